Background: an optimization exercise with open tools, aiming at small area. Do not read the settings as production practice.
Function was checked by simulation only, so behaviour that the tests miss may differ from the original.
Order is by start time. A run may have started before the one above it ended, and the first run may already hold edits.
Not every run is shown, and edits may drop behaviour that the tests do not exercise.
Power is estimated from default activity; no workload was simulated.

==> flow/design.v <==
module r30x_engine (
    input  wire         clk,
    input  wire         rst,
    input  wire         cmd_valid,
    output wire         cmd_ready,
    input  wire [8:0]   cmd_op,
    input  wire [7:0]   cmd_buf,
    input  wire [15:0]  cmd_page,
    input  wire [15:0]  cmd_start,
    input  wire [15:0]  cmd_count,
    input  wire [31:0]  cmd_word,
    input  wire [7:0]   cmd_num,
    input  wire [7:0]   cmd_content,
    input  wire [7:0]   cmd_code,
    input  wire [8:0]   cmd_dlen,
    input  wire         din_valid,
    output wire         din_ready,
    input  wire [7:0]   din_data,
    output wire         rsp_valid,
    input  wire         rsp_take,
    output reg  [3:0]   rsp_result,
    output wire [8:0]   rsp_op,
    output wire [7:0]   rsp_status,
    output reg          rsp_has_status,
    output reg  [31:0]  rsp_value,
    output wire [31:0]  rsp_addr,
    output wire [3:0]   rsp_enr_state,
    output wire [4:0]   rsp_data_len,
    output wire [159:0] rsp_data,
    output reg  [15:0]  p_status_reg,
    output reg  [15:0]  p_sys_id,
    output reg  [15:0]  p_lib_size,
    output reg  [15:0]  p_sec_level,
    output reg  [31:0]  p_dev_addr,
    output reg  [15:0]  p_pkt_size,
    output reg  [15:0]  p_baud,
    output wire         tx_valid,
    input  wire         tx_ready,
    output wire [7:0]   tx_data,
    output wire         tx_last,
    output wire         tx_write,
    input  wire         rx_valid,
    input  wire [7:0]   rx_data,
    input  wire         rx_last,
    input  wire         ev_timeout,
    input  wire         ev_tpclosed,
    input  wire         ev_delay_elapsed,
    input  wire         ev_cancel,
    output reg          close_evt,
    output reg          delay_start
);
    localparam [3:0] R_SUCCESS          = 4'h0,
                     R_DEVICE_REJECTED  = 4'h1,
                     R_NO_MATCH         = 4'h2,
                     R_TIMEOUT          = 4'h3,
                     R_TRANSPORT_CLOSED = 4'h4,
                     R_RECEIVE_REJECTED = 4'h6,
                     R_SHORT_REPLY      = 4'h7,
                     R_BAD_REPLY        = 4'h8,
                     R_ILLEGAL_OP       = 4'h9,
                     R_CANCELLED        = 4'hA,
                     R_RX_OVERFLOW      = 4'hB,
                     R_ILLEGAL_ARG      = 4'hC;
    localparam [8:0] OP_CAPTURE   = 9'h001,
                     OP_IMG2CHR   = 9'h002,
                     OP_RSTBUF    = 9'h003,
                     OP_SEARCH    = 9'h004,
                     OP_GENTPL    = 9'h005,
                     OP_STORE     = 9'h006,
                     OP_LOAD      = 9'h007,
                     OP_GETCHR    = 9'h008,
                     OP_INSCHR    = 9'h009,
                     OP_UPIMG     = 9'h00A,
                     OP_INSIMG    = 9'h00B,
                     OP_DELETE    = 9'h00C,
                     OP_EMPTY     = 9'h00D,
                     OP_SETSYS    = 9'h00E,
                     OP_READSYS   = 9'h00F,
                     OP_SETPWD    = 9'h012,
                     OP_VFYPWD    = 9'h013,
                     OP_SETADDR   = 9'h015,
                     OP_SETPORT   = 9'h017,
                     OP_TPLCNT    = 9'h01D,
                     OP_ENROLL    = 9'h100,
                     OP_CLOSE     = 9'h101,
                     OP_CFG_WRITE = 9'h102,
                     OP_CFG_READ  = 9'h103;
    localparam [2:0] S_IDLE   = 3'd0,
                     S_BUILD  = 3'd1,    
                     S_SEND   = 3'd2,    
                     S_AWAIT  = 3'd3,    
                     S_DECODE = 3'd4,    
                     S_DATA   = 3'd5,    
                     S_RESP   = 3'd6,    
                     S_SEQ    = 3'd7;    
    localparam [3:0] E_IDLE   = 4'd0,
                     E_RESET  = 4'd1,
                     E_AWAIT1 = 4'd2,
                     E_I2C1   = 4'd3,
                     E_DELAY  = 4'd4,
                     E_AWAIT2 = 4'd5,
                     E_I2C2   = 4'd6,
                     E_GEN    = 4'd7,
                     E_STORE  = 4'd8,
                     E_DONE   = 4'd9,
                     E_FAILED = 4'd10;
    localparam [2:0] V_ZERO = 3'd0,
                     V_ONE  = 3'd1,
                     V_STAT = 3'd2,      
                     V_HALF = 3'd3,      
                     V_DEV  = 3'd4,      
                     V_CAP  = 3'd5;      
    reg [2:0]   st;
    reg [3:0]   enr_state;
    reg [31:0]  dev_addr;
    reg         policy;
    reg [31:0]  enr_captures;
    reg         closed;
    reg         mb_full;
    reg [8:0]   cur_op;
    reg [7:0]   opb;         
    reg [31:0]  opw;         
    reg         closed_at_data;
    reg         cancel_req;
    reg [5:0]   idx;         
    reg [7:0]   acc;         
    reg [7:0]   len_lo;      
    reg         len_hi;      
    reg         hdr_ok;
    reg         cks_ok;
    reg [7:0]   stat;
    reg [31:0]  addr_r;
    reg [7:0]   vhi, vlo;
    reg [2:0]   vsel;
    reg         dflag;
    reg [7:0]   rdata [0:19];
    genvar gi;
    generate
        for (gi = 0; gi < 20; gi = gi + 1) begin : g_rdata
            assign rsp_data[8*gi +: 8] = rdata[gi];
        end
    endgenerate
    wire enr_active = (enr_state != E_IDLE) && (enr_state <= E_STORE);
    assign cmd_ready      = (st == S_IDLE) && !enr_active;
    assign rsp_valid      = (st == S_RESP);
    assign rsp_op         = cur_op;
    assign rsp_enr_state  = enr_state;
    assign rsp_status     = stat & {8{rsp_has_status}};
    assign rsp_addr       = addr_r & {32{rsp_has_status}};
    assign rsp_data_len   = dflag ? (idx[4:0] - 5'd12) : 5'd0;
    always @(*) begin
        case (vsel)
            V_ONE:   rsp_value = 32'd1;
            V_STAT:  rsp_value = {24'd0, stat};
            V_HALF:  rsp_value = {16'd0, vhi, vlo};
            V_DEV:   rsp_value = dev_addr;
            V_CAP:   rsp_value = enr_captures;
            default: rsp_value = 32'd0;
        endcase
    end
    function op_is_device;
        input [8:0] op;
        begin
            case (op)
                OP_CAPTURE, OP_IMG2CHR, OP_RSTBUF, OP_SEARCH, OP_GENTPL,
                OP_STORE, OP_LOAD, OP_GETCHR, OP_INSCHR, OP_UPIMG, OP_INSIMG,
                OP_DELETE, OP_EMPTY, OP_SETSYS, OP_READSYS, OP_SETPWD,
                OP_VFYPWD, OP_SETADDR, OP_SETPORT, OP_TPLCNT:
                    op_is_device = 1'b1;
                default:
                    op_is_device = 1'b0;
            endcase
        end
    endfunction
    function op_uses_buf;
        input [8:0] op;
        begin
            case (op)
                OP_IMG2CHR, OP_STORE, OP_LOAD, OP_SEARCH, OP_GETCHR, OP_INSCHR:
                    op_uses_buf = 1'b1;
                default:
                    op_uses_buf = 1'b0;
            endcase
        end
    endfunction
    function [7:0] op_len;
        input [8:0] op;
        begin
            case (op)
                OP_IMG2CHR, OP_GETCHR, OP_INSCHR, OP_SETPORT: op_len = 8'd4;
                OP_SETSYS:                                    op_len = 8'd5;
                OP_STORE, OP_LOAD:                            op_len = 8'd6;
                OP_DELETE, OP_SETPWD, OP_VFYPWD, OP_SETADDR:  op_len = 8'd7;
                OP_SEARCH:                                    op_len = 8'd8;
                default:                                      op_len = 8'd3;
            endcase
        end
    endfunction
    wire op_bfirst = !((cur_op == OP_DELETE) || (cur_op == OP_SETPWD) ||
                       (cur_op == OP_VFYPWD) || (cur_op == OP_SETADDR));
    wire [8:0] idx_m8 = {3'd0, idx} - 9'd8;    
    reg  [7:0] fbyte;
    reg  [7:0] obyte;
    always @(*) begin
        case ({op_bfirst, idx[2:0]})
            4'b1_010: obyte = opb;             
            4'b1_011: obyte = opw[31:24];
            4'b1_100: obyte = opw[23:16];
            4'b1_101: obyte = opw[15:8];
            4'b1_110: obyte = opw[7:0];
            4'b0_010: obyte = opw[31:24];
            4'b0_011: obyte = opw[23:16];
            4'b0_100: obyte = opw[15:8];
            4'b0_101: obyte = opw[7:0];
            default:  obyte = 8'h00;
        endcase
        case (idx[3:0])
            4'd0:    fbyte = 8'hEF;
            4'd1:    fbyte = 8'h01;
            4'd2:    fbyte = dev_addr[31:24];
            4'd3:    fbyte = dev_addr[23:16];
            4'd4:    fbyte = dev_addr[15:8];
            4'd5:    fbyte = dev_addr[7:0];
            4'd6:    fbyte = 8'h01;
            4'd7:    fbyte = 8'h00;
            4'd8:    fbyte = len_lo;
            4'd9:    fbyte = cur_op[7:0];
            default: fbyte = obyte;
        endcase
        if (idx_m8 == {1'b0, len_lo})
            fbyte = acc;
        else if (idx_m8 == {1'b0, len_lo} - 9'd1)
            fbyte = 8'h00;
    end
    wire f_last = (idx_m8 == {1'b0, len_lo});
    wire sending = (st == S_SEND);
    wire strobe  = sending ? tx_ready : ((st == S_AWAIT) && rx_valid);
    wire [7:0] sb = sending ? fbyte : rx_data;
    wire reply_evt = rx_valid && rx_last;
    wire in_sum = (idx >= 6'd7) && ((idx <= 6'd8) || ({3'd0, idx} <= {1'b0, len_lo} + 9'd6));
    always @(posedge clk) begin
        if (strobe) begin
            if (idx != 6'd33)
                idx <= idx + 6'd1;
            if (idx == 6'd6)
                acc <= sb;
            else if (in_sum)
                acc <= acc + sb;
            if (idx == 6'd0) hdr_ok <= (sb == 8'hEF);
            if (idx == 6'd1) hdr_ok <= hdr_ok && (sb == 8'h01);
            if (idx == 6'd2) addr_r[31:24] <= sb;
            if (idx == 6'd3) addr_r[23:16] <= sb;
            if (idx == 6'd4) addr_r[15:8]  <= sb;
            if (idx == 6'd5) addr_r[7:0]   <= sb;
            if (idx == 6'd7) len_hi <= (sb != 8'h00);
            if (idx == 6'd8) len_lo <= sb;
            if (idx == 6'd9) stat <= sb;
            if (idx == 6'd10) begin
                if (cur_op == OP_SEARCH) vlo <= sb; else vhi <= sb;
            end
            if (idx == 6'd11) begin
                if (cur_op == OP_SEARCH) vhi <= sb; else vlo <= sb;
            end
            if (idx_m8 == {1'b0, len_lo})
                cks_ok <= (sb == acc);
        end
        if (st == S_BUILD) begin
            idx    <= 6'd0;
            len_lo <= op_len(cur_op);
        end
        if (sending && tx_ready && f_last)
            idx <= 6'd0;
        if (st == S_IDLE && cmd_valid && cmd_ready && cmd_op == OP_CFG_READ) begin
            case (cmd_num)
                8'd1:    stat <= {7'd0, policy};
                8'd3:    stat <= {4'd0, enr_state};
                default: stat <= {6'd0, mb_full, closed};
            endcase
        end
    end
    integer k;
    always @(posedge clk) begin
        for (k = 0; k < 20; k = k + 1)
            if (strobe && idx == k + 12)
                rdata[k] <= sb;
    end
    wire [5:0] rlen = idx;
    wire r_valid = (rlen >= 6'd12) && hdr_ok && !len_hi && (len_lo >= 8'd3) &&
                   ({1'b0, len_lo} + 9'd9 <= {3'd0, rlen}) && cks_ok;
    reg        d_respond;
    reg [3:0]  d_result;
    reg [2:0]  d_vsel;
    reg        d_has;
    reg        d_params;
    reg        d_data;
    always @(*) begin
        d_respond = 1'b1;
        d_result  = R_SUCCESS;
        d_vsel    = V_ZERO;
        d_has     = 1'b1;
        d_params  = 1'b0;
        d_data    = 1'b0;
        if (rlen == 6'd33) begin
            d_result = R_RX_OVERFLOW;
            d_has    = 1'b0;
        end else if (rlen < 6'd10) begin
            d_result = R_SHORT_REPLY;
            d_has    = 1'b0;
        end else if (policy && !r_valid) begin
            d_result = R_BAD_REPLY;
            d_has    = 1'b0;
        end else begin
            case (cur_op)
                OP_VFYPWD: begin
                    d_vsel = (stat == 8'h00) ? V_ONE : V_ZERO;
                end
                OP_CAPTURE: begin
                    d_vsel = V_STAT;
                end
                OP_READSYS: begin
                    if (rlen < 6'd26) begin
                        d_result = R_SHORT_REPLY;
                    end else begin
                        d_params = 1'b1;
                        if (stat != 8'h00)
                            d_result = R_DEVICE_REJECTED;
                    end
                end
                OP_TPLCNT: begin
                    if (stat != 8'h00)
                        d_result = R_DEVICE_REJECTED;
                    else if (rlen < 6'd12)
                        d_result = R_SHORT_REPLY;
                    else
                        d_vsel = V_HALF;
                end
                OP_SEARCH: begin
                    if (stat == 8'h00) begin
                        if (rlen < 6'd12)
                            d_result = R_SHORT_REPLY;
                        else
                            d_vsel = V_HALF;
                    end else if (stat == 8'h09) begin
                        d_result = R_NO_MATCH;
                    end else begin
                        d_result = R_DEVICE_REJECTED;
                    end
                end
                OP_GETCHR, OP_UPIMG: begin
                    if (stat != 8'h00)
                        d_result = R_DEVICE_REJECTED;
                    else
                        d_data = (rlen > 6'd12);
                end
                OP_INSCHR, OP_INSIMG: begin
                    if (stat != 8'h00)
                        d_result = R_RECEIVE_REJECTED;
                    else
                        d_respond = 1'b0;
                end
                OP_DELETE: begin
                    if (stat != 8'h00)
                        d_result = R_DEVICE_REJECTED;
                    else
                        d_vsel = V_ONE;
                end
                default: begin
                    if (stat != 8'h00)
                        d_result = R_DEVICE_REJECTED;
                end
            endcase
        end
    end
    wire seq_capture = (enr_state == E_AWAIT1) || (enr_state == E_AWAIT2);
    wire seq_issue   = enr_active && (st == S_IDLE) && (enr_state != E_DELAY);
    wire host_accept = cmd_valid && cmd_ready;
    wire r_ok        = (rsp_result == R_SUCCESS);
    wire [2:0] s_done = enr_active ? S_SEQ : S_RESP;
    reg [8:0] seq_op;
    always @(*) begin
        case (enr_state)
            E_RESET:             seq_op = OP_RSTBUF;
            E_AWAIT1, E_AWAIT2:  seq_op = OP_CAPTURE;
            E_I2C1, E_I2C2:      seq_op = OP_IMG2CHR;
            E_GEN:               seq_op = OP_GENTPL;
            default:             seq_op = OP_STORE;
        endcase
    end
    reg        t_end;
    reg        t_rej;           
    reg [3:0]  t_next;
    reg        t_arm;
    always @(*) begin
        t_end  = 1'b0;
        t_rej  = 1'b0;
        t_next = enr_state;
        t_arm  = 1'b0;
        if (!r_ok) begin
            t_end = 1'b1;
        end else begin
            case (enr_state)
                E_RESET:  t_next = E_AWAIT1;
                E_AWAIT1, E_AWAIT2: begin
                    if (stat == 8'h00)
                        t_next = (enr_state == E_AWAIT1) ? E_I2C1 : E_I2C2;
                    else if (stat != 8'h02) begin
                        t_end = 1'b1;
                        t_rej = 1'b1;
                    end
                end
                E_I2C1:  begin t_next = E_DELAY; t_arm = 1'b1; end
                E_I2C2:  t_next = E_GEN;
                E_GEN:   t_next = E_STORE;
                default: t_end = 1'b1;
            endcase
        end
    end
    reg [2:0] cfg_vsel;
    always @(*) begin
        case (cmd_num)
            8'd0:    cfg_vsel = V_DEV;
            8'd1:    cfg_vsel = V_STAT;
            8'd2:    cfg_vsel = V_CAP;
            8'd3:    cfg_vsel = V_STAT;
            8'd4:    cfg_vsel = V_STAT;
            default: cfg_vsel = V_ZERO;
        endcase
    end
    always @(posedge clk) begin
        if (rst) begin
            st           <= S_IDLE;
            enr_state    <= E_IDLE;
            dev_addr     <= 32'hFFFF_FFFF;
            policy       <= 1'b0;
            enr_captures <= 32'd0;
            closed       <= 1'b0;
            mb_full      <= 1'b0;
            p_status_reg <= 16'd0;
            p_sys_id     <= 16'd0;
            p_lib_size   <= 16'd0;
            p_sec_level  <= 16'd0;
            p_dev_addr   <= 32'd0;
            p_pkt_size   <= 16'd0;
            p_baud       <= 16'd0;
            close_evt    <= 1'b0;
            delay_start  <= 1'b0;
        end else begin
            close_evt   <= 1'b0;
            delay_start <= 1'b0;
            if (ev_tpclosed)
                closed <= 1'b1;
            if (ev_cancel && enr_active)
                cancel_req <= 1'b1;
            if (reply_evt && st != S_AWAIT)
                mb_full <= 1'b1;
            if (ev_delay_elapsed && enr_state == E_DELAY)
                enr_state <= E_AWAIT2;
            case (st)
                S_IDLE: begin
                    if (host_accept) begin
                        cur_op         <= cmd_op;
                        rsp_has_status <= 1'b0;
                        vsel           <= V_ZERO;
                        dflag          <= 1'b0;
                        opb <= (cmd_op == OP_SETPORT) ? cmd_code :
                               (cmd_op == OP_SETSYS)  ? cmd_num  : cmd_buf;
                        case (cmd_op)
                            OP_SETPWD, OP_VFYPWD, OP_SETADDR:
                                opw <= cmd_word;
                            OP_STORE, OP_LOAD, OP_ENROLL:
                                opw <= {cmd_page, 16'd0};
                            OP_SETSYS:
                                opw <= {cmd_content, 24'd0};
                            OP_INSCHR, OP_INSIMG:
                                opw <= {23'd0, cmd_dlen};
                            default:
                                opw <= {cmd_start, cmd_count};
                        endcase
                        if (!op_is_device(cmd_op) && cmd_op[8:2] != 7'b1000000) begin
                            rsp_result <= R_ILLEGAL_OP;
                            st         <= S_RESP;
                        end else if (op_uses_buf(cmd_op) && cmd_buf != 8'd1 && cmd_buf != 8'd2) begin
                            rsp_result <= R_ILLEGAL_ARG;
                            st         <= S_RESP;
                        end else if ((cmd_op == OP_INSCHR || cmd_op == OP_INSIMG) &&
                                     cmd_dlen[8] && cmd_dlen[7:0] != 8'd0) begin
                            rsp_result <= R_ILLEGAL_ARG;
                            st         <= S_RESP;
                        end else begin
                            case (cmd_op)
                                OP_ENROLL: begin
                                    enr_captures <= 32'd0;
                                    cancel_req   <= 1'b0;
                                    enr_state    <= E_RESET;
                                end
                                OP_CLOSE: begin
                                    if (!closed)
                                        close_evt <= 1'b1;
                                    closed     <= 1'b1;
                                    rsp_result <= R_SUCCESS;
                                    st         <= S_RESP;
                                end
                                OP_CFG_WRITE: begin
                                    if (cmd_num == 8'd0) begin
                                        dev_addr   <= cmd_word;
                                        rsp_result <= R_SUCCESS;
                                    end else if (cmd_num == 8'd1) begin
                                        policy     <= cmd_word[0];
                                        rsp_result <= R_SUCCESS;
                                    end else begin
                                        rsp_result <= R_ILLEGAL_ARG;
                                    end
                                    st <= S_RESP;
                                end
                                OP_CFG_READ: begin
                                    rsp_result <= R_SUCCESS;
                                    vsel       <= cfg_vsel;
                                    st         <= S_RESP;
                                end
                                default: begin
                                    st <= S_BUILD;
                                end
                            endcase
                        end
                    end else if (seq_issue) begin
                        if (seq_capture && cancel_req) begin
                            cur_op         <= OP_ENROLL;
                            rsp_result     <= R_CANCELLED;
                            rsp_has_status <= 1'b0;
                            vsel           <= V_ZERO;
                            dflag          <= 1'b0;
                            st             <= S_RESP;
                        end else begin
                            if (seq_capture)
                                enr_captures <= enr_captures + 32'd1;
                            cur_op <= seq_op;
                            opb    <= (enr_state == E_I2C2) ? 8'd2 : 8'd1;
                            st     <= S_BUILD;
                        end
                    end
                end
                S_BUILD: begin
                    if (closed) begin
                        rsp_result     <= R_TRANSPORT_CLOSED;
                        rsp_has_status <= 1'b0;
                        vsel           <= V_ZERO;
                        dflag          <= 1'b0;
                        st             <= s_done;
                    end else begin
                        mb_full <= 1'b0;
                        st      <= S_SEND;
                    end
                end
                S_SEND: begin
                    if (tx_ready && f_last)
                        st <= S_AWAIT;
                end
                S_AWAIT: begin
                    if (reply_evt) begin
                        st <= S_DECODE;
                    end else if (ev_tpclosed || ev_timeout) begin
                        rsp_result     <= ev_tpclosed ? R_TRANSPORT_CLOSED : R_TIMEOUT;
                        rsp_has_status <= 1'b0;
                        vsel           <= V_ZERO;
                        dflag          <= 1'b0;
                        st             <= s_done;
                    end
                    closed_at_data <= closed;
                end
                S_DECODE: begin
                    rsp_result     <= d_result;
                    rsp_has_status <= d_has;
                    vsel           <= d_vsel;
                    dflag          <= d_data;
                    if (d_params) begin
                        p_status_reg <= {vhi, vlo};
                        p_sys_id     <= {rdata[0], rdata[1]};
                        p_lib_size   <= {rdata[2], rdata[3]};
                        p_sec_level  <= {rdata[4], rdata[5]};
                        p_dev_addr   <= {rdata[6], rdata[7], rdata[8], rdata[9]};
                        p_pkt_size   <= {rdata[10], rdata[11]};
                        p_baud       <= {rdata[12], rdata[13]};
                    end
                    st <= d_respond ? s_done : S_DATA;
                end
                S_DATA: begin
                    if (closed_at_data || opw[8:0] == 9'd0) begin
                        rsp_result     <= closed_at_data ? R_TRANSPORT_CLOSED : R_SUCCESS;
                        rsp_has_status <= 1'b0;
                        st             <= S_RESP;
                    end else if (din_valid && tx_ready) begin
                        opw[8:0] <= opw[8:0] - 9'd1;
                    end
                end
                S_RESP: begin
                    if (rsp_take) begin
                        st <= S_IDLE;
                        if (enr_active)
                            enr_state <= r_ok ? E_DONE : E_FAILED;
                    end
                end
                S_SEQ: begin
                    if (t_end) begin
                        vsel <= V_ZERO;
                        if (t_rej)
                            rsp_result <= R_DEVICE_REJECTED;
                        if (r_ok && !t_rej)
                            cur_op <= OP_ENROLL;
                        st <= S_RESP;
                    end else begin
                        enr_state <= t_next;
                        if (t_arm)
                            delay_start <= 1'b1;
                        st <= S_IDLE;
                    end
                end
                default: st <= S_IDLE;
            endcase
        end
    end
    wire data_phase = (st == S_DATA) && !closed_at_data && (opw[8:0] != 9'd0);
    assign din_ready = data_phase && tx_ready;
    assign tx_valid  = data_phase ? din_valid : sending;
    assign tx_data   = data_phase ? din_data  : fbyte;
    assign tx_last   = data_phase ? (opw[8:0] == 9'd1) : f_last;
    assign tx_write  = data_phase;
endmodule
==> flow/run.sh <==
#!/bin/bash
# synth_recipe.tcl (not shown) runs the flow's synth.tcl, then flattens the netlist and writes it again
# the make line also repeats each setting of config.mk as NAME=value (left out here)
make -C /OpenROAD-flow-scripts/flow DESIGN_CONFIG=/design/flow/config.mk WORK_HOME=/design/flow/orfs CLKGATE_MAP_FILE= SYNTH_SCRIPT=/design/flow/synth_recipe.tcl finish
==> flow/config.mk <==
export PLATFORM = sky130hd
export DESIGN_NAME = r30x_engine
export DESIGN_NICKNAME = r30x_engine
export VERILOG_FILES = /design/flow/design.v
export SDC_FILE = /design/flow/constraint.sdc
export NUM_CORES = 4
export LEC_CHECK = 0
export CAP_MARGIN = 20
export CORE_MARGIN = 2
export CORE_UTILIZATION = 35
export SLEW_MARGIN = 20
==> flow/constraint.sdc <==
create_clock -name core_clock -period 45.0 [get_ports {clk}]
set_input_delay 9.0000 -clock core_clock [delete_from_list [all_inputs] [get_ports {clk}]]
set_output_delay 9.0000 -clock core_clock [all_outputs]
set_load 0.01 [all_outputs]
==> run notes, run 1 <==
* Primary FF master, synth: edfxtp_1
* Vias in the first global route at approximately 20000
* Simple logic cell fraction of the synthesized area at between 15 and 20%
* Xor/xnor share of the synthesized area at around 2.4%
* Die area at a little under 0.07 mm²
* Setup TNS at 0 ns
* Worst-path fanout max at 4
* First-pass GRT wire length at ~130000 µm
* Clk sinks at slightly above 500
* Detailed Route WL at 91200 µm
* Final period util at a little over two fifths
* Post-route ant nets at 0
* Pin count of the biggest net entering global routing at between 90 and 100
* CP Capture Type: output pin
* H-tree depth at 2
* HP Class: reg -> reg
* Core Area at approximately 0.067 mm²
* Die Wd at about 260 µm
* Placement Cell Area at approximately 0.03 mm²
* Residual DRC at 0
* Util after Layout at between 40% and 50%
* Post-Syn Area at 0.0235 mm²
* Largest family of logic cells by synthesized area: simple AND/OR/NAND/NOR gates
* Yosys reg bits at between 500 and 600
* Pins Over Slew Limit at 0
* Setup ws final at roughly 26 ns
* Post_cts resized at 0
* PortBufs at about 560
* Min Tclk post-route at ~19 ns
* Most frequent cell after synthesis: nand2_1
* Commonest cells post-synth: 419 x nand2_1, 295 x edfxtp_1, 215 x a21oi_1
* MaxCap Viol Count at 0
* Asr flop ratio synth at 0%
* Ports at 557
* Cell Rows at 95
* Syn Inst Count at ~2300
* Filler cell count at between 6000 and 7000
* Setup CP Type: in -> out
* Initial Util at between 30% and 40%
* Layout Cells excl Fill at ~3700
* Die Y at about 260 µm
* Initial DRC count at ~2000
* Slew HR at 27.1%
* Leak at 10.9 nW
* Mean Syn Cell Area at about 10 µm²
* Top area cells in the synthesized netlist: edfxtp_1 38%, dfxtp_1 18%, nand2_1 6.7%
* Syn-to-layout area delta at 35.3%
* Crit. Startpoint: tx_ready
* Compound-Gate Fraction of Synth Area at between 10% and 20%
* Setup crit start kind: input pin
* CTS tree: built
* RSZ-0062 raised after global routing: no
* Final RePlAce weighted congestion at about 0.96
* Setup WS pre-CTS at ~26 ns
* Bufs on Longest Clock Path at 3
* DR pass1 iterations at 7
* Largest area contributor in the synthesized netlist: edfxtp_1
* Hold path start: p_sys_id[4]
* Top cell type's share of synthesized area at 37.7%
* Final Instance Area at between 0.03 and 0.04 mm²
* DR vias/cell at 5.49
* Synth cell types at a little under 90
* Critical path required time at 36.00 ns
* Post-CTS Setup Repair Bufs at 0
* Worst-path clk slew at 0.06 ns
* Worst-Margin Slew at 1.09 ns
* FF-to-FF Start: cur_op[1]
* Vias at 20388
* CTS buffer count at 55
* VDD IR max at around 0.027 mV
* NumNets Final at between 2000 and 3000
* Largest reg by FF count: rdata
* Routed WL per cell at between 20 and 25 µm
* Area share of fa/ha/maj cells after synthesis at 2.16%
* CTS root buf: clkbuf_16
* Total track usage at roughly 25%
* Power density over cell area at 48.6 mW/mm²
* DP Wirelength at 68100 µm
* # hold bufs at CTS at 0
* Crit path DAT at approximately 10 ns
* Number of antenna violations at the first check in global routing at 5
* Overflow after GRT at 0
* Max reg flops at between 150 and 200
* Mux cell area share after synthesis at roughly 5.6%
* Yosys warns at 2
* Placed cell count at roughly 3600
* Final hold viol count at 0
* Clock latency on the worst-skew pair at between 0.6 and 0.7 ns
* Ratio of cells with drive above 1 in the final layout at 6.40%
* Outcome: complete, no violations
* Post-synth EDFFs at just under 300
* Peak Freq at around 52 MHz
* Setup violators final at 0
* Final Skew at 0.0324 ns
* Syn nets at ~2500
* Seq/Total Area, Yosys at 55.9%
==> per-layer routing <==
metal | part of all wire (%) | track usage (%) | up-vias
met2 | 48 | 43.9 | 1023
met4 | 4.4 | 11.0 | 8
li1 | - | - | 9267
met3 | 7.3 | 5.11 | 183
met5 | 0.053 | 0 | -
met1 | 40 | 30.9 | 9907
==> power by group <==
group	internal, mW	switching, mW
Sequential	0.549	0.0297
Combinational	0.192	0.304
Clock	0.277	0.195
Total	1.02	0.529
==> critical path: stages <==
cell             delay [ns]
clkdlybuf4s50_1        0.55
and2_1                 0.28
clkdlybuf4s50_1        0.59
==> cells by family after synthesis <==
family                     count (synthesis)
muxes                                    127
DFF                                      509
adders and majority gates                 40
and+or+nand+nor                          879
xor gates and xnor gates                  65
buffers and inverters                    200
AOI/OAI and AO/OA                        478
==> metrics by stage <==
| stage | hold WS, ns | power (mW) |
|---|---|---|
| CTS | 0.452 | 1.55 |
| detailed placement | 0.443 | 1.08 |
| global route | 0.470 | 1.61 |
| floorplan | 0.455 | 0.845 |
| global placement | 0.439 | 1.07 |
| finish | 0.449 | 1.55 |
==> cells in the final DEF, fill, tap and decap left out, types with 14 or more instances in the layout <==
| master | netlist | layout |
|---|---|---|
| a221o_1 | 15 | 15 |
| dfxtp_1 | 214 | 214 |
| xor2_1 | 30 | 30 |
| a222oi_1 | 26 | 26 |
| inv_1 | 49 | 49 |
| nand3_1 | 37 | 37 |
| edfxtp_1 | 295 | 295 |
| mux2_2 | 27 | 27 |
| a21oi_1 | 215 | 212 |
| o21ai_0 | 56 | 54 |
| a22o_1 | 27 | 27 |
| xnor2_1 | 35 | 35 |
| ha_1 | 39 | 39 |
| a31oi_1 | 16 | 16 |
| clkdlybuf4s50_1 | 0 | 555 |
| nor2_1 | 164 | 163 |
| clkbuf_16 | 0 | 59 |
| a211oi_1 | 20 | 20 |
| mux2i_1 | 98 | 98 |
| nand4_1 | 14 | 14 |
| nand2b_1 | 18 | 18 |
| and3_1 | 33 | 33 |
| and2_1 | 60 | 60 |
| nor3_1 | 40 | 40 |
| buf_4 | 2 | 32 |
| nand2_1 | 419 | 419 |
==> area by class of cell <==
cell class	instances	area (µm²)	share of cell area [%]
diodes	1	2.50	0.00786
clock buffers	78	1630	5.12
clock inverters	26	300	0.944
inverters	53	201	0.633
multi-input cells	1589	9640	30.3
flip-flops and latches	509	13100	41.3
well taps	873	1090	3.43
repair buffers	588	5810	18.3
==> worst paths after layout <==
path / end / slack [ns] / cells after the start
max reg2reg: acc[7] / 38.92 / 17
max: din_ready / 25.58 / 3
min: p_sys_id[4] / 0.45 / 2
min reg2reg: p_sys_id[4] / 0.45 / 2
==> inputs of run 2 (changes only) <==
==> flow/flow/run.sh (new file) <==
#!/bin/bash
# Standard ORFS layout with two changes that only affect cell choice:
#  - port buffers use buf_1 instead of the default (clkdlybuf4s50_1)
#  - clock tree built from smaller clock buffers, without dummy loads
set -euo pipefail
bash standard.sh \
  "BUFFER_PORTS_ARGS=-buffer_cell sky130_fd_sc_hd__buf_1" \
  "CTS_ARGS=-sink_clustering_enable -repair_clock_nets -dont_use_dummy_load -buf_list {sky130_fd_sc_hd__clkbuf_4 sky130_fd_sc_hd__clkbuf_8}" \
  finish > standard_flow.log 2>&1
==> flow/standard.sh (new file) <==
#!/bin/bash
# synth_recipe.tcl (not shown) runs the flow's synth.tcl, then flattens the netlist and writes it again
# the make line also repeats each setting of config.mk as NAME=value (left out here)
make -C /OpenROAD-flow-scripts/flow DESIGN_CONFIG=/design/flow/config.mk WORK_HOME=/design/flow/orfs CLKGATE_MAP_FILE= SYNTH_SCRIPT=/design/flow/synth_recipe.tcl "${@:-finish}"
removed: flow/run.sh
==> run notes, run 2 <==
* Post-CTS Setup Repair Bufs at 0 (unchanged)
* Fin Hold WS at 0.448 ns (was 0.449 ns)
* Yosys warns at 2 (unchanged)
* Post-Syn Area at 0.0235 mm² (unchanged)
* Worst-path clk slew at 0.05 ns (was 0.06 ns)
* DR pass1 iterations at 6 (was 7)
* Largest reg by FF count: rdata (unchanged)
* CP max stage delay at 0.30 ns (was 0.59 ns)
* CTS buffer count at 88 (was 55)
* CTS root buf: clkbuf_8 (was clkbuf_16)
* Primary FF master, synth: edfxtp_1 (unchanged)
* CP Capture Type: output pin (unchanged)
* Number of antenna violations at the first check in global routing at 4 (was 5)
* Setup CP Type: in -> out (unchanged)
* PortBufs at 556 (unchanged)
* Ports at 557 (unchanged)
* Syn-to-layout area delta at 17.5% (was 35.3%)
* Power density over cell area at 49.5 mW/mm² (was 48.6 mW/mm²)
* DP Wirelength at 66300 µm (was 68100 µm)
* Placement Cell Area at 0.0264 mm² (was 0.0299 mm²)
* Die Y at 263 µm (unchanged)
* Outcome: complete, no violations (unchanged)
* Commonest non-fill, non-tap cell in the layout: buf_1 (was clkdlybuf4s50_1)
* Peak Freq at 53.6 MHz (was 51.5 MHz)
* Seq/Total Area, Yosys at 55.9% (unchanged)
* Clock latency on the worst-skew pair at 0.68 ns (was 0.63 ns)
* Post_cts resized at 0 (unchanged)
* Critical path buffer and inverter count at 2 (unchanged)
* Overflow after GRT at 0 (unchanged)
* DR vias/cell at 5.49 (about the same)
* Setup crit start kind: input pin (unchanged)
* Post-synth EDFFs at 295 (unchanged)
* Routed WL per cell at 24.0 µm (was 24.5 µm)
* Setup violators final at 0 (unchanged)
* Core Area at 0.0668 mm² (unchanged)
* VDD IR max at 0.0269 mV (was 0.0271 mV)
* Initial DRC count at 1653 (was 1947)
* Slew HR at 27.1% (about the same)
* Final hold viol count at 0 (unchanged)
* Yosys reg bits at 509 (unchanged)
* Total power draw at 1.37 mW (was 1.55 mW)
* CP most frequent cell: buf_1 (was clkdlybuf4s50_1)
* MaxCap Viol Count at 0 (unchanged)
* Critical path required time at 36.00 ns (about the same)
* Cell Rows at 95 (unchanged)
* Final Skew at 0.100 ns (was 0.0324 ns)
* Post-route ant nets at 0 (unchanged)
* Die area at 0.0693 mm² (unchanged)
* Leak at 9.20 nW (was 10.9 nW)
* H-tree depth at 3 (was 2)
* # hold bufs at CTS at 0 (unchanged)
* Top area cells in the synthesized netlist: edfxtp_1 38%, dfxtp_1 18%, nand2_1 6.7% (unchanged)
* Synth cell types at 88 (unchanged)
* Residual DRC at 0 (unchanged)
* Ratio of cells with drive above 1 in the final layout at 6.51% (was 6.40%)
* Commonest cells post-synth: 419 x nand2_1, 295 x edfxtp_1, 215 x a21oi_1 (unchanged)
* Total track usage at 24.7% (was 25.5%)
* Die Wd at 263 µm (unchanged)
* Placed cell count at 3610 (was 3611)
* Worst-path fanout max at 4 (unchanged)
* Setup TNS at 0 ns (unchanged)
* Vias at 20335 (was 20388)
* Initial Util at 35.2% (unchanged)
* Pins Over Slew Limit at 0 (unchanged)
* Final RePlAce weighted congestion at 0.955 (was 0.959)
* Final Instance Area at 0.0276 mm² (was 0.0318 mm²)
* Worst-Margin Slew at 1.09 ns (about the same)
* Top cell type's share of synthesized area at 37.7% (unchanged)
* Clk sinks at 509 (unchanged)
* Bufs on Longest Clock Path at 3 (unchanged)
* Max reg flops at 160 (unchanged)
* Detailed Route WL at 88900 µm (was 91200 µm)
* Pin count of the biggest net entering global routing at 87 (was 99)
* Delay-heaviest family, CP: buffers and inverters (unchanged)
* First-pass GRT wire length at 128000 µm (was 133000 µm)
* Crit path DAT at 9.67 ns (was 10.42 ns)
* Critical-path cell list: buf_1 > and2_1 > buf_1 (was clkdlybuf4s50_1 > and2_1 > clkdlybuf4s50_1)
* RSZ-0062 raised after global routing: no (unchanged)
* Mean Syn Cell Area at 10.2 µm² (unchanged)
* Crit path max-delay cell type: and2_1 (was clkdlybuf4s50_1)
* Most frequent cell after synthesis: nand2_1 (unchanged)
* HP Class: reg -> reg (unchanged)
* Largest area contributor in the synthesized netlist: edfxtp_1 (unchanged)
* NumNets Final at 3027 (was 2994)
* CTS tree: built (unchanged)
* Min Tclk post-route at 18.67 ns (was 19.42 ns)
* Final period util at 41.5% (was 43.1%)
* Most frequent cells in the layout: 555 x buf_1, 419 x nand2_1, 295 x edfxtp_1 (was 555 x clkdlybuf4s50_1, 419 x nand2_1, 295 x edfxtp_1)
* Syn nets at 2496 (unchanged)
* Syn Inst Count at 2298 (unchanged)
* Layout Cells excl Fill at 3702 (was 3717)
* Vias in the first global route at 19515 (was 19737)
* Asr flop ratio synth at 0% (unchanged)
## run 2: cell counts after synthesis
No cell type changed its count.
## run 2: kinds of logic (layout without fill, tap and decap cells)
family,after synthesis,count (layout),share of synthesized area (%)
AND/OR/NAND/NOR,879,879,17.4
flip-flops,509,509,55.9
AO/OA/AOI/OAI,478,478,13.2
buffers and inverters,200,729,3.32
multiplexers,127,127,5.62
XOR/XNOR,65,65,2.42
adder cells (fa/ha/maj),40,40,2.16
other,0,2,0
## run 2: through the flow
stage	worst slack (ns)	util, %
5_1_grt	26.32	41.4
3_5_place_dp	26.39	39.5
4_1_cts	26.35	41.3
3_3_place_gp	26.40	39.5
6_report	26.33	41.4
2_1_floorplan	26.72	-
## run 2: worst min-delay path, stage by stage (launching register included)
cell and delay, ns:
dfxtp_1 0.30, nand2_1 0.05, a21oi_1 0.05
## run 2: report_power, final
| group | switching (mW) | internal (mW) |
|---|---|---|
| Clock | 0.167 | 0.171 |
| Sequential | 0.0288 | 0.549 |
| Combinational | 0.306 | 0.145 |
## run 2: final cells by class
| cell class | count | area, µm² |
|---|---|---|
| timing repair buffer | 588 | 2340 |
| sequential | 509 | 13100 |
| multi-input combinational | 1589 | 9650 |
| tap | 873 | 1090 |
| fill | 6660 | 39200 |
| antenna | 2 | 5.00 |
| inverter | 53 | 201 |
| clock buffer | 88 | 1210 |
## run 2: path summary, 6_finish.rpt
path                                    start            end  slack, ns  cells after the start
worst max-delay path                 tx_ready      din_ready      26.33                      3
worst min-delay path            p_pkt_size[7]  p_pkt_size[7]       0.45                      2
worst max register to register      cur_op[1]         acc[7]      38.78                     17
worst min register to register  p_pkt_size[7]  p_pkt_size[7]       0.45                      2
## run 2: metal layers
metal / routed length, µm / up-vias / GRT usage, %
li1: - / 9291 / -
met4: 3740 / 6 / 11.0
met3: 6500 / 167 / 5.31
met5: 41 / - / 0
met2: 43400 / 1026 / 42.7
met1: 35200 / 9845 / 29.4
==> inputs of run 3 (changes only) <==
==> flow/flow/run.sh (replaced) <==
#!/bin/bash
# Standard ORFS layout; port buffers are buf_1, clock tree from clkbuf_4/8, sink clusters of up to 20
set -euo pipefail
bash standard.sh \
  "BUFFER_PORTS_ARGS=-buffer_cell sky130_fd_sc_hd__buf_1" \
  "CTS_ARGS=-sink_clustering_enable -repair_clock_nets -dont_use_dummy_load -sink_clustering_size 20 -sink_clustering_max_diameter 60 -buf_list {sky130_fd_sc_hd__clkbuf_4 sky130_fd_sc_hd__clkbuf_8}" \
  finish > standard_flow.log 2>&1
--- a/flow/config.mk
+++ b/flow/config.mk
@@ -7,5 +7,5 @@
 export LEC_CHECK = 0
 export CAP_MARGIN = 20
 export CORE_MARGIN = 2
-export CORE_UTILIZATION = 35
+export CORE_UTILIZATION = 55
 export SLEW_MARGIN = 20
==> run notes, run 3 <==
* Vias at 20261 (was 20335)
* Core Area at 0.0420 mm² (was 0.0668 mm²)
* Combinational power share at 35.6% (was 33.0%)
* Final period util at 41.9% (was 41.5%)
* Synth cell types at 88 (unchanged)
* Initial DRC count at 2348 (was 1653)
* Clk sinks at 509 (unchanged)
* Die Y at 211 µm (was 263 µm)
* Commonest cells post-synth: 419 x nand2_1, 295 x edfxtp_1, 215 x a21oi_1 (unchanged)
* Post-Syn Area at 0.0235 mm² (unchanged)
* Leak at 8.84 nW (was 9.20 nW)
* Primary FF master, synth: edfxtp_1 (unchanged)
* Worst-path clk slew at 0.11 ns (was 0.05 ns)
* Clock latency on the worst-skew pair at 0.66 ns (was 0.68 ns)
* Switching Share at 37.6% (was 36.7%)
* Final hold viol count at 0 (unchanged)
* Total track usage at 36.6% (was 24.7%)
* Number of antenna violations at the first check in global routing at 5 (was 4)
* Post_cts resized at 0 (unchanged)
* Top area cells in the synthesized netlist: edfxtp_1 38%, dfxtp_1 18%, nand2_1 6.7% (unchanged)
* DR pass1 iterations at 8 (was 6)
* CTS buffer count at 39 (was 88)
* RSZ-0062 raised after global routing: no (unchanged)
* Setup TNS at 0 ns (unchanged)
* Detailed Route WL at 83900 µm (was 88900 µm)
* Top cell type's share of synthesized area at 37.7% (unchanged)
* Syn-to-layout area delta at 12.9% (was 17.5%)
* Post-synth EDFFs at 295 (unchanged)
* Vias in the first global route at 18930 (was 19515)
* Post-CTS Setup Repair Bufs at 0 (unchanged)
* Peak Freq at 53.1 MHz (was 53.6 MHz)
* Pin count of the biggest net entering global routing at 83 (was 87)
* Most frequent cell after synthesis: nand2_1 (unchanged)
* Residual DRC at 0 (unchanged)
* Overflow after GRT at 0 (unchanged)
* Largest area contributor in the synthesized netlist: edfxtp_1 (unchanged)
* CTS root buf: clkbuf_8 (unchanged)
* Post-route ant nets at 0 (unchanged)
* Sw Pwr at 0.465 mW (was 0.502 mW)
* Setup crit start kind: input pin (unchanged)
* Max reg flops at 160 (unchanged)
* Setup violators final at 0 (unchanged)
* Syn Inst Count at 2298 (unchanged)
* DR vias/cell at 6.11 (was 5.49)
* Setup CP Type: in -> out (unchanged)
* Mean Syn Cell Area at 10.2 µm² (unchanged)
* Die area at 0.0444 mm² (was 0.0693 mm²)
* Bufs on Longest Clock Path at 3 (unchanged)
* # hold bufs at CTS at 0 (unchanged)
* Cell Rows at 75 (was 95)
* Pint at 0.771 mW (was 0.866 mW)
* DP Wirelength at 62400 µm (was 66300 µm)
* Die Wd at 211 µm (was 263 µm)
* Ports at 557 (unchanged)
* Yosys reg bits at 509 (unchanged)
* H-tree depth at 2 (was 3)
* Routed WL per cell at 25.3 µm (was 24.0 µm)
* CTS tree: built (unchanged)
* First-pass GRT wire length at 121000 µm (was 128000 µm)
* Final RePlAce weighted congestion at 1.04 (was 0.955)
* Pins Over Slew Limit at 0 (unchanged)
* Worst-path fanout max at 4 (unchanged)
* PortBufs at 556 (unchanged)
* Most frequent cells in the layout: 555 x buf_1, 419 x nand2_1, 295 x edfxtp_1 (unchanged)
* Slew HR at 31.7% (was 27.1%)
* Final Skew at 0.104 ns (was 0.100 ns)
* Seq/Total Area, Yosys at 55.9% (unchanged)
* Yosys warns at 2 (unchanged)
* Largest reg by FF count: rdata (unchanged)
* Syn nets at 2496 (unchanged)
* CP Capture Type: output pin (unchanged)
* Power density over cell area at 46.6 mW/mm² (was 49.5 mW/mm²)
* Worst-Margin Slew at 1.02 ns (was 1.09 ns)
* VDD IR max at 0.0353 mV (was 0.0269 mV)
* Min Tclk post-route at 18.85 ns (was 18.67 ns)
* Layout Cells excl Fill at 3318 (was 3702)
* Placed cell count at 3275 (was 3610)
* Initial Util at 55.9% (was 35.2%)
* Commonest non-fill, non-tap cell in the layout: buf_1 (unchanged)
* NumNets Final at 2976 (was 3027)
* Outcome: complete, no violations (unchanged)
* HP Class: reg -> reg (unchanged)
* Clk pwr share at 17.8% (was 24.8%)
* Crit path DAT at 9.85 ns (was 9.67 ns)
* MaxCap Viol Count at 0 (unchanged)
* Critical path required time at 36.00 ns (about the same)
* Ratio of cells with drive above 1 in the final layout at 4.79% (was 6.51%)
* Asr flop ratio synth at 0% (unchanged)
* Flop pwr share at 46.6% (was 42.3%)
## run 3: cell counts after synthesis
No cell type changed its count.
## run 3: logic make-up after synthesis
| group | count (synthesis) | share of synthesized area (%) |
|---|---|---|
| multiplexers | 127 | 5.62 |
| AO/OA/AOI/OAI | 478 | 13.2 |
| flip-flops | 509 | 55.9 |
| AND/OR/NAND/NOR | 879 | 17.4 |
| buffers and inverters | 200 | 3.32 |
| XOR/XNOR | 65 | 2.42 |
| adder cells (fa/ha/maj) | 40 | 2.16 |
## run 3: routing by layer
metal / up-vias / GRT usage (%) / part of all wire [%]
met3: 209 / 6.56 / 9.0
li1: 9186 / - / -
met1: 9719 / 44.6 / 37
met2: 1143 / 62.1 / 48
met4: 4 / 19.5 / 5.7
met5: - / 0 / 0.020
## run 3: critical path, cell delays in order
cell and delay [ns]:
buf_1 0.44, and2_1 0.24, buf_1 0.16
## run 3: power by group through the flow
stage	Clock [mW]	Combinational [mW]	Sequential, mW
after floorplan	0	0.277	0.568
after detailed placement	0	0.429	0.586
final	0.220	0.440	0.576
after CTS	0.222	0.431	0.576
after global placement	0	0.425	0.586
after global routing	0.237	0.470	0.578
## run 3: final timing paths
kind,from,endpoint,slack (ns),cells after the start
worst max-delay path,tx_ready,din_ready,26.15,3
worst min-delay path,p_pkt_size[9],p_pkt_size[9],0.46,2
worst max register to register,cur_op[8],acc[7],39.05,17
worst min register to register,p_pkt_size[9],p_pkt_size[9],0.46,2
## run 3: layout make-up
type                            instances  area (µm²)
Antenna cell                            3        7.51
Clock buffer                           39         537
Fill cell                            3564       15500
Inverter                               53         201
Multi-Input combinational cell       1589        9650
Sequential cell                       509       13100
Tap cell                              539         674
Timing Repair Buffer                  586        2340
## run 3: stage by stage
step / utilization [%] / power [mW] / setup slack (ns) / hold slack, ns / instance area [µm²]
finish: 63.1 / 1.24 / 26.15 / 0.457 / 26500
global route: 63.1 / 1.28 / 26.20 / 0.470 / 26500
CTS: 63.1 / 1.23 / 26.21 / 0.458 / 26500
detailed placement: 61.8 / 1.02 / 26.21 / 0.444 / 26000
global placement: 61.8 / 1.01 / 26.23 / 0.437 / 26000
floorplan: - / 0.845 / 26.72 / 0.455 / 23500
==> inputs of run 4 (changes only) <==
--- a/flow/design.v
+++ b/flow/design.v
@@ -124,7 +124,7 @@
     reg         cancel_req;
     reg [5:0]   idx;         
     reg [7:0]   acc;         
-    reg [7:0]   len_lo;      
+    reg [4:0]   len_lo;      
     reg         len_hi;      
     reg         hdr_ok;
     reg         cks_ok;
@@ -183,22 +183,22 @@
             endcase
         end
     endfunction
-    function [7:0] op_len;
+    function [4:0] op_len;
         input [8:0] op;
         begin
             case (op)
-                OP_IMG2CHR, OP_GETCHR, OP_INSCHR, OP_SETPORT: op_len = 8'd4;
-                OP_SETSYS:                                    op_len = 8'd5;
-                OP_STORE, OP_LOAD:                            op_len = 8'd6;
-                OP_DELETE, OP_SETPWD, OP_VFYPWD, OP_SETADDR:  op_len = 8'd7;
-                OP_SEARCH:                                    op_len = 8'd8;
-                default:                                      op_len = 8'd3;
+                OP_IMG2CHR, OP_GETCHR, OP_INSCHR, OP_SETPORT: op_len = 5'd4;
+                OP_SETSYS:                                    op_len = 5'd5;
+                OP_STORE, OP_LOAD:                            op_len = 5'd6;
+                OP_DELETE, OP_SETPWD, OP_VFYPWD, OP_SETADDR:  op_len = 5'd7;
+                OP_SEARCH:                                    op_len = 5'd8;
+                default:                                      op_len = 5'd3;
             endcase
         end
     endfunction
     wire op_bfirst = !((cur_op == OP_DELETE) || (cur_op == OP_SETPWD) ||
                        (cur_op == OP_VFYPWD) || (cur_op == OP_SETADDR));
-    wire [8:0] idx_m8 = {3'd0, idx} - 9'd8;    
+    wire [6:0] idx_m8 = {1'b0, idx} - 7'd8;    
     reg  [7:0] fbyte;
     reg  [7:0] obyte;
     always @(*) begin
@@ -223,28 +223,26 @@
             4'd5:    fbyte = dev_addr[7:0];
             4'd6:    fbyte = 8'h01;
             4'd7:    fbyte = 8'h00;
-            4'd8:    fbyte = len_lo;
+            4'd8:    fbyte = {3'd0, len_lo};
             4'd9:    fbyte = cur_op[7:0];
             default: fbyte = obyte;
         endcase
-        if (idx_m8 == {1'b0, len_lo})
+        if (idx_m8 == {2'b0, len_lo})
             fbyte = acc;
-        else if (idx_m8 == {1'b0, len_lo} - 9'd1)
+        else if (idx_m8 == {2'b0, len_lo} - 7'd1)
             fbyte = 8'h00;
     end
-    wire f_last = (idx_m8 == {1'b0, len_lo});
+    wire f_last = (idx_m8 == {2'b0, len_lo});
     wire sending = (st == S_SEND);
     wire strobe  = sending ? tx_ready : ((st == S_AWAIT) && rx_valid);
     wire [7:0] sb = sending ? fbyte : rx_data;
     wire reply_evt = rx_valid && rx_last;
-    wire in_sum = (idx >= 6'd7) && ((idx <= 6'd8) || ({3'd0, idx} <= {1'b0, len_lo} + 9'd6));
+    wire in_sum = (idx >= 6'd6) && ((idx <= 6'd8) || ({1'b0, idx} <= {2'b0, len_lo} + 7'd6));
     always @(posedge clk) begin
         if (strobe) begin
             if (idx != 6'd33)
                 idx <= idx + 6'd1;
-            if (idx == 6'd6)
-                acc <= sb;
-            else if (in_sum)
+            if (in_sum)
                 acc <= acc + sb;
             if (idx == 6'd0) hdr_ok <= (sb == 8'hEF);
             if (idx == 6'd1) hdr_ok <= hdr_ok && (sb == 8'h01);
@@ -253,7 +251,10 @@
             if (idx == 6'd4) addr_r[15:8]  <= sb;
             if (idx == 6'd5) addr_r[7:0]   <= sb;
             if (idx == 6'd7) len_hi <= (sb != 8'h00);
-            if (idx == 6'd8) len_lo <= sb;
+            if (idx == 6'd8) begin
+                len_lo <= sb[4:0];
+                if (sb[7:5] != 3'd0) len_hi <= 1'b1;
+            end
             if (idx == 6'd9) stat <= sb;
             if (idx == 6'd10) begin
                 if (cur_op == OP_SEARCH) vlo <= sb; else vhi <= sb;
@@ -261,15 +262,18 @@
             if (idx == 6'd11) begin
                 if (cur_op == OP_SEARCH) vhi <= sb; else vlo <= sb;
             end
-            if (idx_m8 == {1'b0, len_lo})
+            if (idx_m8 == {2'b0, len_lo})
                 cks_ok <= (sb == acc);
         end
         if (st == S_BUILD) begin
             idx    <= 6'd0;
+            acc    <= 8'd0;
             len_lo <= op_len(cur_op);
         end
-        if (sending && tx_ready && f_last)
+        if (sending && tx_ready && f_last) begin
             idx <= 6'd0;
+            acc <= 8'd0;
+        end
         if (st == S_IDLE && cmd_valid && cmd_ready && cmd_op == OP_CFG_READ) begin
             case (cmd_num)
                 8'd1:    stat <= {7'd0, policy};
@@ -285,8 +289,8 @@
                 rdata[k] <= sb;
     end
     wire [5:0] rlen = idx;
-    wire r_valid = (rlen >= 6'd12) && hdr_ok && !len_hi && (len_lo >= 8'd3) &&
-                   ({1'b0, len_lo} + 9'd9 <= {3'd0, rlen}) && cks_ok;
+    wire r_valid = (rlen >= 6'd12) && hdr_ok && !len_hi && (len_lo >= 5'd3) &&
+                   ({1'b0, len_lo} + 6'd9 <= rlen) && cks_ok;
     reg        d_respond;
     reg [3:0]  d_result;
     reg [2:0]  d_vsel;
==> flow/flow/run.sh (replaced) <==
#!/bin/bash
# Standard ORFS layout (standard.sh) with two changes that only affect cell choice:
#  - port buffers use buf_1 instead of the default clkdlybuf4s50_1
#  - the clock tree uses clkbuf_4/clkbuf_8 with sink clusters of up to 16, without dummy loads
# The whole make output goes to standard_flow.log; ORFS keeps each step's log under orfs/logs.
set -euo pipefail
bash standard.sh \
  "BUFFER_PORTS_ARGS=-buffer_cell sky130_fd_sc_hd__buf_1" \
  "CTS_ARGS=-sink_clustering_enable -repair_clock_nets -dont_use_dummy_load -sink_clustering_size 16 -sink_clustering_max_diameter 50 -buf_list {sky130_fd_sc_hd__clkbuf_4 sky130_fd_sc_hd__clkbuf_8}" \
  finish > standard_flow.log 2>&1
--- a/flow/config.mk
+++ b/flow/config.mk
@@ -7,5 +7,5 @@
 export LEC_CHECK = 0
 export CAP_MARGIN = 20
 export CORE_MARGIN = 2
-export CORE_UTILIZATION = 55
+export CORE_UTILIZATION = 45
 export SLEW_MARGIN = 20
==> run notes, run 4 <==
* Yosys warns at 2 (unchanged)
* DR vias/cell at 5.78 (was 6.11)
* Detailed Route WL at 82800 µm (was 83900 µm)
* PortBufs at 556 (unchanged)
* Syn nets at 2351 (was 2496)
* Overflow after GRT at 0 (unchanged)
* DR pass1 iterations at 6 (was 8)
* Die Wd at 232 µm (was 211 µm)
* Setup TNS at 0 ns (unchanged)
* Post-CTS Setup Repair Bufs at 0 (unchanged)
* Leak at 10.2 nW (was 8.84 nW)
* Worst-path clk slew at 0.06 ns (was 0.11 ns)
* CP most frequent cell: buf_1 (unchanged)
* Crit path max-delay cell type: and2_1 (was buf_1)
* Number of antenna violations at the first check in global routing at 2 (was 5)
* Max reg flops at 160 (unchanged)
* Post-route ant nets at 0 (unchanged)
* Routed WL per cell at 24.7 µm (was 25.3 µm)
* Critical-path cell list: buf_1 > and2_1 > buf_1 (unchanged)
* CP Capture Type: output pin (unchanged)
* Commonest non-fill, non-tap cell in the layout: buf_1 (unchanged)
* Initial Util at 45.5% (was 55.9%)
* Post-Syn Area at 0.0233 mm² (was 0.0235 mm²)
* Initial DRC count at 1514 (was 2348)
* First-pass GRT wire length at 118000 µm (was 121000 µm)
* Critical path required time at 36.00 ns (about the same)
* Setup CP Type: in -> out (unchanged)
* Clock latency on the worst-skew pair at 0.67 ns (was 0.66 ns)
* MaxCap Viol Count at 0 (unchanged)
* CTS tree: built (unchanged)
* Setup WS pre-CTS at 26.38 ns (was 26.21 ns)
* Filler cell count at 4714 (was 3564)
* DP Wirelength at 62800 µm (was 62400 µm)
* Die Y at 232 µm (was 211 µm)
* Setup crit start kind: input pin (unchanged)
* # hold bufs at CTS at 0 (unchanged)
* Final hold viol count at 0 (unchanged)
* Ports at 557 (unchanged)
* HP Class: reg -> reg (unchanged)
* Final period util at 41.3% (was 41.9%)
* RSZ-0062 raised after global routing: no (unchanged)
* Final Skew at 0.0825 ns (was 0.104 ns)
* CTS buffer count at 48 (was 39)
* Worst-path fanout max at 4 (unchanged)
* Worst-Margin Slew at 1.12 ns (was 1.02 ns)
* Synth cell types at 88 (unchanged)
* Core Area at 0.0513 mm² (was 0.0420 mm²)
* Cell Rows at 83 (was 75)
* Post-synth EDFFs at 284 (was 295)
* Syn Inst Count at 2152 (was 2298)
* Peak Freq at 53.8 MHz (was 53.1 MHz)
* Crit path DAT at 9.59 ns (was 9.85 ns)
* CP max stage delay at 0.24 ns (was 0.44 ns)
* Outcome: complete, no violations (unchanged)
* NumNets Final at 2868 (was 2976)
* Syn-to-layout area delta at 14.9% (was 12.9%)
* Pins Over Slew Limit at 0 (unchanged)
* Seq/Total Area, Yosys at 55.6% (was 55.9%)
* Bufs on Longest Clock Path at 3 (unchanged)
* Residual DRC at 0 (unchanged)
* CTS root buf: clkbuf_8 (unchanged)
* Die area at 0.0537 mm² (was 0.0444 mm²)
* Top cell type's share of synthesized area at 36.6% (was 37.7%)
* Yosys reg bits at 506 (was 509)
* Ratio of cells with drive above 1 in the final layout at 5.21% (was 4.79%)
* Slew HR at 25.2% (was 31.7%)
* Vias in the first global route at 18089 (was 18930)
* Power density over cell area at 45.3 mW/mm² (was 46.6 mW/mm²)
* Setup violators final at 0 (unchanged)
* Pin count of the biggest net entering global routing at 73 (was 83)
* Largest area contributor in the synthesized netlist: edfxtp_1 (unchanged)
* VDD IR max at 0.0317 mV (was 0.0353 mV)
* Mean Syn Cell Area at 10.8 µm² (was 10.2 µm²)
* Vias at 19342 (was 20261)
* Most frequent cells in the layout: 555 x buf_1, 307 x nor2_1, 284 x edfxtp_1 (was 555 x buf_1, 419 x nand2_1, 295 x edfxtp_1)
* Primary FF master, synth: edfxtp_1 (unchanged)
* Most frequent cell after synthesis: nor2_1 (was nand2_1)
* Post_cts resized at 0 (unchanged)
* Total track usage at 29.7% (was 36.6%)
* Top area cells in the synthesized netlist: edfxtp_1 37%, dfxtp_1 19%, mux2i_1 9.2% (was edfxtp_1 38%, dfxtp_1 18%, nand2_1 6.7%)
* Final RePlAce weighted congestion at 0.980 (was 1.04)
* Largest reg by FF count: rdata (unchanged)
* Asr flop ratio synth at 0% (unchanged)
* H-tree depth at 2 (unchanged)
* Setup ws final at 26.41 ns (was 26.15 ns)
* Clk sinks at 506 (was 509)
* Commonest cells post-synth: 309 x nor2_1, 284 x edfxtp_1, 222 x dfxtp_1 (was 419 x nand2_1, 295 x edfxtp_1, 215 x a21oi_1)
* Min Tclk post-route at 18.59 ns (was 18.85 ns)
## run 4: worst paths after layout
path                     end  cells past startpoint  slack, ns       start
setup / recovery   din_ready                      3      26.41    tx_ready
hold / removal    p_baud[11]                      2       0.49  p_baud[11]
setup reg to reg      acc[7]                     20      38.91      idx[1]
hold reg to reg   p_baud[11]                      2       0.49  p_baud[11]
## run 4: routing by layer
metal | GRT usage (%) | part of all wire (%) | vias up
li1 | - | - | 8846
met3 | 4.39 | 7.1 | 155
met2 | 51.3 | 48 | 958
met5 | 0 | 0 | -
met4 | 11.3 | 4.1 | 0
met1 | 37.6 | 40 | 9383
## run 4: critical path: cells and delay by family
kind	cells	cell delay (ns)
buffers and inverters	2	0.35
AND/OR/NAND/NOR	1	0.24
## run 4: per-stage QoR
stage          power [mW]  area, µm²  std cells  hold slack, ns  util [%]
5_1_grt              1.27      26800       3348           0.516      52.2
3_5_place_dp        0.978      26100       3298           0.482      50.9
6_report             1.21      26800       3348           0.492      52.2
2_1_floorplan       0.807      23300       2152           0.463         -
3_3_place_gp        0.975      26100       3297           0.474      50.8
4_1_cts              1.22      26800       3346           0.498      52.2
## run 4: cell families after synthesis
kind of cell	after synthesis	synth area share [%]
simple gates	790	16.2
flops	506	55.6
compound gates	365	11.1
mux	227	9.81
buf+inv	166	2.89
xor+xnor	57	2.14
fa+ha+maj	41	2.23
## run 4: final cells by class
cell class | instances | area (µm²) | share of cell area [%]
sequential | 506 | 13000 | 48.4
multi-input combinational | 1480 | 9750 | 36.4
timing repair buffer | 598 | 2420 | 9.02
antenna | 1 | 2.50 | 0.00934
inverter | 35 | 131 | 0.490
clock buffer | 48 | 661 | 2.47
tap | 680 | 851 | 3.18
## run 4: where the power goes
part	internal (mW)	switching (mW)
logic	0.126	0.279
registers	0.541	0.0292
clock network	0.0947	0.145
==> inputs of run 5 (changes only) <==
--- a/flow/design.v
+++ b/flow/design.v
@@ -265,11 +265,12 @@
             if (idx_m8 == {2'b0, len_lo})
                 cks_ok <= (sb == acc);
         end
-        if (st == S_BUILD) begin
-            idx    <= 6'd0;
-            acc    <= 8'd0;
-            len_lo <= op_len(cur_op);
+        if (st == S_IDLE) begin
+            idx <= 6'd0;
+            acc <= 8'd0;
         end
+        if (sending && idx == 6'd0)
+            len_lo <= op_len(cur_op);
         if (sending && tx_ready && f_last) begin
             idx <= 6'd0;
             acc <= 8'd0;
@@ -522,7 +523,13 @@
                                     st         <= S_RESP;
                                 end
                                 default: begin
-                                    st <= S_BUILD;
+                                    if (closed) begin
+                                        rsp_result <= R_TRANSPORT_CLOSED;
+                                        st         <= S_RESP;
+                                    end else begin
+                                        mb_full <= 1'b0;
+                                        st      <= S_SEND;
+                                    end
                                 end
                             endcase
                         end
@@ -539,22 +546,19 @@
                                 enr_captures <= enr_captures + 32'd1;
                             cur_op <= seq_op;
                             opb    <= (enr_state == E_I2C2) ? 8'd2 : 8'd1;
-                            st     <= S_BUILD;
+                            if (closed) begin
+                                rsp_result     <= R_TRANSPORT_CLOSED;
+                                rsp_has_status <= 1'b0;
+                                vsel           <= V_ZERO;
+                                dflag          <= 1'b0;
+                                st             <= S_SEQ;
+                            end else begin
+                                mb_full <= 1'b0;
+                                st      <= S_SEND;
+                            end
                         end
                     end
                 end
-                S_BUILD: begin
-                    if (closed) begin
-                        rsp_result     <= R_TRANSPORT_CLOSED;
-                        rsp_has_status <= 1'b0;
-                        vsel           <= V_ZERO;
-                        dflag          <= 1'b0;
-                        st             <= s_done;
-                    end else begin
-                        mb_full <= 1'b0;
-                        st      <= S_SEND;
-                    end
-                end
                 S_SEND: begin
                     if (tx_ready && f_last)
                         st <= S_AWAIT;
==> run notes, run 5 <==
* DP Wirelength at 64600 µm (was 62800 µm)
* Total track usage at 31.1% (was 29.7%)
* H-tree depth at 2 (unchanged)
* Pins Over Slew Limit at 0 (unchanged)
* Outcome: complete, no violations (unchanged)
* Core Area at 0.0511 mm² (was 0.0513 mm²)
* Syn nets at 2527 (was 2351)
* Number of antenna violations at the first check in global routing at 2 (unchanged)
* CP Capture Type: output pin (unchanged)
* RSZ-0062 raised after global routing: no (unchanged)
* Asr flop ratio synth at 0% (unchanged)
* Xor/xnor share of the synthesized area at 1.96% (was 2.14%)
* Post_cts resized at 0 (unchanged)
* Max reg flops at 160 (unchanged)
* Syn Inst Count at 2328 (was 2152)
* Area share of fa/ha/maj cells after synthesis at 2.24% (was 2.23%)
* Critical-path cell list: buf_1 > mux2_2 > buf_1 (was buf_1 > and2_1 > buf_1)
* Setup crit start kind: input pin (unchanged)
* Initial DRC count at 2024 (was 1514)
* CP most frequent cell: buf_1 (unchanged)
* Commonest non-fill, non-tap cell in the layout: buf_1 (unchanged)
* Setup violators final at 0 (unchanged)
* Largest reg by FF count: rdata (unchanged)
* Leak at 8.81 nW (was 10.2 nW)
* Setup TNS at 0 ns (unchanged)
* Vias at 20222 (was 19342)
* Compound-Gate Fraction of Synth Area at 14.0% (was 11.1%)
* Initial Util at 45.4% (was 45.5%)
* Worst-path fanout max at 1 (was 4)
* Vias in the first global route at 18483 (was 18089)
* Util after Layout at 52.0% (was 52.2%)
* Post-route ant nets at 0 (unchanged)
* Residual DRC at 0 (unchanged)
* Register area at 0.0130 mm² (unchanged)
* DR pass1 iterations at 8 (was 6)
* Final RePlAce weighted congestion at 0.928 (was 0.980)
* Crit path DAT at 9.45 ns (was 9.59 ns)
* Primary FF master, synth: edfxtp_1 (unchanged)
* Post-synth EDFFs at 284 (unchanged)
* Simple logic cell fraction of the synthesized area at 18.3% (was 16.2%)
* CTS buffer count at 51 (was 48)
* VDD IR max at 0.0206 mV (was 0.0317 mV)
* Post-Syn Area at 0.0232 mm² (was 0.0233 mm²)
* # hold bufs at CTS at 0 (unchanged)
* Ports at 557 (unchanged)
* HP Class: reg -> reg (unchanged)
* Min Tclk post-route at 18.45 ns (was 18.59 ns)
* Final hold viol count at 0 (unchanged)
* Yosys warns at 2 (unchanged)
* Pin count of the biggest net entering global routing at 86 (was 73)
* Final Skew at 0.0860 ns (was 0.0825 ns)
* MaxCap Viol Count at 0 (unchanged)
* Routed WL per cell at 24.5 µm (was 24.7 µm)
* Die Wd at 231 µm (was 232 µm)
* Die area at 0.0534 mm² (was 0.0537 mm²)
* Mux cell area share after synthesis at 4.38% (was 9.81%)
* Commonest cells post-synth: 429 x nand2_1, 284 x edfxtp_1, 224 x a21oi_1 (was 309 x nor2_1, 284 x edfxtp_1, 222 x dfxtp_1)
* Seq/Total Area, Yosys at 55.9% (was 55.6%)
* Die Y at 231 µm (was 232 µm)
* Cell Rows at 83 (unchanged)
* Peak Freq at 54.2 MHz (was 53.8 MHz)
* Top cell type's share of synthesized area at 36.8% (was 36.6%)
* Bufs on Longest Clock Path at 3 (unchanged)
* Synth cell types at 87 (was 88)
* First-pass GRT wire length at 124000 µm (was 118000 µm)
* Mean Syn Cell Area at 9.97 µm² (was 10.8 µm²)
* CP max stage delay at 0.25 ns (was 0.24 ns)
* Most frequent cells in the layout: 555 x buf_1, 429 x nand2_1, 284 x edfxtp_1 (was 555 x buf_1, 307 x nor2_1, 284 x edfxtp_1)
* NumNets Final at 3021 (was 2868)
* Largest area contributor in the synthesized netlist: edfxtp_1 (unchanged)
* Overflow after GRT at 0 (unchanged)
* Crit path max-delay cell type: mux2_2 (was and2_1)
* Syn-to-layout area delta at 14.6% (was 14.9%)
* Final period util at 41.0% (was 41.3%)
* Critical path buffer and inverter count at 2 (unchanged)
* CTS root buf: clkbuf_8 (unchanged)
* Worst-path clk slew at 0.07 ns (was 0.06 ns)
* Yosys reg bits at 506 (unchanged)
* Multi-input logic area at 0.00955 mm² (was 0.00975 mm²)
* Clk sinks at 506 (unchanged)
* Most frequent cell after synthesis: nand2_1 (was nor2_1)
* Detailed Route WL at 85700 µm (was 82800 µm)
* DR vias/cell at 5.78 (about the same)
* Top area cells in the synthesized netlist: edfxtp_1 37%, dfxtp_1 19%, nand2_1 6.9% (was edfxtp_1 37%, dfxtp_1 19%, mux2i_1 9.2%)
* Post-CTS Setup Repair Bufs at 0 (unchanged)
* Slew HR at 26.1% (was 25.2%)
* Largest family of logic cells by synthesized area: simple AND/OR/NAND/NOR gates (unchanged)
* Worst-Margin Slew at 1.10 ns (was 1.12 ns)
* PortBufs at 556 (unchanged)
* Delay-heaviest family, CP: multiplexers (was buffers and inverters)
* Setup CP Type: in -> out (unchanged)
* Critical path required time at 36.00 ns (about the same)
* Filler cell count at 4777 (was 4714)
* Power density over cell area at 41.9 mW/mm² (was 45.3 mW/mm²)
* CTS tree: built (unchanged)
* Clock latency on the worst-skew pair at 0.68 ns (was 0.67 ns)
* Ratio of cells with drive above 1 in the final layout at 4.54% (was 5.21%)
-- run 5: changes by cell type in the layout (fill, tap and decap cells not counted), sizes merged, moves of 18 or more --
cell / delta
a21oi: +147
inv: +18
mux2i: -124
nand2: +256
nor2: -118
o21ai: +23
-- run 5: worst paths after layout --
check / start / to / slack (ns) / cells after the start
max: din_data[4] / tx_data[4] / 26.55 / 3
min: p_status_reg[6] / p_status_reg[6] / 0.45 / 2
min reg2reg: p_status_reg[6] / p_status_reg[6] / 0.45 / 2
max reg2reg: idx[2] / acc[7] / 38.39 / 13
-- run 5: cell type report --
class                           instances  area share (%)
Clock buffer                           51            2.64
Sequential cell                       506            48.8
Antenna cell                            1         0.00941
Inverter                               53           0.758
Tap cell                              680            3.20
Timing Repair Buffer                  582            8.66
Multi-Input combinational cell       1628            35.9
-- run 5: kinds of logic (layout without fill, tap and decap cells) --
family / count (synthesis) / count (layout)
buf+inv: 194 / 686
flops: 506 / 506
mux: 99 / 99
xor+xnor: 52 / 52
other cells: 0 / 1
fa+ha+maj: 41 / 41
compound gates: 511 / 511
simple gates: 925 / 925
-- run 5: stage by stage --
step | area [µm²] | hold WS, ns | setup slack, ns | power (mW) | std cells
global route | 26600 | 0.468 | 26.53 | 1.16 | 3501
detailed placement | 25900 | 0.444 | 26.56 | 0.869 | 3448
CTS | 26600 | 0.454 | 26.55 | 1.11 | 3499
finish | 26600 | 0.451 | 26.55 | 1.11 | 3501
global placement | 25800 | 0.437 | 26.56 | 0.865 | 3447
floorplan | 23200 | 0.406 | 26.72 | 0.739 | 2328
-- run 5: metal layers --
layer	GRT usage, %	part of all wire [%]
met5	0	0
met4	11.8	4.2
met3	4.33	7.3
met2	51.9	48
met1	41.0	41
-- run 5: report_power, final --
part	internal (mW)	total, mW	switching (mW)
clock network	0.100	0.249	0.149
registers	0.540	0.574	0.0338
logic	0.0876	0.290	0.203
-- run 5: worst min-delay path: cells and delay by family, from the launching register on --
family           cells  cell delay [ns]
AO/OA/AOI/OAI        1             0.05
flip-flops           1             0.31
AND/OR/NAND/NOR      1             0.05
==> inputs of run 6 (changes only) <==
--- a/flow/design.v
+++ b/flow/design.v
@@ -118,8 +118,6 @@
     reg         closed;
     reg         mb_full;
     reg [8:0]   cur_op;
-    reg [7:0]   opb;         
-    reg [31:0]  opw;         
     reg         closed_at_data;
     reg         cancel_req;
     reg [5:0]   idx;         
@@ -130,10 +128,14 @@
     reg         cks_ok;
     reg [7:0]   stat;
     reg [31:0]  addr_r;
-    reg [7:0]   vhi, vlo;
     reg [2:0]   vsel;
     reg         dflag;
     reg [7:0]   rdata [0:19];
+    wire [7:0]  opb = rdata[0];
+    wire [31:0] opw = {rdata[1], rdata[2], rdata[3], rdata[4]};
+    wire [7:0]  vhi = rdata[14];
+    wire [7:0]  vlo = rdata[15];
+    wire [8:0]  dleft = {rdata[3][0], rdata[4]};
     genvar gi;
     generate
         for (gi = 0; gi < 20; gi = gi + 1) begin : g_rdata
@@ -141,6 +143,9 @@
         end
     endgenerate
     wire enr_active = (enr_state != E_IDLE) && (enr_state <= E_STORE);
+    wire seq_capture = (enr_state == E_AWAIT1) || (enr_state == E_AWAIT2);
+    wire seq_issue   = enr_active && (st == S_IDLE) && (enr_state != E_DELAY);
+    wire host_accept = cmd_valid && cmd_ready;
     assign cmd_ready      = (st == S_IDLE) && !enr_active;
     assign rsp_valid      = (st == S_RESP);
     assign rsp_op         = cur_op;
@@ -237,6 +242,7 @@
     wire strobe  = sending ? tx_ready : ((st == S_AWAIT) && rx_valid);
     wire [7:0] sb = sending ? fbyte : rx_data;
     wire reply_evt = rx_valid && rx_last;
+    wire rstrobe   = (st == S_AWAIT) && rx_valid;
     wire in_sum = (idx >= 6'd6) && ((idx <= 6'd8) || ({1'b0, idx} <= {2'b0, len_lo} + 7'd6));
     always @(posedge clk) begin
         if (strobe) begin
@@ -244,26 +250,22 @@
                 idx <= idx + 6'd1;
             if (in_sum)
                 acc <= acc + sb;
-            if (idx == 6'd0) hdr_ok <= (sb == 8'hEF);
-            if (idx == 6'd1) hdr_ok <= hdr_ok && (sb == 8'h01);
-            if (idx == 6'd2) addr_r[31:24] <= sb;
-            if (idx == 6'd3) addr_r[23:16] <= sb;
-            if (idx == 6'd4) addr_r[15:8]  <= sb;
-            if (idx == 6'd5) addr_r[7:0]   <= sb;
-            if (idx == 6'd7) len_hi <= (sb != 8'h00);
+        end
+        if (rstrobe) begin
+            if (idx == 6'd0) hdr_ok <= (rx_data == 8'hEF);
+            if (idx == 6'd1) hdr_ok <= hdr_ok && (rx_data == 8'h01);
+            if (idx == 6'd2) addr_r[31:24] <= rx_data;
+            if (idx == 6'd3) addr_r[23:16] <= rx_data;
+            if (idx == 6'd4) addr_r[15:8]  <= rx_data;
+            if (idx == 6'd5) addr_r[7:0]   <= rx_data;
+            if (idx == 6'd7) len_hi <= (rx_data != 8'h00);
             if (idx == 6'd8) begin
-                len_lo <= sb[4:0];
-                if (sb[7:5] != 3'd0) len_hi <= 1'b1;
-            end
-            if (idx == 6'd9) stat <= sb;
-            if (idx == 6'd10) begin
-                if (cur_op == OP_SEARCH) vlo <= sb; else vhi <= sb;
-            end
-            if (idx == 6'd11) begin
-                if (cur_op == OP_SEARCH) vhi <= sb; else vlo <= sb;
+                len_lo <= rx_data[4:0];
+                if (rx_data[7:5] != 3'd0) len_hi <= 1'b1;
             end
+            if (idx == 6'd9) stat <= rx_data;
             if (idx_m8 == {2'b0, len_lo})
-                cks_ok <= (sb == acc);
+                cks_ok <= (rx_data == acc);
         end
         if (st == S_IDLE) begin
             idx <= 6'd0;
@@ -283,11 +285,55 @@
             endcase
         end
     end
+    wire ld_cmd  = (st == S_IDLE) && host_accept;
+    wire ld_seq  = (st == S_IDLE) && !host_accept && seq_issue;
+    wire data_op = (cur_op == OP_GETCHR) || (cur_op == OP_UPIMG) || (cur_op == OP_READSYS);
+    wire v_op    = (cur_op == OP_TPLCNT) || (cur_op == OP_SEARCH) || (cur_op == OP_READSYS);
+    wire srch    = (cur_op == OP_SEARCH);
+    wire dec     = (st == S_DATA) && !closed_at_data && (dleft != 9'd0) && din_valid && tx_ready;
+    reg [7:0]  ld_b;
+    reg [31:0] ld_w;
+    always @(*) begin
+        ld_b = (cmd_op == OP_SETPORT) ? cmd_code :
+               (cmd_op == OP_SETSYS)  ? cmd_num  : cmd_buf;
+        case (cmd_op)
+            OP_SETPWD, OP_VFYPWD, OP_SETADDR:
+                ld_w = cmd_word;
+            OP_STORE, OP_LOAD, OP_ENROLL:
+                ld_w = {cmd_page, cmd_count};
+            OP_SETSYS:
+                ld_w = {cmd_content, cmd_start[7:0], cmd_count};
+            OP_INSCHR, OP_INSIMG:
+                ld_w = {cmd_start, cmd_count[15:9], cmd_dlen};
+            default:
+                ld_w = {cmd_start, cmd_count};
+        endcase
+    end
+    reg wr [0:19];
     integer k;
+    always @(*) begin
+        for (k = 0; k < 20; k = k + 1)
+            wr[k] = (idx == k + 12);
+        for (k = 0; k < 5; k = k + 1)
+            wr[k] = wr[k] && data_op;
+        wr[14] = v_op ? (idx == (srch ? 6'd11 : 6'd10)) : (idx == 6'd26);
+        wr[15] = v_op ? (idx == (srch ? 6'd10 : 6'd11)) : (idx == 6'd27);
+    end
     always @(posedge clk) begin
+        if (ld_cmd) begin
+            rdata[0] <= ld_b;
+            rdata[1] <= ld_w[31:24];
+            rdata[2] <= ld_w[23:16];
+            rdata[3] <= ld_w[15:8];
+            rdata[4] <= ld_w[7:0];
+        end
+        if (ld_seq)
+            rdata[0] <= (enr_state == E_I2C2) ? 8'd2 : 8'd1;
+        if (dec)
+            {rdata[3][0], rdata[4]} <= dleft - 9'd1;
         for (k = 0; k < 20; k = k + 1)
-            if (strobe && idx == k + 12)
-                rdata[k] <= sb;
+            if (rstrobe && wr[k])
+                rdata[k] <= rx_data;
     end
     wire [5:0] rlen = idx;
     wire r_valid = (rlen >= 6'd12) && hdr_ok && !len_hi && (len_lo >= 5'd3) &&
@@ -376,9 +422,6 @@
             endcase
         end
     end
-    wire seq_capture = (enr_state == E_AWAIT1) || (enr_state == E_AWAIT2);
-    wire seq_issue   = enr_active && (st == S_IDLE) && (enr_state != E_DELAY);
-    wire host_accept = cmd_valid && cmd_ready;
     wire r_ok        = (rsp_result == R_SUCCESS);
     wire [2:0] s_done = enr_active ? S_SEQ : S_RESP;
     reg [8:0] seq_op;
@@ -467,20 +510,6 @@
                         rsp_has_status <= 1'b0;
                         vsel           <= V_ZERO;
                         dflag          <= 1'b0;
-                        opb <= (cmd_op == OP_SETPORT) ? cmd_code :
-                               (cmd_op == OP_SETSYS)  ? cmd_num  : cmd_buf;
-                        case (cmd_op)
-                            OP_SETPWD, OP_VFYPWD, OP_SETADDR:
-                                opw <= cmd_word;
-                            OP_STORE, OP_LOAD, OP_ENROLL:
-                                opw <= {cmd_page, 16'd0};
-                            OP_SETSYS:
-                                opw <= {cmd_content, 24'd0};
-                            OP_INSCHR, OP_INSIMG:
-                                opw <= {23'd0, cmd_dlen};
-                            default:
-                                opw <= {cmd_start, cmd_count};
-                        endcase
                         if (!op_is_device(cmd_op) && cmd_op[8:2] != 7'b1000000) begin
                             rsp_result <= R_ILLEGAL_OP;
                             st         <= S_RESP;
@@ -545,7 +574,6 @@
                             if (seq_capture)
                                 enr_captures <= enr_captures + 32'd1;
                             cur_op <= seq_op;
-                            opb    <= (enr_state == E_I2C2) ? 8'd2 : 8'd1;
                             if (closed) begin
                                 rsp_result     <= R_TRANSPORT_CLOSED;
                                 rsp_has_status <= 1'b0;
@@ -592,12 +620,10 @@
                     st <= d_respond ? s_done : S_DATA;
                 end
                 S_DATA: begin
-                    if (closed_at_data || opw[8:0] == 9'd0) begin
+                    if (closed_at_data || dleft == 9'd0) begin
                         rsp_result     <= closed_at_data ? R_TRANSPORT_CLOSED : R_SUCCESS;
                         rsp_has_status <= 1'b0;
                         st             <= S_RESP;
-                    end else if (din_valid && tx_ready) begin
-                        opw[8:0] <= opw[8:0] - 9'd1;
                     end
                 end
                 S_RESP: begin
@@ -626,10 +652,10 @@
             endcase
         end
     end
-    wire data_phase = (st == S_DATA) && !closed_at_data && (opw[8:0] != 9'd0);
+    wire data_phase = (st == S_DATA) && !closed_at_data && (dleft != 9'd0);
     assign din_ready = data_phase && tx_ready;
     assign tx_valid  = data_phase ? din_valid : sending;
     assign tx_data   = data_phase ? din_data  : fbyte;
-    assign tx_last   = data_phase ? (opw[8:0] == 9'd1) : f_last;
+    assign tx_last   = data_phase ? (dleft == 9'd1) : f_last;
     assign tx_write  = data_phase;
 endmodule
==> run notes, run 6 <==
* Outcome: complete, no violations (unchanged)
* NumNets Final at 2988 (was 3021)
* Initial DRC count at 2208 (was 2024)
* Mean Syn Cell Area at 9.41 µm² (was 9.97 µm²)
* Setup ws final at 26.15 ns (was 26.55 ns)
* Leak at 8.26 nW (was 8.81 nW)
* Number of antenna violations at the first check in global routing at 2 (unchanged)
* CP Capture Type: output pin (unchanged)
* Commonest cells post-synth: 447 x nand2_1, 228 x edfxtp_1, 222 x dfxtp_1 (was 429 x nand2_1, 284 x edfxtp_1, 224 x a21oi_1)
* Post-Syn Area at 0.0218 mm² (was 0.0232 mm²)
* Final RePlAce weighted congestion at 0.967 (was 0.928)
* Detailed Route WL at 88200 µm (was 85700 µm)
* Post-route ant nets at 0 (unchanged)
* Post-CTS Setup Repair Bufs at 0 (unchanged)
* Max reg flops at 160 (unchanged)
* CTS tree: built (unchanged)
* Die Wd at 224 µm (was 231 µm)
* Syn nets at 2512 (was 2527)
* Critical-path cell list: buf_1 > nor2_1 > a21oi_1 > buf_1 (was buf_1 > mux2_2 > buf_1)
* # hold bufs at CTS at 0 (unchanged)
* RSZ-0062 raised after global routing: no (unchanged)
* Post_cts resized at 0 (unchanged)
* Core Area at 0.0477 mm² (was 0.0511 mm²)
* Clk sinks at 450 (was 506)
* Die area at 0.0501 mm² (was 0.0534 mm²)
* Synth cell types at 84 (was 87)
* Crit path max-delay cell type: a21oi_1 (was mux2_2)
* Ports at 557 (unchanged)
* Placement Cell Area at 0.0243 mm² (was 0.0259 mm²)
* DR vias/cell at 5.97 (was 5.78)
* Critical path required time at 36.00 ns (about the same)
* Initial Util at 45.6% (was 45.4%)
* PortBufs at 556 (unchanged)
* Top area cells in the synthesized netlist: edfxtp_1 31%, dfxtp_1 20%, nand2_1 7.7% (was edfxtp_1 37%, dfxtp_1 19%, nand2_1 6.9%)
* Bufs on Longest Clock Path at 3 (unchanged)
* Vias at 20328 (was 20222)
* Worst-path fanout max at 1 (unchanged)
* Residual DRC at 0 (unchanged)
* Die Y at 224 µm (was 231 µm)
* CP max stage delay at 0.48 ns (was 0.25 ns)
* Setup WS pre-CTS at 26.23 ns (was 26.56 ns)
* First-pass GRT wire length at 125000 µm (was 124000 µm)
* Final period util at 41.9% (was 41.0%)
* Min Tclk post-route at 18.85 ns (was 18.45 ns)
* Yosys warns at 3 (was 2)
* Largest reg by FF count: rdata (unchanged)
* DP Wirelength at 66500 µm (was 64600 µm)
* CTS buffer count at 45 (was 51)
* Filler cell count at 4575 (was 4777)
* Final hold viol count at 0 (unchanged)
* Fin Hold WS at 0.457 ns (was 0.451 ns)
* CTS root buf: clkbuf_8 (unchanged)
* Vias in the first global route at 18512 (was 18483)
* Setup crit start kind: input pin (unchanged)
* Cell depth of the worst hold path at 2 (unchanged)
* Slew HR at 20.6% (was 26.1%)
* HP Class: reg -> reg (unchanged)
* Primary FF master, synth: edfxtp_1 (unchanged)
* DR pass1 iterations at 8 (unchanged)
* Peak Freq at 53.0 MHz (was 54.2 MHz)
* Setup violators final at 0 (unchanged)
* Asr flop ratio synth at 0% (unchanged)
* Most frequent cell after synthesis: nand2_1 (unchanged)
* Routed WL per cell at 25.9 µm (was 24.5 µm)
* Pins Over Slew Limit at 0 (unchanged)
* Post-synth EDFFs at 228 (was 284)
* VDD IR max at 0.0203 mV (was 0.0206 mV)
* Final Skew at 0.0792 ns (was 0.0860 ns)
* Largest area contributor in the synthesized netlist: edfxtp_1 (unchanged)
* Syn Inst Count at 2313 (was 2328)
* Cells on worst reg2reg path at 18 (was 13)
* Final Instance Area at 0.0249 mm² (was 0.0266 mm²)
* Cell Rows at 80 (was 83)
* Syn-to-layout area delta at 14.5% (was 14.6%)
* Power density over cell area at 42.8 mW/mm² (was 41.9 mW/mm²)
* Setup TNS at 0 ns (unchanged)
* Yosys reg bits at 450 (was 506)
* Overflow after GRT at 0 (unchanged)
* Pin count of the biggest net entering global routing at 83 (was 86)
* MaxCap Viol Count at 0 (unchanged)
* Most frequent cells in the layout: 547 x buf_1, 447 x nand2_1, 228 x edfxtp_1 (was 555 x buf_1, 429 x nand2_1, 284 x edfxtp_1)
* Worst-path clk slew at 0.08 ns (was 0.07 ns)
* Seq/Total Area, Yosys at 51.9% (was 55.9%)
* Util after Layout at 52.2% (was 52.0%)
* H-tree depth at 2 (unchanged)
* CP most frequent cell: buf_1 (unchanged)
* Clock latency on the worst-skew pair at 0.66 ns (was 0.68 ns)
* Total track usage at 33.8% (was 31.1%)
* Setup CP Type: in -> out (unchanged)
* Crit path DAT at 9.85 ns (was 9.45 ns)
* Commonest non-fill, non-tap cell in the layout: buf_1 (unchanged)
* Top cell type's share of synthesized area at 31.5% (was 36.8%)
* Ratio of cells with drive above 1 in the final layout at 4.31% (was 4.54%)
* Worst-Margin Slew at 1.19 ns (was 1.10 ns)
[run 6: cell count changes after synthesis, moves of 12 or more]
cell	change
a211oi_1	+17
a222oi_1	-17
a22oi_1	+17
a31oi_1	+18
edfxtp_1	-56
inv_1	-12
nand2_1	+18
o21ai_0	-21
xnor2_1	+14
[run 6: worst paths after layout]
| check | to | slack (ns) | from |
|---|---|---|---|
| max reg2reg | acc[7] | 39.51 | idx[1] |
| max | tx_data[2] | 26.15 | din_data[2] |
| min reg2reg | p_pkt_size[13] | 0.46 | p_pkt_size[13] |
| min | p_pkt_size[13] | 0.46 | p_pkt_size[13] |
[run 6: layout make-up]
cell class | count | area, µm² | share of cell area, %
Sequential cell | 450 | 11300 | 45.3
Tap cell | 615 | 769 | 3.09
Inverter | 41 | 155 | 0.623
Antenna cell | 2 | 5.00 | 0.0201
Timing Repair Buffer | 582 | 2300 | 9.25
Clock buffer | 45 | 619 | 2.49
Multi-Input combinational cell | 1669 | 9770 | 39.2
[run 6: metal layers]
layer / GRT usage [%] / vias to the layer above / part of all wire, %
met1: 45.6 / 9965 / 42
met5: 0 / - / 0.012
met2: 55.5 / 1022 / 47
li1: - / 9168 / -
met4: 11.3 / 2 / 3.5
met3: 5.63 / 171 / 7.9
[run 6: cell families after synthesis]
family	count (synthesis)	synth area share (%)
multiplexers	109	5.09
flip-flops	450	51.9
AND/OR/NAND/NOR	943	19.7
buffers and inverters	194	3.46
AO/OA/AOI/OAI	507	14.6
XOR/XNOR	68	2.74
adder cells (fa/ha/maj)	42	2.44
[run 6: power breakdown]
group / leakage, nW / internal, mW / switching [mW] / total (mW)
combinational: 4.08 / 0.108 / 0.220 / 0.328
clock: 0.324 / 0.0889 / 0.134 / 0.223
sequential: 3.86 / 0.464 / 0.0516 / 0.516
total: 8.26 / 0.662 / 0.405 / 1.07
[run 6: stage by stage]
stage | power [mW] | std cells
floorplan | 0.704 | 2313
global placement | 0.843 | 3356
detailed placement | 0.844 | 3356
CTS | 1.06 | 3401
global route | 1.11 | 3403
finish | 1.07 | 3404
[run 6: worst max-delay path: cells and delay by family]
family | cells | cell delay [ns]
simple gates | 1 | 0.05
compound gates | 1 | 0.48
buf+inv | 2 | 0.31
==> inputs of run 7 (changes only) <==
--- a/flow/flow/run.sh
+++ b/flow/flow/run.sh
@@ -6,5 +6,5 @@
 set -euo pipefail
 bash standard.sh \
   "BUFFER_PORTS_ARGS=-buffer_cell sky130_fd_sc_hd__buf_1" \
-  "CTS_ARGS=-sink_clustering_enable -repair_clock_nets -dont_use_dummy_load -sink_clustering_size 16 -sink_clustering_max_diameter 50 -buf_list {sky130_fd_sc_hd__clkbuf_4 sky130_fd_sc_hd__clkbuf_8}" \
+  "CTS_ARGS=-sink_clustering_enable -repair_clock_nets -dont_use_dummy_load -sink_clustering_size 12 -sink_clustering_max_diameter 40 -buf_list {sky130_fd_sc_hd__clkbuf_4}" \
   finish > standard_flow.log 2>&1
==> run notes, run 7 <==
* Placement Cell Area at 0.0243 mm² (unchanged)
* Crit path max-delay cell type: a21oi_1 (unchanged)
* Peak Freq at 53.1 MHz (was 53.0 MHz)
* Mean Syn Cell Area at 9.41 µm² (unchanged)
* Core Area at 0.0477 mm² (unchanged)
* MaxCap Viol Count at 0 (unchanged)
* Final Instance Area at 0.0248 mm² (was 0.0249 mm²)
* CP most frequent cell: buf_1 (unchanged)
* Ratio of cells with drive above 1 in the final layout at 5.16% (was 4.31%)
* Critical path required time at 36.00 ns (about the same)
* Yosys reg bits at 450 (unchanged)
* Synth cell types at 84 (unchanged)
* Commonest cells post-synth: 447 x nand2_1, 228 x edfxtp_1, 222 x dfxtp_1 (unchanged)
* Commonest non-fill, non-tap cell in the layout: buf_1 (unchanged)
* Clk sinks at 450 (unchanged)
* Most frequent cell after synthesis: nand2_1 (unchanged)
* Bufs on Longest Clock Path at 3 (unchanged)
* H-tree depth at 3 (was 2)
* R2r setup slk at 39.46 ns (was 39.51 ns)
* Critical-path cell list: buf_1 > nor2_1 > a21oi_1 > buf_1 (unchanged)
* Clock latency on the worst-skew pair at 0.86 ns (was 0.66 ns)
* Worst-path clk slew at 0.07 ns (was 0.08 ns)
* DR vias/cell at 5.97 (about the same)
* Setup violators final at 0 (unchanged)
* DP Wirelength at 66500 µm (unchanged)
* Power density over cell area at 42.3 mW/mm² (was 42.8 mW/mm²)
* VDD IR max at 0.0202 mV (was 0.0203 mV)
* Setup CP Type: in -> out (unchanged)
* PortBufs at 556 (unchanged)
* Final Skew at 0.122 ns (was 0.0792 ns)
* Detailed Route WL at 88600 µm (was 88200 µm)
* Yosys warns at 3 (unchanged)
* Cell Rows at 80 (unchanged)
* Syn Inst Count at 2313 (unchanged)
* Syn nets at 2512 (unchanged)
* Post-CTS Setup Repair Bufs at 0 (unchanged)
* Min Tclk post-route at 18.83 ns (was 18.85 ns)
* First-pass GRT wire length at 126000 µm (was 125000 µm)
* # hold bufs at CTS at 0 (unchanged)
* Total track usage at 34.0% (was 33.8%)
* Die area at 0.0501 mm² (unchanged)
* Number of antenna violations at the first check in global routing at 2 (unchanged)
* Initial DRC count at 2203 (was 2208)
* RSZ-0062 raised after global routing: no (unchanged)
* Post-route ant nets at 0 (unchanged)
* CTS root buf: clkbuf_4 (was clkbuf_8)
* Final RePlAce weighted congestion at 0.967 (unchanged)
* Top cell type's share of synthesized area at 31.5% (unchanged)
* Final hold viol count at 0 (unchanged)
* Worst-Margin Slew at 1.09 ns (was 1.19 ns)
* CTS tree: built (unchanged)
* Final period util at 41.8% (was 41.9%)
* Primary FF master, synth: edfxtp_1 (unchanged)
* Crit path DAT at 9.83 ns (was 9.85 ns)
* Largest area contributor in the synthesized netlist: edfxtp_1 (unchanged)
* Routed WL per cell at 25.8 µm (was 25.9 µm)
* Outcome: complete, no violations (unchanged)
* Max reg flops at 160 (unchanged)
* CP max stage delay at 0.47 ns (was 0.48 ns)
* Initial Util at 45.6% (unchanged)
* Die Y at 224 µm (unchanged)
* Syn-to-layout area delta at 14.1% (was 14.5%)
* NumNets Final at 3013 (was 2988)
* Pins Over Slew Limit at 0 (unchanged)
* Die Wd at 224 µm (unchanged)
* Slew HR at 27.2% (was 20.6%)
* Leak at 8.26 nW (about the same)
* Seq/Total Area, Yosys at 51.9% (unchanged)
* Ports at 557 (unchanged)
* CTS buffer count at 69 (was 45)
* Vias in the first global route at 18708 (was 18512)
* HP Class: reg -> reg (unchanged)
* Post-synth EDFFs at 228 (unchanged)
* Post_cts resized at 0 (unchanged)
* Overflow after GRT at 0 (unchanged)
* Post-Syn Area at 0.0218 mm² (unchanged)
* Asr flop ratio synth at 0% (unchanged)
* DR pass1 iterations at 7 (was 8)
* Vias at 20497 (was 20328)
* Top area cells in the synthesized netlist: edfxtp_1 31%, dfxtp_1 20%, nand2_1 7.7% (unchanged)
* Setup TNS at 0 ns (unchanged)
* Worst-path fanout max at 1 (unchanged)
* Residual DRC at 0 (unchanged)
* CP Capture Type: output pin (unchanged)
* Largest reg by FF count: rdata (unchanged)
* Pin count of the biggest net entering global routing at 83 (unchanged)
* Most frequent cells in the layout: 547 x buf_1, 447 x nand2_1, 228 x edfxtp_1 (unchanged)
* Setup crit start kind: input pin (unchanged)
==> run 7: cell counts after synthesis <==
No cell type changed its count.
==> run 7: cell type report <==
| cell class | count | area [µm²] |
|---|---|---|
| fillers | 4620 | 22900 |
| diodes | 6 | 15.0 |
| inverters | 41 | 155 |
| flip-flops and latches | 450 | 11300 |
| repair buffers | 583 | 2310 |
| well taps | 615 | 769 |
| clock buffers | 69 | 518 |
| multi-input cells | 1669 | 9770 |
==> run 7: critical path, delay by kind of cell <==
family	cells	cell delay [ns]
buffers and inverters	2	0.31
and+or+nand+nor	1	0.05
AOI/OAI and AO/OA	1	0.47
==> run 7: routing by layer <==
metal / global-route usage, % / up-vias / wire (µm)
li1: - / 9262 / -
met1: 45.2 / 9995 / 36500
met2: 55.6 / 1078 / 41500
met3: 6.44 / 162 / 7450
met4: 11.7 / 0 / 3140
met5: 0 / - / 0
==> run 7: kinds of logic (layout without fill, tap and decap cells) <==
group                    count (synthesis)  count (layout)  synth area share, %
AO/OA/AOI/OAI                          507             507                 14.6
XOR/XNOR                                68              68                 2.74
adder cells (fa/ha/maj)                 42              42                 2.44
buffers and inverters                  194             693                 3.46
flip-flops                             450             450                 51.9
multiplexers                           109             109                 5.09
other                                    0               6                    0
AND/OR/NAND/NOR                        943             943                 19.7
==> run 7: worst paths after layout <==
kind,startpoint,endpoint,depth (start not counted)
worst min register to register,p_sys_id[14],p_sys_id[14],2
worst min-delay path,p_sys_id[14],p_sys_id[14],2
worst max register to register,idx[4],acc[7],18
worst max-delay path,din_data[2],tx_data[2],4
==> run 7: metrics by stage <==
step	utilization [%]	hold slack (ns)	instances	power (mW)	worst slack, ns
2_1_floorplan	-	0.406	2313	0.704	26.73
3_3_place_gp	50.8	0.441	3356	0.843	26.22
3_5_place_dp	50.8	0.446	3356	0.844	26.23
4_1_cts	51.9	0.457	3425	1.05	26.22
5_1_grt	52.0	0.472	3429	1.09	26.20
6_report	52.0	0.455	3433	1.05	26.17
==> run 7: power breakdown <==
part	total (mW)	switching (mW)	internal, mW
registers	0.516	0.0518	0.464
clock network	0.206	0.135	0.0704
logic	0.328	0.220	0.109
==> inputs of run 8 (changes only) <==
--- a/flow/flow/run.sh
+++ b/flow/flow/run.sh
@@ -6,5 +6,5 @@
 set -euo pipefail
 bash standard.sh \
   "BUFFER_PORTS_ARGS=-buffer_cell sky130_fd_sc_hd__buf_1" \
-  "CTS_ARGS=-sink_clustering_enable -repair_clock_nets -dont_use_dummy_load -sink_clustering_size 12 -sink_clustering_max_diameter 40 -buf_list {sky130_fd_sc_hd__clkbuf_4}" \
+  "CTS_ARGS=-sink_clustering_enable -repair_clock_nets -dont_use_dummy_load -sink_clustering_size 16 -sink_clustering_max_diameter 50 -buf_list {sky130_fd_sc_hd__clkbuf_4 sky130_fd_sc_hd__clkbuf_8}" \
   finish > standard_flow.log 2>&1
--- a/flow/config.mk
+++ b/flow/config.mk
@@ -5,7 +5,7 @@
 export SDC_FILE = /design/flow/constraint.sdc
 export NUM_CORES = 4
 export LEC_CHECK = 0
-export CAP_MARGIN = 20
+export CAP_MARGIN = 0
 export CORE_MARGIN = 2
 export CORE_UTILIZATION = 45
-export SLEW_MARGIN = 20
+export SLEW_MARGIN = 0
==> run notes, run 8 <==
* Ratio of cells with drive above 1 in the final layout at 4.09% (was 5.16%)
* RSZ-0062 raised after global routing: no (unchanged)
* Post-Syn Area at 0.0218 mm² (unchanged)
* Number of antenna violations at the first check in global routing at 4 (was 2)
* Detailed Route WL at 88500 µm (was 88600 µm)
* Total power draw at 1.06 mW (was 1.05 mW)
* HP Class: reg -> reg (unchanged)
* Vias in the first global route at 18557 (was 18708)
* Slew HR at 9.65% (was 27.2%)
* Post-synth EDFFs at 228 (unchanged)
* Power density over cell area at 42.8 mW/mm² (was 42.3 mW/mm²)
* Syn Inst Count at 2313 (unchanged)
* Bufs on Longest Clock Path at 3 (unchanged)
* Die Wd at 224 µm (unchanged)
* Setup violators final at 0 (unchanged)
* Register area at 0.0113 mm² (unchanged)
* Crit path DAT at 9.85 ns (was 9.83 ns)
* Syn nets at 2512 (unchanged)
* Yosys reg bits at 450 (unchanged)
* Worst-path fanout max at 1 (unchanged)
* Die Y at 224 µm (unchanged)
* Pin count of the biggest net entering global routing at 83 (unchanged)
* Core Area at 0.0477 mm² (unchanged)
* Seq/Total Area, Yosys at 51.9% (unchanged)
* Post-CTS Setup Repair Bufs at 0 (unchanged)
* Mean Syn Cell Area at 9.41 µm² (unchanged)
* Worst-Margin Slew at 1.34 ns (was 1.09 ns)
* Hold path start: p_sys_id[14] (unchanged)
* Residual DRC at 0 (unchanged)
* Initial DRC count at 2347 (was 2203)
* Clk sinks at 450 (unchanged)
* Peak Freq at 53.1 MHz (about the same)
* Routed WL per cell at 26.0 µm (was 25.8 µm)
* Synth cell types at 84 (unchanged)
* Final Skew at 0.0813 ns (was 0.122 ns)
* First-pass GRT wire length at 126000 µm (about the same)
* Largest reg by FF count: rdata (unchanged)
* DP Wirelength at 66700 µm (was 66500 µm)
* Yosys warns at 3 (unchanged)
* Syn-to-layout area delta at 14.3% (was 14.1%)
* Vias at 20190 (was 20497)
* CTS root buf: clkbuf_8 (was clkbuf_4)
* Crit path max-delay cell type: a21oi_1 (unchanged)
* Final RePlAce weighted congestion at 0.967 (unchanged)
* CTS buffer count at 44 (was 69)
* Overflow after GRT at 0 (unchanged)
* MaxCap Viol Count at 0 (unchanged)
* Worst path depth at 4 (unchanged)
* DR vias/cell at 5.93 (was 5.97)
* CTS tree: built (unchanged)
* Cell depth of the worst hold path at 2 (unchanged)
* Total track usage at 33.9% (was 34.0%)
* Pint at 0.659 mW (was 0.643 mW)
* FF-to-FF Start: idx[1] (was idx[4])
* Combinational power share at 30.6% (was 31.3%)
* Flop pwr share at 48.6% (was 49.1%)
* DR pass1 iterations at 10 (was 7)
* Largest area contributor in the synthesized netlist: edfxtp_1 (unchanged)
* VDD IR max at 0.0199 mV (was 0.0202 mV)
* Critical path buffer and inverter count at 2 (unchanged)
* Min Tclk post-route at 18.85 ns (was 18.83 ns)
* Clock latency on the worst-skew pair at 0.65 ns (was 0.86 ns)
* Multi-input logic area at 0.00976 mm² (was 0.00977 mm²)
* Top area cells in the synthesized netlist: edfxtp_1 31%, dfxtp_1 20%, nand2_1 7.7% (unchanged)
* Initial Util at 45.6% (unchanged)
* Final period util at 41.9% (was 41.8%)
* Commonest cells post-synth: 447 x nand2_1, 228 x edfxtp_1, 222 x dfxtp_1 (unchanged)
* Clk pwr share at 20.8% (was 19.6%)
* Cells on worst reg2reg path at 18 (unchanged)
* Max reg flops at 160 (unchanged)
* Die area at 0.0501 mm² (unchanged)
* Filler cell count at 4603 (was 4620)
* Switching Share at 38.1% (was 38.7%)
* Setup crit start kind: input pin (unchanged)
* Primary FF master, synth: edfxtp_1 (unchanged)
* Cell Rows at 80 (unchanged)
* CP most frequent cell: buf_1 (unchanged)
* Ports at 557 (unchanged)
* PortBufs at 556 (unchanged)
* Post_cts resized at 0 (unchanged)
* Pins Over Slew Limit at 0 (unchanged)
* H-tree depth at 2 (was 3)
* R2r setup slk at 39.42 ns (was 39.46 ns)
* NumNets Final at 2986 (was 3013)
* Asr flop ratio synth at 0% (unchanged)
* Leak at 8.25 nW (was 8.26 nW)
* Critical path required time at 36.00 ns (about the same)
* Outcome: complete, no violations (unchanged)
* # hold bufs at CTS at 0 (unchanged)
* Worst-path clk slew at 0.08 ns (was 0.07 ns)
* Setup CP Type: in -> out (unchanged)
* Most frequent cell after synthesis: nand2_1 (unchanged)
* Crit. Startpoint: din_data[2] (unchanged)
* CP max stage delay at 0.49 ns (was 0.47 ns)
* Delay-heaviest family, CP: compound AO/OA/AOI/OAI gates (unchanged)
* Post-route ant nets at 0 (unchanged)
* Setup TNS at 0 ns (unchanged)
* Final hold viol count at 0 (unchanged)
* Critical-path cell list: buf_1 > nor2_1 > a21oi_1 > buf_1 (unchanged)
* Sw Pwr at 0.406 mW (was 0.407 mW)
* Commonest non-fill, non-tap cell in the layout: buf_1 (unchanged)
* Util after Layout at 52.1% (was 52.0%)
* Most frequent cells in the layout: 547 x buf_1, 447 x nand2_1, 228 x edfxtp_1 (unchanged)
* CP Capture Type: output pin (unchanged)
* Top cell type's share of synthesized area at 31.5% (unchanged)
-- run 8: metrics by stage --
| step | cells | cell area (µm²) | setup WS [ns] | hold slack, ns |
|---|---|---|---|---|
| 2_1_floorplan | 2313 | 21800 | 26.73 | 0.406 |
| 3_3_place_gp | 3356 | 24300 | 26.22 | 0.441 |
| 3_5_place_dp | 3356 | 24300 | 26.22 | 0.446 |
| 4_1_cts | 3400 | 24900 | 26.21 | 0.458 |
| 5_1_grt | 3402 | 24900 | 26.20 | 0.473 |
| 6_report | 3403 | 24900 | 26.15 | 0.456 |
-- run 8: logic make-up (layout without fill, tap and decap cells) --
| logic type | count (synthesis) | after routing | synth area share (%) |
|---|---|---|---|
| and+or+nand+nor | 943 | 943 | 19.7 |
| buffers and inverters | 194 | 666 | 3.46 |
| adders and majority gates | 42 | 42 | 2.44 |
| other | 0 | 3 | 0 |
| AOI/OAI and AO/OA | 507 | 507 | 14.6 |
| xor gates and xnor gates | 68 | 68 | 2.74 |
| DFF | 450 | 450 | 51.9 |
| muxes | 109 | 109 | 5.09 |
-- run 8: final cells by class --
class	instances	share of cell area (%)
flip-flops and latches	450	45.4
multi-input cells	1669	39.2
repair buffers	581	9.20
well taps	615	3.09
clock buffers	44	2.43
inverters	41	0.619
diodes	3	0.0302
-- run 8: final timing paths --
kind / endpoint
min reg2reg: p_sys_id[14]
max: tx_data[2]
min: p_sys_id[14]
max reg2reg: acc[7]
-- run 8: routing by layer --
| metal | up-vias | part of all wire [%] | track usage [%] |
|---|---|---|---|
| met3 | 172 | 8.6 | 6.31 |
| met4 | 4 | 3.8 | 12.6 |
| met2 | 1079 | 46 | 55.0 |
| met1 | 9778 | 41 | 45.3 |
| met5 | - | 0.026 | 0 |
| li1 | 9157 | - | - |
-- run 8: worst reg2reg max path, cell delays in order, from the launching register on --
cell      delay, ns
dfxtp_1        0.47
inv_1          0.24
ha_1           0.72
nor2_1         0.31
a21oi_1        0.56
nand3_1        0.16
a221oi_1       0.48
a211oi_1       0.13
a21o_1         0.24
mux2_2         0.27
ha_1           0.28
a21o_1         0.18
a21oi_1        0.23
o21bai_1       0.09
a21oi_1        0.23
o21ai_0        0.20
and3_1         0.23
or4b_1         0.46
nand2_1        0.07
-- run 8: power groups by stage --
stage	clock network, mW	logic [mW]	registers, mW
6_report	0.222	0.326	0.517
5_1_grt	0.240	0.349	0.519
4_1_cts	0.225	0.321	0.516
3_3_place_gp	0	0.319	0.524
2_1_floorplan	0	0.207	0.497
3_5_place_dp	0	0.319	0.525
==> inputs of run 9 (changes only) <==
==> flow/flow/run.sh (replaced) <==
#!/bin/bash
# Layout flow: the standard synthesis, then its combinational logic mapped
# again by ABC for area (flip-flops untouched, see resyn.py), then the
# standard ORFS flow from floorplan on, with
#  - port buffers of buf_1 instead of the default clkdlybuf4s50_1
#  - a clock tree of clkbuf_4/clkbuf_8 with sink clusters of up to 16, no dummy loads
# Each tool's output goes to a log of its own in this folder.
set -euo pipefail
KNOBS=(
  "BUFFER_PORTS_ARGS=-buffer_cell sky130_fd_sc_hd__buf_1"
  "CTS_ARGS=-sink_clustering_enable -repair_clock_nets -dont_use_dummy_load -sink_clustering_size 16 -sink_clustering_max_diameter 50 -buf_list {sky130_fd_sc_hd__clkbuf_4 sky130_fd_sc_hd__clkbuf_8}"
)
bash standard.sh "${KNOBS[@]}" synth > synth_flow.log 2>&1

R="$PWD/orfs/results/$FLOW_PLATFORM/r30x_engine/base"
YOSYS="$FLOW_HOME/../tools/install/yosys/bin/yosys"
[[ -x "$YOSYS" ]] || YOSYS=yosys
cp "$R/1_2_yosys.v" 1_2_yosys_standard.v
if python3 flow/resyn.py \
    "$FLOW_HOME/platforms/$FLOW_PLATFORM/lib/sky130_fd_sc_hd__tt_025C_1v80.lib" \
    "$FLOW_HOME/platforms/$FLOW_PLATFORM/config.mk" \
    1_2_yosys_standard.v "$PWD/1_2_yosys_resyn.v" "$PWD/resyn" "$PWD/flow/area.script" "$YOSYS" \
    > resyn.log 2>&1; then
  cp 1_2_yosys_resyn.v "$R/1_2_yosys.v"
  rm -f "$R/1_synth.odb" "$R/1_synth.sdc"
fi

bash standard.sh "${KNOBS[@]}" finish > standard_flow.log 2>&1
==> flow/flow/area.script (new file) <==
&get -n
&st
&dc2
&dch -f
&nf -R 1000 -F 20 -A 20 -E 10
&put
==> flow/flow/resyn.py (new file) <==
#!/usr/bin/env python3
"""Re-map the combinational logic of the standard synthesis netlist for area.

usage: resyn.py LIB PLATFORM_CONFIG IN_NETLIST OUT_NETLIST WORKDIR ABC_SCRIPT YOSYS

The flip-flops of IN_NETLIST are read as black boxes and kept exactly as they
are (instance names, cell types, connections); every other cell is read with
its Liberty function, flattened, and mapped again by ABC with ABC_SCRIPT.
Tie cells and pass-through buffers are added the way ORFS's synthesis adds
them.  OUT_NETLIST is written only if the result keeps the same flip-flops.
"""
import os, re, subprocess, sys

lib, cfg, nin, nout, work, script, yosys = sys.argv[1:8]
os.makedirs(work, exist_ok=True)

text = open(lib).read()
i = text.index('cell (')
head, cells, pos = text[:i], [], i
while True:
    j = text.find('cell (', pos)
    if j < 0:
        break
    k = text.index('{', j)
    depth, m = 1, k + 1
    while depth:
        c = text[m]
        if c == '{':
            depth += 1
        elif c == '}':
            depth -= 1
        m += 1
    cells.append(text[j:m])
    pos = m
seq = [c for c in cells if re.search(r'\b(ff|latch|statetable)\s*\(', c)]
comb = [c for c in cells if c not in seq]
open(os.path.join(work, 'comb.lib'), 'w').write(head + '\n'.join(comb) + '\n}\n')
open(os.path.join(work, 'seq.lib'), 'w').write(head + '\n'.join(seq) + '\n}\n')

conf = open(cfg).read()
m = re.search(r'export DONT_USE_CELLS \+= \\\n(.*?)\n\n', conf, re.S)
dont_use = ' '.join('-dont_use ' + c for c in re.findall(r'sky130_fd_sc_hd__\w+', m.group(1)))

out_tmp = os.path.join(work, 'out.v')
ys = f"""read_liberty -lib {work}/seq.lib
read_liberty -ignore_miss_func {work}/comb.lib
read_verilog {nin}
hierarchy -top r30x_engine
flatten
rename -hide w:*.*
opt_clean -purge
abc -liberty {lib} {dont_use} -script {script} -D 45000
read_liberty -lib -ignore_redef {lib}
setundef -zero
splitnets
opt_clean -purge
hilomap -singleton -hicell sky130_fd_sc_hd__conb_1 HI -locell sky130_fd_sc_hd__conb_1 LO
insbuf -buf sky130_fd_sc_hd__buf_4 A X
check -assert -mapped
tee -o {work}/stat.txt stat -liberty {lib}
write_verilog -noattr -nohex -nodec {out_tmp}
"""
open(os.path.join(work, 'resyn.ys'), 'w').write(ys)
with open(os.path.join(work, 'yosys.log'), 'w') as log:
    subprocess.run([yosys, '-s', os.path.join(work, 'resyn.ys')], stdout=log, stderr=subprocess.STDOUT, check=True)

def flops(path):
    v = open(path).read()
    return sorted(re.findall(r'(sky130_fd_sc_hd__e?df\w+)\s+(\S+)\s*\(', v))

a, b = flops(nin), flops(out_tmp)
if not a or a != b:
    sys.exit(f'flip-flops changed: {len(a)} before, {len(b)} after')
if re.search(r'[/:]', ' '.join(re.findall(r'\\(\S+)', open(out_tmp).read()))):
    sys.exit('a name contains / or :')
os.replace(out_tmp, nout)
print(f'resyn: {len(a)} flip-flops kept')
--- a/flow/config.mk
+++ b/flow/config.mk
@@ -5,7 +5,7 @@
 export SDC_FILE = /design/flow/constraint.sdc
 export NUM_CORES = 4
 export LEC_CHECK = 0
-export CAP_MARGIN = 0
+export CAP_MARGIN = 20
 export CORE_MARGIN = 2
 export CORE_UTILIZATION = 45
-export SLEW_MARGIN = 0
+export SLEW_MARGIN = 20
==> run notes, run 9 <==
* Outcome: complete, no violations (unchanged)
* Setup crit start kind: input pin (unchanged)
* Initial Util at 45.6% (about the same)
* N_diodes at 0 (was 3)
* Setup ws final at 26.35 ns (was 26.15 ns)
* Commonest non-fill, non-tap cell in the layout: buf_1 (unchanged)
* CP Capture Type: output pin (unchanged)
* # hold bufs at CTS at 0 (unchanged)
* Most frequent cells in the layout: 547 x buf_1, 476 x nand2_1, 296 x a21oi_1 (was 547 x buf_1, 447 x nand2_1, 228 x edfxtp_1)
* NumNets Final at 2960 (was 2986)
* Setup WS pre-CTS at 26.37 ns (was 26.22 ns)
* Final RePlAce weighted congestion at 0.965 (was 0.967)
* HP Class: reg -> reg (unchanged)
* Reg2reg end: enr_captures[28] (was acc[7])
* Crit path DAT at 9.65 ns (was 9.85 ns)
* Worst-Margin Slew at 1.04 ns (was 1.34 ns)
* Vias at 20067 (was 20190)
* Final period util at 41.4% (was 41.9%)
* Total power draw at 0.961 mW (was 1.06 mW)
* Final Instance Area at 0.0240 mm² (was 0.0249 mm²)
* Syn nets at 2318 (was 2512)
* Syn-to-layout area delta at 19.0% (was 14.3%)
* Die Y at 216 µm (was 224 µm)
* Post_cts resized at 0 (unchanged)
* Overflow after GRT at 0 (unchanged)
* Crit path max-delay cell type: and2_0 (was a21oi_1)
* Power density over cell area at 40.0 mW/mm² (was 42.8 mW/mm²)
* Ratio of cells with drive above 1 in the final layout at 4.11% (was 4.09%)
* CTS buffer count at 48 (was 44)
* Setup violators final at 0 (unchanged)
* Cell Rows at 77 (was 80)
* Post-Syn Area at 0.0202 mm² (was 0.0218 mm²)
* Util after Layout at 54.3% (was 52.1%)
* Min Tclk post-route at 18.65 ns (was 18.85 ns)
* MaxCap Viol Count at 0 (unchanged)
* Worst-path clk slew at 0.06 ns (was 0.08 ns)
* R2r setup slk at 39.06 ns (was 39.42 ns)
* Yosys warns at 3 (unchanged)
* First-pass GRT wire length at 117000 µm (was 126000 µm)
* CTS root buf: clkbuf_8 (unchanged)
* Mean Syn Cell Area at 9.34 µm² (was 9.41 µm²)
* CTS tree: built (unchanged)
* VDD IR max at 0.0226 mV (was 0.0199 mV)
* Post-route ant nets at 0 (unchanged)
* PortBufs at 556 (unchanged)
* Setup TNS at 0 ns (unchanged)
* DR pass1 iterations at 12 (was 10)
* Pin count of the biggest net entering global routing at 70 (was 83)
* CP most frequent cell: buf_1 (unchanged)
* Largest reg by FF count: rdata (unchanged)
* Die area at 0.0465 mm² (was 0.0501 mm²)
* Filler cell count at 4238 (was 4603)
* DR vias/cell at 5.92 (was 5.93)
* FF-to-FF Start: enr_state[0] (was idx[1])
* Clock latency on the worst-skew pair at 0.66 ns (was 0.65 ns)
* Hold path start: p_baud[10] (was p_sys_id[14])
* Die Wd at 216 µm (was 224 µm)
* Final Skew at 0.0651 ns (was 0.0813 ns)
* Bufs on Longest Clock Path at 3 (unchanged)
* Leak at 7.87 nW (was 8.25 nW)
* Worst-path fanout max at 4 (was 1)
* Critical-path cell list: buf_1 > and2_0 > buf_1 (was buf_1 > nor2_1 > a21oi_1 > buf_1)
* CP max stage delay at 0.31 ns (was 0.49 ns)
* Routed WL per cell at 24.1 µm (was 26.0 µm)
* Vias in the first global route at 18236 (was 18557)
* Residual DRC at 0 (unchanged)
* Post-CTS Setup Repair Bufs at 0 (unchanged)
* Placement Cell Area at 0.0233 mm² (was 0.0243 mm²)
* Peak Freq at 53.6 MHz (was 53.1 MHz)
* Detailed Route WL at 81700 µm (was 88500 µm)
* Max reg flops at 160 (unchanged)
* Total track usage at 33.4% (was 33.9%)
* Cell depth of the worst hold path at 2 (unchanged)
* RSZ-0062 raised after global routing: no (unchanged)
* Number of antenna violations at the first check in global routing at 1 (was 4)
* DP Wirelength at 60100 µm (was 66700 µm)
* Initial DRC count at 2190 (was 2347)
* Final hold viol count at 0 (unchanged)
* Setup CP Type: in -> out (unchanged)
* Critical path required time at 36.00 ns (about the same)
* Slew HR at 30.5% (was 9.65%)
* Pins Over Slew Limit at 0 (unchanged)
* Clk sinks at 450 (unchanged)
* Cells on worst reg2reg path at 21 (was 18)
* Syn Inst Count at 2160 (was 2313)
* WHS Endpoint: p_baud[10] (was p_sys_id[14])
* Core Area at 0.0442 mm² (was 0.0477 mm²)
* H-tree depth at 2 (unchanged)
* Ports at 557 (unchanged)
[run 9: worst max-delay path: cells and delay by family]
kind	cells	cell delay [ns]
simple gates	1	0.31
buf+inv	2	0.34
[run 9: cell type report]
| class | instances | area (µm²) | area share [%] |
|---|---|---|---|
| multi-input cells | 1646 | 8670 | 36.1 |
| inverters | 55 | 206 | 0.860 |
| well taps | 592 | 741 | 3.09 |
| clock buffers | 48 | 661 | 2.75 |
| flip-flops and latches | 450 | 11300 | 47.0 |
| repair buffers | 601 | 2440 | 10.1 |
[run 9: worst max-delay path by stage]
stage           startpoint         end  slack [ns]  cells past startpoint
6_report          tx_ready   din_ready       26.35                      3
5_1_grt           tx_ready   din_ready       26.31                      3
4_1_cts           tx_ready   din_ready       26.37                      3
3_5_place_dp      tx_ready   din_ready       26.37                      3
3_3_place_gp      tx_ready   din_ready       26.40                      3
2_1_floorplan  din_data[0]  tx_data[0]       26.77                      2
[run 9: metrics by stage]
stage | instances | hold slack [ns]
after global routing | 3392 | 0.464
after detailed placement | 3344 | 0.443
after global placement | 3343 | 0.436
after CTS | 3392 | 0.454
final | 3392 | 0.451
after floorplan | 2160 | 0.427
[run 9: routing by layer]
metal	global-route usage [%]	wire length, µm	share of wire, %
met1	43.8	32900	40
met2	55.1	38600	47
met3	6.00	6950	8.5
met4	12.7	3260	4.0
met5	0	0	0
[run 9: power breakdown]
part           switching [mW]  total [mW]  internal [mW]
clock                   0.137       0.231         0.0945
sequential             0.0428       0.503          0.460
combinational           0.157       0.227         0.0695
total                   0.337       0.961          0.624
==> inputs of run 10 (changes only) <==
==> flow/flow/area.script (replaced) <==
&get -n
&st
&dc2
&dch -f
&nf -R 1000 -F 20 -A 20 -E 10
&st
&dc2
&dch -f
&nf -R 1000 -F 20 -A 20 -E 10
&st
&dc2
&dch -f
&nf -R 1000 -F 20 -A 20 -E 10
&put
--- a/flow/flow/resyn.py
+++ b/flow/flow/resyn.py
@@ -46,6 +46,7 @@
 read_liberty -ignore_miss_func {work}/comb.lib
 read_verilog {nin}
 hierarchy -top r30x_engine
+rename -hide w:_*
 flatten
 rename -hide w:*.*
 opt_clean -purge
==> run notes, run 10 <==
* Clk sinks at 450 (unchanged)
* Worst-path fanout max at 5 (was 4)
* Cell Rows at 77 (unchanged)
* Ports at 557 (unchanged)
* Post-Syn Area at 0.0200 mm² (was 0.0202 mm²)
* Syn Inst Count at 2147 (was 2160)
* H-tree depth at 2 (unchanged)
* CP Capture Type: output pin (unchanged)
* CTS root buf: clkbuf_8 (unchanged)
* Critical path required time at 36.00 ns (about the same)
* MaxCap Viol Count at 0 (unchanged)
* DP Wirelength at 65500 µm (was 60100 µm)
* Overflow after GRT at 0 (unchanged)
* Crit path DAT at 9.55 ns (was 9.65 ns)
* Die Wd at 215 µm (was 216 µm)
* Post-route ant nets at 0 (unchanged)
* Yosys warns at 3 (unchanged)
* First-pass GRT wire length at 125000 µm (was 117000 µm)
* Initial Util at 45.4% (was 45.6%)
* HP Class: reg -> reg (unchanged)
* Initial DRC count at 2347 (was 2190)
* Number of antenna violations at the first check in global routing at 8 (was 1)
* Setup ws final at 26.45 ns (was 26.35 ns)
* Switching Share at 36.0% (was 35.1%)
* Detailed Route WL at 87800 µm (was 81700 µm)
* DR pass1 iterations at 7 (was 12)
* Setup TNS at 0 ns (unchanged)
* Vias in the first global route at 18705 (was 18236)
* Cells on worst reg2reg path at 20 (was 21)
* Final RePlAce weighted congestion at 0.989 (was 0.965)
* Largest reg by FF count: rdata (unchanged)
* Filler cell count at 4237 (was 4238)
* Most frequent cells in the layout: 547 x buf_1, 480 x nand2_1, 296 x a21oi_1 (was 547 x buf_1, 476 x nand2_1, 296 x a21oi_1)
* Max reg flops at 160 (unchanged)
* NumNets Final at 2953 (was 2960)
* CTS tree: built (unchanged)
* Die Y at 215 µm (was 216 µm)
* VDD IR max at 0.0257 mV (was 0.0226 mV)
* Clk pwr share at 23.3% (was 24.1%)
* Setup crit start kind: input pin (unchanged)
* Pins Over Slew Limit at 0 (unchanged)
* Clock latency on the worst-skew pair at 0.68 ns (was 0.66 ns)
* Setup WS pre-CTS at 26.44 ns (was 26.37 ns)
* Ratio of cells with drive above 1 in the final layout at 3.94% (was 4.11%)
* Residual DRC at 0 (unchanged)
* Bufs on Longest Clock Path at 3 (unchanged)
* Slew HR at 20.8% (was 30.5%)
* Mean Syn Cell Area at 9.33 µm² (was 9.34 µm²)
* Util after Layout at 54.2% (was 54.3%)
* PortBufs at 556 (unchanged)
* Combinational power share at 25.9% (was 23.6%)
* Outcome: complete, no violations (unchanged)
* Cell depth of the worst hold path at 2 (unchanged)
* Commonest non-fill, non-tap cell in the layout: buf_1 (unchanged)
* Vias at 20365 (was 20067)
* Final Skew at 0.0935 ns (was 0.0651 ns)
* Post-CTS Setup Repair Bufs at 0 (unchanged)
* Pin count of the biggest net entering global routing at 99 (was 70)
* Syn nets at 2305 (was 2318)
* Leak at 7.75 nW (was 7.87 nW)
* Final hold viol count at 0 (unchanged)
* Register area at 0.0113 mm² (unchanged)
* Flop pwr share at 50.8% (was 52.3%)
* Peak Freq at 53.9 MHz (was 53.6 MHz)
* Syn-to-layout area delta at 19.4% (was 19.0%)
* Power density over cell area at 41.1 mW/mm² (was 40.0 mW/mm²)
* Pint at 0.629 mW (was 0.624 mW)
* Worst-Margin Slew at 1.18 ns (was 1.04 ns)
* Routed WL per cell at 25.9 µm (was 24.1 µm)
* Setup violators final at 0 (unchanged)
* Multi-input logic area at 0.00862 mm² (was 0.00867 mm²)
* Min Tclk post-route at 18.55 ns (was 18.65 ns)
* Fin Hold WS at 0.449 ns (was 0.451 ns)
* Final period util at 41.2% (was 41.4%)
* Core Area at 0.0441 mm² (was 0.0442 mm²)
* Sw Pwr at 0.353 mW (was 0.337 mW)
* Post_cts resized at 0 (unchanged)
* DR vias/cell at 6.01 (was 5.92)
* # hold bufs at CTS at 0 (unchanged)
* Total track usage at 36.6% (was 33.4%)
* RSZ-0062 raised after global routing: no (unchanged)
* Die area at 0.0462 mm² (was 0.0465 mm²)
* Setup CP Type: in -> out (unchanged)
* Worst-path clk slew at 0.06 ns (about the same)
* CTS buffer count at 47 (was 48)
## run 10: final timing paths
kind	from	end	slack, ns
hold reg to reg	p_sys_id[9]	p_sys_id[9]	0.45
setup / recovery	tx_ready	din_ready	26.45
hold / removal	p_sys_id[9]	p_sys_id[9]	0.45
setup reg to reg	cur_op[4]	acc[7]	38.96
## run 10: final cells by class
class | instances | share of cell area, %
diodes | 5 | 0.0523
well taps | 592 | 3.10
flip-flops and latches | 450 | 47.2
repair buffers | 599 | 10.1
clock buffers | 47 | 2.70
inverters | 50 | 0.785
multi-input cells | 1647 | 36.0
## run 10: stage by stage
step / area [µm²] / cells / total power, mW
finish: 23900 / 3390 / 0.982
detailed placement: 23300 / 3338 / 0.754
CTS: 23900 / 3385 / 0.978
floorplan: 20000 / 2147 / 0.634
global route: 23900 / 3389 / 1.02
global placement: 23300 / 3338 / 0.753
## run 10: worst max-delay path, cell delays in order
cell and delay, ns:
buf_1 0.20, and2_0 0.19, buf_1 0.16
## run 10: per-layer routing
| layer | up-vias | wire (µm) | track usage, % |
|---|---|---|---|
| met5 | - | 46 | 0 |
| met2 | 1235 | 41500 | 60.1 |
| met1 | 9751 | 33800 | 47.4 |
| li1 | 9152 | - | - |
| met4 | 8 | 4140 | 16.4 |
| met3 | 219 | 8290 | 6.51 |
## run 10: power by group through the flow
stage          Combinational (mW)  Sequential [mW]  Clock, mW
2_1_floorplan               0.134            0.500          0
3_3_place_gp                0.247            0.507          0
3_5_place_dp                0.248            0.506          0
4_1_cts                     0.250            0.497      0.232
5_1_grt                     0.274            0.500      0.246
6_report                    0.254            0.499      0.229
==> inputs of run 11 (changes only) <==
--- a/flow/design.v
+++ b/flow/design.v
@@ -332,8 +332,8 @@
         if (dec)
             {rdata[3][0], rdata[4]} <= dleft - 9'd1;
         for (k = 0; k < 20; k = k + 1)
-            if (rstrobe && wr[k])
-                rdata[k] <= rx_data;
+            if ((rstrobe && wr[k]) || rst)
+                rdata[k] <= rx_data & {8{!rst}};
     end
     wire [5:0] rlen = idx;
     wire r_valid = (rlen >= 6'd12) && hdr_ok && !len_hi && (len_lo >= 5'd3) &&
@@ -422,6 +422,35 @@
             endcase
         end
     end
+    always @(posedge clk) begin
+        if (rst || (st == S_DECODE && d_params)) begin
+            p_status_reg <= {vhi, vlo};
+            p_sys_id     <= {rdata[0], rdata[1]};
+            p_lib_size   <= {rdata[2], rdata[3]};
+            p_sec_level  <= {rdata[4], rdata[5]};
+            p_dev_addr   <= {rdata[6], rdata[7], rdata[8], rdata[9]};
+            p_pkt_size   <= {rdata[10], rdata[11]};
+            p_baud       <= {rdata[12], rdata[13]};
+        end
+    end
+    wire cap_clr = ld_cmd && (cmd_op == OP_ENROLL);
+    wire cap_inc = ld_seq && seq_capture && !cancel_req;
+    reg  [31:0] cap_next;
+    reg         cap_c;
+    integer     ci;
+    always @(*) begin
+        cap_c = cap_inc;
+        for (ci = 0; ci < 32; ci = ci + 1) begin
+            cap_next[ci] = enr_captures[ci] ^ cap_c;
+            cap_c        = cap_c & enr_captures[ci];
+        end
+    end
+    always @(posedge clk) begin
+        if (rst || cap_clr)
+            enr_captures <= 32'd0;
+        else
+            enr_captures <= cap_next;
+    end
     wire r_ok        = (rsp_result == R_SUCCESS);
     wire [2:0] s_done = enr_active ? S_SEQ : S_RESP;
     reg [8:0] seq_op;
@@ -480,16 +509,8 @@
             enr_state    <= E_IDLE;
             dev_addr     <= 32'hFFFF_FFFF;
             policy       <= 1'b0;
-            enr_captures <= 32'd0;
             closed       <= 1'b0;
             mb_full      <= 1'b0;
-            p_status_reg <= 16'd0;
-            p_sys_id     <= 16'd0;
-            p_lib_size   <= 16'd0;
-            p_sec_level  <= 16'd0;
-            p_dev_addr   <= 32'd0;
-            p_pkt_size   <= 16'd0;
-            p_baud       <= 16'd0;
             close_evt    <= 1'b0;
             delay_start  <= 1'b0;
         end else begin
@@ -523,7 +544,6 @@
                         end else begin
                             case (cmd_op)
                                 OP_ENROLL: begin
-                                    enr_captures <= 32'd0;
                                     cancel_req   <= 1'b0;
                                     enr_state    <= E_RESET;
                                 end
@@ -571,8 +591,6 @@
                             dflag          <= 1'b0;
                             st             <= S_RESP;
                         end else begin
-                            if (seq_capture)
-                                enr_captures <= enr_captures + 32'd1;
                             cur_op <= seq_op;
                             if (closed) begin
                                 rsp_result     <= R_TRANSPORT_CLOSED;
@@ -608,15 +626,6 @@
                     rsp_has_status <= d_has;
                     vsel           <= d_vsel;
                     dflag          <= d_data;
-                    if (d_params) begin
-                        p_status_reg <= {vhi, vlo};
-                        p_sys_id     <= {rdata[0], rdata[1]};
-                        p_lib_size   <= {rdata[2], rdata[3]};
-                        p_sec_level  <= {rdata[4], rdata[5]};
-                        p_dev_addr   <= {rdata[6], rdata[7], rdata[8], rdata[9]};
-                        p_pkt_size   <= {rdata[10], rdata[11]};
-                        p_baud       <= {rdata[12], rdata[13]};
-                    end
                     st <= d_respond ? s_done : S_DATA;
                 end
                 S_DATA: begin
==> run notes, run 11 <==
* DR pass1 iterations at 6 (was 7)
* Critical path required time at 36.00 ns (about the same)
* Core Area at 0.0430 mm² (was 0.0441 mm²)
* Clk pwr share at 21.9% (was 23.3%)
* Flop pwr share at 53.0% (was 50.8%)
* Leak at 7.93 nW (was 7.75 nW)
* Die Y at 213 µm (was 215 µm)
* Initial DRC count at 2118 (was 2347)
* Combinational power share at 25.1% (was 25.9%)
* MaxCap Viol Count at 0 (unchanged)
* Post-Syn Area at 0.0196 mm² (was 0.0200 mm²)
* Power density over cell area at 44.7 mW/mm² (was 41.1 mW/mm²)
* Worst-Margin Slew at 1.15 ns (was 1.18 ns)
* Overflow after GRT at 0 (unchanged)
* Post-CTS Setup Repair Bufs at 0 (unchanged)
* Post-route ant nets at 0 (unchanged)
* Final RePlAce weighted congestion at 0.943 (was 0.989)
* Pin count of the biggest net entering global routing at 73 (was 99)
* CP most frequent cell: buf_1 (unchanged)
* Post_cts resized at 0 (unchanged)
* PortBufs at 556 (unchanged)
* Yosys warns at 3 (unchanged)
* # hold bufs at CTS at 0 (unchanged)
* Total track usage at 36.1% (was 36.6%)
* Residual DRC at 0 (unchanged)
* Clk sinks at 450 (unchanged)
* VDD IR max at 0.0245 mV (was 0.0257 mV)
* CTS buffer count at 46 (was 47)
* Ratio of cells with drive above 1 in the final layout at 3.93% (was 3.94%)
* Worst-path fanout max at 5 (unchanged)
* Clock latency on the worst-skew pair at 0.66 ns (was 0.68 ns)
* CTS root buf: clkbuf_8 (unchanged)
* HP Class: reg -> reg (unchanged)
* Bufs on Longest Clock Path at 3 (unchanged)
* Critical-path cell list: buf_1 > and2_0 > buf_1 (unchanged)
* Pint at 0.674 mW (was 0.629 mW)
* Cell Rows at 76 (was 77)
* Setup violators final at 0 (unchanged)
* Pins Over Slew Limit at 0 (unchanged)
* Syn Inst Count at 1699 (was 2147)
* Min Tclk post-route at 18.55 ns (about the same)
* Vias in the first global route at 16259 (was 18705)
* Placement Cell Area at 0.0227 mm² (was 0.0233 mm²)
* Sw Pwr at 0.371 mW (was 0.353 mW)
* Die area at 0.0452 mm² (was 0.0462 mm²)
* CP Capture Type: output pin (unchanged)
* Number of antenna violations at the first check in global routing at 7 (was 8)
* Setup crit start kind: input pin (unchanged)
* Initial Util at 45.5% (was 45.4%)
* DP Wirelength at 64500 µm (was 65500 µm)
* Commonest non-fill, non-tap cell in the layout: buf_1 (unchanged)
* Slew HR at 22.9% (was 20.8%)
* DR vias/cell at 6.10 (was 6.01)
* Routed WL per cell at 28.7 µm (was 25.9 µm)
* Final hold viol count at 0 (unchanged)
* Syn nets at 1857 (was 2305)
* Detailed Route WL at 83900 µm (was 87800 µm)
* Crit path DAT at 9.55 ns (about the same)
* Mean Syn Cell Area at 11.5 µm² (was 9.33 µm²)
* Final Instance Area at 0.0234 mm² (was 0.0239 mm²)
* Outcome: complete, no violations (unchanged)
* Crit path max-delay cell type: buf_1 (unchanged)
* NumNets Final at 2498 (was 2953)
* CTS tree: built (unchanged)
* Setup TNS at 0 ns (unchanged)
* Largest reg by FF count: rdata (unchanged)
* Final period util at 41.2% (about the same)
* CP max stage delay at 0.23 ns (was 0.20 ns)
* RSZ-0062 raised after global routing: no (unchanged)
* Vias at 17846 (was 20365)
* Worst-path clk slew at 0.10 ns (was 0.06 ns)
* Most frequent cells in the layout: 555 x buf_1, 356 x edfxtp_1, 244 x nand2_1 (was 547 x buf_1, 480 x nand2_1, 296 x a21oi_1)
* H-tree depth at 2 (unchanged)
* Switching Share at 35.5% (was 36.0%)
* Setup CP Type: in -> out (unchanged)
* First-pass GRT wire length at 116000 µm (was 125000 µm)
* Max reg flops at 160 (unchanged)
* Ports at 557 (unchanged)
* Final Skew at 0.0741 ns (was 0.0935 ns)
* Die Wd at 213 µm (was 215 µm)
* Syn-to-layout area delta at 19.4% (about the same)
* Peak Freq at 53.9 MHz (about the same)
[run 11: power groups by stage]
stage	clock network [mW]	logic (mW)	registers [mW]
2_1_floorplan	0	0.124	0.562
3_3_place_gp	0	0.257	0.561
3_5_place_dp	0	0.258	0.561
4_1_cts	0.229	0.259	0.552
5_1_grt	0.242	0.281	0.557
6_report	0.228	0.262	0.554
[run 11: worst max-delay path: cells and delay by family]
kind	cells	cell delay [ns]
buf+inv	2	0.38
simple gates	1	0.17
[run 11: final timing paths]
path                 from          endpoint  slack, ns  cells past startpoint
max              tx_ready         din_ready      26.45                      3
min          rdata[12][3]        p_baud[11]       0.43                      0
max reg2reg  enr_state[0]  enr_captures[31]      37.85                     25
min reg2reg  rdata[12][3]        p_baud[11]       0.43                      0
[run 11: layout make-up]
type | count | area, µm²
inverters | 45 | 169
diodes | 3 | 7.51
fillers | 3978 | 19600
well taps | 585 | 732
repair buffers | 593 | 2370
flip-flops and latches | 450 | 12600
clock buffers | 46 | 633
multi-input cells | 1204 | 6890
[run 11: routing by layer]
metal / vias to the layer above / global-route usage (%) / routed length (µm)
met4: 6 / 15.5 / 3880
met3: 187 / 6.94 / 7910
met1: 8736 / 48.2 / 32600
met2: 1097 / 57.5 / 39500
met5: - / 0 / 45
li1: 7820 / - / -
[run 11: metrics by stage]
| stage | hold slack, ns | util (%) | worst slack (ns) | total power [mW] | std cells |
|---|---|---|---|---|---|
| floorplan | 0.424 | - | 26.75 | 0.687 | 1699 |
| CTS | 0.434 | 54.3 | 26.43 | 1.04 | 2923 |
| global placement | 0.430 | 52.8 | 26.47 | 0.818 | 2877 |
| finish | 0.432 | 54.4 | 26.45 | 1.04 | 2926 |
| global route | 0.453 | 54.4 | 26.37 | 1.08 | 2925 |
| detailed placement | 0.431 | 52.9 | 26.43 | 0.819 | 2877 |
==> inputs of run 12 (changes only) <==
--- a/flow/flow/run.sh
+++ b/flow/flow/run.sh
@@ -3,12 +3,12 @@
 # again by ABC for area (flip-flops untouched, see resyn.py), then the
 # standard ORFS flow from floorplan on, with
 #  - port buffers of buf_1 instead of the default clkdlybuf4s50_1
-#  - a clock tree of clkbuf_4/clkbuf_8 with sink clusters of up to 16, no dummy loads
+#  - a clock tree of clkbuf_8 with sink clusters of up to 22 within 35 um, no dummy loads
 # Each tool's output goes to a log of its own in this folder.
 set -euo pipefail
 KNOBS=(
   "BUFFER_PORTS_ARGS=-buffer_cell sky130_fd_sc_hd__buf_1"
-  "CTS_ARGS=-sink_clustering_enable -repair_clock_nets -dont_use_dummy_load -sink_clustering_size 16 -sink_clustering_max_diameter 50 -buf_list {sky130_fd_sc_hd__clkbuf_4 sky130_fd_sc_hd__clkbuf_8}"
+  "CTS_ARGS=-sink_clustering_enable -repair_clock_nets -dont_use_dummy_load -sink_clustering_size 22 -sink_clustering_max_diameter 35 -buf_list {sky130_fd_sc_hd__clkbuf_8}"
 )
 bash standard.sh "${KNOBS[@]}" synth > synth_flow.log 2>&1
 
==> run notes, run 12 <==
* CTS buffer count at 81 (was 46)
* Vias in the first global route at 16405 (was 16259)
* Total power draw at 1.13 mW (was 1.04 mW)
* Initial Util at 45.5% (unchanged)
* Post-Syn Area at 0.0196 mm² (unchanged)
* Die Wd at 213 µm (unchanged)
* Post-route ant nets at 0 (unchanged)
* DR pass1 iterations at 8 (was 6)
* Final period util at 41.2% (about the same)
* Switching Share at 34.1% (was 35.5%)
* DP Wirelength at 64500 µm (unchanged)
* Yosys warns at 3 (unchanged)
* Residual DRC at 0 (unchanged)
* Setup violators final at 0 (unchanged)
* Util after Layout at 55.5% (was 54.4%)
* Die Y at 213 µm (unchanged)
* Crit path DAT at 9.55 ns (about the same)
* Sw Pwr at 0.384 mW (was 0.371 mW)
* MaxCap Viol Count at 0 (unchanged)
* Min Tclk post-route at 18.55 ns (about the same)
* Critical path required time at 36.00 ns (about the same)
* Mean Syn Cell Area at 11.5 µm² (unchanged)
* Worst-path clk slew at 0.06 ns (was 0.10 ns)
* Placement Cell Area at 0.0227 mm² (unchanged)
* PortBufs at 556 (unchanged)
* Final Skew at 0.0917 ns (was 0.0741 ns)
* Setup WS pre-CTS at 26.43 ns (unchanged)
* Peak Freq at 53.9 MHz (about the same)
* Initial DRC count at 2277 (was 2118)
* Syn nets at 1857 (unchanged)
* Core Area at 0.0430 mm² (unchanged)
* Setup CP Type: in -> out (unchanged)
* Cell Rows at 76 (unchanged)
* FF-to-FF Start: enr_state[0] (unchanged)
* Post-CTS Setup Repair Bufs at 0 (unchanged)
* Clock latency on the worst-skew pair at 0.67 ns (was 0.66 ns)
* Final Instance Area at 0.0239 mm² (was 0.0234 mm²)
* Clk pwr share at 27.4% (was 21.9%)
* Setup ws final at 26.45 ns (about the same)
* CTS root buf: clkbuf_8 (unchanged)
* Power density over cell area at 47.2 mW/mm² (was 44.7 mW/mm²)
* DR vias/cell at 6.09 (was 6.10)
* CTS tree: built (unchanged)
* # hold bufs at CTS at 0 (unchanged)
* Largest reg by FF count: rdata (unchanged)
* First-pass GRT wire length at 116000 µm (about the same)
* Vias at 18040 (was 17846)
* Ratio of cells with drive above 1 in the final layout at 5.39% (was 3.93%)
* Register area at 0.0126 mm² (unchanged)
* Worst-Margin Slew at 1.13 ns (was 1.15 ns)
* VDD IR max at 0.0259 mV (was 0.0245 mV)
* Pins Over Slew Limit at 0 (unchanged)
* Pin count of the biggest net entering global routing at 73 (unchanged)
* Crit. Startpoint: tx_ready (unchanged)
* Final RePlAce weighted congestion at 0.943 (unchanged)
* Multi-input logic area at 0.00689 mm² (unchanged)
* Syn-to-layout area delta at 21.9% (was 19.4%)
* Max reg flops at 160 (unchanged)
* Overflow after GRT at 0 (unchanged)
* Worst-path fanout max at 5 (unchanged)
* Detailed Route WL at 84400 µm (was 83900 µm)
* Final hold viol count at 0 (unchanged)
* Combinational power share at 23.3% (was 25.1%)
* Leak at 8.19 nW (was 7.93 nW)
* R2r setup slk at 37.80 ns (was 37.85 ns)
* Flop pwr share at 49.3% (was 53.0%)
* Bufs on Longest Clock Path at 3 (unchanged)
* Post_cts resized at 0 (unchanged)
* Filler cell count at 3939 (was 3978)
* Clk sinks at 450 (unchanged)
* RSZ-0062 raised after global routing: no (unchanged)
* H-tree depth at 3 (was 2)
* Most frequent cells in the layout: 555 x buf_1, 356 x edfxtp_1, 244 x nand2_1 (unchanged)
* Ports at 557 (unchanged)
* Total track usage at 36.2% (was 36.1%)
* Number of antenna violations at the first check in global routing at 7 (unchanged)
* Setup crit start kind: input pin (unchanged)
* Commonest non-fill, non-tap cell in the layout: buf_1 (unchanged)
* Pint at 0.742 mW (was 0.674 mW)
* NumNets Final at 2534 (was 2498)
* Slew HR at 24.3% (was 22.9%)
* Die area at 0.0452 mm² (unchanged)
* CP Capture Type: output pin (unchanged)
* HP Class: reg -> reg (unchanged)
* Outcome: complete, no violations (unchanged)
* Setup TNS at 0 ns (unchanged)
* Routed WL per cell at 28.5 µm (was 28.7 µm)
* Hold path start: rdata[13][2] (was rdata[12][3])
* Syn Inst Count at 1699 (unchanged)
[run 12: worst paths after layout]
kind	to	depth (start not counted)
max	din_ready	3
min	p_baud[2]	0
max reg2reg	enr_captures[31]	25
min reg2reg	p_baud[2]	0
[run 12: routing by layer]
layer  share of wire [%]  global-route usage [%]  vias up
li1                    -                       -     7885
met1                  39                    48.1     8837
met2                  47                    57.8     1128
met3                 9.7                    6.90      184
met4                 4.3                    16.2        6
met5               0.049                       0        -
[run 12: power by group through the flow]
stage	Combinational [mW]	Sequential, mW	Clock [mW]
3_5_place_dp	0.258	0.561	0
6_report	0.262	0.556	0.308
4_1_cts	0.259	0.553	0.311
2_1_floorplan	0.124	0.562	0
5_1_grt	0.281	0.558	0.327
3_3_place_gp	0.257	0.561	0
[run 12: critical path, stage by stage]
cell and delay (ns):
buf_1 0.23, and2_0 0.17, buf_1 0.15
[run 12: area by class of cell]
cell class                 instances  area share (%)
antenna                            5          0.0524
clock buffer                      81            4.67
inverter                          45           0.708
multi-input combinational       1204            28.9
sequential                       450            52.7
tap                              585            3.07
timing repair buffer             594            9.95
[run 12: per-stage QoR]
stage               instances  hold slack, ns
detailed placement       2877           0.431
floorplan                1699           0.424
finish                   2964           0.427
global route             2961           0.446
CTS                      2958           0.426
global placement         2877           0.430
==> inputs of run 13 (changes only) <==
--- a/flow/design.v
+++ b/flow/design.v
@@ -109,7 +109,8 @@
                      V_STAT = 3'd2,      
                      V_HALF = 3'd3,      
                      V_DEV  = 3'd4,      
-                     V_CAP  = 3'd5;      
+                     V_CAP  = 3'd5,      
+                     V_DATA = 3'd6;      
     reg [2:0]   st;
     reg [3:0]   enr_state;
     reg [31:0]  dev_addr;
@@ -121,21 +122,20 @@
     reg         closed_at_data;
     reg         cancel_req;
     reg [5:0]   idx;         
-    reg [7:0]   acc;         
-    reg [4:0]   len_lo;      
-    reg         len_hi;      
-    reg         hdr_ok;
-    reg         cks_ok;
+    reg         cks_ok;      
     reg [7:0]   stat;
     reg [31:0]  addr_r;
     reg [2:0]   vsel;
-    reg         dflag;
+    wire [7:0]  acc = {rsp_result, vsel, rsp_has_status};
     reg [7:0]   rdata [0:19];
     wire [7:0]  opb = rdata[0];
     wire [31:0] opw = {rdata[1], rdata[2], rdata[3], rdata[4]};
     wire [7:0]  vhi = rdata[14];
     wire [7:0]  vlo = rdata[15];
     wire [8:0]  dleft = {rdata[3][0], rdata[4]};
+    wire [4:0]  len_lo = rdata[19][4:0];
+    wire        len_hi = rdata[19][5];
+    wire        hdr_ok = rdata[19][6];
     genvar gi;
     generate
         for (gi = 0; gi < 20; gi = gi + 1) begin : g_rdata
@@ -152,7 +152,7 @@
     assign rsp_enr_state  = enr_state;
     assign rsp_status     = stat & {8{rsp_has_status}};
     assign rsp_addr       = addr_r & {32{rsp_has_status}};
-    assign rsp_data_len   = dflag ? (idx[4:0] - 5'd12) : 5'd0;
+    assign rsp_data_len   = (vsel == V_DATA) ? (idx[4:0] - 5'd12) : 5'd0;
     always @(*) begin
         case (vsel)
             V_ONE:   rsp_value = 32'd1;
@@ -248,35 +248,21 @@
         if (strobe) begin
             if (idx != 6'd33)
                 idx <= idx + 6'd1;
-            if (in_sum)
-                acc <= acc + sb;
         end
         if (rstrobe) begin
-            if (idx == 6'd0) hdr_ok <= (rx_data == 8'hEF);
-            if (idx == 6'd1) hdr_ok <= hdr_ok && (rx_data == 8'h01);
+            if (idx == 6'd0) cks_ok <= 1'b0;
             if (idx == 6'd2) addr_r[31:24] <= rx_data;
             if (idx == 6'd3) addr_r[23:16] <= rx_data;
             if (idx == 6'd4) addr_r[15:8]  <= rx_data;
             if (idx == 6'd5) addr_r[7:0]   <= rx_data;
-            if (idx == 6'd7) len_hi <= (rx_data != 8'h00);
-            if (idx == 6'd8) begin
-                len_lo <= rx_data[4:0];
-                if (rx_data[7:5] != 3'd0) len_hi <= 1'b1;
-            end
             if (idx == 6'd9) stat <= rx_data;
             if (idx_m8 == {2'b0, len_lo})
-                cks_ok <= (rx_data == acc);
+                cks_ok <= (rx_data == acc) && !len_hi && (len_lo >= 5'd3) && hdr_ok;
         end
-        if (st == S_IDLE) begin
+        if (st == S_IDLE)
             idx <= 6'd0;
-            acc <= 8'd0;
-        end
-        if (sending && idx == 6'd0)
-            len_lo <= op_len(cur_op);
-        if (sending && tx_ready && f_last) begin
+        if (sending && tx_ready && f_last)
             idx <= 6'd0;
-            acc <= 8'd0;
-        end
         if (st == S_IDLE && cmd_valid && cmd_ready && cmd_op == OP_CFG_READ) begin
             case (cmd_num)
                 8'd1:    stat <= {7'd0, policy};
@@ -331,13 +317,23 @@
             rdata[0] <= (enr_state == E_I2C2) ? 8'd2 : 8'd1;
         if (dec)
             {rdata[3][0], rdata[4]} <= dleft - 9'd1;
+        if (sending && idx == 6'd0)
+            rdata[19][4:0] <= op_len(cur_op);
+        if (rstrobe) begin
+            if (idx == 6'd0) rdata[19][6] <= (rx_data == 8'hEF);
+            if (idx == 6'd1) rdata[19][6] <= hdr_ok && (rx_data == 8'h01);
+            if (idx == 6'd7) rdata[19][5] <= (rx_data != 8'h00);
+            if (idx == 6'd8) begin
+                rdata[19][4:0] <= rx_data[4:0];
+                if (rx_data[7:5] != 3'd0) rdata[19][5] <= 1'b1;
+            end
+        end
         for (k = 0; k < 20; k = k + 1)
             if ((rstrobe && wr[k]) || rst)
                 rdata[k] <= rx_data & {8{!rst}};
     end
     wire [5:0] rlen = idx;
-    wire r_valid = (rlen >= 6'd12) && hdr_ok && !len_hi && (len_lo >= 5'd3) &&
-                   ({1'b0, len_lo} + 6'd9 <= rlen) && cks_ok;
+    wire r_valid = cks_ok;
     reg        d_respond;
     reg [3:0]  d_result;
     reg [2:0]  d_vsel;
@@ -524,13 +520,16 @@
                 mb_full <= 1'b1;
             if (ev_delay_elapsed && enr_state == E_DELAY)
                 enr_state <= E_AWAIT2;
+            if (strobe && in_sum)
+                {rsp_result, vsel, rsp_has_status} <= acc + sb;
+            if (sending && tx_ready && f_last)
+                {rsp_result, vsel, rsp_has_status} <= 8'd0;
             case (st)
                 S_IDLE: begin
                     if (host_accept) begin
                         cur_op         <= cmd_op;
                         rsp_has_status <= 1'b0;
                         vsel           <= V_ZERO;
-                        dflag          <= 1'b0;
                         if (!op_is_device(cmd_op) && cmd_op[8:2] != 7'b1000000) begin
                             rsp_result <= R_ILLEGAL_OP;
                             st         <= S_RESP;
@@ -576,8 +575,9 @@
                                         rsp_result <= R_TRANSPORT_CLOSED;
                                         st         <= S_RESP;
                                     end else begin
-                                        mb_full <= 1'b0;
-                                        st      <= S_SEND;
+                                        mb_full    <= 1'b0;
+                                        rsp_result <= 4'd0;    
+                                        st         <= S_SEND;
                                     end
                                 end
                             endcase
@@ -588,7 +588,6 @@
                             rsp_result     <= R_CANCELLED;
                             rsp_has_status <= 1'b0;
                             vsel           <= V_ZERO;
-                            dflag          <= 1'b0;
                             st             <= S_RESP;
                         end else begin
                             cur_op <= seq_op;
@@ -596,11 +595,13 @@
                                 rsp_result     <= R_TRANSPORT_CLOSED;
                                 rsp_has_status <= 1'b0;
                                 vsel           <= V_ZERO;
-                                dflag          <= 1'b0;
                                 st             <= S_SEQ;
                             end else begin
-                                mb_full <= 1'b0;
-                                st      <= S_SEND;
+                                mb_full        <= 1'b0;
+                                rsp_result     <= 4'd0;    
+                                rsp_has_status <= 1'b0;
+                                vsel           <= V_ZERO;
+                                st             <= S_SEND;
                             end
                         end
                     end
@@ -616,7 +617,6 @@
                         rsp_result     <= ev_tpclosed ? R_TRANSPORT_CLOSED : R_TIMEOUT;
                         rsp_has_status <= 1'b0;
                         vsel           <= V_ZERO;
-                        dflag          <= 1'b0;
                         st             <= s_done;
                     end
                     closed_at_data <= closed;
@@ -624,8 +624,7 @@
                 S_DECODE: begin
                     rsp_result     <= d_result;
                     rsp_has_status <= d_has;
-                    vsel           <= d_vsel;
-                    dflag          <= d_data;
+                    vsel           <= d_data ? V_DATA : d_vsel;
                     st <= d_respond ? s_done : S_DATA;
                 end
                 S_DATA: begin
--- a/flow/flow/run.sh
+++ b/flow/flow/run.sh
@@ -3,12 +3,12 @@
 # again by ABC for area (flip-flops untouched, see resyn.py), then the
 # standard ORFS flow from floorplan on, with
 #  - port buffers of buf_1 instead of the default clkdlybuf4s50_1
-#  - a clock tree of clkbuf_8 with sink clusters of up to 22 within 35 um, no dummy loads
+#  - a clock tree of clkbuf_4/clkbuf_8 with sink clusters of up to 16, no dummy loads
 # Each tool's output goes to a log of its own in this folder.
 set -euo pipefail
 KNOBS=(
   "BUFFER_PORTS_ARGS=-buffer_cell sky130_fd_sc_hd__buf_1"
-  "CTS_ARGS=-sink_clustering_enable -repair_clock_nets -dont_use_dummy_load -sink_clustering_size 22 -sink_clustering_max_diameter 35 -buf_list {sky130_fd_sc_hd__clkbuf_8}"
+  "CTS_ARGS=-sink_clustering_enable -repair_clock_nets -dont_use_dummy_load -sink_clustering_size 16 -sink_clustering_max_diameter 50 -buf_list {sky130_fd_sc_hd__clkbuf_4 sky130_fd_sc_hd__clkbuf_8}"
 )
 bash standard.sh "${KNOBS[@]}" synth > synth_flow.log 2>&1
 
==> run notes, run 13 <==
* Die Y at 211 µm (was 213 µm)
* Post-CTS Setup Repair Bufs at 0 (unchanged)
* Syn Inst Count at 1741 (was 1699)
* Crit. Startpoint: tx_ready (unchanged)
* Hold path start: rdata[11][2] (was rdata[13][2])
* Post-Syn Area at 0.0193 mm² (was 0.0196 mm²)
* Vias in the first global route at 16416 (was 16405)
* Post_cts resized at 0 (unchanged)
* Residual DRC at 0 (unchanged)
* Mean Syn Cell Area at 11.1 µm² (was 11.5 µm²)
* Final Instance Area at 0.0230 mm² (was 0.0239 mm²)
* Placed cell count at 2866 (was 2877)
* Setup TNS at 0 ns (unchanged)
* Delay-heaviest family, CP: buffers and inverters (unchanged)
* Routed WL per cell at 28.6 µm (was 28.5 µm)
* Largest reg by FF count: rdata (unchanged)
* Core Area at 0.0421 mm² (was 0.0430 mm²)
* CP Capture Type: output pin (unchanged)
* RSZ-0062 raised after global routing: no (unchanged)
* Ratio of cells with drive above 1 in the final layout at 4.05% (was 5.39%)
* VDD IR max at 0.0287 mV (was 0.0259 mV)
* HP Class: reg -> reg (unchanged)
* PortBufs at 556 (unchanged)
* FF-to-FF Start: enr_state[0] (unchanged)
* Detailed Route WL at 83300 µm (was 84400 µm)
* CTS root buf: clkbuf_8 (unchanged)
* Leak at 7.71 nW (was 8.19 nW)
* Final Skew at 0.130 ns (was 0.0917 ns)
* Clock latency on the worst-skew pair at 0.68 ns (was 0.67 ns)
* Final RePlAce weighted congestion at 1.01 (was 0.943)
* Critical path required time at 36.00 ns (about the same)
* Clk sinks at 434 (was 450)
* Worst-Margin Slew at 1.09 ns (was 1.13 ns)
* Setup CP Type: in -> out (unchanged)
* Min Tclk post-route at 18.97 ns (was 18.55 ns)
* Critical path buffer and inverter count at 2 (unchanged)
* Setup crit start kind: input pin (unchanged)
* Crit path max-delay cell type: and2_0 (was buf_1)
* Fin Hold WS at 0.423 ns (was 0.427 ns)
* Total track usage at 36.4% (was 36.2%)
* MaxCap Viol Count at 0 (unchanged)
* Syn nets at 1899 (was 1857)
* Die Wd at 211 µm (was 213 µm)
* Worst-path clk slew at 0.10 ns (was 0.06 ns)
* Vias at 18095 (was 18040)
* Total power draw at 1.02 mW (was 1.13 mW)
* DR pass1 iterations at 5 (was 8)
* Critical-path cell list: buf_1 > and2_0 > buf_1 (unchanged)
* Final period util at 42.2% (was 41.2%)
* Initial DRC count at 2241 (was 2277)
* H-tree depth at 2 (was 3)
* Filler cell count at 3891 (was 3939)
* Slew HR at 27.4% (was 24.3%)
* CP max stage delay at 0.43 ns (was 0.23 ns)
* Post-route ant nets at 0 (unchanged)
* Power density over cell area at 44.4 mW/mm² (was 47.2 mW/mm²)
* DP Wirelength at 63800 µm (was 64500 µm)
* Commonest non-fill, non-tap cell in the layout: buf_1 (unchanged)
* Number of antenna violations at the first check in global routing at 1 (was 7)
* Yosys warns at 3 (unchanged)
* Max reg flops at 160 (unchanged)
* Syn-to-layout area delta at 19.1% (was 21.9%)
* Crit path DAT at 9.97 ns (was 9.55 ns)
* First-pass GRT wire length at 116000 µm (about the same)
* Setup violators final at 0 (unchanged)
* NumNets Final at 2532 (was 2534)
* Die area at 0.0445 mm² (was 0.0452 mm²)
* Peak Freq at 52.7 MHz (was 53.9 MHz)
* Cell Rows at 75 (was 76)
* Final hold viol count at 0 (unchanged)
* Most frequent cells in the layout: 555 x buf_1, 343 x edfxtp_1, 248 x nand2_1 (was 555 x buf_1, 356 x edfxtp_1, 244 x nand2_1)
* DR vias/cell at 6.21 (was 6.09)
* Pins Over Slew Limit at 0 (unchanged)
* Overflow after GRT at 0 (unchanged)
* Layout Cells excl Fill at 2912 (was 2964)
* Worst-path fanout max at 3 (was 5)
* Outcome: complete, no violations (unchanged)
* Placement Cell Area at 0.0223 mm² (was 0.0227 mm²)
* Ports at 557 (unchanged)
* Bufs on Longest Clock Path at 3 (unchanged)
* # hold bufs at CTS at 0 (unchanged)
* CTS buffer count at 45 (was 81)
* CP most frequent cell: buf_1 (unchanged)
* Initial Util at 45.7% (was 45.5%)
* Pin count of the biggest net entering global routing at 77 (was 73)
* CTS tree: built (unchanged)
[run 13: cell types whose count changed in the layout (fill, tap and decap cells not counted), sizes merged, moves of 9 or more]
cell | before | now
a22oi | 26 | 41
a21oi | 168 | 145
nor3 | 52 | 75
a22o | 19 | 1
nand3 | 32 | 54
o22ai | 12 | 28
edfxtp | 356 | 343
nor2 | 123 | 150
a211oi | 8 | 17
clkbuf | 82 | 46
[run 13: final timing paths]
| check | end | slack, ns | cells past startpoint |
|---|---|---|---|
| max | din_ready | 26.03 | 3 |
| min | p_pkt_size[2] | 0.42 | 0 |
| max reg2reg | enr_captures[31] | 37.80 | 26 |
| min reg2reg | p_pkt_size[2] | 0.42 | 0 |
[run 13: through the flow]
step / utilization [%] / worst slack [ns]
2_1_floorplan: - / 26.79
5_1_grt: 54.5 / 26.03
6_report: 54.5 / 26.03
3_5_place_dp: 53.0 / 26.08
3_3_place_gp: 53.0 / 26.09
4_1_cts: 54.4 / 26.08
[run 13: final cells by class]
cell class | instances | area (µm²) | area share (%)
timing repair buffer | 592 | 2360 | 10.3
clock buffer | 45 | 619 | 2.70
inverter | 52 | 195 | 0.850
antenna | 1 | 2.50 | 0.0109
tap | 539 | 674 | 2.94
sequential | 434 | 12100 | 52.8
multi-input combinational | 1249 | 6980 | 30.4
[run 13: power breakdown]
group / switching [mW] / internal, mW / total [mW]
Combinational: 0.189 / 0.0840 / 0.273
Sequential: 0.0457 / 0.479 / 0.525
Clock: 0.132 / 0.0888 / 0.220
Total: 0.366 / 0.652 / 1.02
[run 13: worst reg2reg max path, stage by stage, from the launching register on]
cell and delay, ns:
dfxtp_1 0.48, nor3_1 0.41, clkinv_1 0.15, a21oi_1 0.28, nand2_1 0.31, nor3_1 0.61, and3_1 0.31, and3_1 0.26
and3_1 0.22, and2_0 0.25, and3_1 0.22, and2_0 0.24, and3_1 0.22, and2_0 0.24, and3_1 0.23, and2_0 0.25
and3_1 0.23, and2_0 0.25, and3_1 0.23, and2_0 0.25, and3_1 0.23, and2_0 0.25, and3_1 0.23, and2_0 0.24
and3_1 0.28, and3_1 0.18, nor3_1 0.04
[run 13: routing by layer]
layer	wire, µm	vias to the layer above	track usage [%]	part of all wire [%]
li1	-	7886	-	-
met1	31800	8857	48.2	38
met3	8230	181	6.20	9.9
met4	3880	0	15.7	4.7
met2	39400	1171	59.3	47
met5	0	-	0	0
==> inputs of run 14 (changes only) <==
--- a/flow/flow/run.sh
+++ b/flow/flow/run.sh
@@ -3,12 +3,12 @@
 # again by ABC for area (flip-flops untouched, see resyn.py), then the
 # standard ORFS flow from floorplan on, with
 #  - port buffers of buf_1 instead of the default clkdlybuf4s50_1
-#  - a clock tree of clkbuf_4/clkbuf_8 with sink clusters of up to 16, no dummy loads
+#  - a clock tree of clkbuf_16 with sink clusters of up to 30, no dummy loads
 # Each tool's output goes to a log of its own in this folder.
 set -euo pipefail
 KNOBS=(
   "BUFFER_PORTS_ARGS=-buffer_cell sky130_fd_sc_hd__buf_1"
-  "CTS_ARGS=-sink_clustering_enable -repair_clock_nets -dont_use_dummy_load -sink_clustering_size 16 -sink_clustering_max_diameter 50 -buf_list {sky130_fd_sc_hd__clkbuf_4 sky130_fd_sc_hd__clkbuf_8}"
+  "CTS_ARGS=-sink_clustering_enable -repair_clock_nets -dont_use_dummy_load -sink_clustering_size 30 -sink_clustering_max_diameter 50 -buf_list {sky130_fd_sc_hd__clkbuf_16}"
 )
 bash standard.sh "${KNOBS[@]}" synth > synth_flow.log 2>&1
 
==> run notes, run 14 <==
* Filler cell count at 3844 (was 3891)
* Final RePlAce weighted congestion at 1.01 (unchanged)
* RSZ-0062 raised after global routing: no (unchanged)
* Yosys warns at 3 (unchanged)
* Setup crit start kind: input pin (unchanged)
* Cell Rows at 75 (unchanged)
* Residual DRC at 0 (unchanged)
* PortBufs at 556 (unchanged)
* Syn Inst Count at 1741 (unchanged)
* Cells on worst reg2reg path at 26 (unchanged)
* Crit path DAT at 9.98 ns (was 9.97 ns)
* Post-route ant nets at 0 (unchanged)
* Die Wd at 211 µm (unchanged)
* Post-Syn Area at 0.0193 mm² (unchanged)
* Clock latency on the worst-skew pair at 0.60 ns (was 0.68 ns)
* Number of antenna violations at the first check in global routing at 0 (was 1)
* Crit path max-delay cell type: and2_0 (unchanged)
* VDD IR max at 0.0299 mV (was 0.0287 mV)
* First-pass GRT wire length at 116000 µm (about the same)
* Routed WL per cell at 28.7 µm (was 28.6 µm)
* Post_cts resized at 0 (unchanged)
* Post-CTS Setup Repair Bufs at 0 (unchanged)
* Syn nets at 1899 (unchanged)
* Power density over cell area at 47.4 mW/mm² (was 44.4 mW/mm²)
* Placement Cell Area at 0.0223 mm² (unchanged)
* Max reg flops at 160 (unchanged)
* Pin count of the biggest net entering global routing at 77 (unchanged)
* Bufs on Longest Clock Path at 3 (unchanged)
* Leak at 7.92 nW (was 7.71 nW)
* Die Y at 211 µm (unchanged)
* Pins Over Slew Limit at 0 (unchanged)
* Mean Syn Cell Area at 11.1 µm² (unchanged)
* Critical path required time at 36.00 ns (about the same)
* Outcome: complete, no violations (unchanged)
* HP Class: reg -> reg (unchanged)
* Most frequent cells in the layout: 555 x buf_1, 343 x edfxtp_1, 248 x nand2_1 (unchanged)
* CTS tree: built (unchanged)
* Vias in the first global route at 16473 (was 16416)
* # hold bufs at CTS at 0 (unchanged)
* Peak Freq at 52.7 MHz (about the same)
* Final period util at 42.2% (about the same)
* Worst-path clk slew at 0.07 ns (was 0.10 ns)
* H-tree depth at 2 (unchanged)
* Cell depth of the worst hold path at 0 (unchanged)
* R2r setup slk at 37.72 ns (was 37.80 ns)
* Setup WS pre-CTS at 26.08 ns (unchanged)
* Detailed Route WL at 83500 µm (was 83300 µm)
* Setup TNS at 0 ns (unchanged)
* Largest reg by FF count: rdata (unchanged)
* Worst-Margin Slew at 1.11 ns (was 1.09 ns)
* Commonest non-fill, non-tap cell in the layout: buf_1 (unchanged)
* Fin Hold WS at 0.437 ns (was 0.423 ns)
* Setup CP Type: in -> out (unchanged)
* Total track usage at 36.5% (was 36.4%)
* Min Tclk post-route at 18.98 ns (was 18.97 ns)
* CTS root buf: clkbuf_16 (was clkbuf_8)
* Final Instance Area at 0.0234 mm² (was 0.0230 mm²)
* Initial Util at 45.7% (unchanged)
* Setup violators final at 0 (unchanged)
* Clk sinks at 434 (unchanged)
* Core Area at 0.0421 mm² (unchanged)
* Slew HR at 25.6% (was 27.4%)
* N_diodes at 0 (was 1)
* Vias at 18239 (was 18095)
* Critical-path cell list: buf_1 > and2_0 > buf_1 (unchanged)
* Die area at 0.0445 mm² (unchanged)
* Worst-path fanout max at 3 (unchanged)
* CP Capture Type: output pin (unchanged)
* CTS buffer count at 43 (was 45)
* CP max stage delay at 0.45 ns (was 0.43 ns)
* DP Wirelength at 63800 µm (unchanged)
* Ratio of cells with drive above 1 in the final layout at 3.97% (was 4.05%)
* Syn-to-layout area delta at 21.5% (was 19.1%)
* Initial DRC count at 2381 (was 2241)
* CP most frequent cell: buf_1 (unchanged)
* Overflow after GRT at 0 (unchanged)
* NumNets Final at 2530 (was 2532)
* Final hold viol count at 0 (unchanged)
* DR pass1 iterations at 7 (was 5)
* DR vias/cell at 6.27 (was 6.21)
* Setup ws final at 26.02 ns (was 26.03 ns)
* MaxCap Viol Count at 0 (unchanged)
* Final Skew at 0.0905 ns (was 0.130 ns)
* Ports at 557 (unchanged)
run 14: per-stage QoR:
step | cells | utilization [%] | total power [mW]
6_report | 2909 | 55.6 | 1.11
5_1_grt | 2909 | 55.6 | 1.15
3_3_place_gp | 2866 | 53.0 | 0.797
2_1_floorplan | 1741 | - | 0.670
4_1_cts | 2909 | 55.5 | 1.10
3_5_place_dp | 2866 | 53.0 | 0.799
run 14: critical path: cells and delay by family:
kind | cells | cell delay (ns)
buf+inv | 2 | 0.52
simple gates | 1 | 0.45
run 14: worst paths after layout:
kind / start / endpoint
worst max-delay path: tx_ready / din_ready
worst min register to register: rdata[10][4] / p_pkt_size[12]
worst max register to register: enr_state[0] / enr_captures[31]
worst min-delay path: rdata[10][4] / p_pkt_size[12]
run 14: cell type report:
type                    count  area (µm²)  share of cell area [%]
clock buffers              43        1080                    4.60
repair buffers            592        2360                    10.1
well taps                 539         674                    2.88
multi-input cells        1249        6980                    29.8
flip-flops and latches    434       12100                    51.8
inverters                  52         195                   0.834
run 14: report_power, final:
group	internal (mW)	switching (mW)	total (mW)
sequential	0.480	0.0457	0.526
combinational	0.0840	0.189	0.273
clock	0.167	0.143	0.310
total	0.731	0.378	1.11
run 14: layer usage:
| metal | routed length, µm | up-vias | track usage (%) |
|---|---|---|---|
| li1 | - | 7893 | - |
| met1 | 32000 | 8909 | 48.1 |
| met2 | 39800 | 1256 | 60.1 |
| met3 | 7970 | 181 | 5.78 |
| met4 | 3780 | 0 | 15.9 |
| met5 | 0 | - | 0 |
==> inputs of run 15 (changes only) <==
--- a/flow/design.v
+++ b/flow/design.v
@@ -151,7 +151,7 @@
     assign rsp_op         = cur_op;
     assign rsp_enr_state  = enr_state;
     assign rsp_status     = stat & {8{rsp_has_status}};
-    assign rsp_addr       = addr_r & {32{rsp_has_status}};
+    assign rsp_addr       = addr_r;      
     assign rsp_data_len   = (vsel == V_DATA) ? (idx[4:0] - 5'd12) : 5'd0;
     always @(*) begin
         case (vsel)
@@ -251,10 +251,6 @@
         end
         if (rstrobe) begin
             if (idx == 6'd0) cks_ok <= 1'b0;
-            if (idx == 6'd2) addr_r[31:24] <= rx_data;
-            if (idx == 6'd3) addr_r[23:16] <= rx_data;
-            if (idx == 6'd4) addr_r[15:8]  <= rx_data;
-            if (idx == 6'd5) addr_r[7:0]   <= rx_data;
             if (idx == 6'd9) stat <= rx_data;
             if (idx_m8 == {2'b0, len_lo})
                 cks_ok <= (rx_data == acc) && !len_hi && (len_lo >= 5'd3) && hdr_ok;
@@ -447,6 +443,15 @@
         else
             enr_captures <= cap_next;
     end
+    wire addr_clr = (st == S_IDLE) || (st == S_DATA) || (st == S_DECODE && !d_has) ||
+                    (st == S_AWAIT && !reply_evt && (ev_tpclosed || ev_timeout));
+    wire [7:0] addr_in = rx_data & {8{rstrobe}};
+    always @(posedge clk) begin
+        if ((rstrobe && idx == 6'd2) || addr_clr) addr_r[31:24] <= addr_in;
+        if ((rstrobe && idx == 6'd3) || addr_clr) addr_r[23:16] <= addr_in;
+        if ((rstrobe && idx == 6'd4) || addr_clr) addr_r[15:8]  <= addr_in;
+        if ((rstrobe && idx == 6'd5) || addr_clr) addr_r[7:0]   <= addr_in;
+    end
     wire r_ok        = (rsp_result == R_SUCCESS);
     wire [2:0] s_done = enr_active ? S_SEQ : S_RESP;
     reg [8:0] seq_op;
--- a/flow/flow/run.sh
+++ b/flow/flow/run.sh
@@ -3,12 +3,12 @@
 # again by ABC for area (flip-flops untouched, see resyn.py), then the
 # standard ORFS flow from floorplan on, with
 #  - port buffers of buf_1 instead of the default clkdlybuf4s50_1
-#  - a clock tree of clkbuf_16 with sink clusters of up to 30, no dummy loads
+#  - a clock tree of clkbuf_4/clkbuf_8 with sink clusters of up to 16, no dummy loads
 # Each tool's output goes to a log of its own in this folder.
 set -euo pipefail
 KNOBS=(
   "BUFFER_PORTS_ARGS=-buffer_cell sky130_fd_sc_hd__buf_1"
-  "CTS_ARGS=-sink_clustering_enable -repair_clock_nets -dont_use_dummy_load -sink_clustering_size 30 -sink_clustering_max_diameter 50 -buf_list {sky130_fd_sc_hd__clkbuf_16}"
+  "CTS_ARGS=-sink_clustering_enable -repair_clock_nets -dont_use_dummy_load -sink_clustering_size 16 -sink_clustering_max_diameter 50 -buf_list {sky130_fd_sc_hd__clkbuf_4 sky130_fd_sc_hd__clkbuf_8}"
 )
 bash standard.sh "${KNOBS[@]}" synth > synth_flow.log 2>&1
 
==> run notes, run 15 <==
* Ratio of cells with drive above 1 in the final layout at 3.95% (was 3.97%)
* Final RePlAce weighted congestion at 1.02 (was 1.01)
* Core Area at 0.0420 mm² (was 0.0421 mm²)
* Setup TNS at 0 ns (unchanged)
* HP Class: reg -> reg (unchanged)
* DP Wirelength at 60700 µm (was 63800 µm)
* Min Tclk post-route at 18.62 ns (was 18.98 ns)
* Final hold viol count at 0 (unchanged)
* Clock latency on the worst-skew pair at 0.66 ns (was 0.60 ns)
* Post_cts resized at 0 (unchanged)
* CP max stage delay at 0.26 ns (was 0.45 ns)
* Initial Util at 45.6% (was 45.7%)
* NumNets Final at 2513 (was 2530)
* Ports at 557 (unchanged)
* Cell Rows at 75 (unchanged)
* Vias in the first global route at 16508 (was 16473)
* Setup violators final at 0 (unchanged)
* Yosys warns at 3 (unchanged)
* Outcome: complete, no violations (unchanged)
* Most frequent cells in the layout: 555 x buf_1, 343 x edfxtp_1, 241 x nand2_1 (was 555 x buf_1, 343 x edfxtp_1, 248 x nand2_1)
* Clk sinks at 434 (unchanged)
* Max reg flops at 160 (unchanged)
* Crit. Startpoint: tx_ready (unchanged)
* Layout Cells excl Fill at 2893 (was 2909)
* CTS buffer count at 47 (was 43)
* Number of antenna violations at the first check in global routing at 1 (was 0)
* Critical path buffer and inverter count at 2 (unchanged)
* CTS tree: built (unchanged)
* Post-CTS Setup Repair Bufs at 0 (unchanged)
* Pin count of the biggest net entering global routing at 78 (was 77)
* Vias at 17913 (was 18239)
* Worst-path clk slew at 0.09 ns (was 0.07 ns)
* Placement Cell Area at 0.0222 mm² (was 0.0223 mm²)
* CP Capture Type: output pin (unchanged)
* CP most frequent cell: buf_1 (unchanged)
* Post-Syn Area at 0.0192 mm² (was 0.0193 mm²)
* Pins Over Slew Limit at 0 (unchanged)
* Critical-path cell list: buf_1 > and2_0 > buf_1 (unchanged)
* Fin Hold WS at 0.435 ns (was 0.437 ns)
* Overflow after GRT at 0 (unchanged)
* Setup crit start kind: input pin (unchanged)
* Largest reg by FF count: rdata (unchanged)
* Final Instance Area at 0.0229 mm² (was 0.0234 mm²)
* Mean Syn Cell Area at 11.2 µm² (was 11.1 µm²)
* Total track usage at 34.8% (was 36.5%)
* Final period util at 41.4% (was 42.2%)
* Leak at 7.83 nW (was 7.92 nW)
* Syn-to-layout area delta at 19.2% (was 21.5%)
* Final Skew at 0.0657 ns (was 0.0905 ns)
* Placed cell count at 2845 (was 2866)
* Commonest non-fill, non-tap cell in the layout: buf_1 (unchanged)
* Power density over cell area at 49.4 mW/mm² (was 47.4 mW/mm²)
* Bufs on Longest Clock Path at 3 (unchanged)
* MaxCap Viol Count at 0 (unchanged)
* Setup CP Type: in -> out (unchanged)
* Initial DRC count at 2160 (was 2381)
* H-tree depth at 2 (unchanged)
* R2r setup slk at 36.94 ns (was 37.72 ns)
* Worst-path fanout max at 6 (was 3)
* Die area at 0.0443 mm² (was 0.0445 mm²)
* Die Wd at 210 µm (was 211 µm)
* Delay-heaviest family, CP: buffers and inverters (unchanged)
* Die Y at 210 µm (was 211 µm)
* CTS root buf: clkbuf_8 (was clkbuf_16)
* # hold bufs at CTS at 0 (unchanged)
* Syn Inst Count at 1720 (was 1741)
* VDD IR max at 0.0402 mV (was 0.0299 mV)
* Crit path DAT at 9.62 ns (was 9.98 ns)
* Syn nets at 1878 (was 1899)
* Detailed Route WL at 79400 µm (was 83500 µm)
* PortBufs at 556 (unchanged)
* Hold path start: rdata[10][2] (was rdata[10][4])
* Post-route ant nets at 0 (unchanged)
* RSZ-0062 raised after global routing: no (unchanged)
* Peak Freq at 53.7 MHz (was 52.7 MHz)
* Crit path max-delay cell type: buf_1 (was and2_0)
* FF-to-FF Start: enr_state[3] (was enr_state[0])
* Routed WL per cell at 27.5 µm (was 28.7 µm)
* Critical path required time at 36.00 ns (about the same)
* First-pass GRT wire length at 112000 µm (was 116000 µm)
* DR vias/cell at 6.19 (was 6.27)
* Slew HR at 28.0% (was 25.6%)
* Residual DRC at 0 (unchanged)
* DR pass1 iterations at 6 (was 7)
* Worst-Margin Slew at 1.07 ns (was 1.11 ns)
## run 15: cell types whose count changed in the layout (fill, tap and decap cells not counted), sizes merged, moves of 7 or more
cell     previous run  this run
nor2b              11        30
nand2             248       241
a22oi              41        20
o211ai             14         5
nand3              54        39
a21oi             145       166
and2               67        40
nor2              150       139
a311oi             11         3
o2bb2ai             1        10
## run 15: per-stage QoR
stage               utilization [%]  worst slack, ns  power, mW
CTS                            54.4            26.38       1.12
global route                   54.4            26.32       1.17
finish                         54.4            26.38       1.13
global placement               52.8            26.43      0.902
detailed placement             52.9            26.39      0.906
floorplan                         -            26.75      0.740
## run 15: path summary, 6_finish.rpt
check / end / depth (start not counted)
setup / recovery: din_ready / 3
hold / removal: p_pkt_size[10] / 0
setup reg to reg: enr_captures[30] / 26
hold reg to reg: p_pkt_size[10] / 0
## run 15: report_power, final
part           switching [mW]  leakage [nW]  internal, mW
combinational           0.236          3.34         0.103
sequential             0.0649          4.14         0.503
clock                   0.130         0.338        0.0926
total                   0.431          7.83         0.699
## run 15: routing by layer
| metal | vias up | GRT usage [%] | share of wire [%] |
|---|---|---|---|
| met4 | 0 | 15.5 | 4.6 |
| met3 | 202 | 6.84 | 9.8 |
| met2 | 1122 | 55.2 | 46 |
| met5 | - | 0 | 0 |
| met1 | 8742 | 46.7 | 39 |
| li1 | 7847 | - | - |
## run 15: final cells by class
type,instances,area [µm²]
inverter,55,206
fill,3854,19200
clock buffer,47,647
multi-input combinational,1225,6860
timing repair buffer,592,2370
antenna,1,2.50
sequential,434,12100
tap,539,674
==> inputs of run 16 (changes only) <==
--- a/flow/config.mk
+++ b/flow/config.mk
@@ -5,7 +5,7 @@
 export SDC_FILE = /design/flow/constraint.sdc
 export NUM_CORES = 4
 export LEC_CHECK = 0
-export CAP_MARGIN = 20
+export CAP_MARGIN = 0
 export CORE_MARGIN = 2
 export CORE_UTILIZATION = 45
-export SLEW_MARGIN = 20
+export SLEW_MARGIN = 0
==> run notes, run 16 <==
* Outcome: complete, no violations (unchanged)
* HP Class: reg -> reg (unchanged)
* Leak at 7.81 nW (was 7.83 nW)
* Critical path required time at 36.00 ns (about the same)
* CTS tree: built (unchanged)
* Cells on worst reg2reg path at 26 (unchanged)
* Slew HR at 13.9% (was 28.0%)
* Crit path to: din_ready (unchanged)
* CP most frequent cell: buf_1 (unchanged)
* Worst-path fanout max at 6 (unchanged)
* Most frequent cells in the layout: 555 x buf_1, 343 x edfxtp_1, 241 x nand2_1 (unchanged)
* N_diodes at 0 (was 1)
* Largest reg by FF count: rdata (unchanged)
* Post-Syn Area at 0.0192 mm² (unchanged)
* Core Area at 0.0420 mm² (unchanged)
* Final hold viol count at 0 (unchanged)
* NumNets Final at 2511 (was 2513)
* Peak Freq at 53.7 MHz (about the same)
* Post-CTS Setup Repair Bufs at 0 (unchanged)
* Detailed Route WL at 79100 µm (was 79400 µm)
* Min Tclk post-route at 18.63 ns (was 18.62 ns)
* Setup WS pre-CTS at 26.37 ns (was 26.39 ns)
* Delay-heaviest family, CP: buffers and inverters (unchanged)
* Worst-path clk slew at 0.09 ns (about the same)
* Vias in the first global route at 16381 (was 16508)
* Final RePlAce weighted congestion at 1.02 (unchanged)
* Die Wd at 210 µm (unchanged)
* DP Wirelength at 60600 µm (was 60700 µm)
* Clock latency on the worst-skew pair at 0.65 ns (was 0.66 ns)
* Final period util at 41.4% (about the same)
* Critical-path cell list: buf_1 > and2_0 > buf_1 (unchanged)
* Crit path max-delay cell type: buf_1 (unchanged)
* CP max stage delay at 0.26 ns (about the same)
* DR pass1 iterations at 9 (was 6)
* R2r setup slk at 36.99 ns (was 36.94 ns)
* Setup crit start kind: input pin (unchanged)
* Worst-Margin Slew at 1.28 ns (was 1.07 ns)
* CTS buffer count at 46 (was 47)
* Die area at 0.0443 mm² (unchanged)
* Pin count of the biggest net entering global routing at 78 (unchanged)
* Number of antenna violations at the first check in global routing at 1 (unchanged)
* Clk sinks at 434 (unchanged)
* PortBufs at 556 (unchanged)
* # hold bufs at CTS at 0 (unchanged)
* Syn-to-layout area delta at 19.1% (was 19.2%)
* Post-route ant nets at 0 (unchanged)
* Ports at 557 (unchanged)
* CP Capture Type: output pin (unchanged)
* Pins Over Slew Limit at 0 (unchanged)
* Syn nets at 1878 (unchanged)
* Syn Inst Count at 1720 (unchanged)
* RSZ-0062 raised after global routing: no (unchanged)
* Setup CP Type: in -> out (unchanged)
* Reg2reg end: enr_captures[31] (was enr_captures[30])
* Worst path depth at 3 (unchanged)
* Max reg flops at 160 (unchanged)
* Util after Layout at 54.3% (was 54.4%)
* Power density over cell area at 49.3 mW/mm² (was 49.4 mW/mm²)
* Cell Rows at 75 (unchanged)
* Die Y at 210 µm (unchanged)
* Setup TNS at 0 ns (unchanged)
* Commonest non-fill, non-tap cell in the layout: buf_1 (unchanged)
* Total track usage at 34.6% (was 34.8%)
* Setup ws final at 26.37 ns (was 26.38 ns)
* VDD IR max at 0.0477 mV (was 0.0402 mV)
* Residual DRC at 0 (unchanged)
* Mean Syn Cell Area at 11.2 µm² (unchanged)
* Crit. Startpoint: tx_ready (unchanged)
* FF-to-FF Start: enr_state[3] (unchanged)
* Critical path buffer and inverter count at 2 (unchanged)
* Post_cts resized at 0 (unchanged)
* Bufs on Longest Clock Path at 3 (unchanged)
* Overflow after GRT at 0 (unchanged)
* H-tree depth at 2 (unchanged)
* Ratio of cells with drive above 1 in the final layout at 3.83% (was 3.95%)
* Crit path DAT at 9.63 ns (was 9.62 ns)
* Yosys warns at 3 (unchanged)
* Vias at 17826 (was 17913)
* Hold path start: rdata[9][5] (was rdata[10][2])
* Initial DRC count at 1941 (was 2160)
* Final Skew at 0.0664 ns (was 0.0657 ns)
* DR vias/cell at 6.17 (was 6.19)
* Setup violators final at 0 (unchanged)
* Initial Util at 45.6% (unchanged)
* MaxCap Viol Count at 0 (unchanged)
* CTS root buf: clkbuf_8 (unchanged)
* Routed WL per cell at 27.4 µm (was 27.5 µm)
* First-pass GRT wire length at 111000 µm (was 112000 µm)
[run 16: changes by cell type in the layout (fill, tap and decap cells not counted), sizes merged]
cell and change:
buf -1, clkbuf -1, diode -1
[run 16: how the worst min path moves through the flow]
stage | depth (start not counted) | slack, ns | endpoint
floorplan | 2 | 0.42 | dev_addr[16]
global placement | 0 | 0.44 | p_baud[7]
detailed placement | 0 | 0.43 | p_baud[7]
CTS | 0 | 0.44 | p_dev_addr[5]
global route | 0 | 0.46 | p_sec_level[1]
finish | 0 | 0.44 | p_dev_addr[5]
[run 16: worst register-to-register path, cell delays in order (launching register included)]
cell and delay (ns):
dfxtp_1 0.61, clkinv_1 0.32, nor4_1 0.47, or2_0 0.34, nand2_1 0.26, nor3b_1 0.94
and3_1 0.34, and3_1 0.26, and3_1 0.23, and2_0 0.25, and3_1 0.24, and2_0 0.25
and3_1 0.22, and2_0 0.26, and3_1 0.23, and2_0 0.26, and3_1 0.24, and2_0 0.24
and3_1 0.23, and2_0 0.25, and3_1 0.23, and2_0 0.24, and3_1 0.25, and2_0 0.26
and3_1 0.27, a21oi_1 0.09, nor3_1 0.18
[run 16: power by group]
| group | internal [mW] | switching [mW] | leakage, nW |
|---|---|---|---|
| Sequential | 0.503 | 0.0646 | 4.14 |
| Combinational | 0.103 | 0.236 | 3.34 |
| Clock | 0.0907 | 0.128 | 0.331 |
| Total | 0.697 | 0.429 | 7.81 |
[run 16: final cells by class]
type,instances,area [µm²]
Clock buffer,46,633
Fill cell,3852,19200
Multi-Input combinational cell,1225,6850
Sequential cell,434,12100
Timing Repair Buffer,591,2350
Tap cell,539,674
Inverter,55,206
[run 16: metrics by stage]
stage | area [µm²] | cells | hold slack [ns] | total power [mW]
floorplan | 19200 | 1720 | 0.423 | 0.740
global placement | 22200 | 2844 | 0.435 | 0.902
detailed placement | 22200 | 2844 | 0.433 | 0.906
CTS | 22800 | 2890 | 0.437 | 1.12
global route | 22800 | 2890 | 0.456 | 1.17
finish | 22800 | 2890 | 0.437 | 1.13
[run 16: metal layers]
metal | up-vias | global-route usage, % | wire, µm
li1 | 7840 | - | -
met2 | 1052 | 55.2 | 36600
met4 | 0 | 14.4 | 3600
met1 | 8739 | 47.0 | 31300
met5 | - | 0 | 0
met3 | 195 | 5.91 | 7630
==> inputs of run 17 (changes only) <==
--- a/flow/design.v
+++ b/flow/design.v
@@ -150,7 +150,7 @@
     assign rsp_valid      = (st == S_RESP);
     assign rsp_op         = cur_op;
     assign rsp_enr_state  = enr_state;
-    assign rsp_status     = stat & {8{rsp_has_status}};
+    assign rsp_status     = stat;        
     assign rsp_addr       = addr_r;      
     assign rsp_data_len   = (vsel == V_DATA) ? (idx[4:0] - 5'd12) : 5'd0;
     always @(*) begin
@@ -251,7 +251,6 @@
         end
         if (rstrobe) begin
             if (idx == 6'd0) cks_ok <= 1'b0;
-            if (idx == 6'd9) stat <= rx_data;
             if (idx_m8 == {2'b0, len_lo})
                 cks_ok <= (rx_data == acc) && !len_hi && (len_lo >= 5'd3) && hdr_ok;
         end
@@ -259,13 +258,6 @@
             idx <= 6'd0;
         if (sending && tx_ready && f_last)
             idx <= 6'd0;
-        if (st == S_IDLE && cmd_valid && cmd_ready && cmd_op == OP_CFG_READ) begin
-            case (cmd_num)
-                8'd1:    stat <= {7'd0, policy};
-                8'd3:    stat <= {4'd0, enr_state};
-                default: stat <= {6'd0, mb_full, closed};
-            endcase
-        end
     end
     wire ld_cmd  = (st == S_IDLE) && host_accept;
     wire ld_seq  = (st == S_IDLE) && !host_accept && seq_issue;
@@ -311,6 +303,14 @@
         end
         if (ld_seq)
             rdata[0] <= (enr_state == E_I2C2) ? 8'd2 : 8'd1;
+        if (ld_cmd && cmd_op == OP_CFG_READ) begin
+            rdata[14] <= 8'd0;
+            case (cmd_num)
+                8'd1:    rdata[15] <= {7'd0, policy};
+                8'd3:    rdata[15] <= {4'd0, enr_state};
+                default: rdata[15] <= {6'd0, mb_full, closed};
+            endcase
+        end
         if (dec)
             {rdata[3][0], rdata[4]} <= dleft - 9'd1;
         if (sending && idx == 6'd0)
@@ -451,6 +451,7 @@
         if ((rstrobe && idx == 6'd3) || addr_clr) addr_r[23:16] <= addr_in;
         if ((rstrobe && idx == 6'd4) || addr_clr) addr_r[15:8]  <= addr_in;
         if ((rstrobe && idx == 6'd5) || addr_clr) addr_r[7:0]   <= addr_in;
+        if ((rstrobe && idx == 6'd9) || addr_clr) stat          <= addr_in;
     end
     wire r_ok        = (rsp_result == R_SUCCESS);
     wire [2:0] s_done = enr_active ? S_SEQ : S_RESP;
@@ -497,10 +498,10 @@
     always @(*) begin
         case (cmd_num)
             8'd0:    cfg_vsel = V_DEV;
-            8'd1:    cfg_vsel = V_STAT;
+            8'd1:    cfg_vsel = V_HALF;
             8'd2:    cfg_vsel = V_CAP;
-            8'd3:    cfg_vsel = V_STAT;
-            8'd4:    cfg_vsel = V_STAT;
+            8'd3:    cfg_vsel = V_HALF;
+            8'd4:    cfg_vsel = V_HALF;
             default: cfg_vsel = V_ZERO;
         endcase
     end
--- a/flow/config.mk
+++ b/flow/config.mk
@@ -5,7 +5,7 @@
 export SDC_FILE = /design/flow/constraint.sdc
 export NUM_CORES = 4
 export LEC_CHECK = 0
-export CAP_MARGIN = 0
+export CAP_MARGIN = 20
 export CORE_MARGIN = 2
 export CORE_UTILIZATION = 45
-export SLEW_MARGIN = 0
+export SLEW_MARGIN = 20
==> run notes, run 17 <==
* Syn Inst Count at 1676 (was 1720)
* CTS root buf: clkbuf_8 (unchanged)
* Post_cts resized at 0 (unchanged)
* # hold bufs at CTS at 0 (unchanged)
* Vias at 17430 (was 17826)
* H-tree depth at 2 (unchanged)
* Mean Syn Cell Area at 11.3 µm² (was 11.2 µm²)
* Ratio of cells with drive above 1 in the final layout at 3.48% (was 3.83%)
* Slew HR at 27.5% (was 13.9%)
* Worst-Margin Slew at 1.08 ns (was 1.28 ns)
* Routed WL per cell at 27.1 µm (was 27.4 µm)
* Final period util at 41.7% (was 41.4%)
* Yosys warns at 3 (unchanged)
* Setup CP Type: in -> out (unchanged)
* Leak at 7.79 nW (was 7.81 nW)
* Number of antenna violations at the first check in global routing at 3 (was 1)
* Vias in the first global route at 15761 (was 16381)
* First-pass GRT wire length at 109000 µm (was 111000 µm)
* Core Area at 0.0419 mm² (was 0.0420 mm²)
* DP Wirelength at 59700 µm (was 60600 µm)
* Worst-path fanout max at 5 (was 6)
* Filler cell count at 3797 (was 3852)
* Pins Over Slew Limit at 0 (unchanged)
* Switching Share at 37.7% (was 38.1%)
* PortBufs at 556 (unchanged)
* Pin count of the biggest net entering global routing at 73 (was 78)
* Critical path required time at 36.00 ns (about the same)
* Reg2reg end: enr_captures[31] (unchanged)
* Clk sinks at 434 (unchanged)
* DR vias/cell at 6.14 (was 6.17)
* Pint at 0.694 mW (was 0.697 mW)
* Max reg flops at 160 (unchanged)
* DR pass1 iterations at 9 (unchanged)
* Final hold viol count at 0 (unchanged)
* Total track usage at 33.9% (was 34.6%)
* Min Tclk post-route at 18.78 ns (was 18.63 ns)
* Register area at 0.0121 mm² (unchanged)
* RSZ-0062 raised after global routing: no (unchanged)
* Initial DRC count at 2369 (was 1941)
* Final RePlAce weighted congestion at 1.01 (was 1.02)
* Worst-path clk slew at 0.09 ns (about the same)
* Final Skew at 0.0844 ns (was 0.0664 ns)
* Combinational power share at 30.0% (was 30.1%)
* Outcome: complete, no violations (unchanged)
* Post-route ant nets at 0 (unchanged)
* Multi-input logic area at 0.00669 mm² (was 0.00685 mm²)
* Die Y at 209 µm (was 210 µm)
* Placed cell count at 2791 (was 2844)
* Layout Cells excl Fill at 2840 (was 2890)
* Clk pwr share at 19.6% (was 19.4%)
* Cell depth of the worst hold path at 0 (unchanged)
* Bufs on Longest Clock Path at 3 (unchanged)
* Cells on worst reg2reg path at 25 (was 26)
* WHS Endpoint: p_pkt_size[2] (was p_dev_addr[5])
* FF-to-FF Start: enr_state[1] (was enr_state[3])
* Flop pwr share at 50.4% (was 50.5%)
* Syn-to-layout area delta at 18.9% (was 19.1%)
* Power density over cell area at 49.3 mW/mm² (about the same)
* Setup crit start kind: input pin (unchanged)
* Overflow after GRT at 0 (unchanged)
* VDD IR max at 0.0280 mV (was 0.0477 mV)
* Peak Freq at 53.3 MHz (was 53.7 MHz)
* Clock latency on the worst-skew pair at 0.67 ns (was 0.65 ns)
* Post-Syn Area at 0.0190 mm² (was 0.0192 mm²)
* Cell Rows at 75 (unchanged)
* Sw Pwr at 0.420 mW (was 0.429 mW)
* Crit path DAT at 9.78 ns (was 9.63 ns)
* Setup TNS at 0 ns (unchanged)
* Largest reg by FF count: rdata (unchanged)
* Setup violators final at 0 (unchanged)
* NumNets Final at 2458 (was 2511)
* Hold path start: rdata[11][2] (was rdata[9][5])
* Syn nets at 1834 (was 1878)
* Most frequent cells in the layout: 555 x buf_1, 343 x edfxtp_1, 217 x nand2_1 (was 555 x buf_1, 343 x edfxtp_1, 241 x nand2_1)
* Detailed Route WL at 76900 µm (was 79100 µm)
* Residual DRC at 0 (unchanged)
* CTS tree: built (unchanged)
* Ports at 557 (unchanged)
* Initial Util at 45.4% (was 45.6%)
* Die Wd at 209 µm (was 210 µm)
* MaxCap Viol Count at 0 (unchanged)
* Post-CTS Setup Repair Bufs at 0 (unchanged)
* R2r setup slk at 38.16 ns (was 36.99 ns)
* CTS buffer count at 45 (was 46)
* Util after Layout at 54.0% (was 54.3%)
* Commonest non-fill, non-tap cell in the layout: buf_1 (unchanged)
* HP Class: reg -> reg (unchanged)
* CP Capture Type: output pin (unchanged)
* Die area at 0.0439 mm² (was 0.0443 mm²)
run 17: cell type report:
| class | instances | share of cell area (%) |
|---|---|---|
| antenna | 3 | 0.0332 |
| multi-input combinational | 1187 | 29.6 |
| inverter | 49 | 0.814 |
| timing repair buffer | 583 | 10.1 |
| tap | 539 | 2.99 |
| sequential | 434 | 53.7 |
| clock buffer | 45 | 2.74 |
run 17: critical path, cell delays in order:
cell	delay, ns
buf_1	0.29
and2_0	0.24
buf_1	0.24
run 17: power by group through the flow:
stage,combinational (mW),sequential [mW],clock (mW)
5_1_grt,0.359,0.565,0.235
3_5_place_dp,0.328,0.568,0
6_report,0.334,0.562,0.219
4_1_cts,0.330,0.559,0.222
2_1_floorplan,0.164,0.572,0
3_3_place_gp,0.326,0.567,0
run 17: per-layer routing:
layer  track usage (%)  vias to the layer above  share of wire, %
met5                 0                        -                 0
met1              46.2                     8484                40
met2              54.4                     1103                47
met4              11.8                        0               3.6
met3              6.93                      153                10
li1                  -                     7690                 -
run 17: worst max path at each step:
| stage | from | endpoint | slack [ns] | cells past startpoint |
|---|---|---|---|---|
| finish | tx_ready | din_ready | 26.22 | 3 |
| global route | tx_ready | din_ready | 26.19 | 3 |
| CTS | tx_ready | din_ready | 26.26 | 3 |
| detailed placement | tx_ready | din_ready | 26.26 | 3 |
| global placement | tx_ready | din_ready | 26.27 | 3 |
| floorplan | din_data[4] | tx_data[4] | 26.68 | 1 |
run 17: stage by stage:
step | hold slack (ns) | instance area, µm² | power, mW | worst slack (ns)
4_1_cts | 0.441 | 22600 | 1.11 | 26.26
5_1_grt | 0.448 | 22600 | 1.16 | 26.19
3_5_place_dp | 0.434 | 22000 | 0.897 | 26.26
3_3_place_gp | 0.433 | 22000 | 0.894 | 26.27
6_report | 0.437 | 22600 | 1.11 | 26.22
2_1_floorplan | 0.424 | 19000 | 0.737 | 26.68
==> inputs of run 18 (changes only) <==
--- a/flow/config.mk
+++ b/flow/config.mk
@@ -7,5 +7,5 @@
 export LEC_CHECK = 0
 export CAP_MARGIN = 20
 export CORE_MARGIN = 2
-export CORE_UTILIZATION = 45
+export CORE_UTILIZATION = 55
 export SLEW_MARGIN = 20
==> run notes, run 18 <==
* Syn nets at 1834 (unchanged)
* Vias in the first global route at 16050 (was 15761)
* Die area at 0.0361 mm² (was 0.0439 mm²)
* Yosys warns at 3 (unchanged)
* Final Instance Area at 0.0225 mm² (was 0.0226 mm²)
* CTS tree: built (unchanged)
* Syn-to-layout area delta at 18.3% (was 18.9%)
* CTS buffer count at 40 (was 45)
* Clock latency on the worst-skew pair at 0.60 ns (was 0.67 ns)
* Total track usage at 39.4% (was 33.9%)
* Power density over cell area at 48.7 mW/mm² (was 49.3 mW/mm²)
* Overflow after GRT at 0 (unchanged)
* DR vias/cell at 6.37 (was 6.14)
* # hold bufs at CTS at 0 (unchanged)
* Largest reg by FF count: rdata (unchanged)
* Residual DRC at 0 (unchanged)
* Switching Share at 37.5% (was 37.7%)
* DP Wirelength at 56500 µm (was 59700 µm)
* RSZ-0062 raised after global routing: no (unchanged)
* HP Class: reg -> reg (unchanged)
* Post-Syn Area at 0.0190 mm² (unchanged)
* Ports at 557 (unchanged)
* Filler cell count at 2807 (was 3797)
* Sw Pwr at 0.410 mW (was 0.420 mW)
* Setup CP Type: in -> out (unchanged)
* Flop pwr share at 50.8% (was 50.4%)
* Die Y at 190 µm (was 209 µm)
* Die Wd at 190 µm (was 209 µm)
* Ratio of cells with drive above 1 in the final layout at 3.65% (was 3.48%)
* Setup violators final at 0 (unchanged)
* Delay-heaviest family, CP: buffers and inverters (unchanged)
* Peak Freq at 53.7 MHz (was 53.3 MHz)
* CP Capture Type: output pin (unchanged)
* Routed WL per cell at 26.6 µm (was 27.1 µm)
* Critical path required time at 36.00 ns (about the same)
* Initial Util at 55.4% (was 45.4%)
* Placement Cell Area at 0.0219 mm² (was 0.0220 mm²)
* Mean Syn Cell Area at 11.3 µm² (unchanged)
* Worst-path fanout max at 5 (unchanged)
* Initial DRC count at 2247 (was 2369)
* Core Area at 0.0343 mm² (was 0.0419 mm²)
* Setup TNS at 0 ns (unchanged)
* First-pass GRT wire length at 104000 µm (was 109000 µm)
* Post-route ant nets at 0 (unchanged)
* Pin count of the biggest net entering global routing at 73 (unchanged)
* Combinational power share at 30.8% (was 30.0%)
* Final Skew at 0.0549 ns (was 0.0844 ns)
* Vias at 17559 (was 17430)
* Post_cts resized at 0 (unchanged)
* Number of antenna violations at the first check in global routing at 4 (was 3)
* DR pass1 iterations at 7 (was 9)
* PortBufs at 556 (unchanged)
* Bufs on Longest Clock Path at 3 (unchanged)
* Pins Over Slew Limit at 0 (unchanged)
* VDD IR max at 0.0285 mV (was 0.0280 mV)
* CP most frequent cell: buf_1 (unchanged)
* Max reg flops at 160 (unchanged)
* MaxCap Viol Count at 0 (unchanged)
* Detailed Route WL at 73400 µm (was 76900 µm)
* Cell Rows at 68 (was 75)
* CP max stage delay at 0.24 ns (was 0.29 ns)
* Crit path max-delay cell type: buf_1 (unchanged)
* Critical-path cell list: buf_1 > and2_0 > buf_1 (unchanged)
* Clk sinks at 434 (unchanged)
* CTS root buf: clkbuf_8 (unchanged)
* Final period util at 41.4% (was 41.7%)
* Most frequent cells in the layout: 555 x buf_1, 343 x edfxtp_1, 217 x nand2_1 (unchanged)
* Syn Inst Count at 1676 (unchanged)
* Crit path DAT at 9.63 ns (was 9.78 ns)
* Post-CTS Setup Repair Bufs at 0 (unchanged)
* Critical path buffer and inverter count at 2 (unchanged)
* Worst-path clk slew at 0.09 ns (about the same)
* NumNets Final at 2462 (was 2458)
* Clk pwr share at 18.4% (was 19.6%)
* Worst-Margin Slew at 1.05 ns (was 1.08 ns)
* Min Tclk post-route at 18.63 ns (was 18.78 ns)
* Setup crit start kind: input pin (unchanged)
* Outcome: complete, no violations (unchanged)
* H-tree depth at 2 (unchanged)
* Final hold viol count at 0 (unchanged)
* Slew HR at 28.9% (was 27.5%)
* Commonest non-fill, non-tap cell in the layout: buf_1 (unchanged)
* Final RePlAce weighted congestion at 0.993 (was 1.01)
* Leak at 7.79 nW (about the same)
* Pint at 0.685 mW (was 0.694 mW)
[run 18: layer usage]
| layer | track usage [%] | vias up | share of wire (%) |
|---|---|---|---|
| met1 | 50.0 | 8355 | 35 |
| li1 | - | 7696 | - |
| met4 | 19.2 | 2 | 5.5 |
| met5 | 0 | - | 0.018 |
| met3 | 7.58 | 223 | 11 |
| met2 | 65.3 | 1283 | 48 |
[run 18: cell type report]
type / count / area [µm²] / share of cell area [%]
diodes: 1 / 2.50 / 0.0111
clock buffers: 40 / 551 / 2.45
inverters: 49 / 184 / 0.818
well taps: 455 / 569 / 2.53
repair buffers: 592 / 2360 / 10.5
flip-flops and latches: 434 / 12100 / 53.9
multi-input cells: 1187 / 6690 / 29.8
[run 18: metrics by stage]
stage               util [%]  total power, mW  hold WS [ns]  cells  setup WS [ns]
finish                  65.6             1.10         0.459   2758          26.37
detailed placement      63.9            0.892         0.432   2717          26.42
CTS                     65.5             1.09         0.459   2757          26.41
global placement        63.9            0.888         0.431   2717          26.43
global route            65.6             1.14         0.469   2758          26.33
floorplan                  -            0.737         0.424   1676          26.68
[run 18: final timing paths]
check / startpoint / end / slack (ns) / cells past startpoint
worst min-delay path: rdata[6][3] / p_dev_addr[27] / 0.46 / 0
worst max register to register: st[1] / enr_captures[31] / 37.94 / 25
worst max-delay path: tx_ready / din_ready / 26.37 / 3
worst min register to register: rdata[6][3] / p_dev_addr[27] / 0.46 / 0
[run 18: power groups by stage]
stage | clock, mW | sequential [mW] | combinational (mW)
6_report | 0.202 | 0.556 | 0.337
5_1_grt | 0.217 | 0.560 | 0.358
4_1_cts | 0.202 | 0.553 | 0.331
3_5_place_dp | 0 | 0.562 | 0.329
3_3_place_gp | 0 | 0.561 | 0.327
2_1_floorplan | 0 | 0.572 | 0.164
[run 18: worst register-to-register path, delay by kind of cell (launching register included)]
| family | cells | cell delay [ns] |
|---|---|---|
| DFF | 1 | 0.51 |
| buffers and inverters | 1 | 0.24 |
| and+or+nand+nor | 24 | 6.17 |

## port drivers added, routing unchanged
No port has a modelled driver above. Below, the same layouts with a new extraction and two added sets of constraints.
Step 1 sets driving cells, clkbuf_16 on the clock port and buf_2 on the other inputs (assumed; they add their load-dependent delay and slew).
Step 2 moves the port delays by t, midway between the first and last clock arrival at a register: inputs arrive t later, outputs are due t later. That takes back most of the time a late clock gives input paths.
Slacks: ideal / step 1 / step 2; pairs: ideal / step 1.
| run | t (ns) | setup slack, ns | worst setup path at the end | latest minus earliest clock arrival (ns) | slew at the worst register clock pin (ns) |
|---|---|---|---|---|---|
| run 1 | 0.676 | 25.583 / 25.449 / 25.449 | input to output | 0.033 / 0.032 | 0.06 / 0.06 |
| run 2 | 0.689 | 26.326 / 26.219 / 26.219 | input to output | 0.101 / 0.101 | 0.06 / 0.06 |
| run 3 | 0.668 | 26.153 / 26.128 / 26.128 | input to output | 0.104 / 0.104 | 0.12 / 0.12 |
| run 4 | 0.682 | 26.405 / 26.325 / 26.325 | input to output | 0.095 / 0.094 | 0.10 / 0.10 |
| run 5 | 0.699 | 26.555 / 26.532 / 26.532 | input to output | 0.086 / 0.086 | 0.10 / 0.10 |
| run 6 | 0.681 | 26.149 / 26.059 / 26.059 | input to output | 0.083 / 0.084 | 0.10 / 0.10 |
| run 7 | 0.862 | 26.169 / 26.078 / 26.078 | input to output | 0.122 / 0.122 | 0.12 / 0.12 |
| run 8 | 0.671 | 26.153 / 26.066 / 26.066 | input to output | 0.081 / 0.081 | 0.10 / 0.10 |
| run 9 | 0.692 | 26.354 / 26.330 / 26.330 | input to output | 0.065 / 0.066 | 0.10 / 0.10 |
| run 10 | 0.686 | 26.446 / 26.421 / 26.421 | input to output | 0.100 / 0.100 | 0.10 / 0.10 |
| run 11 | 0.676 | 26.446 / 26.423 / 26.423 | input to output | 0.075 / 0.075 | 0.10 / 0.10 |
| run 12 | 0.679 | 26.447 / 26.426 / 26.426 | input to output | 0.092 / 0.092 | 0.08 / 0.08 |
| run 13 | 0.668 | 26.032 / 26.006 / 26.006 | input to output | 0.132 / 0.132 | 0.10 / 0.10 |
| run 14 | 0.615 | 26.019 / 25.993 / 25.993 | input to output | 0.097 / 0.097 | 0.08 / 0.08 |
| run 15 | 0.675 | 26.380 / 26.356 / 26.356 | input to output | 0.076 / 0.076 | 0.10 / 0.10 |
| run 16 | 0.673 | 26.370 / 26.346 / 26.346 | input to output | 0.067 / 0.067 | 0.10 / 0.10 |
| run 17 | 0.681 | 26.225 / 26.179 / 26.179 | input to output | 0.093 / 0.092 | 0.10 / 0.10 |
| run 18 | 0.629 | 26.371 / 26.336 / 26.336 | input to output | 0.055 / 0.056 | 0.10 / 0.10 |
After both steps every run listed still meets setup and hold. For run 1, which loses most, drivers alone change the setup slack by -0.134 ns; drivers and shift together by -0.134 ns.
